Source: an optimization exercise on an open RTL-to-GDS flow (aim: small area, a short achievable clock period and few clock cycles per item). Production flows keep margins and buffers that such runs may drop. At most, simulation tests tie the RTL to the original design; equivalence was not proved. Runs are listed by start time; runs that overlapped did not see each other's results, and the first one shown may already differ from the original design. Not every run is shown, and edits may drop behaviour that the tests do not exercise. For runs 2 to 5, only the layout was checked, not whether the RTL still works. Power and IR drop assume default switching activity.

$ cat config.mk
export PLATFORM = sky130hd
export DESIGN_NAME = brl_codec
export DESIGN_NICKNAME = brl_codec
export VERILOG_FILES = /design/flow/design.v
export SDC_FILE = /design/flow/constraint.sdc
export NUM_CORES = 4
export LEC_CHECK = 0
export CAP_MARGIN = 20
export CORE_MARGIN = 2
export CORE_UTILIZATION = 40
export SLEW_MARGIN = 20
$ cat design.v
module brl_codec (
    input  wire        clk,
    input  wire        rst,         
    input  wire        cmd_valid,
    output wire        cmd_ready,
    input  wire [15:0] cmd,
    output reg         resp_valid,
    output reg  [15:0] resp,
    output wire        out_valid,
    input  wire        out_ready,
    output wire [7:0]  out_data,
    output wire        done,
    output wire        err
);
    localparam [1:0] PH_IDLE  = 2'd0;
    localparam [1:0] PH_RUN   = 2'd1;
    localparam [1:0] PH_FAULT = 2'd2;
    localparam [2:0] E_NONE = 3'd0;
    localparam [2:0] E_LEN  = 3'd1;
    localparam [2:0] E_ILL  = 3'd2;
    localparam [2:0] E_SEQ  = 3'd3;
    function [7:0] rev8;
        input [7:0] b;
        integer k;
        begin
            for (k = 0; k < 8; k = k + 1)
                rev8[k] = b[7-k];
        end
    endfunction
    reg [1:0] ph;
    reg       dir;
    reg       inv;
    reg       done_r;
    reg [2:0] err_r;
    reg [2:0] wp;
    reg [5:0] ln;
    reg [8:0] ocnt;
    reg [47:0] lb;           
    reg       emitting;     
    reg [2:0] ej;           
    reg       end_pad;      
    wire [7:0] pm = inv ? 8'h00 : 8'hFF;
    wire [3:0] op  = cmd[15:12];
    wire [3:0] z   = cmd[11:8];
    wire [7:0] imm = cmd[7:0];
    wire rd_ok = (imm == 8'h00) || (imm == 8'h01) || (imm == 8'h02) || (imm == 8'h03) ||
                 (imm == 8'h10) || (imm == 8'h11) || (imm == 8'h12) || (imm == 8'h13) ||
                 (imm == 8'h14) || (imm == 8'h15);
    wire is_nop   = (z == 4'd0) && (op == 4'h0) && (imm == 8'h00);
    wire is_start = (z == 4'd0) && (op == 4'h1) && (imm[7:2] == 6'd0);
    wire is_push  = (z == 4'd0) && (op == 4'h2);
    wire is_eol   = (z == 4'd0) && (op == 4'h3) && (imm == 8'h00);
    wire is_end   = (z == 4'd0) && (op == 4'h4) && (imm == 8'h00);
    wire is_rst   = (z == 4'd0) && (op == 4'h5) && (imm == 8'h00);
    wire is_rd    = (z == 4'd0) && (op == 4'h6) && rd_ok;
    wire is_mir   = (z == 4'd0) && (op == 4'h7);
    wire is_resv  = !(is_nop || is_start || is_push || is_eol || is_end ||
                      is_rst || is_rd || is_mir);
    wire [15:0] status = {8'h00, err_r, inv, dir, done_r, ph};
    reg [15:0] rd_val;
    always @(*) begin
        case (imm)
            8'h00:   rd_val = status;
            8'h01:   rd_val = {10'd0, ln};
            8'h02:   rd_val = {13'd0, wp};
            8'h03:   rd_val = {7'd0, ocnt};
            8'h10:   rd_val = {8'd0, lb[7:0]};
            8'h11:   rd_val = {8'd0, lb[15:8]};
            8'h12:   rd_val = {8'd0, lb[23:16]};
            8'h13:   rd_val = {8'd0, lb[31:24]};
            8'h14:   rd_val = {8'd0, lb[39:32]};
            8'h15:   rd_val = {8'd0, lb[47:40]};
            default: rd_val = 16'h0000;
        endcase
    end
    reg [7:0] line_byte;
    always @(*) begin
        if (ej >= 3'd6)
            line_byte = 8'h00;                           
        else if (dir == 1'b0)
            line_byte = rev8(lb[8*(3'd5 - ej) +: 8]) ^ pm;        
        else
            line_byte = rev8(lb[8*(3'd5 - ej) +: 8] ^ pm);        
    end
    assign out_valid = emitting;
    assign out_data  = line_byte;
    assign cmd_ready = !emitting;
    assign done      = done_r;
    assign err       = (err_r != E_NONE);
    wire       cmd_fire  = cmd_valid && cmd_ready;
    wire       out_fire  = out_valid && out_ready;
    wire [2:0] line_last = dir ? 3'd5 : 3'd7;
    wire       line_end  = out_fire && (ej == line_last);
    always @(posedge clk) begin
        if (rst) begin
            ph         <= PH_IDLE;
            dir        <= 1'b0;
            inv        <= 1'b0;
            done_r     <= 1'b0;
            err_r      <= E_NONE;
            wp         <= 3'd0;
            ln         <= 6'd0;
            ocnt       <= 9'd0;
            lb <= 48'd0;
            emitting   <= 1'b0;
            ej         <= 3'd0;
            end_pad    <= 1'b0;
            resp_valid <= 1'b0;
            resp       <= 16'h0000;
        end else begin
            resp_valid <= 1'b0;
            if (emitting) begin
                if (out_fire)
                    ej <= ej + 3'd1;
                if (line_end) begin
                    lb <= 48'd0;
                    wp   <= 3'd0;
                    ln   <= ln + 6'd1;
                    ocnt <= ocnt + (dir ? 9'd6 : 9'd8);
                    ej   <= 3'd0;
                    if (end_pad && ln != 6'd31) begin
                        emitting <= 1'b1;
                    end else begin
                        emitting   <= 1'b0;
                        end_pad    <= 1'b0;
                        resp_valid <= 1'b1;
                        if (end_pad) begin
                            ph     <= PH_IDLE;
                            done_r <= 1'b1;
                            resp   <= {8'h00, err_r, inv, dir, 1'b1, PH_IDLE};
                        end else begin
                            resp   <= status;
                        end
                    end
                end
            end else if (cmd_fire) begin
                resp_valid <= 1'b1;
                resp       <= status;
                if (is_rst) begin
                    ph     <= PH_IDLE;
                    dir    <= 1'b0;
                    inv    <= 1'b0;
                    done_r <= 1'b0;
                    err_r  <= E_NONE;
                    wp     <= 3'd0;
                    ln     <= 6'd0;
                    ocnt   <= 9'd0;
                    lb <= 48'd0;
                    resp   <= 16'h0000;
                end else if (is_nop) begin
                    resp <= status;
                end else if (is_mir) begin
                    resp <= {8'h00, rev8(imm)};
                end else if (is_rd) begin
                    resp <= rd_val;
                end else if (ph == PH_FAULT) begin
                    resp <= status;                      
                end else if (is_resv) begin
                    ph     <= PH_FAULT;
                    err_r  <= E_ILL;
                    done_r <= 1'b0;
                    resp   <= {8'h00, E_ILL, inv, dir, 1'b0, PH_FAULT};
                end else if ((is_start && ph != PH_IDLE) ||
                             ((is_push || is_end) && ph != PH_RUN) ||
                             (is_eol && (ph != PH_RUN || dir != 1'b1))) begin
                    ph     <= PH_FAULT;
                    err_r  <= E_SEQ;
                    done_r <= 1'b0;
                    resp   <= {8'h00, E_SEQ, inv, dir, 1'b0, PH_FAULT};
                end else if (is_start) begin
                    ph     <= PH_RUN;
                    dir    <= imm[0];
                    inv    <= imm[1];
                    done_r <= 1'b0;
                    wp     <= 3'd0;
                    ln     <= 6'd0;
                    ocnt   <= 9'd0;
                    lb <= 48'd0;
                    resp   <= {8'h00, err_r, imm[1], imm[0], 1'b0, PH_RUN};
                end else if (is_push) begin
                    if (dir == 1'b0) begin
                        if (ln == 6'd32) begin
                            ph     <= PH_FAULT;
                            err_r  <= E_LEN;
                            done_r <= 1'b0;
                            resp   <= {8'h00, E_LEN, inv, dir, 1'b0, PH_FAULT};
                        end else begin
                            lb[8*wp +: 8] <= imm;
                            wp     <= wp + 3'd1;
                            if (wp == 3'd5) begin
                                emitting   <= 1'b1;
                                ej         <= 3'd0;
                                resp_valid <= 1'b0;
                            end
                        end
                    end else begin
                        if (ln != 6'd32 && wp != 3'd6) begin
                            lb[8*wp +: 8] <= imm;
                            wp     <= wp + 3'd1;
                        end
                    end
                end else if (is_eol) begin
                    if (ln != 6'd32) begin
                        emitting   <= 1'b1;
                        ej         <= 3'd0;
                        resp_valid <= 1'b0;
                    end
                end else if (is_end) begin
                    if (dir == 1'b0) begin
                        if (ln == 6'd32 && wp == 3'd0) begin
                            ph     <= PH_IDLE;
                            done_r <= 1'b1;
                            resp   <= {8'h00, err_r, inv, dir, 1'b1, PH_IDLE};
                        end else begin
                            ph     <= PH_FAULT;
                            err_r  <= E_LEN;
                            done_r <= 1'b0;
                            resp   <= {8'h00, E_LEN, inv, dir, 1'b0, PH_FAULT};
                        end
                    end else if (ln != 6'd32) begin
                        emitting   <= 1'b1;
                        end_pad    <= 1'b1;
                        ej         <= 3'd0;
                        resp_valid <= 1'b0;
                    end else begin
                        ph     <= PH_IDLE;
                        done_r <= 1'b1;
                        resp   <= {8'h00, err_r, inv, dir, 1'b1, PH_IDLE};
                    end
                end
            end
        end
    end
endmodule
$ cat constraint.sdc
create_clock -name core_clock -period 4.0 [get_ports {clk}]
set_input_delay 0.8000 -clock core_clock [delete_from_list [all_inputs] [get_ports {clk}]]
set_output_delay 0.8000 -clock core_clock [all_outputs]
set_load 0.01 [all_outputs]
$ cat run.sh
#!/bin/bash
# synth_recipe.tcl (not shown) runs the flow's synth.tcl, then flattens the netlist and writes it again
# the make line also repeats each setting of config.mk as NAME=value (left out here)
make -C /OpenROAD-flow-scripts/flow DESIGN_CONFIG=/design/flow/config.mk WORK_HOME=/design/flow/orfs CLKGATE_MAP_FILE= SYNTH_SCRIPT=/design/flow/synth_recipe.tcl finish
==> results of run 1 <==
## layer usage
metal	global-route usage (%)	vias up
li1	-	2689
met1	40.4	2860
met3	5.68	24
met4	6.39	0
met5	0	-
met2	44.5	286
## worst max path at each step
stage          slack [ns]             endpoint  depth (start not counted)               start
6_report             0.23  lb[23]$_SDFFE_PP0P_                          8              cmd[5]
5_1_grt              0.19  lb[25]$_SDFFE_PP0P_                         10              cmd[5]
4_1_cts              0.30          out_data[0]                          8  ej[1]$_SDFFE_PP0P_
3_5_place_dp        -0.02  lb[23]$_SDFFE_PP0P_                          8              cmd[5]
3_3_place_gp       -0.004  lb[20]$_SDFFE_PP0P_                          8              cmd[5]
2_1_floorplan        0.28  lb[16]$_SDFFE_PP0P_                         11              cmd[5]
## worst register-to-register path: cells and delay by family, from the launching register on
kind | cells | cell delay, ns
AO/OA/AOI/OAI | 5 | 1.52
flip-flops | 1 | 0.61
AND/OR/NAND/NOR | 2 | 0.55
buffers and inverters | 2 | 0.37
## logic make-up after synthesis
family,synth area share (%)
buf+inv,6.06
fa+ha+maj,3.41
xor+xnor,2.45
other cells,0.0655
flops,30.4
simple gates,21.4
compound gates,26.5
mux,9.66
## synthesized netlist by cell type (3+ instances only)
library cell and count:
nand4_1 5, nand2_1 50, or2_2 5, or4_1 3
nor2b_1 15, o2111ai_1 3, or3_1 7, mux2_2 6
dfxtp_1 87, nor4_1 6, a211o_1 3, a31o_2 4
a22oi_1 8, o21ai_0 20, a21o_1 6, buf_1 6
nor3_1 25, and3b_1 3, buf_4 7, a211oi_1 11
o211ai_1 7, o2bb2ai_1 8, a21oi_1 32, a22o_1 41
a311oi_1 8, nor3_2 3, xnor2_1 6, clkbuf_1 29
a2111oi_0 3, mux4_2 10, a31oi_1 8, mux2i_1 26
and2_1 5, and3_1 5, inv_1 31, nand3_1 23
ha_1 14, nand3b_1 3, buf_2 4, a221oi_1 8
xor2_1 10, o22ai_1 12, nor2_1 63, nand2b_1 5
## area by class of cell
cell class	instances	area [um2]
flip-flops and latches	87	1740
repair buffers	96	818
well taps	180	225
fillers	1340	7040
inverters	32	120
multi-input cells	520	3660
clock inverters	6	97.6
clock buffers	10	239
## sequential cells by signal, indices dropped and copies added (netlist names)
register / count
end_pad: 1
lb: 48
ocnt: 8
resp: 9
resp_valid: 1
dir: 1
inv: 1
ln: 6
done_r: 1
emitting: 1
err_r: 2
wp: 3
ph: 2
ej: 3
## power breakdown
part / total [mW] / internal (mW) / switching (mW)
Combinational: 0.180 / 0.0696 / 0.110
Sequential: 0.879 / 0.872 / 0.00748
Clock: 0.955 / 0.575 / 0.380
Total: 2.01 / 1.52 / 0.498
## metrics by stage
step / setup TNS [ns] / util [%]
2_1_floorplan: 0 / -
3_3_place_gp: -0.00719 / 47.1
3_5_place_dp: -0.0729 / 47.1
4_1_cts: 0 / 49.5
5_1_grt: 0 / 49.5
6_report: 0 / 49.5
==> results by group, run 1 <==
Clocking
  – CTS tree: done
  – Root Buffer: clkbuf_16
  – Inserted Clock Buffers: 9
  – Postcts setup bufs: 0
  – CTS Sinks: 87
  – Hold buffer count at CTS: 0
  – Deepest clock path buffer count: 2
  – Worst-path clk slew: 0.07 ns
  – H-tree levels: 3
  – Post-cts repair resize count: 0
  – Skew-Pair Late Insertion Delay: 0.35 ns

Worst setup path
  – Worst Setup Start Kind: primary input
  – WP buf/inv: 1
  – Slowest cell on crit path: or4_4
  – Worst path cell trace: clkdlybuf4s50_1 > or3_1 > a211o_1 > a311oi_1 > a31oi_1 > or4b_1 > or4_4 > o2bb2ai_1
  – Critical path class: primary input to flip-flop
  – CP endpoint kind: flip-flop
  – Peak fanout along the critical path: 8
  – Reg2Reg Depth: 9
  – Reg2reg start: ph[1]$_SDFFE_PP0P_
  – Worst Path Required: 4.28 ns
  – R2R Setup Slk: 0.92 ns
  – Worst Path Arrival: 4.05 ns
  – Crit-path max cell delay: 0.60 ns
  – Reg2reg end: lb[0]$_SDFFE_PP0P_
  – Top Family by Delay on Critical Path: simple AND/OR/NAND/NOR gates

Detailed routing
  – ANT nets after route: 0
  – Met1 WL: 9300 um
  – Vias/cell: 6.29
  – Met3 Routed Length: 1770 um
  – DRC: 0
  – Max layer used: met4
  – Initial detailed-routing violation count: 614
  – Pre-Repair DR Iteration Count: 5
  – Detailed Route WL: 20900 um
  – Routed wire length per instance: 22.4 um
  – WL met2: 9530 um
  – Via Count: 5859

Yosys
  – Post-synth EDFFs: 0
  – Yosys warns: 1
  – Synth top area share: 30.4%
  – Mapped Area: 5720 um2
  – Seq/Total Area, Yosys: 30.4%
  – Fraction of registers with async set/reset: 0%
  – Ys flop type: dfxtp_1
  – Largest cells by area after synthesis: dfxtp_1, a22o_1, mux2i_1
  – Post-synth top area cell: dfxtp_1
  – Cells after Synth: 681
  – Netlist cell types: 71
  – Seq cells post-synth: 87
  – Post-Syn Area per Cell: 8.40 um2

STA
  – Max Clock Freq: 265 MHz
  – Min cycle time layout: 3.77 ns
  – Worst slew pin tran: 0.797 ns
  – Final Hold Vio Count: 0
  – Final WS setup: 0.229 ns
  – # setup viols final: 0
  – Max Clock Skew: 0.00700 ns
  – WHS: 0.458 ns
  – RSZ-0062 raised after global routing: false
  – Relative slew slack: 46.2%
  – Slew Viols, Final: 0
  – Final period util: 94.3%

Pwr
  – Power Dens Cells: 292 nW/um2
  – Lkg Pwr: 2.55 nW
  – Peak VDD IR: 0.000219 V
  – Total power: 2.01 mW

Floorplan
  – Die Wd: 124 um
  – Site Rows: 43
  – Ports: 49
  – Die Y-Extent: 124 um
  – Full die area: 15300 um2
  – Starting Density: 41.1%
  – Core area: 13900 um2

Cells and area
  – Layout Cells excl Fill: 931
  – Nets: 781
  – Commonest non-fill, non-tap cells in the layout: dfxtp_1, nor2_1, buf_4, nand2_1, a22o_1
  – Layout cell share with drive strength beyond 1: 14.1%
  – Most common cell after layout, fill and taps aside: dfxtp_1
  – Final non-filler cell area: 6900 um2
  – Synth-to-layout area growth: 20.6%
  – Ant. Diodes: 0

Placed design
  – HPWL Detailed: 16200 um
  – Placed cells: 915
  – Pre-CTS WS: -0.0193 ns
  – Placed cell area: 6560 um2
  – Port Buffers: 41
  – Routability cong.: 1.04

Job
  – Max-Cap Viols: 0

Worst hold path
  – Worst Hold Depth: 2
  – Hold_sp: resp[8]$_SDFFE_PP0P_
  – Class of the worst hold path: flip-flop to flip-flop
  – Hold Path Sink: resp[8]$_SDFFE_PP0P_

Global route
  – Number of global-route vias before repair: 5581
  – First-pass GRT wire length: 32500 um
  – Total gr overflow: 0
  – Largest net degree at the start of global routing: 35
  – Initial antenna violation count: 0
  – Gr usage total: 28.4%

Run status
  – Status: no timing/DRC/antenna violations
Testbench counts, summed over its fixed seeds: cycles 14,920, frames 32.
==> run 2: changes to the inputs <==
==> design.v (replaced) <==
module brl_codec (
    input  wire        clk,
    input  wire        rst,         
    input  wire        cmd_valid,
    output wire        cmd_ready,
    input  wire [15:0] cmd,
    output reg         resp_valid,
    output reg  [15:0] resp,
    output wire        out_valid,
    input  wire        out_ready,
    output wire [7:0]  out_data,
    output wire        done,
    output wire        err
);
    localparam [1:0] PH_IDLE  = 2'd0;
    localparam [1:0] PH_RUN   = 2'd1;
    localparam [1:0] PH_FAULT = 2'd2;
    localparam [2:0] E_NONE = 3'd0;
    localparam [2:0] E_LEN  = 3'd1;
    localparam [2:0] E_ILL  = 3'd2;
    localparam [2:0] E_SEQ  = 3'd3;
    function [7:0] rev8;
        input [7:0] b;
        integer k;
        begin
            for (k = 0; k < 8; k = k + 1)
                rev8[k] = b[7-k];
        end
    endfunction
    reg [1:0] ph;
    reg       dir;
    reg       inv;
    reg       done_r;
    reg [2:0] err_r;
    reg [2:0] wp;
    reg [5:0] ln;
    reg [47:0] sl;           
    reg       o;             
    reg       e_act;         
    reg [2:0] e_k;           
    reg       e_o;           
    reg [2:0] e_len;         
    reg       e_inv;         
    reg       e_n8;          
    reg       pend;          
    reg [2:0] p_len;
    reg       padding;       
    reg       ov_r;
    reg [7:0] od_r;
    wire [3:0] op  = cmd[15:12];
    wire [3:0] z   = cmd[11:8];
    wire [7:0] imm = cmd[7:0];
    wire imm0  = (imm == 8'h00);
    wire rd_ok = (imm[7:2] == 6'd0) || (imm[7:3] == 5'b00010 && imm[2:1] != 2'b11);
    wire zok      = (z == 4'd0);
    wire is_nop   = zok && (op == 4'h0) && imm0;
    wire is_start = zok && (op == 4'h1) && (imm[7:2] == 6'd0);
    wire is_push  = zok && (op == 4'h2);
    wire is_eol   = zok && (op == 4'h3) && imm0;
    wire is_end   = zok && (op == 4'h4) && imm0;
    wire is_rst   = zok && (op == 4'h5) && imm0;
    wire is_rd    = zok && (op == 4'h6) && rd_ok;
    wire is_mir   = zok && (op == 4'h7);
    wire is_resv  = !(is_nop || is_start || is_push || is_eol || is_end ||
                      is_rst || is_rd || is_mir);
    wire [15:0] status = {8'h00, err_r, inv, dir, done_r, ph};
    function [7:0] lbv;
        input [2:0] i;
        reg [2:0] s;
        begin
            s = o ? (3'd5 - i) : i;
            lbv = (i < wp) ? sl[8*s +: 8] : 8'h00;
        end
    endfunction
    wire [8:0] ocnt = dir ? ({1'b0, ln, 2'b00} + {2'b00, ln, 1'b0}) : {ln, 3'b000};
    reg [15:0] rd_val;
    always @(*) begin
        case (imm)
            8'h00:   rd_val = status;
            8'h01:   rd_val = {10'd0, ln};
            8'h02:   rd_val = {13'd0, wp};
            8'h03:   rd_val = {7'd0, ocnt};
            8'h10:   rd_val = {8'd0, lbv(3'd0)};
            8'h11:   rd_val = {8'd0, lbv(3'd1)};
            8'h12:   rd_val = {8'd0, lbv(3'd2)};
            8'h13:   rd_val = {8'd0, lbv(3'd3)};
            8'h14:   rd_val = {8'd0, lbv(3'd4)};
            8'h15:   rd_val = {8'd0, lbv(3'd5)};
            default: rd_val = 16'h0000;
        endcase
    end
    wire       f_o   = e_act ? e_o   : o;
    wire [2:0] f_len = e_act ? e_len : wp;
    wire       f_inv = e_act ? e_inv : inv;
    wire [2:0] f_s   = f_o ? e_k : (3'd5 - e_k);
    wire       f_has = ({1'b0, e_k} + {1'b0, f_len}) >= 4'd6;
    wire [7:0] f_raw = f_has ? sl[8*f_s +: 8] : 8'h00;
    wire [7:0] f_byte = e_k[2] & e_k[1] ? 8'h00 : (rev8(f_raw) ^ {8{~f_inv}});
    wire       ld_ok = !ov_r || out_ready;
    wire       e_fin = e_act && ld_ok && (e_k == (e_n8 ? 3'd7 : 3'd5));
    wire blk = e_act && (e_k < 3'd6) && (wp < 3'd6) && (wp >= e_k);
    assign cmd_ready = !(pend || padding || blk);
    assign out_valid = ov_r;
    assign out_data  = od_r;
    assign done      = done_r;
    assign err       = (err_r != E_NONE);
    wire cmd_fire = cmd_valid && cmd_ready;
    reg       comp;          
    reg       comp_a;        
    reg [2:0] comp_len;
    reg       ld;
    always @(posedge clk) begin
        comp     = 1'b0;
        comp_a   = 1'b0;
        comp_len = wp;
        ld       = 1'b0;
        if (rst) begin
            ph         <= PH_IDLE;
            dir        <= 1'b0;
            inv        <= 1'b0;
            done_r     <= 1'b0;
            err_r      <= E_NONE;
            wp         <= 3'd0;
            ln         <= 6'd0;
            o          <= 1'b0;
            e_act      <= 1'b0;
            e_k        <= 3'd0;
            e_o        <= 1'b0;
            e_len      <= 3'd0;
            e_inv      <= 1'b0;
            e_n8       <= 1'b0;
            pend       <= 1'b0;
            p_len      <= 3'd0;
            padding    <= 1'b0;
            ov_r       <= 1'b0;
            od_r       <= 8'h00;
            resp_valid <= 1'b0;
            resp       <= 16'h0000;
        end else begin
            resp_valid <= 1'b0;
            if (padding) begin
                if (!pend) begin
                    if (ln != 6'd32) begin
                        comp     = 1'b1;
                        comp_len = 3'd0;
                        ln       <= ln + 6'd1;
                        o        <= ~o;
                    end else begin
                        padding    <= 1'b0;
                        ph         <= PH_IDLE;
                        done_r     <= 1'b1;
                        resp_valid <= 1'b1;
                        resp       <= {8'h00, err_r, inv, dir, 1'b1, PH_IDLE};
                    end
                end
            end else if (cmd_fire) begin
                resp_valid <= 1'b1;
                resp       <= status;
                if (is_rst) begin
                    ph     <= PH_IDLE;
                    dir    <= 1'b0;
                    inv    <= 1'b0;
                    done_r <= 1'b0;
                    err_r  <= E_NONE;
                    wp     <= 3'd0;
                    ln     <= 6'd0;
                    resp   <= 16'h0000;
                end else if (is_nop) begin
                    resp <= status;
                end else if (is_mir) begin
                    resp <= {8'h00, rev8(imm)};
                end else if (is_rd) begin
                    resp <= rd_val;
                end else if (ph == PH_FAULT) begin
                    resp <= status;
                end else if (is_resv) begin
                    ph     <= PH_FAULT;
                    err_r  <= E_ILL;
                    done_r <= 1'b0;
                    resp   <= {8'h00, E_ILL, inv, dir, 1'b0, PH_FAULT};
                end else if ((is_start && ph != PH_IDLE) ||
                             ((is_push || is_end) && ph != PH_RUN) ||
                             (is_eol && (ph != PH_RUN || dir != 1'b1))) begin
                    ph     <= PH_FAULT;
                    err_r  <= E_SEQ;
                    done_r <= 1'b0;
                    resp   <= {8'h00, E_SEQ, inv, dir, 1'b0, PH_FAULT};
                end else if (is_start) begin
                    ph     <= PH_RUN;
                    dir    <= imm[0];
                    inv    <= imm[1];
                    done_r <= 1'b0;
                    wp     <= 3'd0;
                    ln     <= 6'd0;
                    resp   <= {8'h00, err_r, imm[1], imm[0], 1'b0, PH_RUN};
                end else if (is_push) begin
                    if (dir == 1'b0 && ln == 6'd32) begin
                        ph     <= PH_FAULT;
                        err_r  <= E_LEN;
                        done_r <= 1'b0;
                        resp   <= {8'h00, E_LEN, inv, dir, 1'b0, PH_FAULT};
                    end else if (ln != 6'd32 && wp != 3'd6) begin
                        sl[8*(o ? 3'd5 - wp : wp) +: 8] <= imm;
                        if (dir == 1'b0 && wp == 3'd5) begin
                            comp     = 1'b1;
                            comp_a   = 1'b1;
                            comp_len = 3'd6;
                            wp       <= 3'd0;
                            ln       <= ln + 6'd1;
                            o        <= ~o;
                        end else begin
                            wp <= wp + 3'd1;
                        end
                    end
                end else if (is_eol) begin
                    if (ln != 6'd32) begin
                        comp     = 1'b1;
                        wp       <= 3'd0;
                        ln       <= ln + 6'd1;
                        o        <= ~o;
                    end
                end else if (is_end) begin
                    if (dir == 1'b0) begin
                        if (ln == 6'd32 && wp == 3'd0) begin
                            ph     <= PH_IDLE;
                            done_r <= 1'b1;
                            resp   <= {8'h00, err_r, inv, dir, 1'b1, PH_IDLE};
                        end else begin
                            ph     <= PH_FAULT;
                            err_r  <= E_LEN;
                            done_r <= 1'b0;
                            resp   <= {8'h00, E_LEN, inv, dir, 1'b0, PH_FAULT};
                        end
                    end else if (ln != 6'd32) begin
                        comp       = 1'b1;
                        wp         <= 3'd0;
                        ln         <= ln + 6'd1;
                        o          <= ~o;
                        padding    <= 1'b1;
                        resp_valid <= 1'b0;
                    end else begin
                        ph     <= PH_IDLE;
                        done_r <= 1'b1;
                        resp   <= {8'h00, err_r, inv, dir, 1'b1, PH_IDLE};
                    end
                end
            end
            ld = (e_act || (comp && !comp_a)) && ld_ok;
            if (ld) begin
                ov_r <= 1'b1;
                od_r <= f_byte;
            end else if (out_ready) begin
                ov_r <= 1'b0;
            end
            if (pend && (!e_act || e_fin)) begin
                e_act <= 1'b1;
                e_k   <= 3'd0;
                e_o   <= ~o;
                e_len <= p_len;
                e_inv <= inv;
                e_n8  <= ~dir;
                pend  <= 1'b0;
            end else if (comp && (!e_act || e_fin)) begin
                e_act <= 1'b1;
                e_k   <= (!e_act && ld) ? 3'd1 : 3'd0;
                e_o   <= o;
                e_len <= comp_len;
                e_inv <= inv;
                e_n8  <= ~dir;
            end else begin
                if (comp) begin
                    pend  <= 1'b1;
                    p_len <= comp_len;
                end
                if (e_fin) begin
                    e_act <= 1'b0;
                    e_k   <= 3'd0;
                end else if (ld) begin
                    e_k <= e_k + 3'd1;
                end
            end
        end
    end
endmodule
==> results by group, run 2 <==
Yosys
  – Largest cells by area after synthesis: edfxtp_1, dfxtp_1, mux2_2
  – Mapped Area: 7650 um2 (+34%)
  – Seq/Total Area, Yosys: 32.2% (+1.8 points)
  – Post-synth top area cell: edfxtp_1
  – Cells after Synth: 851 (+25%)
  – Post-synth EDFFs: 48 (+48)
  – Seq cells post-synth: 99 (+14%)
  – Top-count cell post-synth: mux2_2
  – Ys flop type: dfxtp_1
  – Synth top area share: 18.8% (-12 points)
  – Top post-synthesis cells by count: mux2_2, a21oi_1, nand2_1
  – Fraction of registers with async set/reset: 0% (unchanged)
  – Netlist cell types: 86 (+21%)
  – Post-Syn Area per Cell: 8.99 um2 (+6.9%)
  – Yosys warns: 1 (unchanged)

Cells and area
  – Layout cell share with drive strength beyond 1: 25.7% (+12 points)
  – Final non-filler cell area: 9250 um2 (+34%)
  – Largest registers: sl (48), resp (9), od_r (8)
  – Ant. Diodes: 0 (unchanged)
  – Nets: 999 (+28%)
  – Synth-to-layout area growth: 21.0%
  – Biggest register: sl
  – Number of flip-flops in the largest register: 48 (unchanged)
  – Commonest non-fill, non-tap cells in the layout: buf_4, mux2_2, a21oi_1, nand2_1, dfxtp_1
  – Most common cell after layout, fill and taps aside: buf_4

Global route
  – Largest net degree at the start of global routing: 49 (+40%)
  – Initial antenna violation count: 0 (unchanged)
  – Gr usage total: 26.8% (-1.6 points)
  – Total gr overflow: 0 (unchanged)
  – First-pass GRT wire length: 41000 um (+26%)
  – Number of global-route vias before repair: 6904 (+24%)

Placed design
  – Routability cong.: 1.04 (+0.25%)
  – Placed cell area: 8970 um2 (+37%)
  – Port Buffers: 41 (unchanged)
  – HPWL Detailed: 20000 um (+24%)

STA
  – Max Clock Freq: 266 MHz (+0.42%)
  – Worst slew pin tran: 1.01 ns (+0.212 ns)
  – Min cycle time layout: 3.76 ns (-0.0158 ns)
  – Slew Viols, Final: 0 (unchanged)
  – Final Hold Vio Count: 0 (unchanged)
  – Max Clock Skew: 0.0137 ns (+0.00666 ns)
  – # setup viols final: 0 (unchanged)
  – Relative slew slack: 32.4% (-14 points)
  – RSZ-0062 raised after global routing: false
  – Final period util: 93.9% (-0.39 points)
  – WHS: 0.465 ns (+0.00659 ns)

Floorplan
  – Die Y-Extent: 142 um (+15%)
  – Core area: 18700 um2 (+34%)
  – Die Wd: 142 um (+15%)
  – Starting Density: 40.9% (-0.18 points)
  – Site Rows: 50 (+16%)
  – Ports: 49 (unchanged)
  – Full die area: 20200 um2 (+32%)

Detailed routing
  – Pre-Repair DR Iteration Count: 7 (+2)
  – ANT nets after route: 0 (unchanged)
  – Routed wire length per instance: 22.8 um (+1.5%)
  – DRC: 0 (unchanged)
  – Vias/cell: 6.27 (-0.33%)
  – Via Count: 7433 (+27%)
  – Detailed Route WL: 27000 um (+29%)
  – Initial detailed-routing violation count: 676 (+10%)

Clocking
  – Root Buffer: clkbuf_16
  – H-tree levels: 3 (unchanged)
  – Skew-Pair Late Insertion Delay: 0.37 ns (+0.02 ns)
  – Postcts setup bufs: 0 (unchanged)
  – Deepest clock path buffer count: 2 (unchanged)
  – CTS Sinks: 99 (+14%)
  – Hold buffer count at CTS: 0 (unchanged)
  – Worst-path clk slew: 0.08 ns (about the same)
  – CTS tree: done
  – Inserted Clock Buffers: 9 (unchanged)

Worst hold path
  – Class of the worst hold path: flip-flop to flip-flop

Pwr
  – Peak VDD IR: 0.000185 V (-15%)
  – Lkg Pwr: 3.39 nW (+33%)
  – Power Dens Cells: 231 nW/um2 (-21%)

Worst setup path
  – Worst Path Required: 4.24 ns (-0.04 ns)
  – Critical path class: primary input to flip-flop
  – Worst Setup Start Kind: primary input
  – CP endpoint kind: flip-flop
  – Worst Path Arrival: 4.00 ns (-0.05 ns)
  – Peak fanout along the critical path: 9 (+1)

Run status
  – Status: no timing/DRC/antenna violations

Job
  – Max-Cap Viols: 0 (unchanged)
[run 2: cell count changes after synthesis, moves of 23 or more]
cell / change
dfxtp_1: -36
edfxtp_1: +48
mux2_2: +78
a22o_1: -26
o21ai_0: +23
a21oi_1: +40
[run 2: worst max-delay path, cell delays in order]
cell	delay, ns
clkdlybuf4s50_1	0.48
or3_1	0.46
or4_4	0.57
or2_1	0.29
a211oi_4	0.24
o211a_4	0.25
a311o_1	0.41
a21oi_1	0.12
a2111oi_0	0.36
[run 2: power breakdown]
group / internal (mW) / total [mW] / leakage, nW / switching [mW]
logic: 0.0707 / 0.167 / 2.41 / 0.0964
registers: 1.06 / 1.07 / 0.844 / 0.00854
clock network: 0.434 / 0.900 / 0.134 / 0.467
[run 2: cell families after synthesis]
family,synth area share (%)
AO/OA/AOI/OAI,23.7
XOR/XNOR,1.15
adder cells (fa/ha/maj),5.59
buffers and inverters,5.09
flip-flops,32.2
multiplexers,14.3
other,0.0490
AND/OR/NAND/NOR,17.9
[run 2: layout make-up]
cell class | count | area (um2)
timing repair buffer | 147 | 1210
multi-input combinational | 666 | 4910
tap | 234 | 293
clock inverter | 7 | 58.8
sequential | 99 | 2460
fill | 1804 | 9450
clock buffer | 9 | 225
inverter | 23 | 86.3
[run 2: layer usage]
layer  track usage [%]  wire (um)
met1              34.7      11700
met2              44.3      12600
met3              4.58       1740
met4              11.2       1020
met5                 0          0
[run 2: path summary, 6_finish.rpt]
path | startpoint | endpoint | slack, ns | depth (start not counted)
max reg2reg | wp[1]$_SDFFE_PP0P_ | sl[32]$_DFFE_PP_ | 0.34 | 12
max | cmd[5] | e_k[0]$_SDFFE_PP0P_ | 0.24 | 9
min | resp[8]$_SDFFE_PP0P_ | resp[8]$_SDFFE_PP0P_ | 0.47 | 2
min reg2reg | resp[8]$_SDFFE_PP0P_ | resp[8]$_SDFFE_PP0P_ | 0.47 | 2
[run 2: metrics by stage]
stage	setup WS (ns)	std cells	total power, mW	util (%)	setup TNS, ns
floorplan	-0.121	857	1.17	-	-5.78
global placement	-0.0398	1169	1.26	47.9	-0.233
detailed placement	-0.0776	1169	1.25	47.9	-0.336
CTS	0.307	1185	2.14	49.5	0
global route	0.00572	1185	2.19	49.5	0
finish	0.244	1185	2.13	49.5	0
[run 2: repair_timing]
action,in CTS,in global routing
endpoints found under the setup margin,0,8
hold endpoints to repair,0,0
gates resized for setup,0,1
==> run 3: changes to the inputs <==
--- a/config.mk
+++ b/config.mk
@@ -6,6 +6,8 @@
 export NUM_CORES = 4
 export LEC_CHECK = 0
+export ABC_CLOCK_PERIOD_IN_PS = 2000
 export CAP_MARGIN = 20
 export CORE_MARGIN = 2
 export CORE_UTILIZATION = 40
+export SETUP_SLACK_MARGIN = 2.0
 export SLEW_MARGIN = 20
==> results by group, run 3 <==
STA
  – Final period util: 82.0% (-12 points)
  – Slew Viols, Final: 0 (unchanged)
  – Final WS setup: 0.720 ns (+0.476 ns)
  – Max Clock Freq: 305 MHz (+15%)
  – Min cycle time layout: 3.28 ns (-0.476 ns)
  – RSZ-0062 raised after global routing: true
  – # setup viols final: 0 (unchanged)
  – Final Hold Vio Count: 0 (unchanged)
  – Worst slew pin tran: 0.741 ns (-0.268 ns)
  – Max Clock Skew: 0.00803 ns (-0.00564 ns)
  – WHS: 0.451 ns (-0.0139 ns)
  – Relative slew slack: 50.4% (+18 points)

Floorplan
  – Starting Density: 40.9% (unchanged)
  – Die Wd: 142 um (unchanged)
  – Die Y-Extent: 142 um (unchanged)
  – Site Rows: 50 (unchanged)
  – Ports: 49 (unchanged)
  – Core area: 18700 um2 (unchanged)
  – Full die area: 20200 um2 (unchanged)

Detailed routing
  – Via Count: 8290 (+12%)
  – Initial detailed-routing violation count: 922 (+36%)
  – ANT nets after route: 0 (unchanged)
  – DRC: 0 (unchanged)
  – Pre-Repair DR Iteration Count: 6 (-1)
  – Detailed Route WL: 30100 um (+12%)
  – Routed wire length per instance: 23.3 um (+2.1%)
  – Vias/cell: 6.40 (+2.0%)

Global route
  – Initial antenna violation count: 0 (unchanged)
  – First-pass GRT wire length: 46000 um (+12%)
  – Number of global-route vias before repair: 7923 (+15%)
  – Gr usage total: 29.6% (+2.8 points)
  – Total gr overflow: 0 (unchanged)
  – Largest net degree at the start of global routing: 28 (-43%)

Clocking
  – Worst-path clk slew: 0.07 ns (about the same)
  – Hold buffer count at CTS: 0 (unchanged)
  – CTS tree: done
  – Root Buffer: clkbuf_16
  – Deepest clock path buffer count: 2 (unchanged)
  – Inserted Clock Buffers: 9 (unchanged)
  – Skew-Pair Late Insertion Delay: 0.37 ns (about the same)
  – CTS Sinks: 99 (unchanged)
  – H-tree levels: 3 (unchanged)

Yosys
  – Synth top area share: 18.8% (unchanged)
  – Post-synth top area cell: edfxtp_1
  – Cells after Synth: 851 (unchanged)
  – Top-count cell post-synth: mux2_2
  – Largest cells by area after synthesis: edfxtp_1, dfxtp_1, mux2_2
  – Post-synth EDFFs: 48 (unchanged)
  – Seq cells post-synth: 99 (unchanged)
  – Yosys warns: 1 (unchanged)
  – Top post-synthesis cells by count: mux2_2, a21oi_1, nand2_1
  – Ys flop type: dfxtp_1
  – Post-Syn Area per Cell: 8.99 um2 (unchanged)
  – Fraction of registers with async set/reset: 0% (unchanged)
  – Seq/Total Area, Yosys: 32.2% (unchanged)
  – Netlist cell types: 86 (unchanged)
  – Mapped Area: 7650 um2 (unchanged)

Cells and area
  – Final core occ: 61.2% (+12 points)
  – Layout cell share with drive strength beyond 1: 45.6% (+20 points)
  – Nets: 1110 (+11%)
  – Synth-to-layout area growth: 49.6%
  – Number of flip-flops in the largest register: 48 (unchanged)
  – Largest registers: sl (48), resp (9), od_r (8)
  – Most common cell after layout, fill and taps aside: buf_4
  – Layout Cells excl Fill: 1296 (+9.4%)
  – Ant. Diodes: 0 (unchanged)
  – Commonest non-fill, non-tap cells in the layout: buf_4, mux2_2, buf_6, a21oi_1
  – Biggest register: sl

Pwr
  – Power Dens Cells: 199 nW/um2 (-14%)
  – Peak VDD IR: 0.000182 V (-1.8%)
  – Lkg Pwr: 4.51 nW (+33%)

Worst hold path
  – Class of the worst hold path: flip-flop to flip-flop

Run status
  – Status: no timing/DRC/antenna violations

Placed design
  – Pre-CTS WS: -0.153 ns (-0.0751 ns)
  – Port Buffers: 41 (unchanged)
  – Routability cong.: 1.03 (-0.61%)
  – HPWL Detailed: 19700 um (-1.9%)
  – Placed cells: 1169 (unchanged)

Job
  – Max-Cap Viols: 0 (unchanged)

Worst setup path
  – CP endpoint kind: flip-flop
  – Worst Path Arrival: 3.41 ns (-0.59 ns)
  – Worst Path Required: 4.13 ns (-0.11 ns)
  – Critical path class: primary input to flip-flop
  – Peak fanout along the critical path: 6 (-3)
  – Worst Setup Start Kind: primary input
[run 3: per-stage QoR]
step                      power (mW)  setup TNS, ns  area (um2)
final                           2.27              0       11400
after global routing            2.33              0       11400
after CTS                       2.26              0       11000
after detailed placement        1.25         -0.494        9130
after global placement          1.25         -0.354        9130
after floorplan                 1.18          -5.49        8030
[run 3: path summary, 6_finish.rpt]
path	start	end	slack, ns	depth (start not counted)
setup reg to reg	wp[1]$_SDFFE_PP0P_	sl[41]$_DFFE_PP_	0.78	14
hold / removal	resp[8]$_SDFFE_PP0P_	resp[8]$_SDFFE_PP0P_	0.45	2
hold reg to reg	resp[8]$_SDFFE_PP0P_	resp[8]$_SDFFE_PP0P_	0.45	2
setup / recovery	cmd[10]	sl[13]$_DFFE_PP_	0.72	14
[run 3: cell families (layout without fill, tap and decap cells)]
kind of cell / count (synthesis) / in the layout / share of synthesized area [%]
XOR/XNOR: 10 / 10 / 1.15
buffers and inverters: 92 / 295 / 5.09
multiplexers: 99 / 99 / 14.3
other: 1 / 7 / 0.0490
adder cells (fa/ha/maj): 33 / 33 / 5.59
flip-flops: 99 / 99 / 32.2
AO/OA/AOI/OAI: 259 / 261 / 23.7
AND/OR/NAND/NOR: 258 / 258 / 17.9
[run 3: layout make-up]
type / instances / area (um2)
Sequential cell: 99 / 2490
Multi-Input combinational cell: 668 / 5780
Clock buffer: 11 / 264
Clock inverter: 5 / 68.8
Fill cell: 1598 / 7260
Timing Repair Buffer: 256 / 2440
Inverter: 23 / 106
Tap cell: 234 / 293
[run 3: power breakdown]
| group | switching, mW | total (mW) | internal [mW] | leakage [nW] |
|---|---|---|---|---|
| clock network | 0.424 | 0.998 | 0.574 | 0.171 |
| registers | 0.00589 | 1.06 | 1.05 | 0.851 |
| logic | 0.122 | 0.216 | 0.0938 | 3.49 |
[run 3: routing by layer]
layer,vias to the layer above,GRT usage (%),part of all wire [%]
met5,-,0,0
met4,0,14.3,4.5
met3,79,4.98,8.3
met2,451,46.1,45
met1,4034,40.0,42
li1,3726,-,-
[run 3: what timing repair did]
action,CTS,global route
resized for setup,271,69
pin swaps,72,35
endpoints found under the setup margin,169,148
cloned,12,0
setup buffers,81,18
[run 3: critical path: stages]
cell and delay [ns]:
buf_6 0.09, or4_4 0.54, or4_4 0.49, buf_6 0.15, nand2b_4 0.13, o211ai_1 0.25
buf_4 0.21, a21boi_4 0.09, nand2_2 0.10, nor3_4 0.05, buf_6 0.15, buf_6 0.12
buf_6 0.12, buf_16 0.13
==> run 4: changes to the inputs <==
==> design.v (replaced) <==
module brl_codec (
    input  wire        clk,
    input  wire        rst,         
    input  wire        cmd_valid,
    output wire        cmd_ready,
    input  wire [15:0] cmd,
    output reg         resp_valid,
    output reg  [15:0] resp,
    output wire        out_valid,
    input  wire        out_ready,
    output wire [7:0]  out_data,
    output wire        done,
    output wire        err
);
    localparam [1:0] PH_IDLE  = 2'd0;
    localparam [1:0] PH_RUN   = 2'd1;
    localparam [1:0] PH_FAULT = 2'd2;
    localparam [2:0] E_NONE = 3'd0;
    localparam [2:0] E_LEN  = 3'd1;
    localparam [2:0] E_ILL  = 3'd2;
    localparam [2:0] E_SEQ  = 3'd3;
    function [7:0] rev8;
        input [7:0] b;
        integer k;
        begin
            for (k = 0; k < 8; k = k + 1)
                rev8[k] = b[7-k];
        end
    endfunction
    reg [1:0] ph;
    reg       dir;
    reg       inv;
    reg       done_r;
    reg [2:0] err_r;
    reg [2:0] wp;
    reg [5:0] ln;
    reg [47:0] sl;           
    reg       o;             
    reg       c_rd;          
    reg       c_mir;
    reg       c_rst;
    reg       c_start;
    reg       c_push;
    reg       c_eol;
    reg       c_end;
    reg       c_resv;
    reg [7:0] c_imm;
    reg       e_act;         
    reg [2:0] e_k;           
    reg       e_o;           
    reg [2:0] e_len;         
    reg       e_inv;         
    reg       e_n8;          
    reg       pend;          
    reg [2:0] p_len;
    reg       padding;       
    reg       rdy;           
    reg       ov_r;
    reg [7:0] od_r;
    assign cmd_ready = rdy;
    assign out_valid = ov_r;
    assign out_data  = od_r;
    assign done      = done_r;
    assign err       = ph[1];    
    wire [3:0] op  = cmd[15:12];
    wire       zok = (cmd[11:8] == 4'd0);
    wire [7:0] imm = cmd[7:0];
    wire       imm0  = (imm == 8'h00);
    wire       rd_ok = (imm[7:2] == 6'd0) || (imm[7:3] == 5'b00010 && imm[2:1] != 2'b11);
    wire d_rd    = zok && (((op == 4'h6) && rd_ok) || ((op == 4'h0) && imm0));
    wire d_mir   = zok && (op == 4'h7);
    wire d_rst   = zok && (op == 4'h5) && imm0;
    wire d_start = zok && (op == 4'h1) && (imm[7:2] == 6'd0);
    wire d_push  = zok && (op == 4'h2);
    wire d_eol   = zok && (op == 4'h3) && imm0;
    wire d_end   = zok && (op == 4'h4) && imm0;
    wire d_resv  = !(d_rd || d_mir || d_rst || d_start || d_push || d_eol || d_end);
    wire [15:0] status = {8'h00, err_r, inv, dir, done_r, ph};
    function [7:0] lbv;
        input [2:0] i;
        reg [2:0] s;
        begin
            s = o ? (3'd5 - i) : i;
            lbv = (i < wp) ? sl[8*s +: 8] : 8'h00;
        end
    endfunction
    wire [8:0] ocnt = dir ? ({1'b0, ln, 2'b00} + {2'b00, ln, 1'b0}) : {ln, 3'b000};
    reg [15:0] rd_val;
    always @(*) begin
        if (c_imm[4])
            rd_val = {8'd0, lbv(c_imm[2:0])};
        else case (c_imm[1:0])
            2'd0:    rd_val = status;
            2'd1:    rd_val = {10'd0, ln};
            2'd2:    rd_val = {13'd0, wp};
            default: rd_val = {7'd0, ocnt};
        endcase
    end
    wire       f_o   = e_act ? e_o   : o;
    wire [2:0] f_len = e_act ? e_len : wp;
    wire       f_inv = e_act ? e_inv : inv;
    wire [2:0] f_s   = f_o ? e_k : (3'd5 - e_k);
    wire       f_has = ({1'b0, e_k} + {1'b0, f_len}) >= 4'd6;
    wire [7:0] f_raw = f_has ? sl[8*f_s +: 8] : 8'h00;
    wire [7:0] f_byte = (e_k[2] & e_k[1]) ? 8'h00 : (rev8(f_raw) ^ {8{~f_inv}});
    wire       ld_ok = !ov_r || out_ready;
    wire       e_fin = e_act && ld_ok && (e_k == (e_n8 ? 3'd7 : 3'd5));
    reg [1:0] n_ph;
    reg       n_dir, n_inv, n_done, n_o;
    reg [2:0] n_err, n_wp;
    reg [5:0] n_ln;
    reg       n_rv;
    reg [15:0] n_resp;
    reg       wr;            
    reg       comp;          
    reg       comp_a;        
    reg [2:0] comp_len;
    reg       n_padding;
    reg       n_e_act, n_e_o, n_e_inv, n_e_n8, n_pend, n_ov;
    reg [2:0] n_e_k, n_e_len, n_p_len;
    reg [7:0] n_od;
    reg       ld;
    wire go = rdy;
    always @(*) begin
        n_ph = ph; n_dir = dir; n_inv = inv; n_done = done_r; n_err = err_r;
        n_wp = wp; n_ln = ln; n_o = o;
        n_rv = 1'b0;
        n_resp = resp;
        wr = 1'b0;
        comp = 1'b0;
        comp_a = 1'b0;
        comp_len = wp;
        n_padding = padding;
        if (padding) begin
            if (!pend) begin
                if (ln != 6'd32) begin
                    comp     = 1'b1;
                    comp_len = 3'd0;
                    n_ln     = ln + 6'd1;
                    n_o      = ~o;
                end else begin
                    n_padding = 1'b0;
                    n_ph      = PH_IDLE;
                    n_done    = 1'b1;
                    n_rv      = 1'b1;
                end
            end
        end else if (go && (c_rd || c_mir || c_rst || c_start || c_push ||
                            c_eol || c_end || c_resv)) begin
            n_rv = 1'b1;
            if (c_rst) begin
                n_ph = PH_IDLE; n_dir = 1'b0; n_inv = 1'b0; n_done = 1'b0;
                n_err = E_NONE; n_wp = 3'd0; n_ln = 6'd0;
            end else if (c_mir || c_rd || ph == PH_FAULT) begin
            end else if (c_resv) begin
                n_ph = PH_FAULT; n_err = E_ILL; n_done = 1'b0;
            end else if ((c_start && ph != PH_IDLE) ||
                         ((c_push || c_end) && ph != PH_RUN) ||
                         (c_eol && (ph != PH_RUN || dir != 1'b1))) begin
                n_ph = PH_FAULT; n_err = E_SEQ; n_done = 1'b0;
            end else if (c_start) begin
                n_ph = PH_RUN; n_dir = c_imm[0]; n_inv = c_imm[1]; n_done = 1'b0;
                n_wp = 3'd0; n_ln = 6'd0;
            end else if (c_push) begin
                if (dir == 1'b0 && ln == 6'd32) begin
                    n_ph = PH_FAULT; n_err = E_LEN; n_done = 1'b0;
                end else if (ln != 6'd32 && wp != 3'd6) begin
                    wr = 1'b1;
                    if (dir == 1'b0 && wp == 3'd5) begin
                        comp = 1'b1; comp_a = 1'b1; comp_len = 3'd6;
                        n_wp = 3'd0; n_ln = ln + 6'd1; n_o = ~o;
                    end else begin
                        n_wp = wp + 3'd1;
                    end
                end
            end else if (c_eol) begin
                if (ln != 6'd32) begin
                    comp = 1'b1;
                    n_wp = 3'd0; n_ln = ln + 6'd1; n_o = ~o;
                end
            end else if (c_end) begin
                if (dir == 1'b0) begin
                    if (ln == 6'd32 && wp == 3'd0) begin
                        n_ph = PH_IDLE; n_done = 1'b1;
                    end else begin
                        n_ph = PH_FAULT; n_err = E_LEN; n_done = 1'b0;
                    end
                end else if (ln != 6'd32) begin
                    comp = 1'b1;
                    n_wp = 3'd0; n_ln = ln + 6'd1; n_o = ~o;
                    n_padding = 1'b1;
                    n_rv = 1'b0;
                end else begin
                    n_ph = PH_IDLE; n_done = 1'b1;
                end
            end
        end
        if (!padding && c_mir)
            n_resp = {8'h00, rev8(c_imm)};
        else if (!padding && c_rd)
            n_resp = rd_val;
        else
            n_resp = {8'h00, n_err, n_inv, n_dir, n_done, n_ph};
        n_e_act = e_act; n_e_k = e_k; n_e_o = e_o; n_e_len = e_len;
        n_e_inv = e_inv; n_e_n8 = e_n8; n_pend = pend; n_p_len = p_len;
        ld = (e_act || (comp && !pend)) && ld_ok;
        n_ov = ld || (ov_r && !out_ready);
        n_od = od_r;
        if (ld)
            n_od = (!e_act && comp_a) ? (rev8(c_imm) ^ {8{~inv}}) : f_byte;
        if (ld)
            n_e_k = e_k + 3'd1;
        if (e_fin) begin
            n_e_act = 1'b0;
            n_e_k   = 3'd0;
        end
        if (pend && (!e_act || e_fin)) begin
            n_e_act = 1'b1; n_e_k = 3'd0;
            n_e_o = ~o; n_e_len = p_len; n_e_inv = inv; n_e_n8 = ~dir;
            n_pend = 1'b0;
        end else if (comp && (!e_act || e_fin)) begin
            n_e_act = 1'b1;
            n_e_k = (!e_act && ld) ? 3'd1 : 3'd0;
            n_e_o = o; n_e_len = comp_len; n_e_inv = inv; n_e_n8 = ~dir;
        end else if (comp) begin
            n_pend = 1'b1;
            n_p_len = comp_len;
        end
    end
    wire n_blk = n_e_act && (n_e_k < 3'd6) && (n_wp < 3'd6) && (n_wp >= n_e_k);
    wire n_rdy = !(n_pend || n_padding || n_blk);
    always @(posedge clk) begin
        if (rst) begin
            ph <= PH_IDLE; dir <= 1'b0; inv <= 1'b0; done_r <= 1'b0;
            err_r <= E_NONE; wp <= 3'd0; ln <= 6'd0; o <= 1'b0;
            c_rd <= 1'b0; c_mir <= 1'b0; c_rst <= 1'b0; c_start <= 1'b0;
            c_push <= 1'b0; c_eol <= 1'b0; c_end <= 1'b0; c_resv <= 1'b0;
            e_act <= 1'b0; e_k <= 3'd0; e_o <= 1'b0; e_len <= 3'd0;
            e_inv <= 1'b0; e_n8 <= 1'b0; pend <= 1'b0; p_len <= 3'd0;
            padding <= 1'b0; rdy <= 1'b1;
            ov_r <= 1'b0;
            resp_valid <= 1'b0;
            resp <= 16'h0000;
        end else begin
            ph <= n_ph; dir <= n_dir; inv <= n_inv; done_r <= n_done;
            err_r <= n_err; wp <= n_wp; ln <= n_ln; o <= n_o;
            if (rdy) begin
                c_rd    <= cmd_valid && d_rd;
                c_mir   <= cmd_valid && d_mir;
                c_rst   <= cmd_valid && d_rst;
                c_start <= cmd_valid && d_start;
                c_push  <= cmd_valid && d_push;
                c_eol   <= cmd_valid && d_eol;
                c_end   <= cmd_valid && d_end;
                c_resv  <= cmd_valid && d_resv;
            end
            e_act <= n_e_act; e_k <= n_e_k; e_o <= n_e_o; e_len <= n_e_len;
            e_inv <= n_e_inv; e_n8 <= n_e_n8; pend <= n_pend; p_len <= n_p_len;
            padding <= n_padding; rdy <= n_rdy;
            ov_r <= n_ov;
            resp_valid <= n_rv;
            resp <= n_resp;
        end
    end
    always @(posedge clk) begin
        if (rdy)
            c_imm <= imm;
        if (wr)
            sl[8*(o ? 3'd5 - wp : wp) +: 8] <= c_imm;
        od_r <= n_od;
    end
endmodule
--- a/config.mk
+++ b/config.mk
@@ -6,8 +6,6 @@
 export NUM_CORES = 4
 export LEC_CHECK = 0
-export ABC_CLOCK_PERIOD_IN_PS = 2000
 export CAP_MARGIN = 20
 export CORE_MARGIN = 2
 export CORE_UTILIZATION = 40
-export SETUP_SLACK_MARGIN = 2.0
 export SLEW_MARGIN = 20
==> results by group, run 4 <==
Run status
  – Status: no timing/DRC/antenna violations

Pwr
  – Register share of total power: 45.2% (-1.4 points)
  – P_sw: 0.652 mW (+18%)
  – Peak VDD IR: 0.000297 V (+63%)
  – Sw frac: 23.0% (-1.3 points)
  – Int Pwr: 2.18 mW (+27%)
  – Power Dens Cells: 316 nW/um2 (+59%)
  – Lkg Pwr: 3.24 nW (-28%)
  – Comb power frac: 5.0% (-4.5 points)
  – Clock share of power: 49.8% (+5.9 points)

Worst setup path
  – Worst Path Arrival: 3.86 ns (+0.45 ns)
  – CP endpoint kind: flip-flop
  – Worst Setup Start Kind: flip-flop
  – Critical path class: flip-flop to flip-flop
  – Peak fanout along the critical path: 10 (+4)
  – Worst Path Required: 4.18 ns (+0.05 ns)

Clocking
  – CTS Sinks: 117 (+18%)
  – H-tree levels: 4 (+1)
  – Skew-Pair Late Insertion Delay: 0.43 ns (+0.06 ns)
  – Worst-path clk slew: 0.06 ns (about the same)
  – Deepest clock path buffer count: 2 (unchanged)
  – Inserted Clock Buffers: 17 (+8)
  – Root Buffer: clkbuf_16
  – CTS tree: done

Yosys
  – Seq cells post-synth: 117 (+18%)
  – Seq/Total Area, Yosys: 38.7% (+6.5 points)
  – Cells after Synth: 808 (-5.1%)
  – Yosys warns: 1 (unchanged)
  – Synth top area share: 24.9% (+6.1 points)
  – Netlist cell types: 80 (-7.0%)
  – Post-synth EDFFs: 64 (+33%)
  – Post-synth top area cell: edfxtp_1
  – Largest cells by area after synthesis: edfxtp_1, dfxtp_1, mux2_2
  – Mapped Area: 7710 um2 (+0.82%)
  – Ys flop type: edfxtp_1
  – Fraction of registers with async set/reset: 0% (unchanged)
  – Top-count cell post-synth: nand2_1
  – Post-Syn Area per Cell: 9.54 um2 (+6.2%)
  – Top post-synthesis cells by count: nand2_1, nor2_1, edfxtp_1

Cells and area
  – Largest registers: sl (48), resp (9)
  – FF+latch area: 2980 um2 (+20%)
  – Number of flip-flops in the largest register: 48 (unchanged)
  – # fillers: 1774 (+11%)
  – Layout cell share with drive strength beyond 1: 14.2% (-31 points)
  – Commonest non-fill, non-tap cells in the layout: nand2_1, nor2_1, edfxtp_1, a21oi_1, dfxtp_1
  – Most common cell after layout, fill and taps aside: nand2_1
  – Area of the multi-input gates: 4440 um2 (-23%)
  – Nets: 905 (-18%)
  – Ant. Diodes: 0 (unchanged)
  – Synth-to-layout area growth: 16.5%
  – Final core occ: 47.7% (-13 points)
  – Biggest register: sl

Detailed routing
  – Initial detailed-routing violation count: 514 (-44%)
  – DRC: 0 (unchanged)
  – ANT nets after route: 0 (unchanged)
  – Pre-Repair DR Iteration Count: 7 (+1)
  – Routed wire length per instance: 19.2 um (-17%)
  – Via Count: 6416 (-23%)
  – Vias/cell: 5.70 (-11%)
  – Detailed Route WL: 21600 um (-28%)

Global route
  – Initial antenna violation count: 0 (unchanged)
  – Number of global-route vias before repair: 6013 (-24%)
  – Met1 Usage GRT: 32.2% (-7.8 points)
  – Largest net degree at the start of global routing: 49 (+75%)
  – Gr usage total: 22.2% (-7.5 points)
  – Total gr overflow: 0 (unchanged)
  – Met2 GRT Util: 33.0% (-13 points)
  – Met3 usage: 4.59% (-0.39 points)
  – First-pass GRT wire length: 34300 um (-25%)
  – Most crowded layer after global routing: met2

STA
  – Final WS setup: 0.315 ns (-0.405 ns)
  – Max Clock Skew: 0.0183 ns (+0.0103 ns)
  – Min cycle time layout: 3.68 ns (+0.405 ns)
  – # setup viols final: 0 (unchanged)
  – Max Clock Freq: 271 MHz (-11%)
  – Worst slew pin tran: 0.931 ns (+0.190 ns)
  – Final period util: 92.1% (+10 points)
  – Relative slew slack: 36.3% (-14 points)
  – RSZ-0062 raised after global routing: false
  – Slew Viols, Final: 0 (unchanged)
  – Final Hold Vio Count: 0 (unchanged)
  – Post-route setup TNS: 0 ns (unchanged)

Placed design
  – Port Buffers: 41 (unchanged)
  – Routability cong.: 0.924 (-11%)
  – Pre-CTS WS: 0.305 ns (+0.457 ns)
  – HPWL Detailed: 15400 um (-21%)

Floorplan
  – Die Wd: 143 um (+0.40%)
  – Site Rows: 50 (unchanged)
  – Core area: 18800 um2 (+0.67%)
  – Starting Density: 41.0% (+0.061 points)
  – Full die area: 20400 um2 (+0.80%)
  – Die Y-Extent: 143 um (+0.40%)
  – Ports: 49 (unchanged)

Job
  – Max-Cap Viols: 0 (unchanged)

Worst hold path
  – Class of the worst hold path: flip-flop to flip-flop
run 4: changes by cell type in the layout (fill, tap and decap cells not counted), moves of 17 or more:
cell	change
xnor2_1	+18
buf_4	-113
nand2_1	+28
o21ai_0	+20
clkdlybuf4s50_1	+39
buf_6	-68
mux2i_1	+17
dlygate4sd2_1	-23
nor2_1	+26
mux2_2	-39
run 4: cell type report:
| class | count | share of cell area, % |
|---|---|---|
| multi-input cells | 624 | 49.4 |
| flip-flops and latches | 117 | 33.2 |
| repair buffers | 63 | 6.52 |
| clock buffers | 24 | 5.49 |
| well taps | 260 | 3.62 |
| inverters | 29 | 1.21 |
| clock inverters | 8 | 0.557 |
run 4: metrics by stage:
stage	total power, mW	hold slack, ns	cells	instance area (um2)
final	2.84	0.476	1125	8980
after global routing	2.92	0.518	1125	8980
after CTS	2.85	0.482	1124	8960
after detailed placement	1.45	0.475	1092	8420
after global placement	1.45	0.466	1092	8420
after floorplan	1.39	0.451	814	7730
run 4: worst max-delay path, cell delays in order (launching register included):
cell and delay, ns:
dfxtp_1 0.47, inv_1 0.18, ha_1 0.36, nor2_1 0.10, o21ai_0 0.13, nand2b_1 0.18
ha_1 0.29, nor4_1 0.28, nand4b_1 0.13, a21oi_1 0.19, and2_0 0.21, nand3_1 0.47
mux2_2 0.46
run 4: cells by family after synthesis:
logic type	synth area share (%)
muxes	12.8
adders and majority gates	5.55
AOI/OAI and AO/OA	17.2
other	0.0486
DFF	38.7
xor gates and xnor gates	4.07
buffers and inverters	4.35
and+or+nand+nor	17.3
run 4: power by group through the flow:
stage	logic, mW	clock network (mW)	registers, mW
floorplan	0.0903	0	1.30
global placement	0.138	0	1.31
detailed placement	0.139	0	1.31
CTS	0.139	1.43	1.28
global route	0.152	1.49	1.28
finish	0.140	1.41	1.28
run 4: final timing paths:
check,start,to,slack (ns),cells past startpoint
hold reg to reg,p_len[0]$_SDFFE_PP0P_,p_len[0]$_SDFFE_PP0P_,0.48,2
hold / removal,p_len[0]$_SDFFE_PP0P_,p_len[0]$_SDFFE_PP0P_,0.48,2
setup reg to reg,wp[1]$_SDFF_PP0_,sl[22]$_DFFE_PP_,0.32,12
setup / recovery,wp[1]$_SDFF_PP0_,sl[22]$_DFFE_PP_,0.32,12
run 4: what timing repair did:
action                                  in CTS  in global routing
gates resized for setup                      0                  3
hold endpoints to repair                     0                  0
hold buffers                                 0                  0
endpoints found under the setup margin       0                 14
setup buffers                                0                  0
run 4: layer usage:
layer	vias to the layer above	share of wire (%)
li1	3079	-
met3	28	7.0
met4	0	1.7
met5	-	0
met1	3062	47
met2	247	44
==> run 5: changes to the inputs <==
==> design.v (replaced) <==
module brl_codec (
    input  wire        clk,
    input  wire        rst,         
    input  wire        cmd_valid,
    output wire        cmd_ready,
    input  wire [15:0] cmd,
    output reg         resp_valid,
    output reg  [15:0] resp,
    output wire        out_valid,
    input  wire        out_ready,
    output wire [7:0]  out_data,
    output wire        done,
    output wire        err
);
    localparam [1:0] PH_IDLE  = 2'd0;
    localparam [1:0] PH_RUN   = 2'd1;
    localparam [1:0] PH_FAULT = 2'd2;
    localparam [2:0] E_NONE = 3'd0;
    localparam [2:0] E_LEN  = 3'd1;
    localparam [2:0] E_ILL  = 3'd2;
    localparam [2:0] E_SEQ  = 3'd3;
    function [7:0] rev8;
        input [7:0] b;
        integer k;
        begin
            for (k = 0; k < 8; k = k + 1)
                rev8[k] = b[7-k];
        end
    endfunction
    function [5:0] slot_oh;
        input       or_;
        input [2:0] i;
        begin
            case (i)
                3'd0:    slot_oh = or_ ? 6'b100000 : 6'b000001;
                3'd1:    slot_oh = or_ ? 6'b010000 : 6'b000010;
                3'd2:    slot_oh = or_ ? 6'b001000 : 6'b000100;
                3'd3:    slot_oh = or_ ? 6'b000100 : 6'b001000;
                3'd4:    slot_oh = or_ ? 6'b000010 : 6'b010000;
                3'd5:    slot_oh = or_ ? 6'b000001 : 6'b100000;
                default: slot_oh = 6'b000000;
            endcase
        end
    endfunction
    function [7:0] pick;
        input [5:0]  sel;
        input [47:0] v;
        integer s;
        begin
            pick = 8'h00;
            for (s = 0; s < 6; s = s + 1)
                pick = pick | (v[8*s +: 8] & {8{sel[s]}});
        end
    endfunction
    reg [1:0] ph;
    reg       dir;
    reg       inv;
    reg       done_r;
    reg [2:0] err_r;
    reg [2:0] wp;
    reg [5:0] ln;
    reg [47:0] sl;           
    reg       o;             
    reg       c_rd;          
    reg       c_mir;
    reg       c_rst;
    reg       c_start;
    reg       c_push;
    reg       c_eol;
    reg       c_end;
    reg       c_resv;
    reg [7:0] c_imm;
    reg       e_act;         
    reg [2:0] e_k;           
    reg       e_o;           
    reg       e_inv;         
    reg       e_n8;          
    reg       pend;          
    reg       fill;          
    reg       fill_end;      
    reg       blk;           
    reg       rdy;           
    reg       ov_r;
    reg [7:0] od_r;
    assign cmd_ready = rdy;
    assign out_valid = ov_r;
    assign out_data  = od_r;
    assign done      = done_r;
    assign err       = ph[1];    
    wire [3:0] op  = cmd[15:12];
    wire       zok = (cmd[11:8] == 4'd0);
    wire [7:0] imm = cmd[7:0];
    wire       imm0  = (imm == 8'h00);
    wire       rd_ok = (imm[7:2] == 6'd0) || (imm[7:3] == 5'b00010 && imm[2:1] != 2'b11);
    wire d_rd    = zok && (((op == 4'h6) && rd_ok) || ((op == 4'h0) && imm0));
    wire d_mir   = zok && (op == 4'h7);
    wire d_rst   = zok && (op == 4'h5) && imm0;
    wire d_start = zok && (op == 4'h1) && (imm[7:2] == 6'd0);
    wire d_push  = zok && (op == 4'h2);
    wire d_eol   = zok && (op == 4'h3) && imm0;
    wire d_end   = zok && (op == 4'h4) && imm0;
    wire d_resv  = !(d_rd || d_mir || d_rst || d_start || d_push || d_eol || d_end);
    wire ph_idle = (ph == PH_IDLE);
    wire ph_run  = (ph == PH_RUN);
    wire ph_flt  = ph[1];
    wire ln32    = ln[5];                  
    wire wp6     = wp[2] & wp[1];          
    wire wp5     = wp[2] & wp[0];          
    wire go      = rdy;
    wire any_c   = c_rd | c_mir | c_rst | c_start | c_push | c_eol | c_end | c_resv;
    wire x_rst   = go & c_rst;
    wire x_act   = go & !ph_flt & (c_start | c_push | c_eol | c_end | c_resv);
    wire e_ill   = c_resv;
    wire e_seq   = (c_start & !ph_idle) | ((c_push | c_end) & !ph_run) |
                   (c_eol & !(ph_run & dir));
    wire x_ok    = x_act & !e_ill & !e_seq;
    wire e_lenp  = c_push & !dir & ln32;
    wire e_lene  = c_end & !dir & !(ln32 & (wp == 3'd0));
    wire x_start = x_ok & c_start;
    wire x_write = x_ok & c_push & !ln32 & !wp6;                   
    wire x_pushc = x_write & !dir & wp5;                            
    wire x_eol   = x_ok & c_eol & !ln32;
    wire x_eolc  = x_eol & wp6;                                     
    wire x_endb  = x_ok & c_end & dir & !ln32;                      
    wire x_enddn = x_ok & c_end & !e_lene & !x_endb;                
    wire x_err   = x_act & (e_ill | e_seq | e_lenp | e_lene);
    wire f_step  = fill & !pend & !blk;
    wire f_write = f_step & !wp6;
    wire f_comp6 = f_step & wp6;                                    
    wire f_compw = f_write & wp5;
    wire f_last  = fill_end & (ln == 6'd31);
    wire wr      = x_write | f_write;
    wire [7:0] wdata = fill ? 8'h00 : c_imm;
    wire comp_w  = x_pushc | f_compw;             
    wire comp_s  = x_eolc | f_comp6;              
    wire comp    = comp_w | comp_s;
    wire f_done  = (f_compw | f_comp6) & (!fill_end | f_last);
    wire f_wpinc = f_write & !wp5;
    reg [1:0] n_ph;
    reg       n_dir, n_inv, n_done, n_o;
    reg [2:0] n_err, n_wp;
    reg [5:0] n_ln;
    always @(*) begin
        n_ph = ph; n_dir = dir; n_inv = inv; n_done = done_r; n_err = err_r;
        n_wp = wp; n_ln = ln; n_o = o;
        if (x_rst) begin
            n_ph = PH_IDLE; n_dir = 1'b0; n_inv = 1'b0; n_done = 1'b0;
            n_err = E_NONE; n_wp = 3'd0; n_ln = 6'd0;
        end else if (x_err) begin
            n_ph = PH_FAULT; n_done = 1'b0;
            n_err = e_ill ? E_ILL : e_seq ? E_SEQ : E_LEN;
        end else if (x_start) begin
            n_ph = PH_RUN; n_dir = c_imm[0]; n_inv = c_imm[1]; n_done = 1'b0;
            n_wp = 3'd0; n_ln = 6'd0;
        end else if (x_enddn || (f_done && fill_end)) begin
            n_ph = PH_IDLE; n_done = 1'b1;
        end
        if (comp) begin
            n_wp = 3'd0; n_ln = ln + 6'd1; n_o = ~o;
        end else if ((x_write && !x_pushc) || f_wpinc) begin
            n_wp = wp + 3'd1;
        end
    end
    function [7:0] lbv;
        input [2:0] i;
        begin
            lbv = (i < wp) ? pick(slot_oh(o, i), sl) : 8'h00;
        end
    endfunction
    wire [8:0] ocnt = dir ? ({1'b0, ln, 2'b00} + {2'b00, ln, 1'b0}) : {ln, 3'b000};
    reg [8:0] rd_val;
    always @(*) begin
        if (c_imm[4])
            rd_val = {1'b0, lbv(c_imm[2:0])};
        else case (c_imm[1:0])
            2'd0:    rd_val = {1'b0, err_r, inv, dir, done_r, ph};
            2'd1:    rd_val = {3'd0, ln};
            2'd2:    rd_val = {6'd0, wp};
            default: rd_val = ocnt;
        endcase
    end
    wire       n_rv   = (go & any_c & !x_endb) | (f_done & fill_end);
    wire [8:0] n_resp = (!fill && c_mir) ? {1'b0, rev8(c_imm)} :
                        (!fill && c_rd)  ? rd_val :
                        {1'b0, n_err, n_inv, n_dir, n_done, n_ph};
    wire       f_o    = e_act ? e_o   : o;
    wire       f_inv  = e_act ? e_inv : inv;
    wire [7:0] f_raw  = pick(slot_oh(~f_o, e_k), sl);       
    wire [7:0] f_byte = (e_k[2] & e_k[1]) ? 8'h00 : (rev8(f_raw) ^ {8{~f_inv}});
    wire [7:0] w_byte = rev8(wdata) ^ {8{~inv}};
    wire ld_ok  = !ov_r || out_ready;
    wire e_last = e_n8 ? (e_k == 3'd7) : (e_k == 3'd5);
    wire e_fin  = e_act && ld_ok && e_last;
    wire e_free = !e_act || e_fin;
    wire dstart = comp && !e_act;
    wire ld     = (e_act || dstart) && ld_ok;
    reg       n_e_act, n_e_o, n_e_inv, n_e_n8, n_pend;
    reg [2:0] n_e_k;
    always @(*) begin
        n_e_act = e_act; n_e_k = e_k; n_e_o = e_o; n_e_inv = e_inv;
        n_e_n8 = e_n8; n_pend = pend;
        if (e_fin) begin
            n_e_act = 1'b0; n_e_k = 3'd0;
        end else if (ld) begin
            n_e_k = e_k + 3'd1;
        end
        if (pend && e_free) begin
            n_e_act = 1'b1; n_e_k = 3'd0;
            n_e_o = ~o; n_e_inv = inv; n_e_n8 = ~dir;
            n_pend = 1'b0;
        end else if (comp && e_free) begin
            n_e_act = 1'b1;
            n_e_k = (!e_act && ld_ok) ? 3'd1 : 3'd0;
            n_e_o = o; n_e_inv = inv; n_e_n8 = ~dir;
        end else if (comp) begin
            n_pend = 1'b1;
        end
    end
    wire n_fill = (fill & !f_done) | (x_eol & !wp6) | x_endb;
    wire n_fill_end = x_endb | (fill_end & !f_done);
    wire e_start = (pend || comp) && e_free;
    wire eq1     = (e_k == wp + 3'd1) && !(e_k[2] & e_k[1]);    
    wire psh     = (x_write && !x_pushc) || f_wpinc;
    wire n_blk   = e_start ? !(dstart && ld_ok) :
                   (e_act && !ld && !x_rst && !x_start && (blk || (eq1 && psh)));
    wire n_rdy = !(n_pend || n_fill || n_blk);
    always @(posedge clk) begin
        if (rst) begin
            ph <= PH_IDLE; dir <= 1'b0; inv <= 1'b0; done_r <= 1'b0;
            err_r <= E_NONE; wp <= 3'd0; ln <= 6'd0; o <= 1'b0;
            c_rd <= 1'b0; c_mir <= 1'b0; c_rst <= 1'b0; c_start <= 1'b0;
            c_push <= 1'b0; c_eol <= 1'b0; c_end <= 1'b0; c_resv <= 1'b0;
            e_act <= 1'b0; e_k <= 3'd0; e_o <= 1'b0;
            e_inv <= 1'b0; e_n8 <= 1'b0; pend <= 1'b0;
            fill <= 1'b0; fill_end <= 1'b0; blk <= 1'b0; rdy <= 1'b1;
            ov_r <= 1'b0;
            resp_valid <= 1'b0;
        end else begin
            ph <= n_ph; dir <= n_dir; inv <= n_inv; done_r <= n_done;
            err_r <= n_err; wp <= n_wp; ln <= n_ln; o <= n_o;
            if (rdy) begin
                c_rd    <= cmd_valid && d_rd;
                c_mir   <= cmd_valid && d_mir;
                c_rst   <= cmd_valid && d_rst;
                c_start <= cmd_valid && d_start;
                c_push  <= cmd_valid && d_push;
                c_eol   <= cmd_valid && d_eol;
                c_end   <= cmd_valid && d_end;
                c_resv  <= cmd_valid && d_resv;
            end
            e_act <= n_e_act; e_k <= n_e_k; e_o <= n_e_o;
            e_inv <= n_e_inv; e_n8 <= n_e_n8; pend <= n_pend;
            fill <= n_fill; fill_end <= n_fill_end; blk <= n_blk; rdy <= n_rdy;
            ov_r <= ld || (ov_r && !out_ready);
            resp_valid <= n_rv;
        end
    end
    wire [5:0] wsel = slot_oh(o, wp) & {6{wr}};
    integer s;
    always @(posedge clk) begin
        if (rdy)
            c_imm <= imm;
        for (s = 0; s < 6; s = s + 1)
            if (wsel[s])
                sl[8*s +: 8] <= wdata;
        if (ld)
            od_r <= (dstart && comp_w) ? w_byte : f_byte;
        resp <= {7'd0, n_resp};
    end
endmodule
--- a/config.mk
+++ b/config.mk
@@ -9,3 +9,4 @@
 export CORE_MARGIN = 2
 export CORE_UTILIZATION = 40
+export SETUP_SLACK_MARGIN = 2.0
 export SLEW_MARGIN = 20
==> results by group, run 5 <==
Run status
  – Status: no timing/DRC/antenna violations

Clocking
  – CTS Sinks: 113 (-3.4%)
  – Skew-Pair Late Insertion Delay: 0.42 ns (about the same)
  – Hold buffer count at CTS: 0 (unchanged)
  – Worst-path clk slew: 0.06 ns (about the same)
  – Deepest clock path buffer count: 2 (unchanged)
  – Inserted Clock Buffers: 17 (unchanged)
  – Root Buffer: clkbuf_16
  – H-tree levels: 4 (unchanged)
  – CTS tree: done

STA
  – RSZ-0062 raised after global routing: true
  – Final Hold Vio Count: 0 (unchanged)
  – # setup viols final: 0 (unchanged)
  – Final WS setup: 1.81 ns (+1.50 ns)
  – Min cycle time layout: 2.19 ns (-1.50 ns)
  – Slew Viols, Final: 0 (unchanged)
  – Post-route setup TNS: 0 ns (unchanged)
  – Max Clock Freq: 457 MHz (+69%)
  – Worst slew pin tran: 1.01 ns (+0.0791 ns)
  – Final period util: 54.7% (-37 points)
  – Max Clock Skew: 0.00839 ns (-0.00995 ns)
  – Relative slew slack: 32.7% (-3.7 points)

Floorplan
  – Starting Density: 40.7% (-0.30 points)
  – Die Y-Extent: 136 um (-4.7%)
  – Die Wd: 136 um (-4.7%)
  – Ports: 49 (unchanged)
  – Full die area: 18500 um2 (-9.2%)
  – Core area: 17200 um2 (-8.8%)
  – Site Rows: 48 (-4.0%)

Yosys
  – Top post-synthesis cells by count: nor2_1, edfxtp_1, dfxtp_1
  – Mapped Area: 6980 um2 (-9.4%)
  – Synth top area share: 27.5% (+2.6 points)
  – Netlist cell types: 88 (+10%)
  – Largest cells by area after synthesis: edfxtp_1, dfxtp_1, mux2i_1
  – Yosys warns: 1 (unchanged)
  – Top-count cell post-synth: nor2_1
  – Cells after Synth: 694 (-14%)
  – Post-synth top area cell: edfxtp_1
  – Post-Syn Area per Cell: 10.1 um2 (+5.4%)
  – Seq/Total Area, Yosys: 41.6% (+2.9 points)
  – Seq cells post-synth: 113 (-3.4%)
  – Post-synth EDFFs: 64 (unchanged)
  – Ys flop type: edfxtp_1
  – Fraction of registers with async set/reset: 0% (unchanged)

Job
  – Max-Cap Viols: 0 (unchanged)

Worst setup path
  – Most frequent CP cell: ha_4
  – Worst setup startpoint: e_k[1]$_SDFFE_PP0P_
  – Peak fanout along the critical path: 6 (-4)
  – Worst Setup Start Kind: flip-flop
  – WP buf/inv: 0 (-1)
  – Reg2reg start: e_k[1]$_SDFFE_PP0P_
  – Worst Path Arrival: 2.35 ns (-1.51 ns)
  – CP endpoint kind: flip-flop
  – Worst path cell trace: ha_4 > ha_4 > nor2b_4 > a222oi_1 > mux2i_1 > a21oi_1 > a21boi_1 > or3b_1
  – Critical path class: flip-flop to flip-flop
  – Worst Path Required: 4.17 ns (about the same)
  – Top Family by Delay on Critical Path: compound AO/OA/AOI/OAI gates
  – Crit-path max cell delay: 0.37 ns (-0.10 ns)
  – Slowest cell on crit path: dfxtp_4

Placed design
  – Pre-CTS WS: 1.22 ns (+0.914 ns)
  – HPWL Detailed: 14600 um (-5.4%)
  – Routability cong.: 0.887 (-4.0%)
  – Port Buffers: 41 (unchanged)
  – Placed cells: 936 (-14%)
  – Placed cell area: 7700 um2 (-8.6%)

Cells and area
  – Biggest register: sl
  – FF+latch area: 2970 um2 (-0.55%)
  – Layout Cells excl Fill: 1058 (-6.0%)
  – Layout cell share with drive strength beyond 1: 35.9% (+22 points)
  – Area of the multi-input gates: 4550 um2 (+2.5%)
  – Number of flip-flops in the largest register: 48 (unchanged)
  – # fillers: 1415 (-20%)
  – Commonest non-fill, non-tap cells in the layout: buf_4, edfxtp_1, nor2_1, nand2_1, a21oi_1
  – Synth-to-layout area growth: 41.5%
  – Ant. Diodes: 0 (unchanged)
  – Nets: 862 (-4.8%)
  – Final non-filler cell area: 9880 um2 (+10%)
  – Most common cell after layout, fill and taps aside: buf_4
  – Largest registers: sl (48), resp (9)

Detailed routing
  – DRC: 0 (unchanged)
  – Detailed Route WL: 22700 um (+4.8%)
  – Routed wire length per instance: 21.4 um (+11%)
  – Pre-Repair DR Iteration Count: 6 (-1)
  – Via Count: 6402 (-0.22%)
  – ANT nets after route: 0 (unchanged)
  – Vias/cell: 6.05 (+6.1%)
  – Initial detailed-routing violation count: 646 (+26%)

Pwr
  – Lkg Pwr: 3.67 nW (+13%)
  – Peak VDD IR: 0.000288 V (-3.2%)
  – Power Dens Cells: 301 nW/um2 (-4.7%)

Global route
  – Number of global-route vias before repair: 6326 (+5.2%)
  – Total gr overflow: 0 (unchanged)
  – Gr usage total: 24.4% (+2.2 points)
  – Largest net degree at the start of global routing: 22 (-55%)
  – Initial antenna violation count: 0 (unchanged)
  – First-pass GRT wire length: 34200 um (-0.34%)

Worst hold path
  – Hold_sp: fill_end$_SDFF_PP0_
  – Class of the worst hold path: flip-flop to flip-flop
## run 5: path summary, 6_finish.rpt
path                               to  slack (ns)  cells after the start
setup / recovery    od_r[3]$_DFFE_PP_        1.81                      8
hold / removal    fill_end$_SDFF_PP0_        0.48                      2
setup reg to reg    od_r[3]$_DFFE_PP_        1.81                      8
hold reg to reg   fill_end$_SDFF_PP0_        0.48                      2
## run 5: cell type report
cell class | instances | area share (%)
flip-flops and latches | 113 | 30.0
repair buffers | 142 | 14.1
inverters | 23 | 0.912
clock inverters | 15 | 1.73
multi-input cells | 523 | 46.0
well taps | 225 | 2.85
clock buffers | 17 | 4.31
## run 5: where the power goes
group,internal (mW),total [mW],switching (mW)
combinational,0.105,0.212,0.107
clock,0.933,1.53,0.593
sequential,1.22,1.23,0.00902
## run 5: what timing repair did
action                                 in CTS  in global routing
cloned                                      1                  0
setup endpoints to repair                 128                 98
setup buffers                              68                 21
pin swaps                                  42                 49
endpoints found under the hold margin       0                  0
gates resized for setup                   162                 67
## run 5: routing by layer
layer	share of wire, %	up-vias	track usage, %
li1	-	2880	-
met1	41	3144	31.4
met2	48	310	39.0
met3	7.4	68	5.85
met4	3.6	0	10.9
met5	0	-	0
## run 5: cell families after synthesis
family / synth area share (%)
other cells: 0.0537
fa+ha+maj: 4.05
flops: 41.6
xor+xnor: 2.02
simple gates: 17.5
compound gates: 17.8
mux: 12.6
buf+inv: 4.37
## run 5: metrics by stage
stage / util [%] / total power [mW] / hold slack [ns]
after global placement: 44.8 / 1.41 / 0.465
after detailed placement: 44.8 / 1.41 / 0.473
after floorplan: - / 1.36 / 0.450
after CTS: 54.8 / 2.96 / 0.482
after global routing: 57.5 / 3.05 / 0.500
final: 57.5 / 2.97 / 0.484
## run 5: worst reg2reg max path: stages (launching register included)
cell and delay, ns:
dfxtp_4 0.37, ha_4 0.17, ha_4 0.18, nor2b_4 0.13, a222oi_1 0.33, mux2i_1 0.13
a21oi_1 0.18, a21boi_1 0.08, or3b_1 0.37
==> run 6: changes to the inputs <==
--- a/design.v
+++ b/design.v
@@ -184,14 +184,12 @@
                         (!fill && c_rd)  ? rd_val :
                         {1'b0, n_err, n_inv, n_dir, n_done, n_ph};
-    wire       f_o    = e_act ? e_o   : o;
     wire       f_inv  = e_act ? e_inv : inv;
-    wire [7:0] f_raw  = pick(slot_oh(~f_o, e_k), sl);       
+    wire [7:0] f_raw  = pick(slot_oh(~e_o, e_k), sl);       
     wire [7:0] f_byte = (e_k[2] & e_k[1]) ? 8'h00 : (rev8(f_raw) ^ {8{~f_inv}});
-    wire [7:0] w_byte = rev8(wdata) ^ {8{~inv}};
     wire ld_ok  = !ov_r || out_ready;
     wire e_last = e_n8 ? (e_k == 3'd7) : (e_k == 3'd5);
     wire e_fin  = e_act && ld_ok && e_last;
     wire e_free = !e_act || e_fin;
-    wire dstart = comp && !e_act;
+    wire dstart = comp_s && !e_act;
     wire ld     = (e_act || dstart) && ld_ok;
     reg       n_e_act, n_e_o, n_e_inv, n_e_n8, n_pend;
@@ -201,5 +199,5 @@
         n_e_n8 = e_n8; n_pend = pend;
         if (e_fin) begin
-            n_e_act = 1'b0; n_e_k = 3'd0;
+            n_e_act = 1'b0; n_e_k = 3'd0; n_e_o = o;
         end else if (ld) begin
             n_e_k = e_k + 3'd1;
@@ -211,5 +209,5 @@
         end else if (comp && e_free) begin
             n_e_act = 1'b1;
-            n_e_k = (!e_act && ld_ok) ? 3'd1 : 3'd0;
+            n_e_k = (dstart && ld_ok) ? 3'd1 : 3'd0;
             n_e_o = o; n_e_inv = inv; n_e_n8 = ~dir;
         end else if (comp) begin
@@ -265,5 +263,5 @@
                 sl[8*s +: 8] <= wdata;
         if (ld)
-            od_r <= (dstart && comp_w) ? w_byte : f_byte;
+            od_r <= f_byte;
         resp <= {7'd0, n_resp};
     end
==> results by group, run 6 <==
Run status
  – Status: no timing/DRC/antenna violations

Yosys
  – Netlist cell types: 91 (+3.4%)
  – Synth top area share: 29.3% (+1.8 points)
  – Post-Syn Area per Cell: 9.86 um2 (-2.0%)
  – Ys flop type: edfxtp_1
  – Yosys warns: 1 (unchanged)
  – Top post-synthesis cells by count: edfxtp_1, nor2_1, a21oi_1
  – Post-synth EDFFs: 64 (unchanged)
  – Largest cells by area after synthesis: edfxtp_1, dfxtp_1, a21oi_1
  – Cells after Synth: 665 (-4.2%)
  – Mapped Area: 6560 um2 (-6.1%)
  – Post-synth top area cell: edfxtp_1
  – Top-count cell post-synth: edfxtp_1
  – Seq/Total Area, Yosys: 44.3% (+2.7 points)
  – Fraction of registers with async set/reset: 0% (unchanged)
  – Seq cells post-synth: 113 (unchanged)

STA
  – Min cycle time layout: 2.08 ns (-0.103 ns)
  – Final WS setup: 1.92 ns (+0.103 ns)
  – # setup viols final: 0 (unchanged)
  – Slew Viols, Final: 0 (unchanged)
  – Final period util: 52.1% (-2.6 points)
  – Worst slew pin tran: 1.02 ns (+0.00795 ns)
  – RSZ-0062 raised after global routing: true
  – Relative slew slack: 32.0% (-0.68 points)
  – Post-route setup TNS: 0 ns (unchanged)
  – Max Clock Skew: 0.00768 ns (-0.000711 ns)
  – Final Hold Vio Count: 0 (unchanged)
  – Max Clock Freq: 480 MHz (+4.9%)

Global route
  – Gr usage total: 23.0% (-1.4 points)
  – Total gr overflow: 0 (unchanged)
  – Initial antenna violation count: 0 (unchanged)
  – First-pass GRT wire length: 31200 um (-8.6%)
  – Number of global-route vias before repair: 5648 (-11%)
  – Largest net degree at the start of global routing: 35 (+59%)

Cells and area
  – Biggest register: sl
  – Commonest non-fill, non-tap cells in the layout: edfxtp_1, nor2_1, buf_4, a21oi_1, dfxtp_1
  – Largest registers: sl (48), resp (9)
  – Nets: 795 (-7.8%)
  – Synth-to-layout area growth: 34.4%
  – Number of flip-flops in the largest register: 48 (unchanged)
  – Ant. Diodes: 0 (unchanged)
  – Most common cell after layout, fill and taps aside: edfxtp_1
  – Final core occ: 55.3% (-2.3 points)
  – # fillers: 1420 (+0.35%)
  – Area of the multi-input gates: 3880 um2 (-15%)
  – Layout cell share with drive strength beyond 1: 30.4% (-5.5 points)
  – FF+latch area: 2960 um2 (-0.34%)

Clocking
  – CTS Sinks: 113 (unchanged)
  – H-tree levels: 4 (unchanged)
  – Worst-path clk slew: 0.06 ns (about the same)
  – Deepest clock path buffer count: 2 (unchanged)
  – CTS tree: done
  – Inserted Clock Buffers: 17 (unchanged)
  – Skew-Pair Late Insertion Delay: 0.42 ns (about the same)
  – Root Buffer: clkbuf_16

Worst setup path
  – CP endpoint kind: flip-flop
  – Worst setup startpoint: c_imm[1]$_DFFE_PP_
  – Reg2Reg Depth: 8 (unchanged)
  – Worst Path Required: 4.37 ns (+0.20 ns)
  – Critical path class: flip-flop to flip-flop
  – Worst Setup Start Kind: flip-flop
  – Peak fanout along the critical path: 11 (+5)
  – Reg2reg start: c_imm[1]$_DFFE_PP_
  – Worst Path Arrival: 2.45 ns (+0.10 ns)

Floorplan
  – Ports: 49 (unchanged)
  – Die Wd: 132 um (-3.0%)
  – Die Y-Extent: 132 um (-3.0%)
  – Site Rows: 46 (-4.2%)
  – Starting Density: 41.1% (+0.46 points)
  – Full die area: 17400 um2 (-5.9%)
  – Core area: 15900 um2 (-7.2%)

Detailed routing
  – Initial detailed-routing violation count: 585 (-9.4%)
  – DRC: 0 (unchanged)
  – ANT nets after route: 0 (unchanged)
  – Vias/cell: 6.12 (+1.2%)
  – Detailed Route WL: 20500 um (-9.8%)
  – Pre-Repair DR Iteration Count: 5 (-1)
  – Via Count: 6011 (-6.1%)
  – Routed wire length per instance: 20.8 um (-2.8%)

Worst hold path
  – Hold_sp: e_inv$_SDFFE_PP0P_
  – Worst Hold Depth: 2 (unchanged)
  – Class of the worst hold path: flip-flop to flip-flop

Job
  – Max-Cap Viols: 0 (unchanged)

Placed design
  – HPWL Detailed: 13600 um (-6.8%)
  – Routability cong.: 0.950 (+7.1%)
  – Pre-CTS WS: 1.21 ns (-0.0130 ns)
  – Port Buffers: 41 (unchanged)

Pwr
  – Peak VDD IR: 0.000301 V (+4.6%)
  – Power Dens Cells: 322 nW/um2 (+7.1%)
  – Lkg Pwr: 3.22 nW (-12%)
run 6: per-stage QoR:
| stage | area (um2) | hold WS, ns | power [mW] | std cells |
|---|---|---|---|---|
| 6_report | 8810 | 0.499 | 2.84 | 982 |
| 5_1_grt | 8810 | 0.521 | 2.92 | 982 |
| 4_1_cts | 8360 | 0.498 | 2.83 | 955 |
| 3_5_place_dp | 7180 | 0.487 | 1.39 | 894 |
| 3_3_place_gp | 7180 | 0.477 | 1.39 | 894 |
| 2_1_floorplan | 6680 | 0.460 | 1.34 | 671 |
run 6: timing repair:
item,CTS,global route
endpoints found under the setup margin,125,96
endpoints found under the hold margin,0,0
gates resized for setup,133,60
hold buffers,0,0
setup buffers,27,25
pin swaps,41,34
gates cloned,2,2
run 6: cells by family (layout without fill, tap and decap cells):
family                   count (synthesis)  count (layout)  share of synthesized area, %
adder cells (fa/ha/maj)                 22              22                          4.31
AO/OA/AOI/OAI                          214             214                          23.3
flip-flops                             113             113                          44.3
multiplexers                            21              21                          3.38
buffers and inverters                   66             160                          4.81
other                                    1               7                        0.0572
XOR/XNOR                                 8               8                          1.18
AND/OR/NAND/NOR                        220             221                          18.7
run 6: path summary, 6_finish.rpt:
check	endpoint	slack (ns)
setup / recovery	resp[3]$_DFF_P_	1.92
hold / removal	e_inv$_SDFFE_PP0P_	0.50
setup reg to reg	resp[3]$_DFF_P_	1.92
hold reg to reg	e_inv$_SDFFE_PP0P_	0.50
run 6: layout make-up:
class / count / area share, %
Tap cell: 216 / 3.07
Inverter: 24 / 1.26
Clock buffer: 20 / 5.20
Clock inverter: 12 / 1.22
Multi-Input combinational cell: 493 / 44.0
Sequential cell: 113 / 33.6
Timing Repair Buffer: 104 / 11.7
run 6: critical path, stage by stage, from the launching register on:
cell      delay (ns)
edfxtp_1        0.49
buf_6           0.17
buf_8           0.13
ha_1            0.27
o21a_1          0.12
o21ai_2         0.15
nand3b_1        0.21
a21oi_1         0.26
o221a_2         0.22
run 6: report_power, final:
part	internal, mW	switching (mW)
clock	0.888	0.561
sequential	1.23	0.0103
combinational	0.0663	0.0843
run 6: routing by layer:
metal	share of wire [%]	track usage [%]	vias up
met4	3.5	10.3	0
li1	-	-	2747
met2	49	38.6	256
met5	0	0	-
met1	42	28.4	2955
met3	5.6	5.07	53
Testbench counts for the RTL of run 6, summed over its fixed seeds: cycles 8,800, frames 32.
==> run 7: changes to the inputs <==
--- a/config.mk
+++ b/config.mk
@@ -8,5 +8,6 @@
 export CAP_MARGIN = 20
 export CORE_MARGIN = 2
-export CORE_UTILIZATION = 40
+export CORE_UTILIZATION = 60
+export CTS_BUF_LIST = sky130_fd_sc_hd__clkbuf_4
 export SETUP_SLACK_MARGIN = 2.0
 export SLEW_MARGIN = 20
==> results by group, run 7 <==
Worst setup path
  – Worst Path Arrival: 2.66 ns (+0.21 ns)
  – Most frequent CP cell: buf_6
  – CP endpoint kind: flip-flop
  – Reg2reg start: c_imm[0]$_DFFE_PP_
  – Peak fanout along the critical path: 4 (-7)
  – Top Family by Delay on Critical Path: compound AO/OA/AOI/OAI gates
  – Worst Setup Start Kind: flip-flop
  – WP buf/inv: 2 (unchanged)
  – Worst Path Required: 4.40 ns (+0.03 ns)
  – Crit-path max cell delay: 0.57 ns (+0.08 ns)
  – Critical path class: flip-flop to flip-flop
  – Slowest cell on crit path: edfxtp_1
  – Worst setup startpoint: c_imm[0]$_DFFE_PP_
  – Worst path cell trace: xor2_4 > buf_6 > buf_6 > mux2_4 > a222oi_1 > nand2_1 > a21oi_2 > a211oi_2

Yosys
  – Synth top area share: 29.3% (unchanged)
  – Fraction of registers with async set/reset: 0% (unchanged)
  – Yosys warns: 1 (unchanged)
  – Seq cells post-synth: 113 (unchanged)
  – Ys flop type: edfxtp_1
  – Top post-synthesis cells by count: edfxtp_1, nor2_1, a21oi_1
  – Post-synth EDFFs: 64 (unchanged)
  – Cells after Synth: 665 (unchanged)
  – Mapped Area: 6560 um2 (unchanged)
  – Seq/Total Area, Yosys: 44.3% (unchanged)
  – Post-synth top area cell: edfxtp_1
  – Netlist cell types: 91 (unchanged)
  – Largest cells by area after synthesis: edfxtp_1, dfxtp_1, a21oi_1
  – Top-count cell post-synth: edfxtp_1
  – Post-Syn Area per Cell: 9.86 um2 (unchanged)

Detailed routing
  – Initial detailed-routing violation count: 744 (+27%)
  – Routed wire length per instance: 23.5 um (+13%)
  – Pre-Repair DR Iteration Count: 6 (+1)
  – ANT nets after route: 0 (unchanged)
  – DRC: 0 (unchanged)
  – Via Count: 6220 (+3.5%)
  – Vias/cell: 6.86 (+12%)
  – Detailed Route WL: 21300 um (+4.0%)

STA
  – Min cycle time layout: 2.26 ns (+0.176 ns)
  – # setup viols final: 0 (unchanged)
  – Final Hold Vio Count: 0 (unchanged)
  – Final WS setup: 1.74 ns (-0.176 ns)
  – WHS: 0.453 ns (-0.0460 ns)
  – Max Clock Skew: 0.0225 ns (+0.0149 ns)
  – Final period util: 56.5% (+4.4 points)
  – Relative slew slack: 36.2% (+4.2 points)
  – Worst slew pin tran: 0.955 ns (-0.0627 ns)
  – Slew Viols, Final: 0 (unchanged)
  – RSZ-0062 raised after global routing: true
  – Post-route setup TNS: 0 ns (unchanged)
  – Max Clock Freq: 443 MHz (-7.8%)

Cells and area
  – Nets: 796 (+0.13%)
  – Layout Cells excl Fill: 907 (-7.6%)
  – Final core occ: 80.8% (+26 points)
  – Most common cell after layout, fill and taps aside: edfxtp_1
  – Final non-filler cell area: 8680 um2 (-1.5%)
  – Layout cell share with drive strength beyond 1: 31.9% (+1.5 points)
  – Largest registers: sl (48), resp (9)
  – Commonest non-fill, non-tap cells in the layout: edfxtp_1, nor2_1, buf_4, a21oi_1, dfxtp_1
  – Number of flip-flops in the largest register: 48 (unchanged)
  – Biggest register: sl
  – Synth-to-layout area growth: 32.4%
  – Ant. Diodes: 0 (unchanged)

Clocking
  – Root Buffer: clkbuf_4
  – Worst-path clk slew: 0.10 ns (+0.04 ns)
  – Deepest clock path buffer count: 2 (unchanged)
  – Skew-Pair Late Insertion Delay: 0.53 ns (+0.11 ns)
  – Inserted Clock Buffers: 17 (unchanged)
  – H-tree levels: 4 (unchanged)
  – CTS tree: done
  – Hold buffer count at CTS: 0 (unchanged)
  – CTS Sinks: 113 (unchanged)

Placed design
  – Port Buffers: 41 (unchanged)
  – Placed cells: 818 (-8.5%)
  – Placed cell area: 7090 um2 (-1.3%)
  – Routability cong.: 0.898 (-5.4%)
  – Pre-CTS WS: 1.13 ns (-0.0768 ns)
  – HPWL Detailed: 12700 um (-6.4%)

Floorplan
  – Starting Density: 61.0% (+20 points)
  – Die Wd: 109 um (-18%)
  – Core area: 10700 um2 (-33%)
  – Site Rows: 38 (-17%)
  – Die Y-Extent: 109 um (-18%)
  – Ports: 49 (unchanged)
  – Full die area: 11800 um2 (-32%)

Global route
  – First-pass GRT wire length: 30000 um (-3.9%)
  – Number of global-route vias before repair: 5747 (+1.8%)
  – Initial antenna violation count: 0 (unchanged)
  – Gr usage total: 33.4% (+10 points)
  – Largest net degree at the start of global routing: 36 (+2.9%)
  – Total gr overflow: 0 (unchanged)

Job
  – Max-Cap Viols: 0 (unchanged)

Pwr
  – Power Dens Cells: 268 nW/um2 (-17%)
  – Total power: 2.33 mW (-18%)
  – Lkg Pwr: 3.15 nW (-2.0%)
  – Peak VDD IR: 0.000175 V (-42%)

Run status
  – Status: no timing/DRC/antenna violations

Worst hold path
  – Class of the worst hold path: primary input to flip-flop
  – Hold_sp: cmd[7]
==> run 7: per-layer routing <==
metal	track usage (%)	share of wire, %	vias to the layer above
li1	-	-	2742
met1	40.6	37	2949
met2	56.8	50	424
met3	6.63	8.8	105
met4	15.5	4.5	0
met5	0	0	-
==> run 7: layout make-up <==
type	instances	area (um2)
multi-input combinational	493	4080
clock inverter	13	168
fill	658	2070
tap	140	175
clock buffer	19	143
timing repair buffer	105	1070
sequential	113	2950
inverter	24	101
==> run 7: cell families after synthesis <==
family	after synthesis	share of synthesized area [%]
and+or+nand+nor	220	18.7
AOI/OAI and AO/OA	214	23.3
DFF	113	44.3
buffers and inverters	66	4.81
adders and majority gates	22	4.31
muxes	21	3.38
xor gates and xnor gates	8	1.18
other	1	0.0572
==> run 7: power breakdown <==
| part | leakage, nW | switching (mW) | internal (mW) |
|---|---|---|---|
| Sequential | 0.994 | 0.00956 | 1.23 |
| Combinational | 1.99 | 0.0880 | 0.0682 |
| Clock | 0.169 | 0.435 | 0.500 |
| Total | 3.15 | 0.533 | 1.79 |
==> run 7: final timing paths <==
| kind | to | slack (ns) | cells after the start |
|---|---|---|---|
| max | resp[5]$_DFF_P_ | 1.74 | 8 |
| min | c_imm[7]$_DFFE_PP_ | 0.45 | 1 |
| max reg2reg | resp[5]$_DFF_P_ | 1.74 | 8 |
| min reg2reg | ln[2]$_SDFFE_PP0P_ | 0.52 | 2 |
==> run 7: repair_timing <==
| item | CTS | global route |
|---|---|---|
| setup buffers | 29 | 24 |
| resized for setup | 130 | 96 |
| endpoints found under the setup margin | 125 | 67 |
| cloned | 3 | 1 |
| pin swaps | 32 | 38 |
==> run 8: changes to the inputs <==
==> flow/run.sh (new file) <==
#!/bin/bash
# Layout flow: the standard flow (standard.sh, ORFS), except that the
# port buffers are sky130_fd_sc_hd__buf_4 instead of the default delay-cell
# buffer. Every input and output port still gets its own buffer.
set -euo pipefail
export BUFFER_PORTS_ARGS="-buffer_cell sky130_fd_sc_hd__buf_4"
bash standard.sh finish > standard.log 2>&1
==> standard.sh (new file) <==
#!/bin/bash
# synth_recipe.tcl (not shown) runs the flow's synth.tcl, then flattens the netlist and writes it again
# the make line also repeats each setting of config.mk as NAME=value (left out here)
make -C /OpenROAD-flow-scripts/flow DESIGN_CONFIG=/design/flow/config.mk WORK_HOME=/design/flow/orfs CLKGATE_MAP_FILE= SYNTH_SCRIPT=/design/flow/synth_recipe.tcl "${@:-finish}"
removed: run.sh
==> results by group, run 8 <==
Worst hold path
  – Hold_sp: cmd[7]
  – Class of the worst hold path: primary input to flip-flop
  – Worst Hold Depth: 1 (unchanged)

Worst setup path
  – Worst path cell trace: buf_6 > xor2_4 > buf_12 > mux2_4 > a222oi_1 > a21oi_1 > o221a_2
  – Worst Path Required: 4.42 ns (+0.02 ns)
  – WP buf/inv: 2 (unchanged)
  – Reg2reg start: c_imm[0]$_DFFE_PP_
  – Worst setup startpoint: c_imm[0]$_DFFE_PP_
  – Peak fanout along the critical path: 6 (+2)
  – Slowest cell on crit path: edfxtp_1
  – Crit-path max cell delay: 0.40 ns (-0.17 ns)
  – CP endpoint kind: flip-flop
  – Critical path class: flip-flop to flip-flop
  – Levels on crit path: 7 (-1)
  – Top Family by Delay on Critical Path: compound AO/OA/AOI/OAI gates
  – Worst Setup Start Kind: flip-flop
  – Worst Path Arrival: 2.46 ns (-0.20 ns)
  – Reg2Reg Depth: 7 (-1)

Placed design
  – HPWL Detailed: 13100 um (+2.5%)
  – Routability cong.: 0.902 (+0.45%)
  – Port Buffers: 41 (unchanged)

Yosys
  – Cells after Synth: 665 (unchanged)
  – Seq/Total Area, Yosys: 44.3% (unchanged)
  – Yosys warns: 1 (unchanged)
  – Largest cells by area after synthesis: edfxtp_1, dfxtp_1, a21oi_1
  – Fraction of registers with async set/reset: 0% (unchanged)
  – Post-synth EDFFs: 64 (unchanged)
  – Netlist cell types: 91 (unchanged)
  – Top post-synthesis cells by count: edfxtp_1, nor2_1, a21oi_1
  – Ys flop type: edfxtp_1
  – Post-Syn Area per Cell: 9.86 um2 (unchanged)
  – Mapped Area: 6560 um2 (unchanged)
  – Post-synth top area cell: edfxtp_1
  – Top-count cell post-synth: edfxtp_1
  – Synth top area share: 29.3% (unchanged)
  – Seq cells post-synth: 113 (unchanged)

Job
  – Max-Cap Viols: 0 (unchanged)

Cells and area
  – Biggest register: sl
  – Synth-to-layout area growth: 29.2%
  – Largest registers: sl (48), resp (9)
  – Number of flip-flops in the largest register: 48 (unchanged)
  – Layout cell share with drive strength beyond 1: 36.6% (+4.7 points)
  – Area of the multi-input gates: 3910 um2 (-4.0%)
  – Nets: 806 (+1.3%)
  – FF+latch area: 2960 um2 (+0.30%)
  – Ant. Diodes: 0 (unchanged)
  – Most common cell after layout, fill and taps aside: buf_4
  – Commonest non-fill, non-tap cells in the layout: buf_4, edfxtp_1, nor2_1, a21oi_1, dfxtp_1
  – # fillers: 689 (+4.7%)

Global route
  – Initial antenna violation count: 0 (unchanged)
  – Gr usage total: 34.4% (+1.1 points)
  – Largest net degree at the start of global routing: 36 (unchanged)
  – First-pass GRT wire length: 30600 um (+2.0%)
  – Total gr overflow: 0 (unchanged)
  – Number of global-route vias before repair: 5831 (+1.5%)

Clocking
  – Skew-Pair Late Insertion Delay: 0.53 ns (about the same)
  – H-tree levels: 4 (unchanged)
  – Inserted Clock Buffers: 17 (unchanged)
  – CTS Sinks: 113 (unchanged)
  – Worst-path clk slew: 0.10 ns (about the same)
  – Deepest clock path buffer count: 2 (unchanged)
  – Root Buffer: clkbuf_4
  – CTS tree: done

STA
  – Final period util: 51.0% (-5.5 points)
  – Max Clock Freq: 490 MHz (+11%)
  – Worst slew pin tran: 1.05 ns (+0.0975 ns)
  – Max Clock Skew: 0.0196 ns (-0.00288 ns)
  – Relative slew slack: 29.7% (-6.5 points)
  – Min cycle time layout: 2.04 ns (-0.218 ns)
  – Post-route setup TNS: 0 ns (unchanged)
  – RSZ-0062 raised after global routing: true
  – Slew Viols, Final: 0 (unchanged)
  – # setup viols final: 0 (unchanged)
  – Final Hold Vio Count: 0 (unchanged)

Floorplan
  – Ports: 49 (unchanged)
  – Die Y-Extent: 109 um (unchanged)
  – Full die area: 11800 um2 (unchanged)
  – Core area: 10700 um2 (unchanged)
  – Starting Density: 61.0% (unchanged)
  – Site Rows: 38 (unchanged)
  – Die Wd: 109 um (unchanged)

Pwr
  – Peak VDD IR: 0.000158 V (-9.7%)
  – Power Dens Cells: 267 nW/um2 (-0.24%)
  – Total power: 2.26 mW (-2.6%)
  – Lkg Pwr: 3.09 nW (-2.0%)

Run status
  – Status: no timing/DRC/antenna violations

Detailed routing
  – Detailed Route WL: 20600 um (-3.1%)
  – Via Count: 6168 (-0.84%)
  – Pre-Repair DR Iteration Count: 6 (unchanged)
  – Routed wire length per instance: 22.5 um (-4.0%)
  – Initial detailed-routing violation count: 637 (-14%)
  – Vias/cell: 6.73 (-1.8%)
  – ANT nets after route: 0 (unchanged)
  – DRC: 0 (unchanged)
[run 8: through the flow]
| step | instance area (um2) | hold WS [ns] | setup WS [ns] | util (%) | cells |
|---|---|---|---|---|---|
| after floorplan | 6680 | 0.460 | 1.73 | - | 671 |
| after global placement | 6980 | 0.473 | 1.44 | 64.9 | 817 |
| after detailed placement | 6980 | 0.494 | 1.37 | 64.9 | 817 |
| after CTS | 7890 | 0.443 | 1.97 | 73.4 | 880 |
| after global routing | 8470 | 0.420 | 1.85 | 78.8 | 916 |
| final | 8470 | 0.464 | 1.96 | 78.8 | 916 |
[run 8: report_power, final]
part	switching, mW	total [mW]	leakage, nW	internal, mW
sequential	0.00766	1.23	0.996	1.22
clock	0.440	0.886	0.154	0.446
combinational	0.0860	0.148	1.94	0.0625
total	0.533	2.26	3.09	1.73
[run 8: cell families after synthesis]
group	synth area share, %
buf+inv	4.81
fa+ha+maj	4.31
compound gates	23.3
simple gates	18.7
other cells	0.0572
xor+xnor	1.18
mux	3.38
flops	44.3
[run 8: routing by layer]
metal,vias up,wire [um],GRT usage [%]
li1,2760,-,-
met1,2947,7840,41.5
met2,363,10000,58.4
met3,98,1770,7.72
met4,0,971,16.2
met5,-,0,0
[run 8: layout make-up]
class                   instances  share of cell area, %
repair buffers                115                   12.1
well taps                     140                   2.07
inverters                      24                   1.29
flip-flops and latches        113                   34.9
clock inverters                11                   1.65
multi-input cells             493                   46.2
clock buffers                  20                   1.77
[run 8: worst paths after layout]
check                       endpoint  slack [ns]
setup / recovery     resp[4]$_DFF_P_        1.96
hold / removal    c_imm[7]$_DFFE_PP_        0.46
setup reg to reg     resp[4]$_DFF_P_        1.96
hold reg to reg   e_inv$_SDFFE_PP0P_        0.51
[run 8: worst register-to-register path, stage by stage, from the launching register on]
cell,delay [ns]
edfxtp_1,0.40
buf_6,0.16
xor2_4,0.19
buf_12,0.15
mux2_4,0.31
a222oi_1,0.31
a21oi_1,0.15
o221a_2,0.27
[run 8: what timing repair did]
action                                  in CTS  in global routing
pin swaps                                   23                 44
endpoints found under the setup margin      98                 79
hold endpoints to repair                     0                  0
hold buffers                                 0                  0
gates cloned                                 3                  1
resized for setup                           79                 71
setup buffers                               29                 35
==> run 9: changes to the inputs <==
--- a/config.mk
+++ b/config.mk
@@ -10,4 +10,4 @@
 export CORE_UTILIZATION = 60
 export CTS_BUF_LIST = sky130_fd_sc_hd__clkbuf_4
-export SETUP_SLACK_MARGIN = 2.0
+export SETUP_SLACK_MARGIN = 1.9
 export SLEW_MARGIN = 20
==> results by group, run 9 <==
Pwr
  – Sw frac: 23.7% (+0.12 points)
  – Lkg Pwr: 2.89 nW (-6.6%)
  – Power Dens Cells: 277 nW/um2 (+3.7%)
  – Peak VDD IR: 0.000221 V (+40%)
  – Int Pwr: 1.68 mW (-2.8%)
  – Register share of total power: 56.1% (+1.8 points)
  – P_sw: 0.522 mW (-2.2%)
  – Clock share of power: 37.2% (-1.9 points)
  – Comb power frac: 6.7% (about the same)

Cells and area
  – Most common cell after layout, fill and taps aside: buf_4
  – Layout cell share with drive strength beyond 1: 29.6% (-7.0 points)
  – Biggest register: sl
  – Nets: 779 (-3.3%)
  – Synth-to-layout area growth: 21.3%
  – Largest registers: sl (48), resp (9)
  – Commonest non-fill, non-tap cells in the layout: buf_4, edfxtp_1, nor2_1, a21oi_1, dfxtp_1
  – Number of flip-flops in the largest register: 48 (unchanged)

Worst setup path
  – Worst Path Arrival: 2.59 ns (+0.13 ns)
  – Worst path cell trace: buf_4 > buf_4 > and4b_1 > o21ai_0 > o221ai_1 > a211o_1 > a21oi_1 > nor3_1
  – Peak fanout along the critical path: 10 (+4)
  – Worst Path Required: 4.41 ns (about the same)
  – Reg2reg start: c_imm[1]$_DFFE_PP_
  – Worst setup startpoint: c_imm[1]$_DFFE_PP_
  – CP endpoint kind: flip-flop
  – Slowest cell on crit path: edfxtp_1
  – Crit-path max cell delay: 0.47 ns (+0.07 ns)
  – Worst Setup Start Kind: flip-flop
  – Reg2Reg Depth: 8 (+1)
  – Critical path class: flip-flop to flip-flop
  – Most frequent CP cell: buf_4

Yosys
  – Yosys warns: 1 (unchanged)
  – Fraction of registers with async set/reset: 0% (unchanged)
  – Mapped Area: 6560 um2 (unchanged)
  – Netlist cell types: 91 (unchanged)
  – Post-synth EDFFs: 64 (unchanged)
  – Synth top area share: 29.3% (unchanged)
  – Post-Syn Area per Cell: 9.86 um2 (unchanged)
  – Top post-synthesis cells by count: edfxtp_1, nor2_1, a21oi_1
  – Seq/Total Area, Yosys: 44.3% (unchanged)
  – Seq cells post-synth: 113 (unchanged)
  – Post-synth top area cell: edfxtp_1
  – Largest cells by area after synthesis: edfxtp_1, dfxtp_1, a21oi_1
  – Top-count cell post-synth: edfxtp_1
  – Cells after Synth: 665 (unchanged)
  – Ys flop type: edfxtp_1

STA
  – Max Clock Skew: 0.0209 ns (+0.00124 ns)
  – # setup viols final: 0 (unchanged)
  – Final period util: 54.4% (+3.3 points)
  – Min cycle time layout: 2.17 ns (+0.134 ns)
  – Final Hold Vio Count: 0 (unchanged)
  – Worst slew pin tran: 1.02 ns (-0.0308 ns)
  – Slew Viols, Final: 0 (unchanged)
  – Max Clock Freq: 460 MHz (-6.1%)
  – WHS: 0.449 ns (-0.0153 ns)
  – Relative slew slack: 31.7% (+2.1 points)
  – RSZ-0062 raised after global routing: true
  – Post-route setup TNS: 0 ns (unchanged)

Detailed routing
  – Initial detailed-routing violation count: 695 (+9.1%)
  – Met3 Routed Length: 1930 um (+9.0%)
  – ANT nets after route: 0 (unchanged)
  – Detailed Route WL: 20100 um (-2.6%)
  – Max layer used: met4
  – Vias/cell: 6.84 (+1.6%)
  – Via Count: 6098 (-1.1%)
  – Pre-Repair DR Iteration Count: 6 (unchanged)
  – Met1 WL: 7610 um (-2.9%)
  – WL met2: 9830 um (-2.1%)
  – Routed wire length per instance: 22.5 um (+0.15%)
  – DRC: 0 (unchanged)

Global route
  – Number of global-route vias before repair: 5459 (-6.4%)
  – Gr usage total: 33.3% (-1.2 points)
  – Total gr overflow: 0 (unchanged)
  – Largest net degree at the start of global routing: 36 (unchanged)
  – Initial antenna violation count: 1 (+1)
  – First-pass GRT wire length: 29200 um (-4.4%)

Floorplan
  – Starting Density: 61.0% (unchanged)
  – Ports: 49 (unchanged)
  – Die Y-Extent: 109 um (unchanged)
  – Core area: 10700 um2 (unchanged)
  – Site Rows: 38 (unchanged)
  – Die Wd: 109 um (unchanged)
  – Full die area: 11800 um2 (unchanged)

Run status
  – Status: no timing/DRC/antenna violations

Clocking
  – Deepest clock path buffer count: 2 (unchanged)
  – Root Buffer: clkbuf_4
  – H-tree levels: 4 (unchanged)
  – Skew-Pair Late Insertion Delay: 0.54 ns (about the same)
  – CTS Sinks: 113 (unchanged)
  – Inserted Clock Buffers: 17 (unchanged)
  – CTS tree: done
  – Worst-path clk slew: 0.10 ns (about the same)

Placed design
  – Port Buffers: 41 (unchanged)
  – HPWL Detailed: 13000 um (-0.59%)
  – Routability cong.: 0.941 (+4.3%)

Worst hold path
  – Hold_sp: cmd[3]
  – Class of the worst hold path: primary input to flip-flop
  – Worst Hold Depth: 1 (unchanged)

Job
  – Max-Cap Viols: 0 (unchanged)
[run 9: through the flow]
stage	worst slack, ns	total power [mW]	cell area, um2	util (%)	instances
2_1_floorplan	1.73	1.34	6630	-	671
3_3_place_gp	1.32	1.38	6940	64.6	817
3_5_place_dp	1.28	1.38	6940	64.6	817
4_1_cts	1.81	2.19	7550	70.3	866
5_1_grt	1.80	2.27	7950	74.0	891
6_report	1.83	2.20	7950	74.0	891
[run 9: repair_timing]
action	in CTS	in global routing
pin swaps	5	19
gates cloned	0	4
endpoints found under the setup margin	93	61
resized for setup	51	46
setup buffers	17	20
hold buffers	0	0
[run 9: cell type report]
class                   instances  area (um2)
diodes                          1        2.50
clock buffers                  22         165
clock inverters                10        96.3
fillers                       770        2790
inverters                      24        98.8
multi-input cells             494        3710
flip-flops and latches        113        2940
well taps                     140         175
repair buffers                 87         766
[run 9: power by group through the flow]
stage          combinational, mW  sequential, mW  clock [mW]
2_1_floorplan             0.0761            1.26           0
3_5_place_dp               0.111            1.27           0
5_1_grt                    0.156            1.24       0.873
3_3_place_gp               0.109            1.27           0
4_1_cts                    0.129            1.24       0.827
6_report                   0.147            1.24       0.821
[run 9: cells by family after synthesis]
kind of cell | Yosys count | synth area share (%)
simple gates | 220 | 18.7
flops | 113 | 44.3
fa+ha+maj | 22 | 4.31
xor+xnor | 8 | 1.18
buf+inv | 66 | 4.81
other cells | 1 | 0.0572
mux | 21 | 3.38
compound gates | 214 | 23.3
[run 9: metal layers]
| metal | track usage (%) | vias to the layer above |
|---|---|---|
| met4 | 15.8 | 0 |
| li1 | - | 2712 |
| met2 | 53.5 | 429 |
| met3 | 6.45 | 56 |
| met5 | 0 | - |
| met1 | 43.2 | 2901 |
[run 9: path summary, 6_finish.rpt]
path | end | slack (ns)
worst max-delay path | resp[0]$_DFF_P_ | 1.83
worst min-delay path | c_imm[3]$_DFFE_PP_ | 0.45
worst max register to register | resp[0]$_DFF_P_ | 1.83
worst min register to register | c_rd$_SDFFE_PP0P_ | 0.53
[run 9: worst max-delay path: cells and delay by family, from the launching register on]
| kind | cells | cell delay (ns) |
|---|---|---|
| DFF | 1 | 0.47 |
| buffers and inverters | 2 | 0.37 |
| AOI/OAI and AO/OA | 4 | 0.90 |
| and+or+nand+nor | 2 | 0.33 |
==> run 10: changes to the inputs <==
--- a/config.mk
+++ b/config.mk
@@ -6,8 +6,9 @@
 export NUM_CORES = 4
 export LEC_CHECK = 0
+export ABC_AREA = 1
 export CAP_MARGIN = 20
 export CORE_MARGIN = 2
 export CORE_UTILIZATION = 60
 export CTS_BUF_LIST = sky130_fd_sc_hd__clkbuf_4
-export SETUP_SLACK_MARGIN = 1.9
+export SETUP_SLACK_MARGIN = 2.0
 export SLEW_MARGIN = 20
==> results by group, run 10 <==
Yosys
  – Post-synth top area cell: edfxtp_1
  – Seq cells post-synth: 113 (unchanged)
  – Mapped Area: 6360 um2 (-3.0%)
  – Synth top area share: 30.2% (+0.91 points)
  – Fraction of registers with async set/reset: 0% (unchanged)
  – Post-synth EDFFs: 64 (unchanged)
  – Yosys warns: 1 (unchanged)
  – Top-count cell post-synth: nand2_1
  – Netlist cell types: 43 (-53%)
  – Ys flop type: edfxtp_1
  – Cells after Synth: 832 (+25%)
  – Top post-synthesis cells by count: nand2_1, inv_1, nor2_1
  – Post-Syn Area per Cell: 7.64 um2 (-22%)
  – Seq/Total Area, Yosys: 45.7% (+1.4 points)
  – Largest cells by area after synthesis: edfxtp_1, dfxtp_1, nand2_1

Worst setup path
  – Slowest cell on crit path: edfxtp_1
  – Crit-path max cell delay: 0.53 ns (+0.06 ns)
  – WP buf/inv: 2 (unchanged)
  – CP endpoint kind: flip-flop
  – Worst Path Required: 4.43 ns (+0.02 ns)
  – Top Family by Delay on Critical Path: simple AND/OR/NAND/NOR gates
  – Critical path class: flip-flop to flip-flop
  – Most frequent CP cell: nand2_2
  – Worst Setup Start Kind: flip-flop
  – Worst path cell trace: inv_2 > nor2_4 > nand2_2 > nand2_2 > nand2_2 > inv_2 > nand2_1 > o21ai_1 > nor2_1 > nand3_2 > nand2_2 > nand3_1 > nand2_1 > nand2_1
  – Worst Path Arrival: 2.43 ns (-0.16 ns)
  – Peak fanout along the critical path: 5 (-5)

Placed design
  – HPWL Detailed: 13400 um (+3.4%)
  – Port Buffers: 41 (unchanged)
  – Placed cell area: 6850 um2 (-1.2%)
  – Routability cong.: 1.02 (+8.6%)

Cells and area
  – Most common cell after layout, fill and taps aside: nand2_1
  – Synth-to-layout area growth: 25.7%
  – Commonest non-fill, non-tap cells in the layout: nand2_1, inv_1, buf_4, nor2_1, a21oi_1
  – Layout cell share with drive strength beyond 1: 26.9% (-2.7 points)
  – Nets: 969 (+24%)
  – Largest registers: sl (48), resp (9)
  – Final non-filler cell area: 7990 um2 (+0.54%)
  – Ant. Diodes: 0 (-1)
  – Number of flip-flops in the largest register: 48 (unchanged)
  – Biggest register: sl

Clocking
  – Root Buffer: clkbuf_4
  – CTS Sinks: 113 (unchanged)
  – H-tree levels: 4 (unchanged)
  – Worst-path clk slew: 0.10 ns (about the same)
  – Inserted Clock Buffers: 17 (unchanged)
  – Skew-Pair Late Insertion Delay: 0.54 ns (about the same)
  – Hold buffer count at CTS: 0 (unchanged)
  – CTS tree: done
  – Deepest clock path buffer count: 2 (unchanged)

Global route
  – First-pass GRT wire length: 29500 um (+1.0%)
  – Met3 usage: 8.75% (+2.3 points)
  – Number of global-route vias before repair: 5997 (+9.9%)
  – Total gr overflow: 0 (unchanged)
  – Most crowded layer after global routing: met2
  – Met1 Usage GRT: 38.9% (-4.4 points)
  – Initial antenna violation count: 0 (-1)
  – Gr usage total: 33.7% (+0.44 points)
  – Met2 GRT Util: 56.3% (+2.8 points)
  – Largest net degree at the start of global routing: 30 (-17%)

Pwr
  – Total power: 2.34 mW (+6.3%)
  – Power Dens Cells: 293 nW/um2 (+5.8%)
  – Peak VDD IR: 0.000275 V (+24%)
  – Lkg Pwr: 3.47 nW (+20%)

STA
  – Min cycle time layout: 2.00 ns (-0.177 ns)
  – Final Hold Vio Count: 0 (unchanged)
  – Max Clock Skew: 0.0194 ns (-0.00153 ns)
  – Final period util: 49.9% (-4.4 points)
  – Max Clock Freq: 501 MHz (+8.9%)
  – # setup viols final: 0 (unchanged)
  – Relative slew slack: 46.8% (+15 points)
  – Post-route setup TNS: 0 ns (unchanged)
  – Worst slew pin tran: 0.795 ns (-0.227 ns)
  – Slew Viols, Final: 0 (unchanged)
  – RSZ-0062 raised after global routing: true
  – WHS: 0.454 ns (+0.00503 ns)

Detailed routing
  – Pre-Repair DR Iteration Count: 8 (+2)
  – DRC: 0 (unchanged)
  – Initial detailed-routing violation count: 724 (+4.2%)
  – ANT nets after route: 0 (unchanged)
  – Routed wire length per instance: 17.7 um (-22%)
  – Via Count: 6351 (+4.1%)
  – Detailed Route WL: 19000 um (-5.4%)
  – Vias/cell: 5.90 (-14%)

Floorplan
  – Die Y-Extent: 107 um (-1.5%)
  – Starting Density: 61.6% (+0.58 points)
  – Site Rows: 37 (-2.6%)
  – Ports: 49 (unchanged)
  – Die Wd: 107 um (-1.5%)
  – Full die area: 11400 um2 (-2.9%)
  – Core area: 10300 um2 (-3.9%)

Run status
  – Status: no timing/DRC/antenna violations

Job
  – Max-Cap Viols: 0 (unchanged)

Worst hold path
  – Class of the worst hold path: primary input to flip-flop
-- run 10: cell types whose count changed in the layout (fill, tap and decap cells not counted), sizes merged, moves of 10 or more --
cell	change
nand2	+209
inv	+85
nand3	+44
nor2	+25
a221oi	-24
nor2b	-22
a21oi	+19
a22oi	-19
nand2b	-17
mux2i	-12
and3	-10
-- run 10: area by class of cell --
cell class,count,area (um2)
flip-flops and latches,113,2960
inverters,112,442
clock buffers,18,135
clock inverters,14,189
repair buffers,89,762
fillers,714,2330
well taps,136,170
multi-input cells,594,3340
-- run 10: logic make-up after synthesis --
kind of cell / Yosys count / share of synthesized area, %
xor gates and xnor gates: 6 / 0.827
buffers and inverters: 131 / 8.25
other: 1 / 0.0590
and+or+nand+nor: 415 / 28.1
AOI/OAI and AO/OA: 144 / 12.6
DFF: 113 / 45.7
adders and majority gates: 22 / 4.45
-- run 10: metrics by stage --
| step | utilization, % | cells | setup slack (ns) |
|---|---|---|---|
| final | 77.4 | 1076 | 2.00 |
| after global routing | 77.4 | 1076 | 1.88 |
| after CTS | 73.1 | 1052 | 2.00 |
| after detailed placement | 66.4 | 996 | 1.48 |
| after global placement | 66.4 | 996 | 1.54 |
| after floorplan | - | 838 | 2.00 |
-- run 10: report_power, final --
group	total [mW]	internal, mW	switching, mW
sequential	1.23	1.22	0.00820
clock	0.967	0.500	0.467
combinational	0.145	0.0537	0.0910
total	2.34	1.78	0.567
-- run 10: per-layer routing --
layer / vias up / routed length, um
met5: - / 0
met4: 0 / 1220
met3: 123 / 1630
met2: 407 / 9310
met1: 2870 / 6840
li1: 2951 / -
-- run 10: path summary, 6_finish.rpt --
check / cells past startpoint / startpoint / to / slack (ns)
max: 14 / c_imm[0]$_DFFE_PP_ / resp[7]$_DFF_P_ / 2.00
min: 1 / cmd[6] / c_imm[6]$_DFFE_PP_ / 0.45
max reg2reg: 14 / c_imm[0]$_DFFE_PP_ / resp[7]$_DFF_P_ / 2.00
min reg2reg: 2 / err_r[2]$_SDFF_PP0_ / err_r[2]$_SDFF_PP0_ / 0.48
-- run 10: repair_timing --
item	CTS	global route
gates resized for setup	39	95
endpoints found under the hold margin	0	0
setup buffers	24	24
setup endpoints to repair	94	89
pin swaps	7	30
==> run 11: changes to the inputs <==
--- a/design.v
+++ b/design.v
@@ -100,5 +100,7 @@
     wire d_eol   = zok && (op == 4'h3) && imm0;
     wire d_end   = zok && (op == 4'h4) && imm0;
-    wire d_resv  = !(d_rd || d_mir || d_rst || d_start || d_push || d_eol || d_end);
+    wire op0345  = (op == 4'h0) || (op == 4'h3) || (op == 4'h4) || (op == 4'h5);
+    wire d_resv  = !zok || op[3] || (op0345 && !imm0) ||
+                   ((op == 4'h1) && (imm[7:2] != 6'd0)) || ((op == 4'h6) && !rd_ok);
     wire ph_idle = (ph == PH_IDLE);
     wire ph_run  = (ph == PH_RUN);
@@ -109,20 +111,18 @@
     wire go      = rdy;
     wire any_c   = c_rd | c_mir | c_rst | c_start | c_push | c_eol | c_end | c_resv;
+    wire wp0     = (wp == 3'd0);
+    wire e_ill   = c_resv;
+    wire e_seq   = (c_start & !ph_idle) | ((c_push | c_end | c_eol) & !ph_run) |
+                   (c_eol & !dir);
+    wire e_len   = (c_push & !dir & ln32) | (c_end & !dir & !(ln32 & wp0));
     wire x_rst   = go & c_rst;
-    wire x_act   = go & !ph_flt & (c_start | c_push | c_eol | c_end | c_resv);
-    wire e_ill   = c_resv;
-    wire e_seq   = (c_start & !ph_idle) | ((c_push | c_end) & !ph_run) |
-                   (c_eol & !(ph_run & dir));
-    wire x_ok    = x_act & !e_ill & !e_seq;
-    wire e_lenp  = c_push & !dir & ln32;
-    wire e_lene  = c_end & !dir & !(ln32 & (wp == 3'd0));
-    wire x_start = x_ok & c_start;
-    wire x_write = x_ok & c_push & !ln32 & !wp6;                   
+    wire x_err   = go & !ph_flt & (e_ill | e_seq | e_len);
+    wire x_start = go & c_start & ph_idle;
+    wire x_write = go & c_push & ph_run & !ln32 & !wp6;             
     wire x_pushc = x_write & !dir & wp5;                            
-    wire x_eol   = x_ok & c_eol & !ln32;
+    wire x_eol   = go & c_eol & ph_run & dir & !ln32;
     wire x_eolc  = x_eol & wp6;                                     
-    wire x_endb  = x_ok & c_end & dir & !ln32;                      
-    wire x_enddn = x_ok & c_end & !e_lene & !x_endb;                
-    wire x_err   = x_act & (e_ill | e_seq | e_lenp | e_lene);
+    wire x_endb  = go & c_end & ph_run & dir & !ln32;               
+    wire x_enddn = go & c_end & ph_run & ln32 & (dir | wp0);        
     wire f_step  = fill & !pend & !blk;
     wire f_write = f_step & !wp6;
@@ -184,7 +184,7 @@
                         (!fill && c_rd)  ? rd_val :
                         {1'b0, n_err, n_inv, n_dir, n_done, n_ph};
-    wire       f_inv  = e_act ? e_inv : inv;
     wire [7:0] f_raw  = pick(slot_oh(~e_o, e_k), sl);       
-    wire [7:0] f_byte = (e_k[2] & e_k[1]) ? 8'h00 : (rev8(f_raw) ^ {8{~f_inv}});
+    wire       f_pm   = ~e_inv & ~(e_k[2] & e_k[1]);
+    wire [7:0] f_byte = rev8(f_raw) ^ {8{f_pm}};
     wire ld_ok  = !ov_r || out_ready;
     wire e_last = e_n8 ? (e_k == 3'd7) : (e_k == 3'd5);
@@ -199,5 +199,8 @@
         n_e_n8 = e_n8; n_pend = pend;
         if (e_fin) begin
-            n_e_act = 1'b0; n_e_k = 3'd0; n_e_o = o;
+            n_e_act = 1'b0; n_e_k = 3'd0;
+        end
+        if (!e_act || e_fin) begin
+            n_e_o = n_o; n_e_inv = n_inv;
         end else if (ld) begin
             n_e_k = e_k + 3'd1;
@@ -262,5 +265,5 @@
             if (wsel[s])
                 sl[8*s +: 8] <= wdata;
-        if (ld)
+        if (!(ov_r && !out_ready))
             od_r <= f_byte;
         resp <= {7'd0, n_resp};
--- a/config.mk
+++ b/config.mk
@@ -11,4 +11,4 @@
 export CORE_UTILIZATION = 60
 export CTS_BUF_LIST = sky130_fd_sc_hd__clkbuf_4
-export SETUP_SLACK_MARGIN = 2.0
+export SETUP_SLACK_MARGIN = 2.1
 export SLEW_MARGIN = 20
==> results by group, run 11 <==
Placed design
  – Port Buffers: 41 (unchanged)
  – HPWL Detailed: 14100 um (+5.3%)
  – Placed cell area: 6970 um2 (+1.7%)
  – Routability cong.: 1.08 (+6.1%)

Yosys
  – Post-synthesis adder-cell area fraction: 4.34% (-0.11 points)
  – Seq/Total Area, Yosys: 44.5% (-1.1 points)
  – Yosys warns: 1 (unchanged)
  – Mux cell area share after synthesis: 0% (unchanged)
  – Seq cells post-synth: 113 (unchanged)
  – Ys flop type: edfxtp_1
  – Post-synth EDFFs: 64 (unchanged)
  – Post-Syn Area per Cell: 7.62 um2 (-0.32%)
  – Top-count cell post-synth: nand2_1
  – Synth top area share: 29.5% (-0.75 points)
  – Main combinational cell family by area after synthesis: simple AND/OR/NAND/NOR gates
  – Area share of and/or/nand/nor cells after synthesis: 34.1% (+5.9 points)
  – Xor and xnor area share after synthesis: 1.61% (+0.79 points)
  – Largest cells by area after synthesis: edfxtp_1, dfxtp_1, nand2_1
  – Post-synth top area cell: edfxtp_1
  – Netlist cell types: 42 (-2.3%)
  – Mapped Area: 6520 um2 (+2.6%)
  – Cells after Synth: 856 (+2.9%)
  – Top post-synthesis cells by count: nand2_1, nand3_1, inv_1
  – Fraction of registers with async set/reset: 0% (unchanged)
  – Complex-gate fraction of the synthesized area: 7.52% (-5.1 points)

STA
  – # setup viols final: 0 (unchanged)
  – Max Clock Skew: 0.0257 ns (+0.00638 ns)
  – Final Hold Vio Count: 0 (unchanged)
  – Final period util: 48.7% (-1.3 points)
  – Relative slew slack: 51.5% (+4.7 points)
  – WHS: 0.475 ns (+0.0214 ns)
  – Post-route setup TNS: 0 ns (unchanged)
  – Min cycle time layout: 1.95 ns (-0.0505 ns)
  – Slew Viols, Final: 0 (unchanged)
  – Worst slew pin tran: 0.724 ns (-0.0710 ns)
  – Max Clock Freq: 514 MHz (+2.6%)
  – RSZ-0062 raised after global routing: true

Clocking
  – H-tree levels: 4 (unchanged)
  – Hold buffer count at CTS: 0 (unchanged)
  – Root Buffer: clkbuf_4
  – CTS tree: done
  – CTS Sinks: 113 (unchanged)
  – Skew-Pair Late Insertion Delay: 0.52 ns (-0.02 ns)
  – Deepest clock path buffer count: 2 (unchanged)
  – Inserted Clock Buffers: 17 (unchanged)
  – Worst-path clk slew: 0.11 ns (about the same)

Detailed routing
  – Via Count: 6408 (+0.90%)
  – Vias/cell: 5.90 (about the same)
  – Initial detailed-routing violation count: 568 (-22%)
  – Routed wire length per instance: 18.2 um (+2.9%)
  – Pre-Repair DR Iteration Count: 6 (-2)
  – Detailed Route WL: 19700 um (+3.9%)
  – ANT nets after route: 0 (unchanged)
  – DRC: 0 (unchanged)

Cells and area
  – Synth-to-layout area growth: 22.5%
  – Layout cell share with drive strength beyond 1: 24.4% (-2.5 points)
  – Biggest register: sl
  – FF+latch area: 2960 um2 (unchanged)
  – Largest registers: sl (48), resp (9)
  – Ant. Diodes: 0 (unchanged)
  – Commonest non-fill, non-tap cells in the layout: nand2_1, nand3_1, inv_1, nor2_1, edfxtp_1
  – # fillers: 814 (+14%)
  – Number of flip-flops in the largest register: 48 (unchanged)
  – Final non-filler cell area: 7980 um2 (-0.13%)
  – Most common cell after layout, fill and taps aside: nand2_1
  – Area of the multi-input gates: 3450 um2 (+3.4%)
  – Nets: 976 (+0.72%)

Worst setup path
  – Critical path class: flip-flop to flip-flop
  – Reg2reg start: e_k[1]$_SDFF_PP0_
  – Worst setup startpoint: e_k[1]$_SDFF_PP0_
  – CP endpoint kind: flip-flop
  – Worst Setup Start Kind: flip-flop
  – Reg2reg end: e_k[2]$_SDFF_PP0_
  – R2R Setup Slk: 2.05 ns (+0.05 ns)
  – Reg2Reg Depth: 10 (-4)
  – Worst Path Arrival: 2.39 ns (-0.04 ns)
  – Critical path destination: e_k[2]$_SDFF_PP0_
  – Worst Path Required: 4.44 ns (about the same)
  – Peak fanout along the critical path: 5 (unchanged)

Global route
  – First-pass GRT wire length: 29900 um (+1.3%)
  – Gr usage total: 33.9% (+0.24 points)
  – Total gr overflow: 0 (unchanged)
  – Initial antenna violation count: 0 (unchanged)
  – Number of global-route vias before repair: 5904 (-1.6%)
  – Largest net degree at the start of global routing: 25 (-17%)

Job
  – Max-Cap Viols: 0 (unchanged)

Worst hold path
  – Class of the worst hold path: flip-flop to flip-flop

Floorplan
  – Full die area: 11700 um2 (+2.5%)
  – Ports: 49 (unchanged)
  – Core area: 10700 um2 (+3.6%)
  – Die Wd: 108 um (+1.2%)
  – Site Rows: 38 (+2.7%)
  – Starting Density: 60.9% (-0.63 points)
  – Die Y-Extent: 108 um (+1.2%)

Pwr
  – Peak VDD IR: 0.000304 V (+11%)
  – Lkg Pwr: 3.48 nW (+0.47%)
  – Power Dens Cells: 288 nW/um2 (-1.6%)

Run status
  – Status: no timing/DRC/antenna violations
-- run 11: area by class of cell --
cell class	instances	share of cell area, %
Timing Repair Buffer	75	8.73
Clock buffer	18	1.69
Multi-Input combinational cell	627	43.2
Sequential cell	113	37.0
Inverter	100	4.98
Tap cell	140	2.19
Clock inverter	13	2.12
-- run 11: metrics by stage --
stage	power, mW	setup WS (ns)	instances	util (%)
2_1_floorplan	1.35	2.13	862	-
3_3_place_gp	1.39	1.70	1021	65.2
3_5_place_dp	1.39	1.61	1021	65.2
4_1_cts	2.29	2.07	1075	71.6
5_1_grt	2.36	2.02	1086	74.6
6_report	2.30	2.05	1086	74.6
-- run 11: how the worst min path moves through the flow --
stage                         endpoint          startpoint  slack [ns]  cells past startpoint
floorplan              resp[1]$_DFF_P_  c_imm[6]$_DFFE_PP_        0.44                      2
finish              c_end$_SDFFE_PP0P_  c_end$_SDFFE_PP0P_        0.48                      2
global route        c_imm[7]$_DFFE_PP_              cmd[7]        0.45                      1
CTS                 c_imm[3]$_DFFE_PP_              cmd[3]        0.45                      1
detailed placement     resp[0]$_DFF_P_  c_imm[7]$_DFFE_PP_        0.47                      2
global placement    c_end$_SDFFE_PP0P_  c_end$_SDFFE_PP0P_        0.46                      2
-- run 11: repair_timing --
item | CTS | global route
resized for setup | 52 | 75
setup buffers | 23 | 11
pin swaps | 23 | 30
endpoints found under the setup margin | 81 | 87
-- run 11: logic make-up (layout without fill, tap and decap cells) --
group	count (synthesis)	count (layout)
and+or+nand+nor	497	497
buffers and inverters	122	206
DFF	113	113
AOI/OAI and AO/OA	89	89
adders and majority gates	22	22
xor gates and xnor gates	12	12
other	1	7
-- run 11: critical path, cell delays in order (launching register included) --
cell and delay, ns:
dfxtp_4 0.39, ha_4 0.17, buf_4 0.13, ha_1 0.16, or2_1 0.25, nand4_4 0.11, nand2_4 0.09, inv_4 0.09
nand2_2 0.08, or2_0 0.22, a21oi_1 0.16
-- run 11: report_power, final --
group,leakage [nW],internal (mW),switching (mW)
sequential,1.01,1.23,0.00738
clock,0.158,0.490,0.444
combinational,2.32,0.0460,0.0898
-- run 11: metal layers --
metal | global-route usage, % | routed length, um | vias to the layer above
li1 | - | - | 2956
met1 | 39.3 | 7180 | 2963
met2 | 58.8 | 9940 | 394
met3 | 7.47 | 1470 | 95
met4 | 17.9 | 1150 | 0
met5 | 0 | 0 | -
Testbench counts for the RTL of run 11, summed over its fixed seeds: cycles 8,800, frames 32.
==> run 12: changes to the inputs <==
--- a/config.mk
+++ b/config.mk
@@ -10,5 +10,5 @@
 export CORE_MARGIN = 2
 export CORE_UTILIZATION = 60
-export CTS_BUF_LIST = sky130_fd_sc_hd__clkbuf_4
+export CTS_BUF_LIST = sky130_fd_sc_hd__clkbuf_8
 export SETUP_SLACK_MARGIN = 2.1
 export SLEW_MARGIN = 20
==> results by group, run 12 <==
STA
  – # setup viols final: 0 (unchanged)
  – Worst slew pin tran: 0.736 ns (+0.0116 ns)
  – RSZ-0062 raised after global routing: true
  – Relative slew slack: 50.8% (-0.78 points)
  – Final period util: 46.7% (-2.0 points)
  – Min cycle time layout: 1.87 ns (-0.0781 ns)
  – Max Clock Skew: 0.0103 ns (-0.0155 ns)
  – Slew Viols, Final: 0 (unchanged)
  – Final Hold Vio Count: 0 (unchanged)
  – Max Clock Freq: 535 MHz (+4.2%)
  – Post-route setup TNS: 0 ns (unchanged)

Worst setup path
  – Peak fanout along the critical path: 4 (-1)
  – Critical path class: flip-flop to primary output
  – Critical path destination: cmd_ready
  – Worst Path Arrival: 1.07 ns (-1.32 ns)
  – Reg2Reg Depth: 10 (unchanged)
  – Worst Path Required: 3.20 ns (-1.24 ns)
  – Worst setup startpoint: rdy$_SDFF_PP1_
  – R2R Setup Slk: 2.13 ns (+0.08 ns)
  – CP endpoint kind: primary output
  – Reg2reg end: od_r[0]$_DFFE_PN_
  – Worst Setup Start Kind: flip-flop
  – Reg2reg start: e_k[0]$_SDFF_PP0_

Detailed routing
  – Detailed Route WL: 19500 um (-1.4%)
  – Routed wire length per instance: 17.9 um (-1.5%)
  – Initial detailed-routing violation count: 619 (+9.0%)
  – Vias/cell: 5.82 (-1.3%)
  – Pre-Repair DR Iteration Count: 7 (+1)
  – ANT nets after route: 0 (unchanged)
  – DRC: 0 (unchanged)
  – Via Count: 6331 (-1.2%)

Yosys
  – Cells after Synth: 856 (unchanged)
  – Top-count cell post-synth: nand2_1
  – Netlist cell types: 42 (unchanged)
  – Seq cells post-synth: 113 (unchanged)
  – Post-synth top area cell: edfxtp_1
  – Mapped Area: 6520 um2 (unchanged)
  – Yosys warns: 1 (unchanged)
  – Post-synth EDFFs: 64 (unchanged)
  – Top post-synthesis cells by count: nand2_1, nand3_1, inv_1
  – Ys flop type: edfxtp_1
  – Post-Syn Area per Cell: 7.62 um2 (unchanged)
  – Synth top area share: 29.5% (unchanged)
  – Largest cells by area after synthesis: edfxtp_1, dfxtp_1, nand2_1
  – Fraction of registers with async set/reset: 0% (unchanged)
  – Seq/Total Area, Yosys: 44.5% (unchanged)

Global route
  – Gr usage total: 33.9% (about the same)
  – Total gr overflow: 0 (unchanged)
  – Initial antenna violation count: 0 (unchanged)
  – Number of global-route vias before repair: 5938 (+0.58%)
  – First-pass GRT wire length: 29900 um (unchanged)
  – Largest net degree at the start of global routing: 25 (unchanged)

Cells and area
  – Synth-to-layout area growth: 23.2%
  – Largest registers: sl (48), resp (9)
  – Most common cell after layout, fill and taps aside: nand2_1
  – Nets: 977 (+0.10%)
  – Layout Cells excl Fill: 1087 (+0.092%)
  – Ant. Diodes: 0 (unchanged)
  – Commonest non-fill, non-tap cells in the layout: nand2_1, nand3_1, inv_1, nor2_1, buf_4
  – Biggest register: sl
  – Number of flip-flops in the largest register: 48 (unchanged)
  – Layout cell share with drive strength beyond 1: 23.8% (-0.66 points)
  – Final core occ: 75.1% (+0.43 points)

Placed design
  – Routability cong.: 1.08 (unchanged)
  – HPWL Detailed: 14100 um (unchanged)
  – Placed cells: 1021 (unchanged)
  – Port Buffers: 41 (unchanged)

Clocking
  – Hold buffer count at CTS: 0 (unchanged)
  – H-tree levels: 4 (unchanged)
  – CTS Sinks: 113 (unchanged)
  – Root Buffer: clkbuf_8
  – Deepest clock path buffer count: 2 (unchanged)
  – Skew-Pair Late Insertion Delay: 0.43 ns (-0.09 ns)
  – Worst-path clk slew: 0.07 ns (-0.04 ns)
  – Inserted Clock Buffers: 17 (unchanged)
  – CTS tree: done

Pwr
  – Power Dens Cells: 311 nW/um2 (+8.0%)
  – Peak VDD IR: 0.000271 V (-11%)
  – Lkg Pwr: 3.55 nW (+1.9%)
  – Total power: 2.50 mW (+8.6%)

Worst hold path
  – Class of the worst hold path: flip-flop to flip-flop

Floorplan
  – Starting Density: 60.9% (unchanged)
  – Full die area: 11700 um2 (unchanged)
  – Ports: 49 (unchanged)
  – Die Wd: 108 um (unchanged)
  – Die Y-Extent: 108 um (unchanged)
  – Site Rows: 38 (unchanged)
  – Core area: 10700 um2 (unchanged)

Job
  – Max-Cap Viols: 0 (unchanged)

Run status
  – Status: no timing/DRC/antenna violations
[run 12: cell counts after synthesis]
Identical to the previous run, type by type.
[run 12: per-layer routing]
metal	track usage (%)	vias up	part of all wire [%]
li1	-	2965	-
met1	38.4	2933	37
met2	58.8	356	50
met3	6.99	77	7.5
met4	20.6	0	5.5
met5	0	-	0
[run 12: repair_timing]
action / 4_1_cts / 5_1_grt
resized for setup: 50 / 57
setup buffers: 21 / 14
pin swaps: 23 / 22
hold endpoints to repair: 0 / 0
endpoints found under the setup margin: 78 / 87
gates cloned: 0 / 0
[run 12: worst min-delay path by stage]
stage,start,end,slack (ns),cells after the start
after floorplan,c_imm[6]$_DFFE_PP_,resp[1]$_DFF_P_,0.44,2
after global placement,c_end$_SDFFE_PP0P_,c_end$_SDFFE_PP0P_,0.46,2
after detailed placement,c_imm[7]$_DFFE_PP_,resp[0]$_DFF_P_,0.47,2
after CTS,c_imm[7]$_DFFE_PP_,resp[0]$_DFF_P_,0.47,2
after global routing,c_imm[7]$_DFFE_PP_,resp[0]$_DFF_P_,0.50,2
final,c_end$_SDFFE_PP0P_,c_end$_SDFFE_PP0P_,0.47,2
[run 12: layout make-up]
cell class,count,area [um2]
well taps,140,175
fillers,786,2670
clock inverters,14,173
inverters,100,398
flip-flops and latches,113,2950
multi-input cells,627,3420
clock buffers,17,234
repair buffers,76,674
[run 12: kinds of logic after synthesis]
family | share of synthesized area, %
other | 0.0575
adder cells (fa/ha/maj) | 4.34
buffers and inverters | 7.89
XOR/XNOR | 1.61
flip-flops | 44.5
AO/OA/AOI/OAI | 7.52
AND/OR/NAND/NOR | 34.1
[run 12: per-stage QoR]
stage / instance area (um2) / setup slack, ns / hold WS (ns)
3_5_place_dp: 6970 / 1.61 / 0.468
2_1_floorplan: 6620 / 2.13 / 0.444
5_1_grt: 8030 / 2.08 / 0.495
3_3_place_gp: 6970 / 1.70 / 0.459
6_report: 8030 / 2.13 / 0.470
4_1_cts: 7760 / 2.10 / 0.474
[run 12: worst max-delay path, cell delays in order, from the launching register on]
cell	delay, ns
dfxtp_4	0.37
buf_4	0.14
buf_4	0.13
[run 12: power breakdown]
group          total (mW)  leakage (nW)  internal [mW]  switching (mW)
logic               0.138          2.34         0.0483          0.0900
registers            1.24          1.01           1.23         0.00743
clock network        1.13         0.203          0.662           0.466
==> run 13: changes to the inputs <==
--- a/design.v
+++ b/design.v
@@ -74,5 +74,4 @@
     reg [2:0] e_k;           
     reg       e_o;           
-    reg       e_inv;         
     reg       e_n8;          
     reg       pend;          
@@ -131,5 +130,5 @@
     wire f_last  = fill_end & (ln == 6'd31);
     wire wr      = x_write | f_write;
-    wire [7:0] wdata = fill ? 8'h00 : c_imm;
+    wire [7:0] wdata = (fill ? 8'h00 : c_imm) ^ {8{~inv}};
     wire comp_w  = x_pushc | f_compw;             
     wire comp_s  = x_eolc | f_comp6;              
@@ -165,5 +164,5 @@
         input [2:0] i;
         begin
-            lbv = (i < wp) ? pick(slot_oh(o, i), sl) : 8'h00;
+            lbv = (i < wp) ? (pick(slot_oh(o, i), sl) ^ {8{~inv}}) : 8'h00;
         end
     endfunction
@@ -184,7 +183,5 @@
                         (!fill && c_rd)  ? rd_val :
                         {1'b0, n_err, n_inv, n_dir, n_done, n_ph};
-    wire [7:0] f_raw  = pick(slot_oh(~e_o, e_k), sl);       
-    wire       f_pm   = ~e_inv & ~(e_k[2] & e_k[1]);
-    wire [7:0] f_byte = rev8(f_raw) ^ {8{f_pm}};
+    wire [7:0] f_byte = rev8(pick(slot_oh(~e_o, e_k), sl));  
     wire ld_ok  = !ov_r || out_ready;
     wire e_last = e_n8 ? (e_k == 3'd7) : (e_k == 3'd5);
@@ -193,8 +190,8 @@
     wire dstart = comp_s && !e_act;
     wire ld     = (e_act || dstart) && ld_ok;
-    reg       n_e_act, n_e_o, n_e_inv, n_e_n8, n_pend;
+    reg       n_e_act, n_e_o, n_e_n8, n_pend;
     reg [2:0] n_e_k;
     always @(*) begin
-        n_e_act = e_act; n_e_k = e_k; n_e_o = e_o; n_e_inv = e_inv;
+        n_e_act = e_act; n_e_k = e_k; n_e_o = e_o;
         n_e_n8 = e_n8; n_pend = pend;
         if (e_fin) begin
@@ -202,5 +199,5 @@
         end
         if (!e_act || e_fin) begin
-            n_e_o = n_o; n_e_inv = n_inv;
+            n_e_o = n_o;
         end else if (ld) begin
             n_e_k = e_k + 3'd1;
@@ -208,10 +205,10 @@
         if (pend && e_free) begin
             n_e_act = 1'b1; n_e_k = 3'd0;
-            n_e_o = ~o; n_e_inv = inv; n_e_n8 = ~dir;
+            n_e_o = ~o; n_e_n8 = ~dir;
             n_pend = 1'b0;
         end else if (comp && e_free) begin
             n_e_act = 1'b1;
             n_e_k = (dstart && ld_ok) ? 3'd1 : 3'd0;
-            n_e_o = o; n_e_inv = inv; n_e_n8 = ~dir;
+            n_e_o = o; n_e_n8 = ~dir;
         end else if (comp) begin
             n_pend = 1'b1;
@@ -233,5 +230,5 @@
             c_push <= 1'b0; c_eol <= 1'b0; c_end <= 1'b0; c_resv <= 1'b0;
             e_act <= 1'b0; e_k <= 3'd0; e_o <= 1'b0;
-            e_inv <= 1'b0; e_n8 <= 1'b0; pend <= 1'b0;
+            e_n8 <= 1'b0; pend <= 1'b0;
             fill <= 1'b0; fill_end <= 1'b0; blk <= 1'b0; rdy <= 1'b1;
             ov_r <= 1'b0;
@@ -251,5 +248,5 @@
             end
             e_act <= n_e_act; e_k <= n_e_k; e_o <= n_e_o;
-            e_inv <= n_e_inv; e_n8 <= n_e_n8; pend <= n_pend;
+            e_n8 <= n_e_n8; pend <= n_pend;
             fill <= n_fill; fill_end <= n_fill_end; blk <= n_blk; rdy <= n_rdy;
             ov_r <= ld || (ov_r && !out_ready);
==> results by group, run 13 <==
Worst setup path
  – Reg2reg start: c_imm[1]$_DFFE_PP_
  – CP endpoint kind: flip-flop
  – Most frequent CP cell: nand2_1
  – Reg2Reg Depth: 10 (unchanged)
  – Slowest cell on crit path: edfxtp_1
  – Worst Path Required: 4.32 ns (+1.12 ns)
  – Worst path cell trace: buf_4 > ha_1 > o21ai_1 > nand2_2 > a211oi_4 > buf_4 > nand3_1 > nand2_1 > nand2_1 > nand2_1
  – Worst Setup Start Kind: flip-flop
  – Critical path class: flip-flop to flip-flop
  – Top Family by Delay on Critical Path: simple AND/OR/NAND/NOR gates
  – Crit-path max cell delay: 0.37 ns (about the same)
  – WP buf/inv: 2 (unchanged)
  – Peak fanout along the critical path: 8 (+4)
  – Worst Path Arrival: 2.23 ns (+1.16 ns)
  – R2R Setup Slk: 2.09 ns (-0.04 ns)
  – Reg2reg end: resp[2]$_DFF_P_

STA
  – Slew Viols, Final: 0 (unchanged)
  – Final Hold Vio Count: 0 (unchanged)
  – Worst slew pin tran: 1.02 ns (+0.283 ns)
  – Max Clock Skew: 0.0115 ns (+0.00124 ns)
  – Min cycle time layout: 1.91 ns (+0.0383 ns)
  – Max Clock Freq: 524 MHz (-2.0%)
  – Post-route setup TNS: 0 ns (unchanged)
  – RSZ-0062 raised after global routing: true
  – Relative slew slack: 31.8% (-19 points)
  – # setup viols final: 0 (unchanged)
  – Final period util: 47.7% (+0.96 points)

Clocking
  – Worst-path clk slew: 0.10 ns (+0.03 ns)
  – Hold buffer count at CTS: 0 (unchanged)
  – CTS Sinks: 112 (-0.88%)
  – Root Buffer: clkbuf_8
  – Skew-Pair Late Insertion Delay: 0.38 ns (-0.05 ns)
  – H-tree levels: 3 (-1)
  – CTS tree: done
  – Inserted Clock Buffers: 9 (-8)
  – Deepest clock path buffer count: 2 (unchanged)

Placed design
  – Placed cells: 1009 (-1.2%)
  – Port Buffers: 41 (unchanged)
  – HPWL Detailed: 15000 um (+6.0%)
  – Routability cong.: 0.990 (-8.6%)

Cells and area
  – Layout Cells excl Fill: 1070 (-1.6%)
  – Area of the multi-input gates: 3560 um2 (+4.1%)
  – Largest registers: sl (48), resp (9)
  – Number of flip-flops in the largest register: 48 (unchanged)
  – Synth-to-layout area growth: 21.1%
  – Biggest register: sl
  – Most common cell after layout, fill and taps aside: nand2_1
  – FF+latch area: 2940 um2 (-0.55%)
  – Ant. Diodes: 0 (unchanged)
  – Layout cell share with drive strength beyond 1: 26.6% (+2.8 points)
  – Nets: 967 (-1.0%)
  – # fillers: 777 (-1.1%)
  – Commonest non-fill, non-tap cells in the layout: nand2_1, inv_1, nand3_1, buf_4, nor2_1

Detailed routing
  – Detailed Route WL: 20600 um (+6.0%)
  – Initial detailed-routing violation count: 601 (-2.9%)
  – Via Count: 6399 (+1.1%)
  – Vias/cell: 5.98 (+2.7%)
  – Routed wire length per instance: 19.3 um (+7.7%)
  – ANT nets after route: 0 (unchanged)
  – DRC: 0 (unchanged)
  – Pre-Repair DR Iteration Count: 5 (-2)

Job
  – Max-Cap Viols: 0 (unchanged)

Worst hold path
  – Worst Hold Depth: 2 (unchanged)
  – Class of the worst hold path: flip-flop to flip-flop
  – Hold Path Sink: c_resv$_SDFFE_PP0P_
  – Hold_sp: c_resv$_SDFFE_PP0P_

Pwr
  – Register share of total power: 61.0% (+12 points)
  – Sw frac: 25.2% (+2.7 points)
  – Clock share of power: 30.4% (-15 points)
  – Comb power frac: 8.6% (+3.1 points)
  – Int Pwr: 1.50 mW (-23%)
  – Peak VDD IR: 0.000226 V (-17%)
  – Lkg Pwr: 3.44 nW (-3.2%)
  – Power Dens Cells: 251 nW/um2 (-19%)
  – P_sw: 0.506 mW (-10%)

Yosys
  – Post-Syn Area per Cell: 7.77 um2 (+2.1%)
  – Ys flop type: edfxtp_1
  – Top-count cell post-synth: nand2_1
  – Fraction of registers with async set/reset: 0% (unchanged)
  – Largest cells by area after synthesis: edfxtp_1, dfxtp_1, nand2_1
  – Top post-synthesis cells by count: nand2_1, inv_1, nand3_1
  – Seq/Total Area, Yosys: 43.8% (-0.74 points)
  – Cells after Synth: 847 (-1.1%)
  – Yosys warns: 1 (unchanged)
  – Post-synth top area cell: edfxtp_1
  – Post-synth EDFFs: 64 (unchanged)
  – Synth top area share: 29.2% (-0.29 points)
  – Seq cells post-synth: 112 (-0.88%)
  – Netlist cell types: 49 (+17%)
  – Mapped Area: 6590 um2 (+1.0%)

Floorplan
  – Full die area: 11800 um2 (+0.95%)
  – Core area: 10800 um2 (+0.89%)
  – Ports: 49 (unchanged)
  – Die Wd: 109 um (+0.48%)
  – Die Y-Extent: 109 um (+0.48%)
  – Starting Density: 61.0% (+0.066 points)
  – Site Rows: 38 (unchanged)

Global route
  – Number of global-route vias before repair: 6010 (+1.2%)
  – Largest net degree at the start of global routing: 28 (+12%)
  – Total gr overflow: 0 (unchanged)
  – Initial antenna violation count: 0 (unchanged)
  – First-pass GRT wire length: 31400 um (+4.8%)
  – Gr usage total: 35.3% (+1.4 points)

Run status
  – Status: no timing/DRC/antenna violations
-- run 13: cell count changes in the layout (fill, tap and decap cells not counted), sizes merged, moves of 10 or more --
cell / change
o21ai: +11
nand3: -15
a21oi: +14
buf: +10
nand2: -45
inv: +11
-- run 13: repair_timing --
| action | in CTS | in global routing |
|---|---|---|
| resized for setup | 51 | 95 |
| setup endpoints to repair | 87 | 75 |
| pin swaps | 6 | 31 |
| setup buffers | 23 | 22 |
-- run 13: tightest hold or removal path, cell delays in order, from the launching register on --
cell and delay [ns]:
dfxtp_1 0.32, nand2_1 0.06, a21oi_1 0.06
-- run 13: cell type report --
class	instances	area share, %
sequential	112	36.9
clock inverter	7	0.518
timing repair buffer	86	8.73
inverter	110	5.45
multi-input combinational	606	44.7
clock buffer	9	1.55
tap	140	2.20
-- run 13: kinds of logic (layout without fill, tap and decap cells) --
logic type / count (synthesis) / after routing / synth area share, %
other cells: 1 / 7 / 0.0569
fa+ha+maj: 22 / 22 / 4.29
simple gates: 434 / 434 / 29.7
buf+inv: 135 / 212 / 9.01
xor+xnor: 12 / 12 / 1.60
compound gates: 131 / 131 / 11.6
flops: 112 / 112 / 43.8
-- run 13: worst max-delay path by stage --
stage / cells past startpoint / endpoint / startpoint / slack, ns
floorplan: 7 / sl[10]$_DFFE_PP_ / rdy$_SDFF_PP1_ / 1.95
global placement: 6 / sl[16]$_DFFE_PP_ / rdy$_SDFF_PP1_ / 1.70
detailed placement: 6 / sl[12]$_DFFE_PP_ / rdy$_SDFF_PP1_ / 1.62
CTS: 10 / od_r[5]$_DFFE_PN_ / e_k[0]$_SDFF_PP0_ / 2.09
global route: 10 / resp[2]$_DFF_P_ / c_imm[1]$_DFFE_PP_ / 1.98
finish: 10 / resp[2]$_DFF_P_ / c_imm[1]$_DFFE_PP_ / 2.09
-- run 13: through the flow --
step	cell area (um2)	worst slack, ns	total power, mW	util, %	hold slack [ns]
2_1_floorplan	6630	1.95	1.35	-	0.445
6_report	7970	2.09	2.00	73.9	0.477
5_1_grt	7970	1.98	2.06	73.9	0.498
3_5_place_dp	6940	1.62	1.40	64.3	0.464
3_3_place_gp	6940	1.70	1.40	64.3	0.458
4_1_cts	7470	2.09	2.00	69.3	0.481
-- run 13: power groups by stage --
| stage | Sequential (mW) | Combinational [mW] | Clock [mW] |
|---|---|---|---|
| finish | 1.22 | 0.172 | 0.609 |
| global route | 1.22 | 0.186 | 0.651 |
| CTS | 1.23 | 0.157 | 0.610 |
| detailed placement | 1.26 | 0.142 | 0 |
| global placement | 1.26 | 0.138 | 0 |
| floorplan | 1.26 | 0.0938 | 0 |
-- run 13: per-layer routing --
layer	vias to the layer above	global-route usage [%]	share of wire (%)
met5	-	0	0
met4	0	19.0	6.9
met3	102	6.10	7.5
met2	386	61.4	49
met1	2950	41.5	36
li1	2961	-	-
Testbench counts for the RTL of run 13, summed over its fixed seeds: cycles 8,800, frames 32.
==> run 14: changes to the inputs <==
==> flow/run.sh (replaced) <==
#!/bin/bash
# Layout flow: the standard flow (standard.sh, ORFS), except that the
# port buffers are sky130_fd_sc_hd__buf_2 instead of the default delay-cell
# buffer. Every input and output port still gets its own buffer.
set -euo pipefail
export BUFFER_PORTS_ARGS="-buffer_cell sky130_fd_sc_hd__buf_2"
bash standard.sh finish > standard.log 2>&1
==> results by group, run 14 <==
Worst setup path
  – Most frequent CP cell: nand2_1
  – Worst setup startpoint: c_imm[1]$_DFFE_PP_
  – Reg2reg start: c_imm[1]$_DFFE_PP_
  – Critical path class: flip-flop to flip-flop
  – Worst Path Required: 4.28 ns (-0.04 ns)
  – CP endpoint kind: flip-flop
  – R2R Setup Slk: 1.99 ns (-0.10 ns)
  – Worst Path Arrival: 2.29 ns (+0.06 ns)
  – Top Family by Delay on Critical Path: simple AND/OR/NAND/NOR gates
  – Peak fanout along the critical path: 8 (unchanged)
  – Reg2reg end: resp[0]$_DFF_P_
  – Critical path destination: resp[0]$_DFF_P_
  – Worst path cell trace: nor2_4 > nand2_4 > nand2_4 > nand2_4 > o21ai_1 > nor2_1 > nand2_1 > nand2_1 > nand3_2 > nand2_1 > nand2_1 > nand2_1
  – Levels on crit path: 12 (+2)
  – Crit-path max cell delay: 0.54 ns (+0.17 ns)
  – Reg2Reg Depth: 12 (+2)
  – Worst Setup Start Kind: flip-flop
  – WP buf/inv: 0 (-2)
  – Slowest cell on crit path: edfxtp_1

Global route
  – First-pass GRT wire length: 29500 um (-6.0%)
  – Largest net degree at the start of global routing: 28 (unchanged)
  – Initial antenna violation count: 0 (unchanged)
  – Gr usage total: 32.7% (-2.6 points)
  – Number of global-route vias before repair: 5851 (-2.6%)
  – Total gr overflow: 0 (unchanged)

Clocking
  – CTS Sinks: 112 (unchanged)
  – CTS tree: done
  – Inserted Clock Buffers: 9 (unchanged)
  – Root Buffer: clkbuf_8
  – Skew-Pair Late Insertion Delay: 0.39 ns (about the same)
  – H-tree levels: 3 (unchanged)
  – Worst-path clk slew: 0.10 ns (about the same)
  – Deepest clock path buffer count: 2 (unchanged)
  – Hold buffer count at CTS: 0 (unchanged)

STA
  – Post-route setup TNS: 0 ns (unchanged)
  – Final Hold Vio Count: 0 (unchanged)
  – Worst slew pin tran: 1.03 ns (+0.0123 ns)
  – Relative slew slack: 31.0% (-0.83 points)
  – Max Clock Skew: 0.0184 ns (+0.00688 ns)
  – RSZ-0062 raised after global routing: true
  – Min cycle time layout: 2.01 ns (+0.0994 ns)
  – Max Clock Freq: 498 MHz (-5.0%)
  – Slew Viols, Final: 0 (unchanged)
  – # setup viols final: 0 (unchanged)
  – Final period util: 50.2% (+2.5 points)

Pwr
  – Power Dens Cells: 269 nW/um2 (+6.9%)
  – Lkg Pwr: 3.39 nW (-1.6%)
  – Peak VDD IR: 0.000209 V (-7.8%)

Detailed routing
  – Via Count: 6247 (-2.4%)
  – Routed wire length per instance: 18.3 um (-4.9%)
  – DRC: 0 (unchanged)
  – Pre-Repair DR Iteration Count: 6 (+1)
  – ANT nets after route: 0 (unchanged)
  – Vias/cell: 5.88 (-1.7%)
  – Detailed Route WL: 19500 um (-5.5%)
  – Initial detailed-routing violation count: 585 (-2.7%)

Yosys
  – Seq/Total Area, Yosys: 43.8% (unchanged)
  – Seq cells post-synth: 112 (unchanged)
  – Top post-synthesis cells by count: nand2_1, inv_1, nand3_1
  – Post-synth EDFFs: 64 (unchanged)
  – Post-Syn Area per Cell: 7.77 um2 (unchanged)
  – Fraction of registers with async set/reset: 0% (unchanged)
  – Netlist cell types: 49 (unchanged)
  – Ys flop type: edfxtp_1
  – Yosys warns: 1 (unchanged)
  – Largest cells by area after synthesis: edfxtp_1, dfxtp_1, nand2_1
  – Cells after Synth: 847 (unchanged)
  – Synth top area share: 29.2% (unchanged)
  – Mapped Area: 6590 um2 (unchanged)
  – Post-synth top area cell: edfxtp_1
  – Top-count cell post-synth: nand2_1

Floorplan
  – Starting Density: 61.0% (unchanged)
  – Site Rows: 38 (unchanged)
  – Full die area: 11800 um2 (unchanged)
  – Die Y-Extent: 109 um (unchanged)
  – Core area: 10800 um2 (unchanged)
  – Ports: 49 (unchanged)
  – Die Wd: 109 um (unchanged)

Placed design
  – Placed cells: 1009 (unchanged)
  – HPWL Detailed: 13900 um (-7.6%)
  – Port Buffers: 41 (unchanged)
  – Routability cong.: 1.00 (+1.2%)

Run status
  – Status: no timing/DRC/antenna violations

Cells and area
  – Layout cell share with drive strength beyond 1: 23.4% (-3.2 points)
  – Number of flip-flops in the largest register: 48 (unchanged)
  – Synth-to-layout area growth: 18.1%
  – Ant. Diodes: 0 (unchanged)
  – Biggest register: sl
  – Commonest non-fill, non-tap cells in the layout: nand2_1, inv_1, nand3_1, nor2_1, edfxtp_1
  – Largest registers: sl (48), resp (9)
  – Nets: 960 (-0.72%)
  – Layout Cells excl Fill: 1063 (-0.65%)
  – Most common cell after layout, fill and taps aside: nand2_1

Worst hold path
  – Class of the worst hold path: flip-flop to flip-flop

Job
  – Max-Cap Viols: 0 (unchanged)
-- run 14: worst min-delay path by stage --
stage	startpoint	to	slack, ns	cells after the start
6_report	c_resv$_SDFFE_PP0P_	c_resv$_SDFFE_PP0P_	0.48	2
2_1_floorplan	c_imm[3]$_DFFE_PP_	resp[4]$_DFF_P_	0.44	2
3_3_place_gp	c_resv$_SDFFE_PP0P_	c_resv$_SDFFE_PP0P_	0.46	2
3_5_place_dp	c_resv$_SDFFE_PP0P_	c_resv$_SDFFE_PP0P_	0.47	2
5_1_grt	c_end$_SDFFE_PP0P_	c_end$_SDFFE_PP0P_	0.51	2
4_1_cts	c_resv$_SDFFE_PP0P_	c_resv$_SDFFE_PP0P_	0.48	2
-- run 14: cells by family (layout without fill, tap and decap cells) --
family          count (synthesis)  after routing  synth area share [%]
simple gates                  434            434                  29.7
buf+inv                       135            205                  9.01
compound gates                131            131                  11.6
flops                         112            112                  43.8
fa+ha+maj                      22             22                  4.29
xor+xnor                       12             12                  1.60
other cells                     1              7                0.0569
-- run 14: power breakdown --
group,total (mW),switching (mW),leakage [nW],internal [mW]
sequential,1.22,0.00740,0.999,1.22
clock,0.702,0.382,0.113,0.319
combinational,0.164,0.110,2.27,0.0536
-- run 14: worst min-delay path, delay by kind of cell (launching register included) --
kind / cells / cell delay [ns]
AO/OA/AOI/OAI: 1 / 0.06
AND/OR/NAND/NOR: 1 / 0.06
flip-flops: 1 / 0.32
-- run 14: final cells by class --
cell class / instances / area (um2)
Timing Repair Buffer: 79 / 559
Clock buffer: 11 / 151
Tap cell: 140 / 175
Fill cell: 812 / 3010
Clock inverter: 5 / 50.0
Sequential cell: 112 / 2930
Inverter: 110 / 432
Multi-Input combinational cell: 606 / 3480
-- run 14: what timing repair did --
action	4_1_cts	5_1_grt
hold endpoints to repair	0	0
setup endpoints to repair	83	68
pin swaps	12	24
setup buffers	22	16
resized for setup	49	75
-- run 14: metrics by stage --
| stage | setup WS (ns) | hold slack [ns] | utilization (%) | area [um2] | power (mW) |
|---|---|---|---|---|---|
| CTS | 2.10 | 0.483 | 68.5 | 7400 | 2.06 |
| global placement | 1.61 | 0.460 | 63.3 | 6840 | 1.39 |
| floorplan | 1.95 | 0.445 | - | 6630 | 1.35 |
| global route | 1.91 | 0.509 | 72.1 | 7780 | 2.14 |
| detailed placement | 1.58 | 0.470 | 63.3 | 6840 | 1.39 |
| finish | 1.99 | 0.482 | 72.1 | 7780 | 2.09 |
-- run 14: routing by layer --
metal / vias to the layer above / part of all wire [%] / track usage [%]
met2: 320 / 51 / 57.5
met5: - / 0 / 0
met4: 0 / 4.1 / 14.2
met1: 2896 / 38 / 39.5
met3: 72 / 7.0 / 5.62
li1: 2959 / - / -
==> run 15: changes to the inputs <==
--- a/design.v
+++ b/design.v
@@ -161,15 +161,13 @@
         end
     end
-    function [7:0] lbv;
-        input [2:0] i;
-        begin
-            lbv = (i < wp) ? (pick(slot_oh(o, i), sl) ^ {8{~inv}}) : 8'h00;
-        end
-    endfunction
+    wire       rd_lb = go & c_rd & c_imm[4];
+    wire       rd_in = (c_imm[2:0] < wp);
+    wire [5:0] msel  = rd_lb ? slot_oh(o, c_imm[2:0]) : slot_oh(~e_o, e_k);
+    wire [7:0] raw   = pick(msel, sl);
     wire [8:0] ocnt = dir ? ({1'b0, ln, 2'b00} + {2'b00, ln, 1'b0}) : {ln, 3'b000};
     reg [8:0] rd_val;
     always @(*) begin
         if (c_imm[4])
-            rd_val = {1'b0, lbv(c_imm[2:0])};
+            rd_val = {1'b0, (raw ^ {8{~inv}}) & {8{rd_in}}};
         else case (c_imm[1:0])
             2'd0:    rd_val = {1'b0, err_r, inv, dir, done_r, ph};
@@ -183,11 +181,11 @@
                         (!fill && c_rd)  ? rd_val :
                         {1'b0, n_err, n_inv, n_dir, n_done, n_ph};
-    wire [7:0] f_byte = rev8(pick(slot_oh(~e_o, e_k), sl));  
+    wire [7:0] f_byte = rev8(raw);                           
     wire ld_ok  = !ov_r || out_ready;
     wire e_last = e_n8 ? (e_k == 3'd7) : (e_k == 3'd5);
-    wire e_fin  = e_act && ld_ok && e_last;
+    wire e_fin  = e_act && !rd_lb && ld_ok && e_last;
     wire e_free = !e_act || e_fin;
     wire dstart = comp_s && !e_act;
-    wire ld     = (e_act || dstart) && ld_ok;
+    wire ld     = ((e_act && !rd_lb) || dstart) && ld_ok;
     reg       n_e_act, n_e_o, n_e_n8, n_pend;
     reg [2:0] n_e_k;
==> results by group, run 15 <==
STA
  – Final Hold Vio Count: 0 (unchanged)
  – Relative slew slack: 46.5% (+16 points)
  – Post-route setup TNS: 0 ns (unchanged)
  – Min cycle time layout: 2.11 ns (+0.101 ns)
  – Max Clock Skew: 0.0210 ns (+0.00254 ns)
  – # setup viols final: 0 (unchanged)
  – RSZ-0062 raised after global routing: true
  – Worst slew pin tran: 0.801 ns (-0.230 ns)
  – Max Clock Freq: 474 MHz (-4.8%)
  – Final period util: 52.7% (+2.5 points)
  – Slew Viols, Final: 0 (unchanged)

Floorplan
  – Site Rows: 36 (-5.3%)
  – Full die area: 11100 um2 (-6.4%)
  – Die Wd: 105 um (-3.2%)
  – Starting Density: 62.3% (+1.3 points)
  – Ports: 49 (unchanged)
  – Die Y-Extent: 105 um (-3.2%)
  – Core area: 9860 um2 (-8.6%)

Placed design
  – Port Buffers: 41 (unchanged)
  – HPWL Detailed: 12200 um (-12%)
  – Routability cong.: 0.960 (-4.3%)
  – Placed cell area: 6430 um2 (-6.0%)

Global route
  – Gr usage total: 32.9% (+0.20 points)
  – Most crowded layer after global routing: met2
  – Met1 Usage GRT: 39.5% (+0.089 points)
  – Number of global-route vias before repair: 5575 (-4.7%)
  – Total gr overflow: 0 (unchanged)
  – Met3 usage: 7.05% (+1.4 points)
  – Met2 GRT Util: 55.4% (-2.1 points)
  – First-pass GRT wire length: 28100 um (-4.6%)
  – Largest net degree at the start of global routing: 29 (+3.6%)
  – Initial antenna violation count: 0 (unchanged)

Clocking
  – Worst-path clk slew: 0.12 ns (+0.02 ns)
  – CTS tree: done
  – CTS Sinks: 112 (unchanged)
  – Skew-Pair Late Insertion Delay: 0.41 ns (+0.02 ns)
  – Inserted Clock Buffers: 9 (unchanged)
  – H-tree levels: 3 (unchanged)
  – Deepest clock path buffer count: 2 (unchanged)
  – Root Buffer: clkbuf_8

Detailed routing
  – DRC: 0 (unchanged)
  – Pre-Repair DR Iteration Count: 6 (unchanged)
  – ANT nets after route: 0 (unchanged)
  – Via Count: 6224 (-0.37%)
  – Routed wire length per instance: 20.0 um (+9.1%)
  – Detailed Route WL: 20300 um (+4.3%)
  – Initial detailed-routing violation count: 639 (+9.2%)
  – Vias/cell: 6.12 (+4.1%)

Yosys
  – Post-Syn Area per Cell: 7.92 um2 (+1.9%)
  – Seq/Total Area, Yosys: 46.9% (+3.1 points)
  – Mapped Area: 6150 um2 (-6.6%)
  – Largest cells by area after synthesis: edfxtp_1, dfxtp_1, nand2_1
  – Fraction of registers with async set/reset: 0% (unchanged)
  – Post-synth top area cell: edfxtp_1
  – Netlist cell types: 46 (-6.1%)
  – Top post-synthesis cells by count: nand2_1, nand3_1, nor2_1
  – Synth top area share: 31.3% (+2.1 points)
  – Seq cells post-synth: 112 (unchanged)
  – Yosys warns: 1 (unchanged)
  – Ys flop type: edfxtp_1
  – Top-count cell post-synth: nand2_1
  – Post-synth EDFFs: 64 (unchanged)
  – Cells after Synth: 776 (-8.4%)

Worst setup path
  – Worst setup startpoint: e_o$_SDFFE_PP0P_
  – Reg2reg start: e_o$_SDFFE_PP0P_
  – Peak fanout along the critical path: 8 (unchanged)
  – CP endpoint kind: flip-flop
  – Worst Setup Start Kind: flip-flop
  – Worst Path Arrival: 2.43 ns (+0.14 ns)
  – Critical path class: flip-flop to flip-flop
  – Worst Path Required: 4.32 ns (+0.04 ns)

Cells and area
  – Most common cell after layout, fill and taps aside: nand2_1
  – Synth-to-layout area growth: 31.2%
  – Layout cell share with drive strength beyond 1: 33.5% (+10 points)
  – Biggest register: sl
  – Final non-filler cell area: 8070 um2 (+3.7%)
  – Commonest non-fill, non-tap cells in the layout: nand2_1, nand3_1, inv_1, edfxtp_1, nor2_1
  – Number of flip-flops in the largest register: 48 (unchanged)
  – Nets: 921 (-4.1%)
  – Ant. Diodes: 0 (unchanged)
  – Largest registers: sl (48), resp (9)

Pwr
  – Peak VDD IR: 0.000265 V (+27%)
  – Power Dens Cells: 265 nW/um2 (-1.3%)
  – Lkg Pwr: 3.36 nW (-0.80%)

Worst hold path
  – Hold_sp: c_rst$_SDFFE_PP0P_
  – Class of the worst hold path: flip-flop to flip-flop

Job
  – Max-Cap Viols: 0 (unchanged)

Run status
  – Status: no timing/DRC/antenna violations
[run 15: cell count changes in the layout (fill, tap and decap cells not counted), sizes merged, moves of 3 or more]
cell	delta
nand2	-48
buf	+33
inv	-25
nor2	+18
o21ai	-10
nand3	+9
nor3	-9
a21oi	-7
o221ai	-6
clkinvlp	+4
o2111ai	-3
xor2	+3
[run 15: final timing paths]
check / endpoint / slack (ns) / depth (start not counted)
worst min register to register: c_rst$_SDFFE_PP0P_ / 0.49 / 2
worst min-delay path: c_rst$_SDFFE_PP0P_ / 0.49 / 2
worst max register to register: resp[7]$_DFF_P_ / 1.89 / 11
worst max-delay path: resp[7]$_DFF_P_ / 1.89 / 11
[run 15: cells by family (layout without fill, tap and decap cells)]
group	after synthesis	count (layout)	share of synthesized area, %
buf+inv	117	218	7.98
fa+ha+maj	22	22	4.60
flops	112	112	46.9
simple gates	403	404	28.6
xor+xnor	14	14	1.99
other cells	1	7	0.0610
compound gates	107	107	9.91
[run 15: worst max-delay path: stages, from the launching register on]
cell and delay (ns):
dfxtp_1 0.57, inv_2 0.13, nand3_1 0.11, nand3_1 0.28, nand2_8 0.26, nor2_2 0.05, nor2_2 0.14, nand3_1 0.12
nand3_1 0.14, nand3_1 0.08, nand2_1 0.09, nand2_1 0.05
[run 15: where the power goes]
| part | internal [mW] | switching (mW) |
|---|---|---|
| Combinational | 0.0460 | 0.0865 |
| Clock | 0.361 | 0.420 |
| Sequential | 1.22 | 0.00870 |
| Total | 1.62 | 0.515 |
[run 15: area by class of cell]
type | count | area [um2]
Multi-Input combinational cell | 554 | 3510
Tap cell | 133 | 166
Sequential cell | 112 | 2930
Clock inverter | 7 | 108
Inverter | 90 | 373
Timing Repair Buffer | 112 | 850
Clock buffer | 9 | 124
Fill cell | 610 | 1800
[run 15: repair_timing]
item                       CTS  global route
setup buffers               38            32
resized for setup           91           125
cloned                       0             1
hold buffers                 0             0
pin swaps                   26            58
setup endpoints to repair   91            82
[run 15: layer usage]
layer	wire, um	up-vias
met5	0	-
met4	1320	0
met3	1950	124
met2	9980	491
met1	7090	2832
li1	-	2777
[run 15: per-stage QoR]
stage               setup slack (ns)  util, %  total power [mW]  hold WS [ns]  std cells
detailed placement              1.55     65.1              1.35         0.462        929
floorplan                       2.12        -              1.32         0.440        782
finish                          1.89     81.8              2.14         0.494       1017
CTS                             2.04     74.2              2.12         0.480        983
global placement                1.56     65.1              1.35         0.460        929
global route                    1.76     81.8              2.19         0.515       1017
Testbench counts for the RTL of run 15, summed over its fixed seeds: cycles 8,800, frames 32.

afterwards: timing with drivers on the ports:
The flow's constraints put no driver on any port. The routed layouts listed below were extracted and timed again, unchanged, in two steps. Step 1 (the two cells are an assumption about what drives the block):
set clk [get_ports {clk}]
set_driving_cell -lib_cell sky130_fd_sc_hd__clkbuf_16 $clk
set_driving_cell -lib_cell sky130_fd_sc_hd__buf_2 [delete_from_list [all_inputs] $clk]
Step 2 times the ports against the registers' clock, not the clock port: input delays grow and output delays shrink by t, the midpoint of the rising clock arrivals with the driver on. a / b / c = no drivers / after step 1 / after step 2; a / b = the first two.
| run | t (ns) | slack for setup (ns) | hold WS [ns] | worst register clock-pin slew, ns | worst slew at a driven data input, ns |
|---|---|---|---|---|---|
| run 1 | 0.389 | 0.229 / 0.250 / -0.139 | 0.458 / 0.458 / 0.458 | 0.07 / 0.07 | 0.04 |
| run 2 | 0.407 | 0.244 / 0.269 / -0.138 | 0.465 / 0.465 / 0.465 | 0.09 / 0.09 | 0.04 |
| run 3 | 0.407 | 0.720 / 0.731 / 0.324 | 0.451 / 0.451 / 0.451 | 0.08 / 0.08 | 0.05 |
| run 4 | 0.469 | 0.315 / 0.315 / 0.293 | 0.476 / 0.476 / 0.476 | 0.06 / 0.06 | 0.04 |
| run 5 | 0.464 | 1.814 / 1.814 / 1.573 | 0.484 / 0.484 / 0.484 | 0.06 / 0.06 | 0.04 |
| run 6 | 0.465 | 1.917 / 1.917 / 1.554 | 0.499 / 0.499 / 0.499 | 0.06 / 0.06 | 0.04 |
| run 7 | 0.556 | 1.740 / 1.740 / 1.425 | 0.453 / 0.459 / 0.518 | 0.12 / 0.12 | 0.05 |
| run 8 | 0.553 | 1.959 / 1.959 / 1.421 | 0.464 / 0.456 / 0.515 | 0.11 / 0.11 | 0.04 |
| run 9 | 0.572 | 1.825 / 1.825 / 1.477 | 0.449 / 0.435 / 0.525 | 0.11 / 0.11 | 0.04 |
| run 10 | 0.565 | 2.002 / 2.002 / 1.597 | 0.454 / 0.448 / 0.476 | 0.12 / 0.12 | 0.04 |
| run 11 | 0.538 | 2.053 / 2.053 / 1.865 | 0.475 / 0.472 / 0.475 | 0.11 / 0.11 | 0.04 |
| run 12 | 0.461 | 2.131 / 2.096 / 1.870 | 0.470 / 0.470 / 0.470 | 0.07 / 0.07 | 0.04 |
| run 13 | 0.408 | 2.092 / 2.073 / 1.860 | 0.477 / 0.477 / 0.477 | 0.11 / 0.11 | 0.04 |
| run 14 | 0.413 | 1.993 / 1.993 / 1.901 | 0.482 / 0.482 / 0.482 | 0.11 / 0.11 | 0.04 |
| run 15 | 0.434 | 1.892 / 1.892 / 1.877 | 0.494 / 0.494 / 0.494 | 0.12 / 0.12 | 0.03 |
With both steps, setup timing fails in run 1 and run 2, where it was met with ideal ports. The setup slack of run 8, which loses most, moves by 0.000 ns with the drivers and by -0.538 ns with both steps.
